Source: an optimization exercise on an open RTL-to-GDS flow (aim: small area, a short achievable clock period and few clock cycles per item). Production flows keep margins and buffers that such runs may drop. Function was checked by simulation only, so behaviour that the tests miss may differ from the original. Runs are listed by start time; runs that overlapped did not see each other's results, and the first one shown may already differ from the original design. Not every run is shown, and edits may drop behaviour that the tests do not exercise.

<file path="flow/run.sh">
#!/bin/bash
# synth_recipe.tcl (not shown) runs the flow's synth.tcl, then flattens the netlist and writes it again
# the make line also repeats each setting of config.mk as NAME=value (left out here)
make -C /OpenROAD-flow-scripts/flow DESIGN_CONFIG=/design/flow/config.mk WORK_HOME=/design/flow/orfs CLKGATE_MAP_FILE= SYNTH_SCRIPT=/design/flow/synth_recipe.tcl finish
</file>
<file path="flow/config.mk">
export PLATFORM = sky130hd
export DESIGN_NAME = zi_lea128
export DESIGN_NICKNAME = zi_lea128
export VERILOG_FILES = /design/flow/design.v
export SDC_FILE = /design/flow/constraint.sdc
export NUM_CORES = 4
export LEC_CHECK = 0
export CAP_MARGIN = 20
export CORE_MARGIN = 2
export CORE_UTILIZATION = 40
export SLEW_MARGIN = 20
</file>
<file path="flow/constraint.sdc">
create_clock -name core_clock -period 12.0 [get_ports {clk}]
set_input_delay 2.4000 -clock core_clock [delete_from_list [all_inputs] [get_ports {clk}]]
set_output_delay 2.4000 -clock core_clock [all_outputs]
set_load 0.01 [all_outputs]
</file>
<file path="flow/design.v">
module zi_lea128 (
    input  wire         clk,
    input  wire         rst,           
    input  wire         in_valid,
    output wire         in_ready,
    input  wire         in_decrypt,    
    input  wire [127:0] in_key,
    input  wire [127:0] in_block,
    output reg          out_valid,
    output wire [127:0] out_block
);
    localparam [1:0] S_IDLE = 2'd0,
                     S_KEY  = 2'd1,    
                     S_ENC  = 2'd2,
                     S_DEC  = 2'd3;
    reg [1:0]  state;
    reg [4:0]  rnd;
    reg [31:0] x0, x1, x2, x3;         
    reg [31:0] t0, t1, t2, t3;         
    assign in_ready = (state == S_IDLE);
    wire   in_fire  = in_valid && in_ready;
    wire [31:0] kw0 = {in_key[103:96], in_key[111:104], in_key[119:112], in_key[127:120]};
    wire [31:0] kw1 = {in_key[71:64], in_key[79:72], in_key[87:80], in_key[95:88]};
    wire [31:0] kw2 = {in_key[39:32], in_key[47:40], in_key[55:48], in_key[63:56]};
    wire [31:0] kw3 = {in_key[7:0], in_key[15:8], in_key[23:16], in_key[31:24]};
    wire [31:0] bw0 = {in_block[103:96], in_block[111:104], in_block[119:112], in_block[127:120]};
    wire [31:0] bw1 = {in_block[71:64], in_block[79:72], in_block[87:80], in_block[95:88]};
    wire [31:0] bw2 = {in_block[39:32], in_block[47:40], in_block[55:48], in_block[63:56]};
    wire [31:0] bw3 = {in_block[7:0], in_block[15:8], in_block[23:16], in_block[31:24]};
    assign out_block = {x0[7:0], x0[15:8], x0[23:16], x0[31:24],
                        x1[7:0], x1[15:8], x1[23:16], x1[31:24],
                        x2[7:0], x2[15:8], x2[23:16], x2[31:24],
                        x3[7:0], x3[15:8], x3[23:16], x3[31:24]};
    reg [31:0] delta;
    always @(*) begin
        case (rnd[1:0])
            2'd0:    delta = 32'hc3efe9db;
            2'd1:    delta = 32'h44626b02;
            2'd2:    delta = 32'h79e27c8a;
            default: delta = 32'h78df30ec;
        endcase
    end
    wire [4:0]  r1 = rnd + 5'd1;
    wire [4:0]  r2 = rnd + 5'd2;
    wire [4:0]  r3 = rnd + 5'd3;
    wire [31:0] d0 = (delta << rnd) | (delta >> (6'd32 - {1'b0, rnd}));
    wire [31:0] d1 = (delta << r1)  | (delta >> (6'd32 - {1'b0, r1}));
    wire [31:0] d2 = (delta << r2)  | (delta >> (6'd32 - {1'b0, r2}));
    wire [31:0] d3 = (delta << r3)  | (delta >> (6'd32 - {1'b0, r3}));
    wire [31:0] a0 = t0 + d0;
    wire [31:0] a1 = t1 + d1;
    wire [31:0] a2 = t2 + d2;
    wire [31:0] a3 = t3 + d3;
    wire [31:0] f0 = {a0[30:0], a0[31]};
    wire [31:0] f1 = {a1[28:0], a1[31:29]};
    wire [31:0] f2 = {a2[25:0], a2[31:26]};
    wire [31:0] f3 = {a3[20:0], a3[31:21]};
    wire [31:0] b0 = {t0[0],    t0[31:1]}  - d0;
    wire [31:0] b1 = {t1[2:0],  t1[31:3]}  - d1;
    wire [31:0] b2 = {t2[5:0],  t2[31:6]}  - d2;
    wire [31:0] b3 = {t3[10:0], t3[31:11]} - d3;
    wire [31:0] e_s0 = (x0 ^ f0) + (x1 ^ f1);
    wire [31:0] e_s1 = (x1 ^ f2) + (x2 ^ f1);
    wire [31:0] e_s2 = (x2 ^ f3) + (x3 ^ f1);
    wire [31:0] e_y0 = {e_s0[22:0], e_s0[31:23]};    
    wire [31:0] e_y1 = {e_s1[4:0],  e_s1[31:5]};     
    wire [31:0] e_y2 = {e_s2[2:0],  e_s2[31:3]};     
    wire [31:0] d_y0 = x3;
    wire [31:0] d_y1 = ({x0[8:0],  x0[31:9]}  - (d_y0 ^ t0)) ^ t1;    
    wire [31:0] d_y2 = ({x1[26:0], x1[31:27]} - (d_y1 ^ t2)) ^ t1;    
    wire [31:0] d_y3 = ({x2[28:0], x2[31:29]} - (d_y2 ^ t3)) ^ t1;    
    always @(posedge clk) begin
        if (rst) begin
            state     <= S_IDLE;
            rnd       <= 5'd0;
            out_valid <= 1'b0;
        end else begin
            out_valid <= 1'b0;
            case (state)
                S_IDLE: begin
                    if (in_fire) begin
                        x0 <= bw0;
                        x1 <= bw1;
                        x2 <= bw2;
                        x3 <= bw3;
                        t0 <= kw0;
                        t1 <= kw1;
                        t2 <= kw2;
                        t3 <= kw3;
                        rnd   <= 5'd0;
                        state <= in_decrypt ? S_KEY : S_ENC;
                    end
                end
                S_KEY: begin
                    {t0, t1, t2, t3} <= {f0, f1, f2, f3};
                    if (rnd == 5'd23) begin
                        state <= S_DEC;           
                    end else begin
                        rnd <= rnd + 5'd1;
                    end
                end
                S_ENC: begin
                    {t0, t1, t2, t3} <= {f0, f1, f2, f3};
                    {x0, x1, x2, x3} <= {e_y0, e_y1, e_y2, x0};
                    rnd <= rnd + 5'd1;
                    if (rnd == 5'd23) begin
                        out_valid <= 1'b1;
                        state     <= S_IDLE;
                    end
                end
                default: begin  
                    {t0, t1, t2, t3} <= {b0, b1, b2, b3};
                    {x0, x1, x2, x3} <= {d_y0, d_y1, d_y2, d_y3};
                    rnd <= rnd - 5'd1;
                    if (rnd == 5'd0) begin
                        out_valid <= 1'b1;
                        state     <= S_IDLE;
                    end
                end
            endcase
        end
    end
endmodule
</file>
==> results of run 1 <==
## area by class of cell
class,count,area (sq um),area share
clock buffers,47,1006,0.01986
multi-input cells,4774,33670,0.6648
repair buffers,548,5105,0.1008
well taps,1403,1755,0.03466
inverters,275,1032,0.02038
diodes,14,35.03,0.0006917
clock inverters,20,195.2,0.003854
flip-flops and latches,264,7851,0.1550
## logic make-up (layout without fill, tap and decap cells)
group | Yosys count | after routing | share of synthesized area
simple gates | 1350 | 1350 | 0.1414
xor+xnor | 814 | 814 | 0.1656
buf+inv | 542 | 890 | 0.04722
fa+ha+maj | 474 | 474 | 0.1396
mux | 32 | 32 | 0.008385
flops | 264 | 264 | 0.1813
other cells | 0 | 14 | 0
compound gates | 2104 | 2104 | 0.3165
## worst reg2reg max path, delay by kind of cell, from the launching register on
family	cells	cell delay, ns
AOI/OAI and AO/OA	16	3.86
buffers and inverters	3	0.97
and+or+nand+nor	8	1.51
DFF	1	0.84
xor gates and xnor gates	5	2.00
adders and majority gates	3	1.19
## metal layers
metal  share of wire  wire length (um)
met1            0.39            103400
met2            0.41            109700
met3            0.12             32960
met4           0.082             21910
met5         0.00022                60
## final timing paths
| path | from | to | cells past startpoint | slack (ns) |
|---|---|---|---|---|
| max | rnd[3] | x2[27] | 35 | 1.35 |
| max reg2reg | rnd[3] | x2[27] | 35 | 1.35 |
| min reg2reg | rnd[2] | rnd[2] | 2 | 0.58 |
| min | rnd[2] | rnd[2] | 2 | 0.58 |
## state kept, by name, indices dropped and copies added, names as in the netlist
| register | count |
|---|---|
| out_valid | 1 |
| t3 | 32 |
| rnd | 5 |
| t2 | 32 |
| t0 | 32 |
| x1 | 32 |
| x0 | 32 |
| t1 | 32 |
| state | 2 |
| x2 | 32 |
| x3 | 32 |
## synth_stat cells (32+ instances only)
cell type,count,share of area
a211oi_1,74,0.013
a21o_1,211,0.037
a21oi_1,560,0.065
a221o_1,40,0.0093
a221oi_1,97,0.020
a22oi_1,115,0.020
a31oi_1,51,0.0074
and3_1,33,0.0048
clkbuf_1,229,0.020
edfxtp_1,256,0.18
ha_1,458,0.13
inv_1,271,0.024
nand2_1,455,0.039
nand2b_1,77,0.011
nand3_1,104,0.012
nor2_1,397,0.034
nor2b_1,52,0.0075
nor3_1,92,0.011
o211ai_1,61,0.011
o21a_1,59,0.010
o21ai_0,455,0.053
o21bai_1,64,0.011
o221ai_1,46,0.0093
o22ai_1,37,0.0053
or3_1,32,0.0046
xnor2_1,455,0.092
xor2_1,356,0.072
## layout by cell type, fill, tap and decap left out, types with 27 or more instances in the layout
cell	n
o22ai_1	37
a21oi_1	560
o21bai_1	64
inv_1	271
or3_1	32
and3_1	33
nand3_1	104
nand2b_1	77
a22oi_1	115
a221o_1	40
a211oi_1	73
buf_4	157
a21boi_0	28
a31oi_1	51
a21o_1	211
ha_1	454
nor3_1	91
nor2b_1	51
clkbuf_16	39
edfxtp_1	256
xnor2_1	432
a221oi_1	97
clkdlybuf4s50_1	389
o21a_1	59
nor2_1	394
nand4_1	27
nand2_1	455
o211ai_1	61
o221ai_1	46
xor2_1	353
o21ai_0	455
## through the flow
step           cells  area (sq um)  hold WS, ns  utilization  setup WS [ns]
4_1_cts         7330         50560       0.5700       0.4716          1.572
5_1_grt         7333         50620       0.6126       0.4722         0.7851
3_5_place_dp    7263         49360       0.5625       0.4604          1.612
6_report        7345         50650       0.5781       0.4725          1.351
3_3_place_gp    7262         49330       0.5565       0.4602          1.951
2_1_floorplan   5580         43280       0.5035            -          2.232
==> run notes, run 1 <==
status no timing/DRC/antenna violations; Syn. warnings 1; Die X 332.9 um; CTS tree done; setup_tns 0 ns; startpoint class of the critical path register; total of max-cap violations 0; CTS Buf Count 39; WS Path Type reg2reg; DR pass1 iterations 7; Post-Synthesis Cells 5580; CP required 12.33 ns; Vias/cell 6.744; crit path time final 10.65 ns; M3 GR Usage 0.1343; Worst Path Buf+Inv 3; grt met1 use 0.5855; post-CTS setup buffer count 0; Synth cell types 86; #FFs+latches synth 264; clock root cell clkbuf_16; Die ar. 0.1108 sq mm; # fillers 10800; actual slew at the worst max-slew pin 1.316 ns; final setup fails 0; Pins Over Slew Limit 0; die height 332.9 um; routing usage on met2 0.6777; # port buffers 389; fin crit share 0.8874; IO Count 390; Post-Syn Nets 6313; fmax 93.90 MHz; Critical Path Fanout Max 40; area grow syn2layout 17.04%; Post-DP HPWL 219400 um; number of DRC markers in iteration 0 7402; ANT nets after route 0; share of cells above drive strength 1 0.05111; RSZ-0062 raised after global routing false; largest net degree at the start of global routing 85; GPL Wtd Cong 1.105; vias 49530; GRT Util Overall 0.4616; Initial Util 0.4037; type of the worst min-delay path reg2reg; Post-CTS Hold Buffers 0; clock sink total 264; Relative slew margins 0.1162; DRC 0; clk slew on worst S/H paths 0.06 ns; final hold vios 0; share of the yosys chip area belonging to registers 0.1813; GR peak layer met2; Post-Syn Area 0.04327 sq mm; drt total wl 268000 um; CTS H-tree lvls 2; crit path DAT 10.98 ns; row cnt 120; Worst path top cell family by delay compound AO/OA/AOI/OAI gates; Post-synth EDFFs 256; post-CTS sizing 0; nets 6635; total grt overflow 0; Final Skew 0.04562 ns; slowest cell on the critical path dfxtp_2; Wirelength per Cell 36.49 um; vias in the first global route 45120; Crit. End Element register; crit-path max cell delay 0.84 ns; insertion delay to the later sink of the worst-skew pair 0.65 ns; first-pass GRT wire length 360000 um; CTS max path bufs 3; initial antenna violation count 24; Avg Cell Area, Syn 7.755 sq um; core area 0.1072 sq mm; Top FF cell, synth edfxtp_1; Post-synth ARST share 0
Testbench counts, summed over its fixed seeds: cycles 27,608, blocks 768.
Power of run 1 is not shown: default switching activity piles up to over one toggle a cycle in this logic, so the estimate is an artifact.
==> inputs of run 2 (changes only) <==
==> flow/design.v (replaced) <==
module zi_lea128 (
    input  wire         clk,
    input  wire         rst,           
    input  wire         in_valid,
    output wire         in_ready,
    input  wire         in_decrypt,    
    input  wire [127:0] in_key,
    input  wire [127:0] in_block,
    output reg          out_valid,
    output wire [127:0] out_block
);
    localparam [2:0] S_IDLE = 3'd0,
                     S_KEY  = 3'd1,    
                     S_ENC  = 3'd2,
                     S_DEC  = 3'd3,
                     S_KLD  = 3'd4;    
    reg [2:0]  state;
    reg [4:0]  rnd;
    reg [31:0] x0, x1, x2, x3;         
    reg [31:0] t0, t1, t2, t3;         
    reg [31:0] c0, c1, c2, c3;         
    reg        kvalid;                 
    assign in_ready = (state == S_IDLE);
    wire   in_fire  = in_valid && in_ready;
    wire [31:0] kw0 = {in_key[103:96], in_key[111:104], in_key[119:112], in_key[127:120]};
    wire [31:0] kw1 = {in_key[71:64], in_key[79:72], in_key[87:80], in_key[95:88]};
    wire [31:0] kw2 = {in_key[39:32], in_key[47:40], in_key[55:48], in_key[63:56]};
    wire [31:0] kw3 = {in_key[7:0], in_key[15:8], in_key[23:16], in_key[31:24]};
    wire [31:0] bw0 = {in_block[103:96], in_block[111:104], in_block[119:112], in_block[127:120]};
    wire [31:0] bw1 = {in_block[71:64], in_block[79:72], in_block[87:80], in_block[95:88]};
    wire [31:0] bw2 = {in_block[39:32], in_block[47:40], in_block[55:48], in_block[63:56]};
    wire [31:0] bw3 = {in_block[7:0], in_block[15:8], in_block[23:16], in_block[31:24]};
    assign out_block = {x0[7:0], x0[15:8], x0[23:16], x0[31:24],
                        x1[7:0], x1[15:8], x1[23:16], x1[31:24],
                        x2[7:0], x2[15:8], x2[23:16], x2[31:24],
                        x3[7:0], x3[15:8], x3[23:16], x3[31:24]};
    wire hit = kvalid && ({kw0[0],    kw0[31:1],  kw1[2:0],  kw1[31:3],
                           kw2[5:0],  kw2[31:6],  kw3[10:0], kw3[31:11]}
                          == {t0, t1, t2, t3});
    reg [31:0] dc;
    always @(*) begin
        case (rnd)
            5'd0:  dc = 32'hc3efe9db;
            5'd1:  dc = 32'h88c4d604;
            5'd2:  dc = 32'he789f229;
            5'd3:  dc = 32'hc6f98763;
            5'd4:  dc = 32'h3efe9dbc;
            5'd5:  dc = 32'h8c4d6048;
            5'd6:  dc = 32'h789f229e;
            5'd7:  dc = 32'h6f98763c;
            5'd8:  dc = 32'hefe9dbc3;
            5'd9:  dc = 32'hc4d60488;
            5'd10: dc = 32'h89f229e7;
            5'd11: dc = 32'hf98763c6;
            5'd12: dc = 32'hfe9dbc3e;
            5'd13: dc = 32'h4d60488c;
            5'd14: dc = 32'h9f229e78;
            5'd15: dc = 32'h98763c6f;
            5'd16: dc = 32'he9dbc3ef;
            5'd17: dc = 32'hd60488c4;
            5'd18: dc = 32'hf229e789;
            5'd19: dc = 32'h8763c6f9;
            5'd20: dc = 32'h9dbc3efe;
            5'd21: dc = 32'h60488c4d;
            5'd22: dc = 32'h229e789f;
            default: dc = 32'h763c6f98;
        endcase
    end
    wire        bwd = (state == S_DEC);
    wire [31:0] d0 = dc                    ^ {32{bwd}};
    wire [31:0] d1 = {dc[30:0], dc[31]}    ^ {32{bwd}};
    wire [31:0] d2 = {dc[29:0], dc[31:30]} ^ {32{bwd}};
    wire [31:0] d3 = {dc[28:0], dc[31:29]} ^ {32{bwd}};
    wire [31:0] a0 = t0 + d0 + {31'd0, bwd};
    wire [31:0] a1 = t1 + d1 + {31'd0, bwd};
    wire [31:0] a2 = t2 + d2 + {31'd0, bwd};
    wire [31:0] a3 = t3 + d3 + {31'd0, bwd};
    wire [31:0] f0 = {a0[30:0], a0[31]};           
    wire [31:0] f1 = {a1[28:0], a1[31:29]};        
    wire [31:0] f2 = {a2[25:0], a2[31:26]};        
    wire [31:0] f3 = {a3[20:0], a3[31:21]};        
    wire [31:0] g0 = {a0[0],    a0[31:1]};         
    wire [31:0] g1 = {a1[2:0],  a1[31:3]};         
    wire [31:0] g2 = {a2[5:0],  a2[31:6]};         
    wire [31:0] g3 = {a3[10:0], a3[31:11]};        
    wire [31:0] r0 = {t0[30:0], t0[31]};
    wire [31:0] r1 = {t1[28:0], t1[31:29]};
    wire [31:0] r2 = {t2[25:0], t2[31:26]};
    wire [31:0] r3 = {t3[20:0], t3[31:21]};
    wire [31:0] e_s0 = (x0 ^ f0) + (x1 ^ f1);
    wire [31:0] e_s1 = (x1 ^ f2) + (x2 ^ f1);
    wire [31:0] e_s2 = (x2 ^ f3) + (x3 ^ f1);
    wire [31:0] e_y0 = {e_s0[22:0], e_s0[31:23]};    
    wire [31:0] e_y1 = {e_s1[4:0],  e_s1[31:5]};     
    wire [31:0] e_y2 = {e_s2[2:0],  e_s2[31:3]};     
    wire [31:0] k12  = r1 ^ r2;
    wire [31:0] k13  = r1 ^ r3;
    wire [31:0] d_m0 = {x0[8:0],  x0[31:9]}  - (x3 ^ r0);     
    wire [31:0] d_m1 = {x1[26:0], x1[31:27]} - (d_m0 ^ k12);  
    wire [31:0] d_m2 = {x2[28:0], x2[31:29]} - (d_m1 ^ k13);  
    wire [31:0] d_y1 = d_m0 ^ r1;
    wire [31:0] d_y2 = d_m1 ^ r1;
    wire [31:0] d_y3 = d_m2 ^ r1;
    always @(posedge clk) begin
        case (state)
            S_IDLE: begin
                {x0, x1, x2, x3} <= {bw0, bw1, bw2, bw3};
                if (in_valid) begin
                    if (in_decrypt && hit)
                        {t0, t1, t2, t3} <= {c0, c1, c2, c3};
                    else
                        {t0, t1, t2, t3} <= {kw0, kw1, kw2, kw3};
                end
            end
            S_KEY: begin
                {t0, t1, t2, t3} <= {f0, f1, f2, f3};
                if (rnd == 5'd23)
                    {c0, c1, c2, c3} <= {a0, a1, a2, a3};
            end
            S_KLD: begin
                {t0, t1, t2, t3} <= {c0, c1, c2, c3};
            end
            S_ENC: begin
                {t0, t1, t2, t3} <= {f0, f1, f2, f3};
                {x0, x1, x2, x3} <= {e_y0, e_y1, e_y2, x0};
            end
            default: begin  
                {t0, t1, t2, t3} <= {g0, g1, g2, g3};
                {x0, x1, x2, x3} <= {x3, d_y1, d_y2, d_y3};
            end
        endcase
    end
    always @(posedge clk) begin
        if (rst) begin
            state     <= S_IDLE;
            rnd       <= 5'd0;
            out_valid <= 1'b0;
            kvalid    <= 1'b0;
        end else begin
            out_valid <= 1'b0;
            case (state)
                S_IDLE: begin
                    if (in_fire) begin
                        kvalid <= 1'b0;
                        if (!in_decrypt) begin
                            rnd   <= 5'd0;
                            state <= S_ENC;
                        end else if (hit) begin
                            rnd   <= 5'd23;
                            state <= S_DEC;
                        end else begin
                            rnd   <= 5'd0;
                            state <= S_KEY;
                        end
                    end
                end
                S_KEY: begin
                    if (rnd == 5'd23) begin
                        state <= S_KLD;           
                    end else begin
                        rnd <= rnd + 5'd1;
                    end
                end
                S_KLD: begin
                    state <= S_DEC;
                end
                S_ENC: begin
                    rnd <= rnd + 5'd1;
                    if (rnd == 5'd23) begin
                        out_valid <= 1'b1;
                        state     <= S_IDLE;
                    end
                end
                default: begin  
                    rnd <= rnd - 5'd1;
                    if (rnd == 5'd0) begin
                        out_valid <= 1'b1;
                        kvalid    <= 1'b1;
                        state     <= S_IDLE;
                    end
                end
            endcase
        end
    end
endmodule
--- a/flow/config.mk
+++ b/flow/config.mk
@@ -6,4 +6,5 @@
 export NUM_CORES = 4
 export LEC_CHECK = 0
+export ABC_AREA = 1
 export CAP_MARGIN = 20
 export CORE_MARGIN = 2
==> run notes, run 2 <==
largest area contributor in the netlist edfxtp_1; fmax 116.8 MHz; Die ar. 0.1120 sq mm; startpoint class of the critical path register; area grow syn2layout 17.11%; synth top area cells edfxtp_1 (26%), nand2_1 (13%), ha_1 (9.1%); initial antenna violation count 23; # fillers 11090; crit path DAT 9.11 ns; drt total wl 287000 um; share of cells above drive strength 1 0.05174; CTS tree done; simple-gate portion of the synthesized area 0.2496; Die X 334.6 um; Final Skew 0.04986 ns; Util after Layout 0.4710; count leader, synth nand2_1; nets 7000; Syn. warnings 1; setup_tns 0 ns; vias in the first global route 45750; clk slew on worst S/H paths 0.06 ns; Register Area 0.01237 sq mm; Crit. End Element register; Critical Path Fanout Max 5; Hold Path Stages 2; most frequent cells after synthesis nand2_1 (1528), inv_1 (649), a21oi_1 (553); die height 334.6 um; Post-Syn Nets 6641; total of max-cap violations 0; commonest cells after routing, fill and taps aside nand2_1 (1526), inv_1 (643), a21oi_1 (553), xor2_1 (439), nor2_1 (422); CP required 12.55 ns; Post-synth ARST share 0; Wirelength per Cell 36.43 um; CTS max path bufs 3; RSZ-0062 raised after global routing false; post-CTS sizing 0; type of the worst min-delay path reg2reg; share of the yosys chip area belonging to registers 0.2830; WS Path Type reg2reg; crit path time final 8.561 ns; Worst R2R End x3[28]; Post-Synthesis Cells 6053; post-synthesis compound-gate area fraction 0.1738; Relative slew margins 0.1043; DR pass1 iterations 9; Pins Over Slew Limit 0; area share of the largest cell type after synthesis 0.2638; ANT nets after route 0; fraction of the mapped netlist area in adder cells 0.09576; hold-critical path endpoint kvalid; actual slew at the worst max-slew pin 1.334 ns; HP Start kvalid; most common cell after layout, fill and taps aside nand2_1; Post-synth EDFFs 384; CTS H-tree lvls 2; slowest cell on the critical path xor2_1; clock sink total 426; Avg Cell Area, Syn 7.222 sq um; status no timing/DRC/antenna violations; reg2reg setup slack 3.44 ns; CTS Buf Count 54; Post-CTS Hold Buffers 0; first-pass GRT wire length 378000 um; Vias/cell 6.361; Post-DP HPWL 233800 um; vias 50110; IO Count 390; largest family of logic cells by synthesized area simple AND/OR/NAND/NOR gates; fin crit share 0.7134; GRT Util Overall 0.4945; core area 0.1087 sq mm; # port buffers 389; insertion delay to the later sink of the worst-skew pair 0.71 ns; XOR/XNOR Fraction of Synth Area 0.1252; multi-input logic area 0.02834 sq mm; Post-Syn Area 0.04372 sq mm; total grt overflow 0; multiplexer share of the synthesized area 0; crit-path max cell delay 0.76 ns; clock root cell clkbuf_16; largest net degree at the start of global routing 153; GPL Wtd Cong 1.129; R2R cell count 32; Initial Util 0.4022; final hold vios 0; final setup fails 0; reg2reg start x3[2]; DRC 0; Synth cell types 66; row cnt 121; number of DRC markers in iteration 0 7717; Top FF cell, synth edfxtp_1; post-CTS setup buffer count 0; #FFs+latches synth 426; Setup crit start x3[2]
## run 2: cell count changes in the layout (fill, tap and decap cells not counted), sizes merged, moves of 141 or more
cell	previous run	this run
nand2	455	1540
inv	273	670
xnor2	455	138
nand3	104	294
o21ai	469	325
ha	458	317
a21o	211	41
## run 2: final cells by class
class	instances	area share
Antenna cell	8	0.0003910
Tap cell	1414	0.03456
Clock buffer	68	0.02867
Inverter	667	0.04927
Sequential cell	426	0.2417
Multi-Input combinational cell	4799	0.5535
Clock inverter	31	0.004692
Timing Repair Buffer	464	0.08730
## run 2: how the worst max path moves through the flow
stage               slack [ns]  cells after the start     end
floorplan                 6.17                     35  x3[28]
global placement          3.69                     34  x3[28]
detailed placement        3.72                     32  x3[28]
CTS                       3.67                     32  x3[28]
global route              2.95                     32  x3[28]
finish                    3.44                     32  x3[28]
## run 2: stage by stage
stage	setup WS, ns	hold WS (ns)	area [sq um]	instances
floorplan	6.165	0.4334	43720	6053
global placement	3.686	0.4498	49380	7770
detailed placement	3.715	0.4668	49410	7770
CTS	3.670	0.4749	51120	7869
global route	2.949	0.5027	51180	7870
finish	3.439	0.4774	51200	7877
## run 2: cell families after synthesis
family,Yosys count
AOI/OAI and AO/OA,1288
xor gates and xnor gates,604
adders and majority gates,328
buffers and inverters,828
DFF,426
and+or+nand+nor,2579
## run 2: routing by layer
| layer | up-vias | wire length [um] | GRT usage |
|---|---|---|---|
| li1 | 21330 | - | - |
| met1 | 23650 | 105300 | 0.6223 |
| met2 | 4123 | 113600 | 0.6990 |
| met3 | 987 | 39810 | 0.1538 |
| met4 | 18 | 28160 | 0.3874 |
| met5 | - | 126 | 0 |
## run 2: worst max-delay path, delay by kind of cell, from the launching register on
kind / cells / cell delay (ns)
xor gates and xnor gates: 5 / 1.64
adders and majority gates: 3 / 1.18
buffers and inverters: 2 / 0.13
AOI/OAI and AO/OA: 12 / 3.36
and+or+nand+nor: 10 / 1.46
DFF: 1 / 0.64
Testbench counts for the RTL of run 2, summed over its fixed seeds: cycles 21,283, blocks 768.
Power of run 2 is left out for the same reason.
==> inputs of run 3 (changes only) <==
--- a/flow/config.mk
+++ b/flow/config.mk
@@ -10,3 +10,4 @@
 export CORE_MARGIN = 2
 export CORE_UTILIZATION = 40
+export SETUP_SLACK_MARGIN = 5
 export SLEW_MARGIN = 20
==> run notes, run 3 <==
#FFs+latches synth 426; vias in the first global route 45870; core area 0.1087 sq mm; largest area contributor in the netlist edfxtp_1; largest net degree at the start of global routing 153; Worst R2R End x3[31]; vias 50430; synth top area cells edfxtp_1 (26%), nand2_1 (13%), ha_1 (9.1%); # fillers 11020; fmax 141.1 MHz; Wirelength per Cell 36.25 um; reg2reg start x3[20]; most common cell after layout, fill and taps aside nand2_1; reg2reg setup slack 4.91 ns; setup_tns 0 ns; Post-Syn Nets 6641; Die X 334.6 um; DRC 0; status no timing/DRC/antenna violations; Post-DP HPWL 233800 um; Post-synth ARST share 0; hold-critical path endpoint kvalid; GPL Wtd Cong 1.129; Post-Syn Area 0.04372 sq mm; final hold vios 0; clk slew on worst S/H paths 0.06 ns; commonest cells after routing, fill and taps aside nand2_1 (1514), inv_1 (642), a21oi_1 (537), nor2_1 (421), xor2_1 (417); Register Area 0.01237 sq mm; final setup fails 0; crit path time final 7.089 ns; Crit. End Element register; CTS Buf Count 54; Relative slew margins 0.09323; total grt overflow 0; area grow syn2layout 19.57%; Top FF cell, synth edfxtp_1; row cnt 121; CTS H-tree lvls 2; ANT nets after route 0; CTS max path bufs 3; drt total wl 288200 um; Vias/cell 6.344; total of max-cap violations 0; area share of the largest cell type after synthesis 0.2638; Initial Util 0.4022; Hold Path Stages 2; post-route design area 0.05227 sq mm; most frequent cells after synthesis nand2_1 (1528), inv_1 (649), a21oi_1 (553); number of DRC markers in iteration 0 7964; clock sink total 426; HP Start kvalid; share of the yosys chip area belonging to registers 0.2830; multi-input logic area 0.02886 sq mm; Avg Cell Area, Syn 7.222 sq um; CTS tree done; Synth cell types 66; die height 334.6 um; IO Count 390; type of the worst min-delay path reg2reg; Pins Over Slew Limit 0; crit path DAT 7.54 ns; Syn. warnings 1; share of cells above drive strength 1 0.07493; Post-CTS Hold Buffers 0; fin crit share 0.5908; clock root cell clkbuf_16; # port buffers 389; count leader, synth nand2_1; Util after Layout 0.4809; Placement Cell Area 0.04941 sq mm; nets 7071; DR pass1 iterations 7; WS Path Type reg2reg; Die ar. 0.1120 sq mm; first-pass GRT wire length 379000 um; Critical Path Fanout Max 6; R2R cell count 26; GRT Util Overall 0.4956; RSZ-0062 raised after global routing false; insertion delay to the later sink of the worst-skew pair 0.71 ns; Post-Synthesis Cells 6053; Final Skew 0.05156 ns; actual slew at the worst max-slew pin 1.350 ns; Post-synth EDFFs 384; CP required 12.45 ns; startpoint class of the critical path register; initial antenna violation count 22
[run 3: changes by cell type in the layout (fill, tap and decap cells not counted), sizes merged]
cell	previous run	this run
nand3	294	295
buf	75	145
diode	8	9
[run 3: per-stage QoR]
stage | cells | hold slack, ns | worst slack (ns)
2_1_floorplan | 6053 | 0.4334 | 6.165
3_3_place_gp | 7770 | 0.4498 | 3.686
3_5_place_dp | 7770 | 0.4668 | 3.715
4_1_cts | 7884 | 0.4749 | 5.011
5_1_grt | 7941 | 0.5027 | 4.965
6_report | 7949 | 0.4783 | 4.911
[run 3: final cells by class]
type | count | area share
Multi-Input combinational cell | 4800 | 0.5520
Inverter | 667 | 0.04826
Sequential cell | 426 | 0.2367
Clock buffer | 68 | 0.02808
Clock inverter | 31 | 0.004596
Tap cell | 1414 | 0.03385
Timing Repair Buffer | 534 | 0.09603
Antenna cell | 9 | 0.0004308
[run 3: worst max-delay path: stages, from the launching register on]
cell	delay [ns]
edfxtp_1	0.67
xnor2_1	0.22
ha_1	0.38
nand2_1	0.17
inv_1	0.05
a21oi_1	0.42
o21ai_0	0.18
a2111oi_0	0.52
nand2_1	0.18
xor2_1	0.84
xor2_1	0.23
ha_1	0.49
nand2_1	0.08
nor2_1	0.12
nand2_1	0.07
nand2_1	0.09
xnor2_1	0.17
xor2_1	0.53
ha_1	0.40
inv_1	0.09
nor3_2	0.06
a21oi_1	0.14
o211ai_1	0.11
a31oi_2	0.33
nand3_1	0.13
nand3_1	0.11
nand2_1	0.06
[run 3: kinds of logic after synthesis]
logic type / count (synthesis) / synth area share
AOI/OAI and AO/OA: 1288 / 0.1738
adders and majority gates: 328 / 0.09576
xor gates and xnor gates: 604 / 0.1252
buffers and inverters: 828 / 0.07258
DFF: 426 / 0.2830
and+or+nand+nor: 2579 / 0.2496
[run 3: worst max-delay path by stage]
| stage | from | to | slack (ns) |
|---|---|---|---|
| 3_3_place_gp | t0[31] | x3[28] | 3.69 |
| 5_1_grt | t0[31] | x3[31] | 4.96 |
| 3_5_place_dp | x3[2] | x3[28] | 3.72 |
| 4_1_cts | t0[1] | x3[31] | 5.01 |
| 6_report | x3[20] | x3[31] | 4.91 |
| 2_1_floorplan | x3[0] | x3[28] | 6.17 |
[run 3: layer usage]
metal | part of all wire | global-route usage | vias to the layer above
met3 | 0.14 | 0.1595 | 945
li1 | - | - | 21430
met1 | 0.37 | 0.6194 | 23960
met5 | 0.00042 | 0 | -
met4 | 0.096 | 0.3885 | 16
met2 | 0.40 | 0.7016 | 4072
[run 3: what timing repair did]
action / 4_1_cts / 5_1_grt
cloned: 1 / 0
endpoints found under the setup margin: 27 / 60
setup buffers: 14 / 56
resized for setup: 39 / 75
pin swaps: 4 / 14
Power of run 3 is left out for the same reason.
==> inputs of run 4 (changes only) <==
--- a/flow/design.v
+++ b/flow/design.v
@@ -21,5 +21,6 @@
     reg [31:0] c0, c1, c2, c3;         
     reg        kvalid;                 
-    assign in_ready = (state == S_IDLE);
+    reg    rdy;                        
+    assign in_ready = rdy;
     wire   in_fire  = in_valid && in_ready;
     wire [31:0] kw0 = {in_key[103:96], in_key[111:104], in_key[119:112], in_key[127:120]};
@@ -96,7 +97,27 @@
     wire [31:0] k12  = r1 ^ r2;
     wire [31:0] k13  = r1 ^ r3;
-    wire [31:0] d_m0 = {x0[8:0],  x0[31:9]}  - (x3 ^ r0);     
-    wire [31:0] d_m1 = {x1[26:0], x1[31:27]} - (d_m0 ^ k12);  
-    wire [31:0] d_m2 = {x2[28:0], x2[31:29]} - (d_m1 ^ k13);  
+    function [31:0] subks(input [31:0] x, input [31:0] y);
+        reg [32:0] g, p, gn, pn;
+        integer l, i;
+        begin
+            g = {x & ~y, 1'b1};
+            p = {x ^ ~y, 1'b0};
+            for (l = 1; l < 33; l = l * 2) begin
+                gn = g;
+                pn = p;
+                for (i = 0; i < 33; i = i + 1)
+                    if (i >= l) begin
+                        gn[i] = g[i] | (p[i] & g[i - l]);
+                        pn[i] = p[i] & p[i - l];
+                    end
+                g = gn;
+                p = pn;
+            end
+            subks = x ^ ~y ^ g[31:0];
+        end
+    endfunction
+    wire [31:0] d_m0 = subks({x0[8:0],  x0[31:9]},  x3 ^ r0);     
+    wire [31:0] d_m1 = subks({x1[26:0], x1[31:27]}, d_m0 ^ k12);  
+    wire [31:0] d_m2 = subks({x2[28:0], x2[31:29]}, d_m1 ^ k13);  
     wire [31:0] d_y1 = d_m0 ^ r1;
     wire [31:0] d_y2 = d_m1 ^ r1;
@@ -134,4 +155,5 @@
         if (rst) begin
             state     <= S_IDLE;
+            rdy       <= 1'b1;
             rnd       <= 5'd0;
             out_valid <= 1'b0;
@@ -143,4 +165,5 @@
                     if (in_fire) begin
                         kvalid <= 1'b0;
+                        rdy    <= 1'b0;
                         if (!in_decrypt) begin
                             rnd   <= 5'd0;
@@ -169,4 +192,5 @@
                     if (rnd == 5'd23) begin
                         out_valid <= 1'b1;
+                        rdy       <= 1'b1;
                         state     <= S_IDLE;
                     end
@@ -177,4 +201,5 @@
                         out_valid <= 1'b1;
                         kvalid    <= 1'b1;
+                        rdy       <= 1'b1;
                         state     <= S_IDLE;
                     end
--- a/flow/config.mk
+++ b/flow/config.mk
@@ -10,4 +10,3 @@
 export CORE_MARGIN = 2
 export CORE_UTILIZATION = 40
-export SETUP_SLACK_MARGIN = 5
 export SLEW_MARGIN = 20
==> run notes, run 4 <==
DR pass1 iterations 6; post-CTS setup buffer count 0; Critical Path Fanout Max 5; status no timing/DRC/antenna violations; Post-synth ARST share 0; Avg Cell Area, Syn 7.203 sq um; most frequent cells after synthesis nand2_1 (1577), inv_1 (628), a21oi_1 (500); final hold vios 0; reg2reg setup slack 3.51 ns; GRT Util Overall 0.4425; first-pass GRT wire length 341100 um; synth top area cells edfxtp_1 (27%), nand2_1 (14%), ha_1 (9.3%); actual slew at the worst max-slew pin 1.441 ns; XOR/XNOR Fraction of Synth Area 0.1238; Final Skew 0.03194 ns; Post-Synthesis Cells 5972; Pins Over Slew Limit 0; Crit. End Element register; CTS max path bufs 3; fraction of the mapped netlist area in adder cells 0.09680; Post-synth EDFFs 384; Die X 331.9 um; crit path time final 8.492 ns; WS Path Type reg2reg; Initial Util 0.4024; Placement Cell Area 0.04892 sq mm; Post-CTS Hold Buffers 0; Post-Syn Nets 6560; nets 6940; HP Start rdy; largest area contributor in the netlist edfxtp_1; Synth cell types 64; largest family of logic cells by synthesized area simple AND/OR/NAND/NOR gates; # port buffers 389; fmax 117.8 MHz; post-synthesis compound-gate area fraction 0.1754; startpoint class of the critical path register; CTS tree done; Vias/cell 6.056; number of DRC markers in iteration 0 5958; commonest cells after routing, fill and taps aside nand2_1 (1575), inv_1 (624), a21oi_1 (500), nor2_1 (391), clkdlybuf4s50_1 (389); row cnt 120; core area 0.1069 sq mm; clock root cell clkbuf_16; count leader, synth nand2_1; most common cell after layout, fill and taps aside nand2_1; CTS H-tree lvls 2; fin crit share 0.7077; die height 331.9 um; vias 47310; hold-critical path endpoint rdy; Post-DP HPWL 203400 um; share of the yosys chip area belonging to registers 0.2881; final setup fails 0; CP required 12.37 ns; Post-Syn Area 0.04302 sq mm; setup_tns 0 ns; simple-gate portion of the synthesized area 0.2442; Worst R2R End x3[29]; Syn. warnings 1; Die ar. 0.1102 sq mm; GPL Wtd Cong 1.146; drt total wl 252700 um; R2R cell count 26; insertion delay to the later sink of the worst-skew pair 0.71 ns; ANT nets after route 0; Top FF cell, synth edfxtp_1; clk slew on worst S/H paths 0.06 ns; total of max-cap violations 0; share of cells above drive strength 1 0.05127; Hold Path Stages 2; area share of the largest cell type after synthesis 0.2681; Wirelength per Cell 32.35 um; RSZ-0062 raised after global routing false; clock sink total 427; post-route design area 0.05094 sq mm; initial antenna violation count 19; crit path DAT 8.87 ns; IO Count 390; #FFs+latches synth 427; multiplexer share of the synthesized area 0; CTS Buf Count 55; total grt overflow 0; DRC 0; post-CTS sizing 0; Relative slew margins 0.02946; reg2reg start t0[31]; vias in the first global route 43200; area grow syn2layout 18.42%; largest net degree at the start of global routing 130; type of the worst min-delay path reg2reg
-- run 4: how the worst max path moves through the flow --
stage                       from  endpoint  slack (ns)  cells after the start
after floorplan           rnd[1]    dc[24]        4.05                     13
after global placement    t0[31]    x3[29]        3.90                     36
after detailed placement  t0[31]    x3[29]        3.94                     36
after CTS                 t0[31]    x3[29]        3.91                     36
after global routing      t0[31]    x3[29]        3.50                     36
final                     t0[31]    x3[29]        3.51                     26
-- run 4: metrics by stage --
stage          std cells  setup WS (ns)  hold slack (ns)  utilization
3_5_place_dp        7698          3.938           0.4852       0.4576
2_1_floorplan       5972          4.055           0.5114            -
3_3_place_gp        7698          3.895           0.4854       0.4575
4_1_cts             7801          3.914           0.5042       0.4761
5_1_grt             7801          3.501           0.5262       0.4763
6_report            7812          3.508           0.5083       0.4765
-- run 4: worst max-delay path: stages, from the launching register on --
cell	delay, ns
edfxtp_1	0.55
xnor2_1	0.26
inv_1	0.07
ha_1	0.31
nand2_1	0.07
nand3b_1	0.12
a21oi_1	0.35
o21bai_1	0.23
a21oi_1	0.38
o21ai_0	0.21
xnor2_1	0.84
xor2_1	0.16
ha_1	0.41
nand2_1	0.13
nor4_1	0.52
nand3_1	0.24
nand3_1	0.23
xor2_1	0.39
xor2_1	0.24
ha_1	0.33
a21oi_1	0.25
o221a_2	0.24
o211ai_1	0.17
nand2_1	0.10
nand2_1	0.07
o21ai_0	1.11
nand3_1	0.17
-- run 4: cells by family (layout without fill, tap and decap cells) --
logic type      after synthesis  in the layout
compound gates             1288           1288
fa+ha+maj                   328            328
other cells                   0             11
buf+inv                     804           1230
xor+xnor                    601            601
flops                       427            427
simple gates               2524           2524
-- run 4: layout make-up --
type,count,area [sq um]
tap,1403,1755
inverter,645,2429
multi-input combinational,4741,27730
fill,10870,55960
antenna,11,27.53
clock buffer,72,1503
sequential,427,12390
timing repair buffer,482,4629
clock inverter,31,474.2
-- run 4: per-layer routing --
| metal | global-route usage | vias to the layer above | part of all wire |
|---|---|---|---|
| li1 | - | 21030 | - |
| met1 | 0.5764 | 22490 | 0.39 |
| met2 | 0.6444 | 3092 | 0.41 |
| met3 | 0.1122 | 692 | 0.12 |
| met4 | 0.2977 | 6 | 0.082 |
| met5 | 0 | - | 0.00020 |
Testbench counts for the RTL of run 4, summed over its fixed seeds: cycles 21,283, blocks 768.
Power of run 4 is left out for the same reason.
==> inputs of run 5 (changes only) <==
--- a/flow/config.mk
+++ b/flow/config.mk
@@ -9,4 +9,5 @@
 export CAP_MARGIN = 20
 export CORE_MARGIN = 2
-export CORE_UTILIZATION = 40
+export CORE_UTILIZATION = 55
+export SETUP_SLACK_MARGIN = 5
 export SLEW_MARGIN = 20
==> run notes, run 5 <==
clock root cell clkbuf_16; Post-DP HPWL 183000 um; # port buffers 389; Avg Cell Area, Syn 7.203 sq um; #FFs+latches synth 427; RSZ-0062 raised after global routing true; GPL Wtd Cong 1.161; row cnt 102; WS Path Type reg2reg; fmax 145.2 MHz; Post-synth EDFFs 384; total grt overflow 0; nets 6953; Die ar. 0.08046 sq mm; Post-synth ARST share 0; startpoint class of the critical path register; CTS Buf Count 52; fraction of the mapped netlist area in adder cells 0.09680; type of the worst min-delay path reg2reg; crit-path max cell delay 0.64 ns; Worst R2R End x3[26]; commonest cells after routing, fill and taps aside nand2_1 (1567), inv_1 (624), a21oi_1 (491), nor2_1 (390), clkdlybuf4s50_1 (389); Util after Layout 0.6563; Crit. End Element register; XOR/XNOR Fraction of Synth Area 0.1238; CP required 12.53 ns; Pins Over Slew Limit 0; most frequent cells after synthesis nand2_1 (1577), inv_1 (628), a21oi_1 (500); Initial Util 0.5553; IO Count 390; Post-Syn Area 0.04302 sq mm; vias in the first global route 45250; Post-CTS Hold Buffers 0; Final Skew 0.04568 ns; first-pass GRT wire length 320200 um; Wirelength per Cell 31.21 um; post-route design area 0.05084 sq mm; reg2reg setup slack 5.11 ns; initial antenna violation count 21; count leader, synth nand2_1; synth top area cells edfxtp_1 (27%), nand2_1 (14%), ha_1 (9.3%); DR pass1 iterations 13; fin crit share 0.5741; DRC 0; crit path DAT 7.42 ns; crit path time final 6.889 ns; area grow syn2layout 18.20%; HP Start rdy; final setup fails 0; # fillers 6710; Synth cell types 64; GRT Util Overall 0.5554; drt total wl 233300 um; slowest cell on the critical path edfxtp_1; clk slew on worst S/H paths 0.06 ns; CTS H-tree lvls 2; R2R cell count 26; simple-gate portion of the synthesized area 0.2442; Vias/cell 6.639; Relative slew margins 0.08826; Post-Syn Nets 6560; die height 283.7 um; Post-Synthesis Cells 5972; Die X 283.7 um; cell seen most often among critical-path stages nand2_1; largest net degree at the start of global routing 99; number of DRC markers in iteration 0 7876; area share of the largest cell type after synthesis 0.2681; Placement Cell Area 0.04824 sq mm; clock sink total 427; largest family of logic cells by synthesized area simple AND/OR/NAND/NOR gates; CTS max path bufs 3; status no timing/DRC/antenna violations; post-synthesis compound-gate area fraction 0.1754; share of the yosys chip area belonging to registers 0.2881; actual slew at the worst max-slew pin 1.363 ns; vias 49620; Critical Path Fanout Max 5; most common cell after layout, fill and taps aside nand2_1; CTS tree done; total of max-cap violations 0; Syn. warnings 1; Hold Path Stages 2; share of cells above drive strength 1 0.06304; hold-critical path endpoint rdy; setup_tns 0 ns; largest area contributor in the netlist edfxtp_1; Top FF cell, synth edfxtp_1; reg2reg start t0[11]; final hold vios 0; insertion delay to the later sink of the worst-skew pair 0.67 ns; ANT nets after route 0; multiplexer share of the synthesized area 0; core area 0.07747 sq mm
run 5: cell counts after synthesis:
No cell type changed its count.
run 5: metrics by stage:
stage | setup slack, ns | hold WS, ns | cells
after floorplan | 6.223 | 0.5114 | 5972
after global placement | 4.337 | 0.4796 | 7320
after detailed placement | 4.179 | 0.4893 | 7320
after CTS | 4.947 | 0.5039 | 7420
after global routing | 4.944 | 0.5828 | 7450
final | 5.111 | 0.5110 | 7474
run 5: worst max-delay path by stage:
stage	from	to	slack, ns	depth (start not counted)
after CTS	state[1]	x2[28]	4.95	28
final	t0[11]	x3[26]	5.11	26
after global routing	t0[31]	x3[30]	4.94	34
after floorplan	rnd[1]	dc[24]	6.22	16
after detailed placement	state[1]	x2[28]	4.18	28
after global placement	state[1]	x2[28]	4.34	28
run 5: area by class of cell:
| class | count | area [sq um] | share of cell area |
|---|---|---|---|
| repair buffers | 497 | 4717 | 0.09277 |
| clock buffers | 72 | 1475 | 0.02901 |
| diodes | 25 | 62.56 | 0.001230 |
| multi-input cells | 4742 | 28180 | 0.5542 |
| inverters | 645 | 2430 | 0.04779 |
| flip-flops and latches | 427 | 12390 | 0.2437 |
| clock inverters | 26 | 289.0 | 0.005685 |
| well taps | 1040 | 1301 | 0.02559 |
run 5: critical path, delay by kind of cell, from the launching register on:
kind                       cells  cell delay [ns]
xor gates and xnor gates       6             1.73
DFF                            1             0.64
adders and majority gates      3             1.17
and+or+nand+nor               12             2.26
AOI/OAI and AO/OA              5             0.95
run 5: logic make-up (layout without fill, tap and decap cells):
kind of cell | Yosys count | count (layout)
and+or+nand+nor | 2524 | 2525
AOI/OAI and AO/OA | 1288 | 1288
adders and majority gates | 328 | 328
DFF | 427 | 427
other | 0 | 25
buffers and inverters | 804 | 1240
xor gates and xnor gates | 601 | 601
run 5: metal layers:
metal,GRT usage,vias to the layer above,routed length (um),share of wire
met5,0.004167,-,142,0.00061
met4,0.4567,12,25090,0.11
met3,0.2646,1315,40710,0.17
met2,0.7724,4643,90630,0.39
met1,0.6442,22590,76690,0.33
li1,-,21060,-,-
run 5: repair_timing:
action	4_1_cts	5_1_grt
setup buffers	1	29
pin swaps	2	16
resized for setup	25	66
cloned	1	0
setup endpoints to repair	40	60
Power of run 5 is left out for the same reason.
==> inputs of run 6 (changes only) <==
==> flow/flow/run.sh (new file) <==
#!/bin/bash
# The standard layout (standard.sh: standard synthesis, then ORFS to
# finish), with one change: the buffer that ORFS puts on every input and
# output port is the platform's smallest buffer, buf_1, rather than the cell
# buffer_ports picks on its own (clkdlybuf4s50_1). The repair steps after it
# still resize port buffers where timing, slew or load call for it.
set -euo pipefail
export BUFFER_PORTS_ARGS="-buffer_cell sky130_fd_sc_hd__buf_1"
bash standard.sh > standard.log 2>&1
==> flow/standard.sh (new file) <==
#!/bin/bash
# synth_recipe.tcl (not shown) runs the flow's synth.tcl, then flattens the netlist and writes it again
# the make line also repeats each setting of config.mk as NAME=value (left out here)
make -C /OpenROAD-flow-scripts/flow DESIGN_CONFIG=/design/flow/config.mk WORK_HOME=/design/flow/orfs CLKGATE_MAP_FILE= SYNTH_SCRIPT=/design/flow/synth_recipe.tcl "${@:-finish}"
--- a/flow/config.mk
+++ b/flow/config.mk
@@ -9,5 +9,5 @@
 export CAP_MARGIN = 20
 export CORE_MARGIN = 2
-export CORE_UTILIZATION = 55
+export CORE_UTILIZATION = 40
 export SETUP_SLACK_MARGIN = 5
 export SLEW_MARGIN = 20
removed: flow/run.sh
==> run notes, run 6 <==
total of max-cap violations 0; drt total wl 260700 um; initial antenna violation count 18; share of the yosys chip area belonging to registers 0.2881; Post-DP HPWL 209900 um; count leader, synth nand2_1; commonest cells after routing, fill and taps aside nand2_1 (1560), inv_1 (624), a21oi_1 (485), buf_1 (389), nor2_1 (388); CTS max path bufs 3; WS Path Type reg2reg; largest area contributor in the netlist edfxtp_1; first-pass GRT wire length 349600 um; largest net degree at the start of global routing 130; Post-Syn Area 0.04302 sq mm; setup_tns 0 ns; Vias/cell 6.063; ANT nets after route 0; #FFs+latches synth 427; Syn. warnings 1; fin crit share 0.5714; vias in the first global route 44090; Synth cell types 64; most frequent cells after synthesis nand2_1 (1577), inv_1 (628), a21oi_1 (500); Wirelength per Cell 33.08 um; Crit. End Element register; clk slew on worst S/H paths 0.06 ns; number of DRC markers in iteration 0 6503; share of cells above drive strength 1 0.07713; Register Area 0.01239 sq mm; fmax 145.8 MHz; # port buffers 389; multi-input logic area 0.02839 sq mm; final hold vios 0; status no timing/DRC/antenna violations; Die X 331.9 um; GRT Util Overall 0.4565; insertion delay to the later sink of the worst-skew pair 0.69 ns; IO Count 390; Relative slew margins 0.1313; Post-Syn Nets 6560; crit path time final 6.857 ns; DR pass1 iterations 8; core area 0.1069 sq mm; slowest cell on the critical path edfxtp_1; Post-synth EDFFs 384; CP required 12.54 ns; RSZ-0062 raised after global routing true; Initial Util 0.4024; Die ar. 0.1102 sq mm; vias 47780; Avg Cell Area, Syn 7.203 sq um; crit path DAT 7.40 ns; startpoint class of the critical path register; DRC 0; clock sink total 427; row cnt 120; nets 7015; Top FF cell, synth edfxtp_1; # fillers 11130; type of the worst min-delay path reg2reg; Post-synth ARST share 0; area share of the largest cell type after synthesis 0.2681; crit-path max cell delay 0.61 ns; total grt overflow 0; Critical Path Fanout Max 5; CTS tree done; area grow syn2layout 14.95%; CTS H-tree lvls 2; Final Skew 0.01691 ns; final setup fails 0; GPL Wtd Cong 1.106; die height 331.9 um; Pins Over Slew Limit 0; actual slew at the worst max-slew pin 1.294 ns; most common cell after layout, fill and taps aside nand2_1; clock root cell clkbuf_16; CTS Buf Count 55; synth top area cells edfxtp_1 (27%), nand2_1 (14%), ha_1 (9.3%); Post-Synthesis Cells 5972
==> run 6: changes by cell type in the layout (fill, tap and decap cells not counted), sizes merged <==
cell	change
buf	+448
clkdlybuf4s50	-389
diode	-18
clkinv	+8
clkbuf	-6
inv	+4
bufinv	-2
clkinvlp	-2
==> run 6: metal layers <==
layer	vias to the layer above	routed length, um	track usage
li1	21150	-	-
met1	22740	99360	0.5829
met2	3140	109100	0.6775
met3	732	31160	0.1194
met4	12	20940	0.3048
met5	-	85	0
==> run 6: cell type report <==
cell class	instances	share of cell area
timing repair buffer	556	0.05539
clock inverter	34	0.005086
antenna	7	0.0003543
clock buffer	66	0.02973
multi-input combinational	4742	0.5741
inverter	645	0.04914
tap	1403	0.03550
sequential	427	0.2507
==> run 6: final timing paths <==
check | startpoint | to | slack, ns | depth (start not counted)
min | rdy | rdy | 0.51 | 2
min reg2reg | rdy | rdy | 0.51 | 2
max | t0[10] | x3[28] | 5.14 | 31
max reg2reg | t0[10] | x3[28] | 5.14 | 31
==> run 6: critical path: cells and delay by family (launching register included) <==
kind,cells,cell delay [ns]
adder cells (fa/ha/maj),3,1.17
flip-flops,1,0.61
AO/OA/AOI/OAI,8,1.64
AND/OR/NAND/NOR,11,1.64
buffers and inverters,3,0.40
XOR/XNOR,6,1.26
==> run 6: what timing repair did <==
| item | 4_1_cts | 5_1_grt |
|---|---|---|
| cloned | 1 | 0 |
| setup buffers | 28 | 34 |
| endpoints found under the hold margin | 0 | 0 |
| hold buffers | 0 | 0 |
| gates resized for setup | 46 | 90 |
| setup endpoints to repair | 30 | 43 |
| pin swaps | 8 | 11 |
==> run 6: logic make-up (layout without fill, tap and decap cells) <==
family / Yosys count / in the layout / share of synthesized area
simple gates: 2524 / 2525 / 0.2442
compound gates: 1288 / 1288 / 0.1754
buf+inv: 804 / 1301 / 0.07173
xor+xnor: 601 / 601 / 0.1238
flops: 427 / 427 / 0.2881
fa+ha+maj: 328 / 328 / 0.09680
other cells: 0 / 7 / 0
==> run 6: through the flow <==
step	utilization	cells	instance area [sq um]	hold slack [ns]	setup slack (ns)
after floorplan	-	5972	43020	0.5114	6.223
after global placement	0.4354	7710	46550	0.4750	4.050
after detailed placement	0.4355	7710	46550	0.5055	4.186
after CTS	0.4562	7839	48770	0.5218	5.016
after global routing	0.4624	7873	49430	0.5432	4.902
final	0.4625	7880	49440	0.5121	5.143
Power of run 6 is left out for the same reason.
==> inputs of run 7 (changes only) <==
--- a/flow/config.mk
+++ b/flow/config.mk
@@ -10,4 +10,5 @@
 export CORE_MARGIN = 2
 export CORE_UTILIZATION = 40
+export CTS_BUF_LIST = sky130_fd_sc_hd__clkbuf_8
 export SETUP_SLACK_MARGIN = 5
 export SLEW_MARGIN = 20
==> run notes, run 7 <==
most common cell after layout, fill and taps aside nand2_1; Post-Syn Nets 6560; status no timing/DRC/antenna violations; actual slew at the worst max-slew pin 1.261 ns; Wirelength per Cell 32.86 um; share of cells above drive strength 1 0.07812; Initial Util 0.4024; clock root cell clkbuf_8; Avg Cell Area, Syn 7.203 sq um; initial antenna violation count 19; number of DRC markers in iteration 0 6433; total grt overflow 0; vias 47980; Die ar. 0.1102 sq mm; fin crit share 0.5810; type of the worst min-delay path reg2reg; die height 331.9 um; row cnt 120; Post-Syn Area 0.04302 sq mm; WS Path Type reg2reg; CTS Buf Count 85; RSZ-0062 raised after global routing true; Pins Over Slew Limit 0; CTS H-tree lvls 3; ANT nets after route 0; Place WS 4.186 ns; Final Skew 0.04257 ns; Post-synth ARST share 0; GRT Util Overall 0.4570; slowest cell on the critical path xor2_2; multi-input logic area 0.02836 sq mm; largest area contributor in the netlist edfxtp_1; Syn. warnings 1; vias in the first global route 44310; cell seen most often among critical-path stages nand2_1; Crit. End Element register; share of the yosys chip area belonging to registers 0.2881; post-route worst setup slack 5.028 ns; # port buffers 389; count leader, synth nand2_1; fmax 143.4 MHz; largest net degree at the start of global routing 130; area share of the largest cell type after synthesis 0.2681; GPL Wtd Cong 1.106; Post-DP HPWL 209900 um; CTS max path bufs 3; area grow syn2layout 14.48%; Placed Cells 7710; setup_tns 0 ns; Top FF cell, synth edfxtp_1; tightest hold margin 0.5090 ns; CP required 12.63 ns; crit path time final 6.972 ns; Synth cell types 64; startpoint class of the critical path register; IO Count 390; DRC 0; Critical Path Fanout Max 5; crit-path max cell delay 0.54 ns; Die X 331.9 um; drt total wl 260700 um; final hold vios 0; CTS tree done; insertion delay to the later sink of the worst-skew pair 0.79 ns; Post-synth EDFFs 384; synth top area cells edfxtp_1 (27%), nand2_1 (14%), ha_1 (9.3%); Vias/cell 6.049; # fillers 11190; crit path DAT 7.60 ns; Register Area 0.01239 sq mm; final setup fails 0; first-pass GRT wire length 349800 um; most frequent cells after synthesis nand2_1 (1577), inv_1 (628), a21oi_1 (500); fin cells 7933; #FFs+latches synth 427; core area 0.1069 sq mm; total of max-cap violations 0; Post-Synthesis Cells 5972; nets 7034; DR pass1 iterations 8; clk slew on worst S/H paths 0.06 ns; commonest cells after routing, fill and taps aside nand2_1 (1562), inv_1 (647), a21oi_1 (484), buf_1 (389), nor2_1 (388); clock sink total 427; Relative slew margins 0.1533; reg2reg setup slack 5.03 ns
[run 7: changes by cell type in the layout (fill, tap and decap cells not counted), moves of 3 or more]
cell	previous run	this run
buf_4	165	153
clkbuf_1	8	0
clkbuf_16	57	0
clkbuf_8	1	90
clkinv_1	11	25
clkinv_2	13	10
clkinv_4	3	0
clkinvlp_4	2	7
diode_2	7	14
inv_1	624	647
inv_6	4	1
xor2_1	359	362
xor2_2	44	40
[run 7: worst max-delay path, delay by kind of cell, from the launching register on]
kind | cells | cell delay (ns)
AOI/OAI and AO/OA | 7 | 1.65
and+or+nand+nor | 11 | 1.28
buffers and inverters | 2 | 0.13
xor gates and xnor gates | 7 | 2.21
DFF | 1 | 0.43
adders and majority gates | 3 | 1.11
[run 7: metrics by stage]
step	utilization	instance area, sq um
finish	0.4607	49240
global route	0.4604	49210
CTS	0.4549	48630
detailed placement	0.4355	46550
global placement	0.4354	46550
floorplan	-	43020
[run 7: cell families after synthesis]
group | count (synthesis) | synth area share
buffers and inverters | 804 | 0.07173
AND/OR/NAND/NOR | 2524 | 0.2442
adder cells (fa/ha/maj) | 328 | 0.09680
XOR/XNOR | 601 | 0.1238
AO/OA/AOI/OAI | 1288 | 0.1754
flip-flops | 427 | 0.2881
[run 7: metal layers]
layer	global-route usage	share of wire
met5	0	0.00029
met4	0.3224	0.082
met2	0.6695	0.42
met3	0.1233	0.12
met1	0.5817	0.38
[run 7: path summary, 6_finish.rpt]
kind	start	end	depth (start not counted)
setup / recovery	t0[31]	x3[16]	30
hold / removal	rdy	rdy	2
setup reg to reg	t0[31]	x3[16]	30
hold reg to reg	rdy	rdy	2
[run 7: cell type report]
cell class	count	area share
diodes	14	0.0007114
clock inverters	67	0.007444
clock buffers	90	0.02515
well taps	1403	0.03565
flip-flops and latches	427	0.2517
repair buffers	545	0.05419
inverters	645	0.04934
multi-input cells	4742	0.5758
[run 7: repair_timing]
item	CTS	global route
gates resized for setup	46	84
setup buffers	25	26
setup endpoints to repair	28	43
cloned	1	0
hold buffers	0	0
pin swaps	8	10
Power of run 7 is left out for the same reason.
==> inputs of run 8 (changes only) <==
--- a/flow/design.v
+++ b/flow/design.v
@@ -127,10 +127,8 @@
             S_IDLE: begin
                 {x0, x1, x2, x3} <= {bw0, bw1, bw2, bw3};
-                if (in_valid) begin
-                    if (in_decrypt && hit)
-                        {t0, t1, t2, t3} <= {c0, c1, c2, c3};
-                    else
-                        {t0, t1, t2, t3} <= {kw0, kw1, kw2, kw3};
-                end
+                if (in_decrypt && hit)
+                    {t0, t1, t2, t3} <= {c0, c1, c2, c3};
+                else
+                    {t0, t1, t2, t3} <= {kw0, kw1, kw2, kw3};
             end
             S_KEY: begin
@@ -163,6 +161,6 @@
             case (state)
                 S_IDLE: begin
+                    kvalid <= 1'b0;
                     if (in_fire) begin
-                        kvalid <= 1'b0;
                         rdy    <= 1'b0;
                         if (!in_decrypt) begin
--- a/flow/config.mk
+++ b/flow/config.mk
@@ -10,5 +10,4 @@
 export CORE_MARGIN = 2
 export CORE_UTILIZATION = 40
-export CTS_BUF_LIST = sky130_fd_sc_hd__clkbuf_8
 export SETUP_SLACK_MARGIN = 5
 export SLEW_MARGIN = 20
==> run notes, run 8 <==
WS Path Type reg2reg; largest area contributor in the netlist edfxtp_1; share of the yosys chip area belonging to registers 0.2655; GRT Util Overall 0.4692; count leader, synth nand2_1; vias 47910; Worst path top cell family by delay simple AND/OR/NAND/NOR gates; Worst Path Buf+Inv 3; setup_tns 0 ns; status no timing/DRC/antenna violations; Vias/cell 6.086; CTS Buf Count 54; Syn. warnings 1; Final Skew 0.03836 ns; ANT nets after route 0; startpoint class of the critical path register; Top FF cell, synth edfxtp_1; first-pass GRT wire length 347800 um; Util after Layout 0.4711; nets 7026; CTS H-tree lvls 2; initial antenna violation count 16; Crit. End Element register; clock sink total 427; synth top area cells edfxtp_1 (18%), nand2_1 (14%), ha_1 (9.6%); number of DRC markers in iteration 0 6651; core area 0.1036 sq mm; fmax 143.8 MHz; actual slew at the worst max-slew pin 1.351 ns; Hold Path Stages 2; Synth cell types 65; drt total wl 261400 um; Post-Synthesis Cells 6000; Critical Path Fanout Max 5; type of the worst min-delay path reg2reg; CP required 12.43 ns; Post-synth ARST share 0; reg2reg setup slack 5.05 ns; Pins Over Slew Limit 0; total of max-cap violations 0; most frequent cells after synthesis nand2_1 (1601), inv_1 (614), a21oi_1 (489); largest net degree at the start of global routing 80; insertion delay to the later sink of the worst-skew pair 0.73 ns; crit path time final 6.954 ns; Post-DP HPWL 214800 um; fin crit share 0.5795; crit-path max cell delay 0.52 ns; row cnt 118; # fillers 10780; total grt overflow 0; IO Count 390; area share of the largest cell type after synthesis 0.1837; #FFs+latches synth 427; final setup fails 0; most common cell after layout, fill and taps aside nand2_1; hold-critical path endpoint t2[0]; tightest hold margin 0.4854 ns; Post-Syn Nets 6588; clk slew on worst S/H paths 0.07 ns; HP Start c2[0]; R2R cell count 38; area grow syn2layout 16.69%; Die ar. 0.1072 sq mm; reg2reg start x3[6]; Initial Util 0.4038; Post-Syn Area 0.04185 sq mm; die height 327.5 um; Worst R2R End x3[31]; Wirelength per Cell 33.20 um; clock root cell clkbuf_16; Post-synth EDFFs 256; cell seen most often among critical-path stages nand2_1; commonest cells after routing, fill and taps aside nand2_1 (1582), inv_1 (608), a21oi_1 (464), nor2_1 (427), buf_1 (389); Relative slew margins 0.09624; final hold vios 0; share of cells above drive strength 1 0.08251; CTS max path bufs 3; DRC 0; vias in the first global route 42960; GPL Wtd Cong 1.099; DR pass1 iterations 6; slowest cell on the critical path edfxtp_1; crit path DAT 7.39 ns; Die X 327.5 um; # port buffers 389; CTS tree done; Avg Cell Area, Syn 6.975 sq um; RSZ-0062 raised after global routing true
==> run 8: cell count changes after synthesis, sizes merged, moves of 15 or more <==
| cell | previous run | this run |
|---|---|---|
| dfxtp | 43 | 171 |
| edfxtp | 384 | 256 |
| nor2 | 397 | 433 |
| o21ai | 390 | 425 |
| nand3 | 296 | 269 |
| nand2 | 1589 | 1609 |
| o211ai | 92 | 72 |
| nand4 | 90 | 75 |
==> run 8: cell type report <==
| cell class | count | area, sq um | area share |
|---|---|---|---|
| Sequential cell | 427 | 11120 | 0.2278 |
| Multi-Input combinational cell | 4772 | 28880 | 0.5913 |
| Clock inverter | 36 | 544.3 | 0.01115 |
| Inverter | 638 | 2409 | 0.04932 |
| Tap cell | 1380 | 1727 | 0.03536 |
| Timing Repair Buffer | 545 | 2656 | 0.05440 |
| Clock buffer | 66 | 1478 | 0.03026 |
| Antenna cell | 8 | 20.02 | 0.0004100 |
==> run 8: metal layers <==
metal  vias up  track usage  wire length [um]
met5         -            0                93
met4        12       0.3275             21940
met3       719       0.1264             33440
met2      3385       0.6658            105100
met1     22750       0.6150            100800
li1      21050            -                 -
==> run 8: per-stage QoR <==
| stage | std cells | setup WS [ns] | area [sq um] |
|---|---|---|---|
| 2_1_floorplan | 6000 | 6.250 | 41850 |
| 3_3_place_gp | 7698 | 3.379 | 45170 |
| 3_5_place_dp | 7698 | 3.453 | 45180 |
| 4_1_cts | 7817 | 4.790 | 47880 |
| 5_1_grt | 7864 | 4.869 | 48810 |
| 6_report | 7872 | 5.046 | 48830 |
==> run 8: worst max-delay path by stage <==
stage | start | to | slack, ns | cells past startpoint
floorplan | x3[4] | x3[31] | 6.25 | 32
global placement | x3[6] | x3[31] | 3.38 | 32
detailed placement | x3[6] | x3[31] | 3.45 | 32
CTS | x3[10] | x3[31] | 4.79 | 31
global route | x3[0] | x3[31] | 4.87 | 34
finish | x3[6] | x3[31] | 5.05 | 38
==> run 8: kinds of logic after synthesis <==
| kind of cell | synth area share |
|---|---|
| AO/OA/AOI/OAI | 0.1826 |
| buffers and inverters | 0.07352 |
| XOR/XNOR | 0.1282 |
| adder cells (fa/ha/maj) | 0.09950 |
| AND/OR/NAND/NOR | 0.2506 |
| flip-flops | 0.2655 |
==> run 8: what timing repair did <==
| action | CTS | global route |
|---|---|---|
| gates resized for setup | 101 | 109 |
| pin swaps | 9 | 13 |
| gates cloned | 1 | 0 |
| setup buffers | 16 | 47 |
| endpoints found under the setup margin | 66 | 40 |
| hold buffers | 0 | 0 |
==> run 8: worst min-delay path, cell delays in order, from the launching register on <==
cell	delay, ns
edfxtp_1	0.34
nand2_1	0.05
nand4_1	0.07
Testbench counts for the RTL of run 8, summed over its fixed seeds: cycles 21,283, blocks 768.
Power of run 8 is left out for the same reason.
==> inputs of run 9 (changes only) <==
--- a/flow/config.mk
+++ b/flow/config.mk
@@ -10,4 +10,5 @@
 export CORE_MARGIN = 2
 export CORE_UTILIZATION = 40
+export PLACE_DENSITY = 0.7
 export SETUP_SLACK_MARGIN = 5
 export SLEW_MARGIN = 20
==> run notes, run 9 <==
status no timing/DRC/antenna violations; ANT nets after route 0; Top FF cell, synth edfxtp_1; crit path DAT 7.40 ns; Relative slew margins 0.1282; most common cell after layout, fill and taps aside nand2_1; Post-Synthesis Cells 6000; WL met1 104900 um; crit path time final 6.972 ns; Final Skew 0.04654 ns; CTS tree done; Post-synth ARST share 0; final setup fails 0; initial antenna violation count 14; share of the yosys chip area belonging to registers 0.2655; Place WS 3.543 ns; clock root cell clkbuf_16; fin crit share 0.5810; max layer used met5; die height 327.5 um; Initial Util 0.4038; vias in the first global route 43070; total of max-cap violations 0; count leader, synth nand2_1; largest net degree at the start of global routing 176; slowest cell on the critical path xnor2_2; Die X 327.5 um; most frequent cells after synthesis nand2_1 (1601), inv_1 (614), a21oi_1 (489); synth top area cells edfxtp_1 (18%), nand2_1 (14%), ha_1 (9.6%); RSZ-0062 raised after global routing false; CTS Buf Count 55; Post-Syn Area 0.04185 sq mm; largest area contributor in the netlist edfxtp_1; WS Path Type reg2reg; Syn. warnings 1; Post-synth EDFFs 256; type of the worst min-delay path reg2reg; share of cells above drive strength 1 0.08475; area grow syn2layout 16.69%; insertion delay to the later sink of the worst-skew pair 0.71 ns; Vias/cell 6.115; # port buffers 389; IO Count 390; CTS max path bufs 3; R2R cell count 22; reg2reg setup slack 5.03 ns; tightest hold margin 0.4753 ns; Post-CTS Hold Buffers 0; clock sink total 427; fmax 143.4 MHz; total grt overflow 0; area share of the largest cell type after synthesis 0.1837; actual slew at the worst max-slew pin 1.301 ns; Post-DP HPWL 220600 um; CTS H-tree lvls 2; DR pass1 iterations 6; setup_tns 0 ns; hold-critical path endpoint t3[2]; routed length on met3 35420 um; crit-path cells inv_4, nand3_4, buf_4, xnor2_4, ha_1, nand2_1, o21ai_0, a21oi_1, nand2_1, a21oi_1, xnor2_2, xor2_1, ha_1, a21oi_1, o21ai_0, a21oi_1, nand3_1, nand3_1, and2_1, nand3_1, nand3_1, nand2_1; Critical Path Fanout Max 12; Post-Syn Nets 6588; reg2reg start state[2]; vias 48170; post-route design area 0.04883 sq mm; Synth cell types 65; Crit. End Element register; Pins Over Slew Limit 0; Avg Cell Area, Syn 6.975 sq um; CP required 12.43 ns; commonest cells after routing, fill and taps aside nand2_1 (1582), inv_1 (607), a21oi_1 (454), nor2_1 (423), buf_1 (389); GRT Util Overall 0.4807; row cnt 118; drt total wl 267300 um; Worst R2R End x0[8]; Wirelength per Cell 33.94 um; HP Start c3[2]; clk slew on worst S/H paths 0.06 ns; GPL Wtd Cong 1.140; final hold vios 0; core area 0.1036 sq mm; startpoint class of the critical path register; number of DRC markers in iteration 0 7519; nets 7033; WL met2 107000 um; #FFs+latches synth 427; post-route worst setup slack 5.028 ns; Die ar. 0.1072 sq mm; Placement Cell Area 0.04524 sq mm; crit-path max cell delay 0.99 ns; Hold Path Stages 2; DRC 0; first-pass GRT wire length 355100 um
[run 9: logic make-up (layout without fill, tap and decap cells)]
| kind of cell | Yosys count | after routing | synth area share |
|---|---|---|---|
| buffers and inverters | 802 | 1291 | 0.07352 |
| AOI/OAI and AO/OA | 1305 | 1305 | 0.1826 |
| xor gates and xnor gates | 603 | 603 | 0.1282 |
| adders and majority gates | 328 | 328 | 0.09950 |
| DFF | 427 | 427 | 0.2655 |
| other | 0 | 7 | 0 |
| and+or+nand+nor | 2535 | 2536 | 0.2506 |
[run 9: worst max-delay path: cells and delay by family, from the launching register on]
kind | cells | cell delay, ns
DFF | 1 | 0.47
AOI/OAI and AO/OA | 6 | 1.15
adders and majority gates | 2 | 0.90
and+or+nand+nor | 9 | 1.46
xor gates and xnor gates | 3 | 2.11
buffers and inverters | 2 | 0.57
[run 9: layer usage]
| layer | track usage | vias up |
|---|---|---|
| li1 | - | 21080 |
| met4 | 0.3002 | 6 |
| met2 | 0.6768 | 3533 |
| met5 | 0 | - |
| met1 | 0.6419 | 22880 |
| met3 | 0.1388 | 664 |
[run 9: worst max path at each step]
stage,startpoint,slack [ns],depth (start not counted),end
4_1_cts,x3[0],4.96,32,x3[30]
5_1_grt,x3[0],4.97,35,x3[27]
3_3_place_gp,x3[0],3.52,33,x3[30]
2_1_floorplan,x3[4],6.25,32,x3[31]
6_report,state[2],5.03,22,x0[8]
3_5_place_dp,x3[4],3.54,31,x3[30]
[run 9: what timing repair did]
action                                  in CTS  in global routing
endpoints found under the setup margin      68                 66
cloned                                       1                  0
resized for setup                           95                146
pin swaps                                    8                 25
setup buffers                               13                 47
[run 9: cell type report]
| class | count | area (sq um) |
|---|---|---|
| inverters | 638 | 2407 |
| well taps | 1380 | 1727 |
| clock buffers | 75 | 1513 |
| multi-input cells | 4772 | 28940 |
| fillers | 10770 | 54810 |
| repair buffers | 551 | 2764 |
| flip-flops and latches | 427 | 11130 |
| diodes | 7 | 17.52 |
| clock inverters | 27 | 342.8 |
[run 9: stage by stage]
| stage | cells | utilization |
|---|---|---|
| floorplan | 6000 | - |
| global placement | 7706 | 0.4365 |
| detailed placement | 7706 | 0.4365 |
| CTS | 7822 | 0.4605 |
| global route | 7870 | 0.4710 |
| finish | 7877 | 0.4712 |
Power of run 9 is left out for the same reason.
==> inputs of run 10 (changes only) <==
--- a/flow/design.v
+++ b/flow/design.v
@@ -73,8 +73,13 @@
     wire [31:0] d2 = {dc[29:0], dc[31:30]} ^ {32{bwd}};
     wire [31:0] d3 = {dc[28:0], dc[31:29]} ^ {32{bwd}};
-    wire [31:0] a0 = t0 + d0 + {31'd0, bwd};
-    wire [31:0] a1 = t1 + d1 + {31'd0, bwd};
-    wire [31:0] a2 = t2 + d2 + {31'd0, bwd};
-    wire [31:0] a3 = t3 + d3 + {31'd0, bwd};
+    wire        idle = (state == S_IDLE);
+    wire [31:0] u0 = idle ? kw0 : t0;
+    wire [31:0] u1 = idle ? kw1 : t1;
+    wire [31:0] u2 = idle ? kw2 : t2;
+    wire [31:0] u3 = idle ? kw3 : t3;
+    wire [31:0] a0 = u0 + d0 + {31'd0, bwd};
+    wire [31:0] a1 = u1 + d1 + {31'd0, bwd};
+    wire [31:0] a2 = u2 + d2 + {31'd0, bwd};
+    wire [31:0] a3 = u3 + d3 + {31'd0, bwd};
     wire [31:0] f0 = {a0[30:0], a0[31]};           
     wire [31:0] f1 = {a1[28:0], a1[31:29]};        
@@ -89,7 +94,7 @@
     wire [31:0] r2 = {t2[25:0], t2[31:26]};
     wire [31:0] r3 = {t3[20:0], t3[31:21]};
-    wire [31:0] e_s0 = (x0 ^ f0) + (x1 ^ f1);
-    wire [31:0] e_s1 = (x1 ^ f2) + (x2 ^ f1);
-    wire [31:0] e_s2 = (x2 ^ f3) + (x3 ^ f1);
+    wire [31:0] e_s0 = (x0 ^ t0) + (x1 ^ t1);
+    wire [31:0] e_s1 = (x1 ^ t2) + (x2 ^ t1);
+    wire [31:0] e_s2 = (x2 ^ t3) + (x3 ^ t1);
     wire [31:0] e_y0 = {e_s0[22:0], e_s0[31:23]};    
     wire [31:0] e_y1 = {e_s1[4:0],  e_s1[31:5]};     
@@ -130,5 +135,5 @@
                     {t0, t1, t2, t3} <= {c0, c1, c2, c3};
                 else
-                    {t0, t1, t2, t3} <= {kw0, kw1, kw2, kw3};
+                    {t0, t1, t2, t3} <= {f0, f1, f2, f3};    
             end
             S_KEY: begin
@@ -165,5 +170,5 @@
                         rdy    <= 1'b0;
                         if (!in_decrypt) begin
-                            rnd   <= 5'd0;
+                            rnd   <= 5'd1;
                             state <= S_ENC;
                         end else if (hit) begin
@@ -171,5 +176,5 @@
                             state <= S_DEC;
                         end else begin
-                            rnd   <= 5'd0;
+                            rnd   <= 5'd1;
                             state <= S_KEY;
                         end
@@ -186,7 +191,8 @@
                     state <= S_DEC;
                 end
-                S_ENC: begin
+                S_ENC: begin              
                     rnd <= rnd + 5'd1;
-                    if (rnd == 5'd23) begin
+                    if (rnd == 5'd24) begin
+                        rnd       <= 5'd0;
                         out_valid <= 1'b1;
                         rdy       <= 1'b1;
@@ -197,4 +203,5 @@
                     rnd <= rnd - 5'd1;
                     if (rnd == 5'd0) begin
+                        rnd       <= 5'd0;
                         out_valid <= 1'b1;
                         kvalid    <= 1'b1;
--- a/flow/config.mk
+++ b/flow/config.mk
@@ -10,5 +10,4 @@
 export CORE_MARGIN = 2
 export CORE_UTILIZATION = 40
-export PLACE_DENSITY = 0.7
 export SETUP_SLACK_MARGIN = 5
 export SLEW_MARGIN = 20
==> run notes, run 10 <==
Relative slew margins 0.1796; number of DRC markers in iteration 0 6335; Post-Syn Nets 6610; startpoint class of the critical path register; Critical Path Fanout Max 55; post-route design area 0.04783 sq mm; Avg Cell Area, Syn 6.967 sq um; largest area contributor in the netlist edfxtp_1; synth top area cells edfxtp_1 (18%), nand2_1 (14%), ha_1 (9.5%); WS Path Type reg2reg; #FFs+latches synth 427; status no timing/DRC/antenna violations; area grow syn2layout 13.98%; setup_tns 0 ns; fmax 144.1 MHz; crit path time final 6.941 ns; GPL Wtd Cong 1.098; clock sink total 427; # port buffers 389; reg2reg start state[0]; Post-DP HPWL 213400 um; Synth cell types 58; largest net degree at the start of global routing 90; commonest cells after routing, fill and taps aside nand2_1 (1598), inv_1 (629), a21oi_1 (471), nor2_1 (439), xor2_1 (414); Vias/cell 6.005; core area 0.1038 sq mm; GRT Util Overall 0.4640; fin crit share 0.5785; Initial Util 0.4043; share of the yosys chip area belonging to registers 0.2648; DRC 0; Hold Path Stages 2; ANT nets after route 0; row cnt 118; drt total wl 258000 um; final setup fails 0; vias 47200; clock root cell clkbuf_16; Placement Cell Area 0.04533 sq mm; hold-critical path endpoint t2[6]; reg2reg setup slack 5.06 ns; CTS Buf Count 53; area share of the largest cell type after synthesis 0.1832; insertion delay to the later sink of the worst-skew pair 0.69 ns; HP Start c2[6]; Top FF cell, synth edfxtp_1; CP required 12.51 ns; count leader, synth nand2_1; crit path DAT 7.45 ns; Post-synth EDFFs 256; R2R cell count 12; Die X 327.9 um; Final Skew 0.02642 ns; Wirelength per Cell 32.82 um; final hold vios 0; die height 327.9 um; clk slew on worst S/H paths 0.07 ns; nets 7009; total grt overflow 0; first-pass GRT wire length 346300 um; fin cells 7861; Crit. End Element register; Worst R2R End t0[7]; IO Count 390; CTS H-tree lvls 2; most common cell after layout, fill and taps aside nand2_1; DR pass1 iterations 6; total of max-cap violations 0; Placed Cells 7728; CTS tree done; CTS max path bufs 3; actual slew at the worst max-slew pin 1.222 ns; Syn. warnings 1; Pins Over Slew Limit 0; type of the worst min-delay path reg2reg; initial antenna violation count 33; vias in the first global route 43880; share of cells above drive strength 1 0.06278; most frequent cells after synthesis nand2_1 (1607), inv_1 (634), a21oi_1 (480); Post-Synthesis Cells 6023; RSZ-0062 raised after global routing true; Die ar. 0.1075 sq mm; Post-Syn Area 0.04196 sq mm; Post-synth ARST share 0
run 10: cells by family (layout without fill, tap and decap cells):
kind of cell	Yosys count	count (layout)	synth area share
other	0	14	0
and+or+nand+nor	2555	2555	0.2510
xor gates and xnor gates	627	627	0.1310
buffers and inverters	817	1261	0.07639
AOI/OAI and AO/OA	1270	1270	0.1781
adders and majority gates	327	327	0.09875
DFF	427	427	0.2648
run 10: how the worst max path moves through the flow:
| stage | slack [ns] | end | start |
|---|---|---|---|
| 2_1_floorplan | 6.10 | x3[31] | x3[0] |
| 3_3_place_gp | 4.28 | x3[31] | x3[2] |
| 3_5_place_dp | 4.40 | x3[31] | x3[0] |
| 4_1_cts | 5.00 | x3[31] | x3[0] |
| 5_1_grt | 4.99 | x3[31] | x3[0] |
| 6_report | 5.06 | t0[7] | state[0] |
run 10: per-stage QoR:
stage / setup WS [ns] / utilization / hold slack, ns
3_5_place_dp: 4.397 / 0.4368 / 0.4464
2_1_floorplan: 6.105 / - / 0.4289
6_report: 5.059 / 0.4608 / 0.4538
4_1_cts: 4.998 / 0.4564 / 0.4553
5_1_grt: 4.987 / 0.4605 / 0.4825
3_3_place_gp: 4.282 / 0.4367 / 0.4387
run 10: routing by layer:
metal	vias to the layer above	routed length, um	global-route usage
met5	-	100	0
met4	16	26310	0.3976
met3	769	27410	0.09674
met2	3079	107000	0.6857
met1	22350	97110	0.5755
li1	20990	-	-
run 10: worst max-delay path, stage by stage, from the launching register on:
cell and delay [ns]:
dfxtp_1 0.40, nor2_4 0.77, buf_4 0.65, inv_2 0.51
nor2_4 0.89, inv_2 0.63, nand2_1 0.63, inv_1 0.18
nand2_4 0.61, buf_4 0.47, inv_2 0.05, buf_4 0.32
o221ai_1 0.51
run 10: cell type report:
| type | count | area, sq um |
|---|---|---|
| clock inverter | 24 | 251.5 |
| antenna | 14 | 35.03 |
| fill | 11020 | 55960 |
| multi-input combinational | 4779 | 28280 |
| clock buffer | 76 | 1579 |
| inverter | 646 | 2439 |
| timing repair buffer | 515 | 2406 |
| tap | 1380 | 1727 |
| sequential | 427 | 11110 |
run 10: timing repair:
action                                  in CTS  in global routing
gates resized for setup                     37                 62
pin swaps                                    0                 13
endpoints found under the setup margin      17                 16
setup buffers                                2                 17
hold buffers                                 0                  0
Testbench counts for the RTL of run 10, summed over its fixed seeds: cycles 21,200, blocks 768.
Power of run 10 is left out for the same reason.
==> inputs of run 11 (changes only) <==
--- a/flow/config.mk
+++ b/flow/config.mk
@@ -10,4 +10,6 @@
 export CORE_MARGIN = 2
 export CORE_UTILIZATION = 40
+export CTS_BUF_LIST = sky130_fd_sc_hd__clkbuf_8
+export PLACE_DENSITY = 0.7
 export SETUP_SLACK_MARGIN = 5
 export SLEW_MARGIN = 20
==> run notes, run 11 <==
type of the worst min-delay path reg2reg; commonest cells after routing, fill and taps aside nand2_1 (1599), inv_1 (647), a21oi_1 (471), nor2_1 (440), xor2_1 (421); multi-input logic area 0.02827 sq mm; # port buffers 389; initial antenna violation count 33; status no timing/DRC/antenna violations; RSZ-0062 raised after global routing true; Critical Path Fanout Max 5; Syn. warnings 1; fmax 148.6 MHz; first-pass GRT wire length 352900 um; Worst Path Buf+Inv 1; Pins Over Slew Limit 0; Die X 327.9 um; final setup fails 0; crit path DAT 7.29 ns; Synth cell types 58; drt total wl 265500 um; most frequent cells after synthesis nand2_1 (1607), inv_1 (634), a21oi_1 (480); actual slew at the worst max-slew pin 1.319 ns; IO Count 390; area grow syn2layout 13.84%; CTS H-tree lvls 3; total grt overflow 0; row cnt 118; CTS max path bufs 3; clock root cell clkbuf_8; insertion delay to the later sink of the worst-skew pair 0.80 ns; number of DRC markers in iteration 0 6503; final hold vios 0; most common cell after layout, fill and taps aside nand2_1; Initial Util 0.4043; CTS tree done; count leader, synth nand2_1; Relative slew margins 0.1140; R2R cell count 32; nets 7027; Register Area 0.01112 sq mm; setup_tns 0 ns; die height 327.9 um; synth top area cells edfxtp_1 (18%), nand2_1 (14%), ha_1 (9.5%); slowest cell on the critical path dfxtp_1; Final Skew 0.05246 ns; Crit. path cell count 32; largest area contributor in the netlist edfxtp_1; Post-Syn Nets 6610; Hold Path Stages 2; area share of the largest cell type after synthesis 0.1832; GRT Util Overall 0.4762; CTS Buf Count 85; DRC 0; Crit. End Element register; Post-Synthesis Cells 6023; WS Path Type reg2reg; Wirelength per Cell 33.60 um; clock sink total 427; Avg Cell Area, Syn 6.967 sq um; # fillers 10890; #FFs+latches synth 427; vias in the first global route 44450; clk slew on worst S/H paths 0.08 ns; ANT nets after route 0; share of the yosys chip area belonging to registers 0.2648; core area 0.1038 sq mm; Die ar. 0.1075 sq mm; Post-CTS Hold Buffers 0; CP required 12.56 ns; largest net degree at the start of global routing 84; cell seen most often among critical-path stages nand2_1; GPL Wtd Cong 1.130; Vias/cell 6.098; Post-synth ARST share 0; Top FF cell, synth edfxtp_1; total of max-cap violations 0; crit path time final 6.731 ns; share of cells above drive strength 1 0.06544; Post-synth EDFFs 256; Post-DP HPWL 218800 um; Worst path top cell family by delay simple AND/OR/NAND/NOR gates; Post-Syn Area 0.04196 sq mm; vias 48190; fin crit share 0.5609; crit-path max cell delay 0.57 ns; startpoint class of the critical path register; DR pass1 iterations 6
==> run 11: cell count changes in the layout (fill, tap and decap cells not counted), sizes merged <==
cell / change
clkinv: +9
diode: -2
clkbuf: +29
bufinv: +3
inv: +16
buf: -14
==> run 11: final timing paths <==
check / slack (ns) / end / from
worst max register to register: 5.27 / x3[31] / t0[7]
worst min-delay path: 0.44 / t3[16] / c3[16]
worst max-delay path: 5.27 / x3[31] / t0[7]
worst min register to register: 0.44 / t3[16] / c3[16]
==> run 11: metrics by stage <==
stage	instances	hold slack [ns]	utilization	instance area [sq um]	setup WS, ns
2_1_floorplan	6023	0.4289	-	41960	6.105
3_3_place_gp	7719	0.4326	0.4363	45290	4.302
3_5_place_dp	7719	0.4405	0.4364	45300	4.217
4_1_cts	7880	0.4357	0.4567	47400	4.998
5_1_grt	7892	0.4748	0.4600	47750	4.988
6_report	7902	0.4380	0.4603	47770	5.269
==> run 11: cell families after synthesis <==
logic type	count (synthesis)	share of synthesized area
AND/OR/NAND/NOR	2555	0.2510
AO/OA/AOI/OAI	1270	0.1781
buffers and inverters	817	0.07639
XOR/XNOR	627	0.1310
flip-flops	427	0.2648
adder cells (fa/ha/maj)	327	0.09875
==> run 11: final cells by class <==
cell class	instances	share of cell area
Tap cell	1380	0.03614
Multi-Input combinational cell	4779	0.5919
Timing Repair Buffer	501	0.04869
Sequential cell	427	0.2327
Clock buffer	105	0.03025
Clock inverter	52	0.008617
Inverter	646	0.05105
Antenna cell	12	0.0006286
==> run 11: timing repair <==
action / CTS / global route
setup endpoints to repair: 18 / 15
resized for setup: 38 / 52
setup buffers: 4 / 10
pin swaps: 3 / 7
==> run 11: metal layers <==
layer  global-route usage  part of all wire  up-vias
met5                    0           0.00052        -
met2               0.7184              0.42     3602
met1               0.5631              0.36    22600
li1                     -                 -    21060
met3               0.1376              0.12      912
met4               0.3862             0.098       22
==> run 11: tightest hold or removal path, cell delays in order, from the launching register on <==
cell	delay, ns
edfxtp_1	0.32
nand2_1	0.05
o221ai_1	0.05
Power of run 11 is left out for the same reason.
==> inputs of run 12 (changes only) <==
--- a/flow/design.v
+++ b/flow/design.v
@@ -22,4 +22,5 @@
     reg        kvalid;                 
     reg    rdy;                        
+    reg    dec;                        
     assign in_ready = rdy;
     wire   in_fire  = in_valid && in_ready;
@@ -94,18 +95,10 @@
     wire [31:0] r2 = {t2[25:0], t2[31:26]};
     wire [31:0] r3 = {t3[20:0], t3[31:21]};
-    wire [31:0] e_s0 = (x0 ^ t0) + (x1 ^ t1);
-    wire [31:0] e_s1 = (x1 ^ t2) + (x2 ^ t1);
-    wire [31:0] e_s2 = (x2 ^ t3) + (x3 ^ t1);
-    wire [31:0] e_y0 = {e_s0[22:0], e_s0[31:23]};    
-    wire [31:0] e_y1 = {e_s1[4:0],  e_s1[31:5]};     
-    wire [31:0] e_y2 = {e_s2[2:0],  e_s2[31:3]};     
-    wire [31:0] k12  = r1 ^ r2;
-    wire [31:0] k13  = r1 ^ r3;
-    function [31:0] subks(input [31:0] x, input [31:0] y);
+    function [31:0] addks(input [31:0] x, input [31:0] y, input ci);
         reg [32:0] g, p, gn, pn;
         integer l, i;
         begin
-            g = {x & ~y, 1'b1};
-            p = {x ^ ~y, 1'b0};
+            g = {x & y, ci};
+            p = {x ^ y, 1'b0};
             for (l = 1; l < 33; l = l * 2) begin
                 gn = g;
@@ -119,13 +112,25 @@
                 p = pn;
             end
-            subks = x ^ ~y ^ g[31:0];
+            addks = x ^ y ^ g[31:0];
         end
     endfunction
-    wire [31:0] d_m0 = subks({x0[8:0],  x0[31:9]},  x3 ^ r0);     
-    wire [31:0] d_m1 = subks({x1[26:0], x1[31:27]}, d_m0 ^ k12);  
-    wire [31:0] d_m2 = subks({x2[28:0], x2[31:29]}, d_m1 ^ k13);  
-    wire [31:0] d_y1 = d_m0 ^ r1;
-    wire [31:0] d_y2 = d_m1 ^ r1;
-    wire [31:0] d_y3 = d_m2 ^ r1;
+    wire [31:0] k12 = r1 ^ r2;
+    wire [31:0] k13 = r1 ^ r3;
+    wire [31:0] s0, s1, s2;
+    wire [31:0] p0 = dec ? {x0[8:0],  x0[31:9]}  : x0 ^ t0;
+    wire [31:0] p1 = dec ? {x1[26:0], x1[31:27]} : x1 ^ t2;
+    wire [31:0] p2 = dec ? {x2[28:0], x2[31:29]} : x2 ^ t3;
+    wire [31:0] q0 = dec ? ~(x3 ^ r0)  : x1 ^ t1;
+    wire [31:0] q1 = dec ? ~(s0 ^ k12) : x2 ^ t1;
+    wire [31:0] q2 = dec ? ~(s1 ^ k13) : x3 ^ t1;
+    assign s0 = addks(p0, q0, dec);
+    assign s1 = addks(p1, q1, dec);
+    assign s2 = addks(p2, q2, dec);
+    wire [31:0] e_y0 = {s0[22:0], s0[31:23]};        
+    wire [31:0] e_y1 = {s1[4:0],  s1[31:5]};         
+    wire [31:0] e_y2 = {s2[2:0],  s2[31:3]};         
+    wire [31:0] d_y1 = s0 ^ r1;
+    wire [31:0] d_y2 = s1 ^ r1;
+    wire [31:0] d_y3 = s2 ^ r1;
     always @(posedge clk) begin
         case (state)
@@ -158,4 +163,5 @@
         if (rst) begin
             state     <= S_IDLE;
+            dec       <= 1'b0;
             rdy       <= 1'b1;
             rnd       <= 5'd0;
@@ -174,4 +180,5 @@
                         end else if (hit) begin
                             rnd   <= 5'd23;
+                            dec   <= 1'b1;
                             state <= S_DEC;
                         end else begin
@@ -189,4 +196,5 @@
                 end
                 S_KLD: begin
+                    dec   <= 1'b1;
                     state <= S_DEC;
                 end
@@ -204,4 +212,5 @@
                     if (rnd == 5'd0) begin
                         rnd       <= 5'd0;
+                        dec       <= 1'b0;
                         out_valid <= 1'b1;
                         kvalid    <= 1'b1;
--- a/flow/config.mk
+++ b/flow/config.mk
@@ -10,6 +10,4 @@
 export CORE_MARGIN = 2
 export CORE_UTILIZATION = 40
-export CTS_BUF_LIST = sky130_fd_sc_hd__clkbuf_8
-export PLACE_DENSITY = 0.7
 export SETUP_SLACK_MARGIN = 5
 export SLEW_MARGIN = 20
==> run notes, run 12 <==
status no timing/DRC/antenna violations; GRT Util Overall 0.4789; CTS H-tree lvls 2; Syn. warnings 1; Register Area 0.01117 sq mm; crit path time final 7.582 ns; most common cell after layout, fill and taps aside nand2_1; vias in the first global route 41540; first-pass GRT wire length 328000 um; initial antenna violation count 16; Synth cell types 60; share of the yosys chip area belonging to registers 0.2877; cell seen most often among critical-path stages buf_4; reg2reg start t0[10]; largest area contributor in the netlist edfxtp_1; Pins Over Slew Limit 0; DR pass1 iterations 9; crit path DAT 8.00 ns; share of cells above drive strength 1 0.1262; total of max-cap violations 0; type of the worst min-delay path reg2reg; WS Path Type reg2reg; final hold vios 0; fin crit share 0.6318; row cnt 114; crit-path max cell delay 0.65 ns; Critical Path Fanout Max 4; #FFs+latches synth 428; Worst Setup EP x2[28]; actual slew at the worst max-slew pin 1.080 ns; ANT nets after route 0; Wirelength per Cell 33.02 um; Post-Syn Area 0.03869 sq mm; core area 0.09628 sq mm; Initial Util 0.4018; Vias/cell 6.068; startpoint class of the critical path register; count leader, synth nand2_1; area share of the largest cell type after synthesis 0.1987; Worst path top cell family by delay compound AO/OA/AOI/OAI gates; vias 45200; # fillers 10140; # port buffers 389; area grow syn2layout 21.14%; nets 6614; insertion delay to the later sink of the worst-skew pair 0.71 ns; Avg Cell Area, Syn 6.914 sq um; Relative slew margins 0.2750; Post-synth ARST share 0; GPL Wtd Cong 1.109; Top FF cell, synth edfxtp_1; Worst R2R End x2[28]; clock sink total 428; RSZ-0062 raised after global routing true; Crit. path cell count 43; Util after Layout 0.4868; reg2reg setup slack 4.42 ns; Worst Path Buf+Inv 10; IO Count 390; Post-Syn Nets 6087; clk slew on worst S/H paths 0.07 ns; CTS max path bufs 3; synth top area cells edfxtp_1 (20%), nand2_1 (15%), dfxtp_1 (8.9%); most frequent cells after synthesis nand2_1 (1532), a21oi_1 (530), inv_1 (483); multi-input logic area 0.02650 sq mm; largest net degree at the start of global routing 89; DRC 0; drt total wl 246000 um; Final Skew 0.05355 ns; Post-synth EDFFs 256; Die ar. 0.09923 sq mm; final setup fails 0; Post-DP HPWL 193800 um; Crit. End Element register; CTS Buf Count 52; commonest cells after routing, fill and taps aside nand2_1 (1493), a21oi_1 (487), inv_1 (467), nor2_1 (419), buf_1 (389); Post-CTS Hold Buffers 0; clock root cell clkbuf_16; total grt overflow 0; die height 315 um; R2R cell count 43; Setup crit start t0[10]; Die X 315 um; Post-Synthesis Cells 5596; number of DRC markers in iteration 0 6162; CTS tree done; fmax 131.9 MHz; CP required 12.42 ns; slowest cell on the critical path dfxtp_1; setup_tns 0 ns
-- run 12: cell count changes after synthesis, moves of 31 or more --
cell	previous run	this run
a21oi_1	480	530
o21ai_0	355	308
clkbuf_1	101	145
xor2_1	442	304
nand2_1	1607	1532
nor3_1	38	69
xnor2_1	184	238
ha_1	320	224
a221oi_1	34	3
inv_1	634	483
-- run 12: worst reg2reg max path, delay by kind of cell (launching register included) --
| kind | cells | cell delay, ns |
|---|---|---|
| compound gates | 12 | 2.07 |
| xor+xnor | 4 | 0.99 |
| fa+ha+maj | 3 | 1.02 |
| buf+inv | 10 | 1.16 |
| flops | 1 | 0.65 |
| simple gates | 14 | 1.45 |
-- run 12: through the flow --
step | instances | hold slack, ns | setup WS, ns | cell area (sq um)
floorplan | 5596 | 0.4349 | 5.073 | 38710
global placement | 7149 | 0.4390 | 3.127 | 41710
finish | 7450 | 0.4490 | 4.418 | 46870
detailed placement | 7149 | 0.4420 | 3.157 | 41720
CTS | 7381 | 0.4478 | 4.764 | 45690
global route | 7441 | 0.4683 | 4.169 | 46840
-- run 12: timing repair --
item                                    4_1_cts  5_1_grt
resized for setup                           238      166
setup buffers                               132       57
gates cloned                                  5        2
pin swaps                                    74      107
endpoints found under the setup margin       44       34
-- run 12: cell type report --
cell class | count | area share
multi-input cells | 4458 | 0.5654
flip-flops and latches | 428 | 0.2384
repair buffers | 677 | 0.08177
inverters | 502 | 0.04127
well taps | 1276 | 0.03406
clock buffers | 70 | 0.03140
clock inverters | 25 | 0.006327
repair inverters | 4 | 0.0008543
diodes | 10 | 0.0005339
-- run 12: cells by family after synthesis --
family	Yosys count	share of synthesized area
and+or+nand+nor	2501	0.2675
DFF	428	0.2877
buffers and inverters	710	0.07102
xor gates and xnor gates	546	0.1244
AOI/OAI and AO/OA	1180	0.1733
adders and majority gates	231	0.07606
-- run 12: how the worst min path moves through the flow --
stage | start | slack, ns | endpoint | depth (start not counted)
floorplan | c0[7] | 0.43 | t0[7] | 2
CTS | c1[6] | 0.45 | t1[6] | 2
detailed placement | c2[13] | 0.44 | t2[13] | 2
global placement | c2[13] | 0.44 | t2[13] | 2
finish | c1[6] | 0.45 | t1[6] | 2
global route | c0[13] | 0.47 | t0[13] | 2
-- run 12: metal layers --
| layer | wire [um] | GRT usage | vias up | share of wire |
|---|---|---|---|---|
| met5 | 77 | 0 | - | 0.00031 |
| met4 | 24180 | 0.3829 | 10 | 0.098 |
| met3 | 29360 | 0.1531 | 835 | 0.12 |
| met2 | 102000 | 0.7054 | 3097 | 0.41 |
| met1 | 90440 | 0.5729 | 21470 | 0.37 |
| li1 | - | - | 19790 | - |
Testbench counts for the RTL of run 12, summed over its fixed seeds: cycles 21,200, blocks 768.
Power of run 12 is left out for the same reason.
==> inputs of run 13 (changes only) <==
==> flow/design.v: back to that of run 10 <==
--- a/flow/config.mk
+++ b/flow/config.mk
@@ -7,7 +7,9 @@
 export LEC_CHECK = 0
 export ABC_AREA = 1
-export CAP_MARGIN = 20
+export CAP_MARGIN = 10
 export CORE_MARGIN = 2
 export CORE_UTILIZATION = 40
+export CTS_BUF_LIST = sky130_fd_sc_hd__clkbuf_8
+export PLACE_DENSITY = 0.7
 export SETUP_SLACK_MARGIN = 5
-export SLEW_MARGIN = 20
+export SLEW_MARGIN = 10
==> run notes, run 13 <==
largest area contributor in the netlist edfxtp_1; synth top area cells edfxtp_1 (18%), nand2_1 (14%), ha_1 (9.5%); crit path time final 6.842 ns; core area 0.1038 sq mm; CTS H-tree lvls 3; total grt overflow 0; area grow syn2layout 13.44%; Final Skew 0.08405 ns; CTS Buf Count 85; Pins Over Slew Limit 2; ANT nets after route 0; first-pass GRT wire length 354500 um; count leader, synth nand2_1; IO Count 390; CP required 12.51 ns; fin crit share 0.5702; insertion delay to the later sink of the worst-skew pair 0.84 ns; Layout Check Fails capacitance limit, slew limit; Vias/cell 6.095; most frequent cells after synthesis nand2_1 (1607), inv_1 (634), a21oi_1 (480); status finished with violations; slowest cell on the critical path xor2_1; final hold vios 0; Die X 327.9 um; vias in the first global route 44420; Syn. warnings 1; CTS max path bufs 3; Die ar. 0.1075 sq mm; largest net degree at the start of global routing 84; Critical Path Fanout Max 5; fmax 146.2 MHz; post-route worst setup slack 5.158 ns; #FFs+latches synth 427; share of cells above drive strength 1 0.06438; vias 48180; Post-synth EDFFs 256; final setup fails 0; number of DRC markers in iteration 0 7259; Util after Layout 0.4587; Post-synth ARST share 0; Place WS 4.299 ns; clk slew on worst S/H paths 0.08 ns; die height 327.9 um; Worst Path Buf+Inv 1; startpoint class of the critical path register; Relative slew margins -0.01077; nets 7025; Placed Cells 7719; initial antenna violation count 25; GRT Util Overall 0.4782; drt total wl 266100 um; WS Path Type reg2reg; Worst path top cell family by delay XOR/XNOR gates; crit-path cells xnor2_1, ha_1, nand2_1, nor4_1, nand4_1, nand2_1, nand2_1, nand2_1, xor2_1, xor2_1, ha_1, xnor2_1, xor2_1, xor2_1, ha_1, inv_1, nor3_1, and2_1, a221oi_1, nand4_1, nand2_1, o211ai_1; commonest cells after routing, fill and taps aside nand2_1 (1598), inv_1 (651), a21oi_1 (474), nor2_1 (440), xor2_1 (422); Post-Synthesis Cells 6023; clock root cell clkbuf_8; DRC 0; Synth cell types 58; RSZ-0062 raised after global routing true; Avg Cell Area, Syn 6.967 sq um; fin cells 7905; DR pass1 iterations 7; crit path DAT 7.35 ns; Wirelength per Cell 33.66 um; cell seen most often among critical-path stages nand2_1; Post-Syn Area 0.04196 sq mm; Initial Util 0.4043; total of max-cap violations 1; Post-Syn Nets 6610; Crit. End Element register; type of the worst min-delay path reg2reg; most common cell after layout, fill and taps aside nand2_1; actual slew at the worst max-slew pin 1.500 ns; CTS tree done; Top FF cell, synth edfxtp_1; share of the yosys chip area belonging to registers 0.2648; row cnt 118; crit-path max cell delay 0.97 ns; Post-DP HPWL 218800 um; GPL Wtd Cong 1.130; area share of the largest cell type after synthesis 0.1832; # port buffers 389; setup_tns 0 ns; clock sink total 427
==> run 13: repair_timing <==
action | in CTS | in global routing
cloned | 0 | 0
endpoints found under the setup margin | 18 | 15
pin swaps | 1 | 9
gates resized for setup | 32 | 53
setup buffers | 3 | 9
hold buffers | 0 | 0
==> run 13: through the flow <==
stage / hold WS [ns] / area (sq um)
3_5_place_dp: 0.4405 / 45290
6_report: 0.4327 / 47600
2_1_floorplan: 0.4289 / 41960
4_1_cts: 0.4344 / 47250
3_3_place_gp: 0.4326 / 45290
5_1_grt: 0.4796 / 47560
==> run 13: kinds of logic after synthesis <==
group / count (synthesis) / share of synthesized area
XOR/XNOR: 627 / 0.1310
AO/OA/AOI/OAI: 1270 / 0.1781
adder cells (fa/ha/maj): 327 / 0.09875
buffers and inverters: 817 / 0.07639
flip-flops: 427 / 0.2648
AND/OR/NAND/NOR: 2555 / 0.2510
==> run 13: cell type report <==
cell class                 instances  area, sq um
fill                           10930        56190
multi-input combinational       4779        28230
sequential                       427        11120
inverter                         646         2439
timing repair buffer             499         2298
tap                             1380         1727
clock buffer                      96         1321
clock inverter                    61        431.7
antenna                           17        42.54
==> run 13: worst min-delay path: stages, from the launching register on <==
cell	delay [ns]
edfxtp_1	0.32
nand2_1	0.05
o221ai_1	0.05
==> run 13: routing by layer <==
layer / share of wire / vias up / GRT usage
li1: - / 21070 / -
met1: 0.36 / 22540 / 0.5771
met4: 0.10 / 8 / 0.4045
met5: 0.00020 / - / 0
met3: 0.12 / 953 / 0.1225
met2: 0.42 / 3607 / 0.7115
==> run 13: final timing paths <==
| check | startpoint | to | slack (ns) | cells after the start |
|---|---|---|---|---|
| worst max register to register | x3[21] | x3[30] | 5.16 | 22 |
| worst max-delay path | x3[21] | x3[30] | 5.16 | 22 |
| worst min register to register | c3[16] | t3[16] | 0.43 | 2 |
| worst min-delay path | c3[16] | t3[16] | 0.43 | 2 |
Testbench counts for the RTL of run 13, summed over its fixed seeds: cycles 21,200, blocks 768.
Power of run 13 is left out for the same reason.
==> inputs of run 14 (changes only) <==
--- a/flow/config.mk
+++ b/flow/config.mk
@@ -7,9 +7,9 @@
 export LEC_CHECK = 0
 export ABC_AREA = 1
-export CAP_MARGIN = 10
+export CAP_MARGIN = 20
 export CORE_MARGIN = 2
 export CORE_UTILIZATION = 40
 export CTS_BUF_LIST = sky130_fd_sc_hd__clkbuf_8
-export PLACE_DENSITY = 0.7
+export PLACE_DENSITY = 0.8
 export SETUP_SLACK_MARGIN = 5
-export SLEW_MARGIN = 10
+export SLEW_MARGIN = 20
==> run notes, run 14 <==
cell seen most often among critical-path stages nand2_1; commonest cells after routing, fill and taps aside nand2_1 (1596), inv_1 (662), a21oi_1 (474), nor2_1 (439), xor2_1 (419); Top FF cell, synth edfxtp_1; startpoint class of the critical path register; clock sink total 427; share of the yosys chip area belonging to registers 0.2648; Avg Cell Area, Syn 6.967 sq um; Worst path top cell family by delay compound AO/OA/AOI/OAI gates; CP required 12.57 ns; Pins Over Slew Limit 0; clk slew on worst S/H paths 0.06 ns; Initial Util 0.4043; count leader, synth nand2_1; most frequent cells after synthesis nand2_1 (1607), inv_1 (634), a21oi_1 (480); CTS Buf Count 85; reg2reg setup slack 5.14 ns; Die X 327.9 um; Post-DP HPWL 211700 um; Worst Path Buf+Inv 2; Final Skew 0.06041 ns; Die ar. 0.1075 sq mm; Critical Path Fanout Max 4; DR pass1 iterations 7; area grow syn2layout 13.69%; Post-Synthesis Cells 6023; insertion delay to the later sink of the worst-skew pair 0.83 ns; WS Path Type reg2reg; GRT Util Overall 0.4672; Syn. warnings 1; Post-Syn Area 0.04196 sq mm; Synth cell types 58; status no timing/DRC/antenna violations; total of max-cap violations 0; type of the worst min-delay path reg2reg; # port buffers 389; Relative slew margins 0.1636; IO Count 390; RSZ-0062 raised after global routing true; die height 327.9 um; crit path time final 6.863 ns; most common cell after layout, fill and taps aside nand2_1; crit path DAT 7.43 ns; ANT nets after route 0; vias in the first global route 44300; initial antenna violation count 33; share of cells above drive strength 1 0.06409; Crit. End Element register; largest net degree at the start of global routing 146; setup_tns 0 ns; core area 0.1038 sq mm; DRC 0; total grt overflow 0; #FFs+latches synth 427; Post-Syn Nets 6610; drt total wl 260500 um; synth top area cells edfxtp_1 (18%), nand2_1 (14%), ha_1 (9.5%); first-pass GRT wire length 347800 um; final setup fails 0; Post-synth EDFFs 256; largest area contributor in the netlist edfxtp_1; CTS tree done; CTS max path bufs 3; Wirelength per Cell 32.97 um; Vias/cell 6.108; slowest cell on the critical path o21ai_1; Post-synth ARST share 0; number of DRC markers in iteration 0 7014; final hold vios 0; actual slew at the worst max-slew pin 1.248 ns; crit-path max cell delay 0.52 ns; clock root cell clkbuf_8; fmax 145.7 MHz; fin crit share 0.5719; CTS H-tree lvls 3; area share of the largest cell type after synthesis 0.1832; row cnt 118; vias 48270; nets 7020; GPL Wtd Cong 1.195
run 14: cell types whose count changed in the layout (fill, tap and decap cells not counted), sizes merged, moves of 2 or more:
cell	before	now
bufinv	5	7
inv	667	676
buf	499	494
clkinv	29	21
clkinvlp	6	3
clkbuf	96	99
run 14: layout make-up:
| class | count | area [sq um] |
|---|---|---|
| diodes | 16 | 40.04 |
| well taps | 1380 | 1727 |
| repair buffers | 494 | 2261 |
| inverters | 646 | 2439 |
| multi-input cells | 4779 | 28320 |
| flip-flops and latches | 427 | 11110 |
| fillers | 10810 | 56080 |
| clock buffers | 99 | 1363 |
| clock inverters | 61 | 451.7 |
run 14: layer usage:
| layer | up-vias | wire (um) | GRT usage | share of wire |
|---|---|---|---|---|
| li1 | 21040 | - | - | - |
| met1 | 22650 | 94370 | 0.5680 | 0.36 |
| met2 | 3600 | 107800 | 0.6928 | 0.41 |
| met3 | 968 | 32200 | 0.1254 | 0.12 |
| met4 | 16 | 26020 | 0.3795 | 0.10 |
| met5 | - | 128 | 0 | 0.00049 |
run 14: timing repair:
item                                   4_1_cts  5_1_grt
hold buffers                                 0        0
endpoints found under the hold margin        0        0
setup endpoints to repair                   19       17
pin swaps                                    3       16
gates resized for setup                     28       60
setup buffers                                3       14
run 14: final timing paths:
check,start,end,cells after the start
worst max register to register,x3[1],x3[30],29
worst min register to register,c2[17],t2[17],2
worst min-delay path,c2[17],t2[17],2
worst max-delay path,x3[1],x3[30],29
run 14: worst register-to-register path: cells and delay by family (launching register included):
kind | cells | cell delay, ns
AOI/OAI and AO/OA | 11 | 2.99
adders and majority gates | 3 | 1.15
and+or+nand+nor | 10 | 1.12
xor gates and xnor gates | 3 | 0.80
DFF | 1 | 0.46
buffers and inverters | 2 | 0.14
run 14: cells by family after synthesis:
| family | after synthesis | synth area share |
|---|---|---|
| AOI/OAI and AO/OA | 1270 | 0.1781 |
| xor gates and xnor gates | 627 | 0.1310 |
| adders and majority gates | 327 | 0.09875 |
| buffers and inverters | 817 | 0.07639 |
| DFF | 427 | 0.2648 |
| and+or+nand+nor | 2555 | 0.2510 |
run 14: through the flow:
step / utilization / std cells / hold WS (ns) / cell area, sq um / setup slack (ns)
2_1_floorplan: - / 6023 / 0.4289 / 41960 / 6.105
3_3_place_gp: 0.4358 / 7708 / 0.4356 / 45230 / 3.923
3_5_place_dp: 0.4358 / 7708 / 0.4402 / 45230 / 4.001
4_1_cts: 0.4550 / 7871 / 0.4570 / 47220 / 4.990
5_1_grt: 0.4594 / 7889 / 0.4732 / 47680 / 4.931
6_report: 0.4597 / 7902 / 0.4567 / 47710 / 5.137
Power of run 14 is left out for the same reason.
==> inputs of run 15 (changes only) <==
--- a/flow/config.mk
+++ b/flow/config.mk
@@ -9,7 +9,7 @@
 export CAP_MARGIN = 20
 export CORE_MARGIN = 2
-export CORE_UTILIZATION = 40
+export CORE_UTILIZATION = 45
 export CTS_BUF_LIST = sky130_fd_sc_hd__clkbuf_8
-export PLACE_DENSITY = 0.8
+export PLACE_DENSITY = 0.7
 export SETUP_SLACK_MARGIN = 5
 export SLEW_MARGIN = 20
==> run notes, run 15 <==
Post-DP HPWL 203900 um; drt total wl 250200 um; Place WS 4.257 ns; Post-synth EDFFs 256; final setup fails 0; Avg Cell Area, Syn 6.967 sq um; crit path time final 6.913 ns; clk slew on worst S/H paths 0.06 ns; CTS max path bufs 3; ANT nets after route 0; die height 309.4 um; clock sink total 427; Initial Util 0.4517; DRC 0; slowest cell on the critical path xor2_1; Placement Cell Area 0.04506 sq mm; area share of the largest cell type after synthesis 0.1832; type of the worst min-delay path reg2reg; initial antenna violation count 37; fmax 144.7 MHz; row cnt 112; reg2reg setup slack 5.09 ns; # port buffers 389; Synth cell types 58; fin crit share 0.5761; total grt overflow 0; total of max-cap violations 0; Post-Syn Area 0.04196 sq mm; Pins Over Slew Limit 0; commonest cells after routing, fill and taps aside nand2_1 (1601), inv_1 (656), a21oi_1 (474), nor2_1 (440), xor2_1 (424); most frequent cells after synthesis nand2_1 (1607), inv_1 (634), a21oi_1 (480); startpoint class of the critical path register; clock root cell clkbuf_8; vias in the first global route 44140; largest net degree at the start of global routing 104; CP required 12.47 ns; RSZ-0062 raised after global routing true; status no timing/DRC/antenna violations; cell seen most often among critical-path stages nand2_1; core area 0.09291 sq mm; Vias/cell 6.201; first-pass GRT wire length 336000 um; count leader, synth nand2_1; largest area contributor in the netlist edfxtp_1; Wirelength per Cell 32.15 um; post-route design area 0.04733 sq mm; crit path DAT 7.38 ns; share of the yosys chip area belonging to registers 0.2648; #FFs+latches synth 427; setup_tns 0 ns; area grow syn2layout 12.79%; CTS tree done; Top FF cell, synth edfxtp_1; most common cell after layout, fill and taps aside nand2_1; Syn. warnings 1; Post-Synthesis Cells 6023; WS Path Type reg2reg; vias 48250; Critical Path Fanout Max 4; Relative slew margins 0.1650; crit-path max cell delay 0.69 ns; DR pass1 iterations 7; GPL Wtd Cong 1.194; actual slew at the worst max-slew pin 1.248 ns; Post-Syn Nets 6610; CTS Buf Count 83; GRT Util Overall 0.5059; number of DRC markers in iteration 0 7559; Post-synth ARST share 0; insertion delay to the later sink of the worst-skew pair 0.78 ns; synth top area cells edfxtp_1 (18%), nand2_1 (14%), ha_1 (9.5%); IO Count 390; Crit. End Element register; Die X 309.4 um; # fillers 9520; Final Skew 0.05494 ns; final hold vios 0; nets 7019; share of cells above drive strength 1 0.06183; post-route worst setup slack 5.087 ns; Die ar. 0.09571 sq mm; CTS H-tree lvls 3
==> run 15: cell counts after synthesis <==
No cell type changed its count.
==> run 15: cell type report <==
type	count	area, sq um	area share
multi-input combinational	4779	28170	0.5952
sequential	427	11110	0.2348
inverter	646	2439	0.05153
timing repair buffer	495	2256	0.04767
tap	1254	1569	0.03315
clock buffer	96	1321	0.02792
clock inverter	59	401.6	0.008486
antenna	24	60.06	0.001269
==> run 15: logic make-up after synthesis <==
group                      share of synthesized area
and+or+nand+nor                               0.2510
AOI/OAI and AO/OA                             0.1781
buffers and inverters                        0.07639
xor gates and xnor gates                      0.1310
DFF                                           0.2648
adders and majority gates                    0.09875
==> run 15: critical path: cells and delay by family, from the launching register on <==
kind            cells  cell delay [ns]
compound gates      8             2.37
xor+xnor            6             1.91
fa+ha+maj           3             1.04
buf+inv             2             0.32
flops               1             0.43
simple gates        7             0.56
==> run 15: stage by stage <==
step	hold slack, ns	util	cells
finish	0.4432	0.5094	7780
global route	0.4654	0.5088	7758
CTS	0.4437	0.5055	7744
detailed placement	0.4393	0.4849	7585
global placement	0.4350	0.4849	7585
floorplan	0.4289	-	6023
==> run 15: per-layer routing <==
| layer | wire [um] | vias up | GRT usage |
|---|---|---|---|
| met4 | 28320 | 12 | 0.4748 |
| li1 | - | 21040 | - |
| met3 | 32370 | 1020 | 0.1320 |
| met5 | 85 | - | 0 |
| met2 | 101600 | 3819 | 0.7373 |
| met1 | 87740 | 22360 | 0.6046 |
==> run 15: timing repair <==
action | CTS | global route
setup buffers | 4 | 12
gates resized for setup | 29 | 40
hold buffers | 0 | 0
pin swaps | 3 | 7
endpoints found under the setup margin | 16 | 16
endpoints found under the hold margin | 0 | 0
==> run 15: path summary, 6_finish.rpt <==
kind / start / end / depth (start not counted)
setup reg to reg: x3[1] / x3[16] / 26
hold reg to reg: c1[17] / t1[17] / 2
hold / removal: c1[17] / t1[17] / 2
setup / recovery: x3[1] / x3[16] / 26
Power of run 15 is left out for the same reason.
==> inputs of run 16 (changes only) <==
--- a/flow/config.mk
+++ b/flow/config.mk
@@ -11,4 +11,5 @@
 export CORE_UTILIZATION = 45
 export CTS_BUF_LIST = sky130_fd_sc_hd__clkbuf_8
+export CTS_CLUSTER_SIZE = 12
 export PLACE_DENSITY = 0.7
 export SETUP_SLACK_MARGIN = 5
==> run notes, run 16 <==
area grow syn2layout 12.86%; # port buffers 389; Post-Syn Area 0.04196 sq mm; Synth cell types 58; actual slew at the worst max-slew pin 1.259 ns; Worst path top cell family by delay XOR/XNOR gates; Critical Path Fanout Max 4; Avg Cell Area, Syn 6.967 sq um; Die X 309.4 um; most common cell after layout, fill and taps aside nand2_1; Post-synth ARST share 0; Vias/cell 6.207; count leader, synth nand2_1; vias in the first global route 44160; Post-synth EDFFs 256; IO Count 390; Post-DP HPWL 203900 um; area share of the largest cell type after synthesis 0.1832; synth top area cells edfxtp_1 (18%), nand2_1 (14%), ha_1 (9.5%); #FFs+latches synth 427; number of DRC markers in iteration 0 7328; commonest cells after routing, fill and taps aside nand2_1 (1601), inv_1 (656), a21oi_1 (474), nor2_1 (440), xor2_1 (424); fin crit share 0.5772; WS Path Type reg2reg; CTS Buf Count 83; total grt overflow 0; CTS max path bufs 3; largest area contributor in the netlist edfxtp_1; reg2reg start x3[1]; Top FF cell, synth edfxtp_1; Syn. warnings 1; share of cells above drive strength 1 0.06183; fmax 144.4 MHz; vias 48290; core area 0.09291 sq mm; final setup fails 0; clk slew on worst S/H paths 0.07 ns; final hold vios 0; Pins Over Slew Limit 0; clock sink total 427; Relative slew margins 0.1567; Post-Syn Nets 6610; Crit. End Element register; most frequent cells after synthesis nand2_1 (1607), inv_1 (634), a21oi_1 (480); clock root cell clkbuf_8; startpoint class of the critical path register; CTS tree done; nets 7019; Worst Path Buf+Inv 0; CTS H-tree lvls 3; crit path DAT 7.40 ns; reg2reg setup slack 5.07 ns; Post-Synthesis Cells 6023; total of max-cap violations 0; Die ar. 0.09571 sq mm; crit-path max cell delay 0.74 ns; row cnt 112; Post-CTS Hold Buffers 0; hold-critical path endpoint t1[17]; largest net degree at the start of global routing 104; first-pass GRT wire length 336000 um; initial antenna violation count 36; Wirelength per Cell 32.19 um; HP Start c1[17]; insertion delay to the later sink of the worst-skew pair 0.80 ns; Initial Util 0.4517; ANT nets after route 0; Util after Layout 0.5097; share of the yosys chip area belonging to registers 0.2648; RSZ-0062 raised after global routing false; crit path time final 6.926 ns; R2R cell count 29; GRT Util Overall 0.5060; setup_tns 0 ns; Hold Path Stages 2; GPL Wtd Cong 1.194; type of the worst min-delay path reg2reg; die height 309.4 um; DRC 0; Worst R2R End x3[16]; CP required 12.48 ns; DR pass1 iterations 10; Final Skew 0.06546 ns; drt total wl 250400 um; cell seen most often among critical-path stages nand2_1; slowest cell on the critical path xor2_1; status no timing/DRC/antenna violations; # fillers 9517
==> run 16: cell counts after synthesis <==
No cell type changed its count.
==> run 16: metal layers <==
metal | track usage | up-vias | wire [um]
met5 | 0 | - | 46
met2 | 0.7358 | 3821 | 101300
li1 | - | 21060 | -
met3 | 0.1344 | 1059 | 32640
met4 | 0.4765 | 8 | 28540
met1 | 0.6039 | 22340 | 87910
==> run 16: what timing repair did <==
action	CTS	global route
endpoints found under the setup margin	16	16
setup buffers	4	12
resized for setup	29	40
pin swaps	3	7
==> run 16: worst register-to-register path, delay by kind of cell, from the launching register on <==
family	cells	cell delay (ns)
simple gates	14	1.58
flops	1	0.43
xor+xnor	6	1.96
fa+ha+maj	3	1.05
compound gates	6	1.63
==> run 16: how the worst max path moves through the flow <==
stage / depth (start not counted) / endpoint / slack (ns) / start
floorplan: 35 / x3[31] / 6.10 / x3[0]
global placement: 34 / x3[27] / 4.24 / x3[0]
detailed placement: 34 / x3[27] / 4.26 / x3[0]
CTS: 28 / x3[16] / 5.05 / x3[0]
global route: 39 / x3[31] / 4.96 / x3[0]
finish: 29 / x3[16] / 5.07 / x3[1]
==> run 16: stage by stage <==
step                      cell area, sq um  cells  hold WS (ns)  setup slack, ns
final                                47360   7779        0.4405            5.074
after global routing                 47310   7758        0.4654            4.965
after CTS                            47010   7744        0.4437            5.054
after detailed placement             45060   7585        0.4393            4.257
after global placement               45050   7585        0.4350            4.243
after floorplan                      41960   6023        0.4289            6.105
==> run 16: final cells by class <==
cell class / count / area (sq um) / share of cell area
Sequential cell: 427 / 11110 / 0.2346
Timing Repair Buffer: 495 / 2256 / 0.04763
Tap cell: 1254 / 1569 / 0.03313
Inverter: 646 / 2439 / 0.05149
Clock buffer: 96 / 1321 / 0.02790
Antenna cell: 23 / 57.56 / 0.001215
Multi-Input combinational cell: 4779 / 28160 / 0.5945
Clock inverter: 59 / 449.2 / 0.009485
==> run 16: kinds of logic after synthesis <==
logic type / share of synthesized area
buf+inv: 0.07639
compound gates: 0.1781
xor+xnor: 0.1310
flops: 0.2648
simple gates: 0.2510
fa+ha+maj: 0.09875
Power of run 16 is left out for the same reason.
==> inputs of run 17 (changes only) <==
--- a/flow/config.mk
+++ b/flow/config.mk
@@ -9,7 +9,7 @@
 export CAP_MARGIN = 20
 export CORE_MARGIN = 2
-export CORE_UTILIZATION = 45
-export CTS_BUF_LIST = sky130_fd_sc_hd__clkbuf_8
-export CTS_CLUSTER_SIZE = 12
+export CORE_UTILIZATION = 40
+export CTS_BUF_LIST = sky130_fd_sc_hd__clkbuf_16
+export CTS_CLUSTER_SIZE = 16
 export PLACE_DENSITY = 0.7
 export SETUP_SLACK_MARGIN = 5
==> run notes, run 17 <==
status no timing/DRC/antenna violations; CTS H-tree lvls 2; crit path time final 6.800 ns; clock root cell clkbuf_16; Worst Path Buf+Inv 4; commonest cells after routing, fill and taps aside nand2_1 (1599), inv_1 (640), a21oi_1 (473), nor2_1 (440), xor2_1 (422); Vias/cell 6.083; total grt overflow 0; reg2reg setup slack 5.20 ns; Relative slew margins 0.1597; vias in the first global route 44230; Initial Util 0.4043; crit path DAT 7.21 ns; drt total wl 264600 um; Crit. End Element register; number of DRC markers in iteration 0 6857; fin crit share 0.5666; post-route design area 0.04769 sq mm; CTS tree done; Avg Cell Area, Syn 6.967 sq um; slowest cell on the critical path edfxtp_1; # fillers 10890; Final Skew 0.04860 ns; WS Path Type reg2reg; GRT Util Overall 0.4738; Die ar. 0.1075 sq mm; final hold vios 0; Post-Syn Nets 6610; Post-Synthesis Cells 6023; most common cell after layout, fill and taps aside nand2_1; DRC 0; Syn. warnings 1; Post-DP HPWL 218800 um; die height 327.9 um; Placement Cell Area 0.04530 sq mm; synth top area cells edfxtp_1 (18%), nand2_1 (14%), ha_1 (9.5%); Top FF cell, synth edfxtp_1; DR pass1 iterations 7; Wirelength per Cell 33.68 um; startpoint class of the critical path register; IO Count 390; first-pass GRT wire length 351700 um; insertion delay to the later sink of the worst-skew pair 0.71 ns; Place WS 4.217 ns; Post-synth EDFFs 256; count leader, synth nand2_1; Util after Layout 0.4594; Post-CTS Hold Buffers 0; most frequent cells after synthesis nand2_1 (1607), inv_1 (634), a21oi_1 (480); Worst path top cell family by delay simple AND/OR/NAND/NOR gates; Synth cell types 58; CTS max path bufs 3; fmax 147.1 MHz; # port buffers 389; Post-synth ARST share 0; share of the yosys chip area belonging to registers 0.2648; CTS Buf Count 55; core area 0.1038 sq mm; total of max-cap violations 0; nets 6999; largest area contributor in the netlist edfxtp_1; Pins Over Slew Limit 0; setup_tns 0 ns; area share of the largest cell type after synthesis 0.1832; actual slew at the worst max-slew pin 1.256 ns; GPL Wtd Cong 1.130; row cnt 118; type of the worst min-delay path reg2reg; vias 47790; clock sink total 427; area grow syn2layout 13.64%; RSZ-0062 raised after global routing true; crit-path max cell delay 0.59 ns; CP required 12.41 ns; Critical Path Fanout Max 5; final setup fails 0; initial antenna violation count 29; cell seen most often among critical-path stages nand2_1; Post-Syn Area 0.04196 sq mm; Die X 327.9 um; ANT nets after route 0; largest net degree at the start of global routing 84; share of cells above drive strength 1 0.05993; #FFs+latches synth 427; clk slew on worst S/H paths 0.06 ns; post-route worst setup slack 5.200 ns
run 17: cell count changes in the layout (fill, tap and decap cells not counted), sizes merged:
cell / change
buf: +8
bufinv: -3
clkbuf: -40
clkinv: +2
clkinvlp: -1
diode: -4
inv: -10
run 17: worst paths after layout:
path,cells past startpoint,to,start
worst max-delay path,31,x3[31],x3[11]
worst min-delay path,2,t2[15],c2[15]
worst max register to register,31,x3[31],x3[11]
worst min register to register,2,t2[15],c2[15]
run 17: cells by family after synthesis:
family / after synthesis / share of synthesized area
adder cells (fa/ha/maj): 327 / 0.09875
flip-flops: 427 / 0.2648
AND/OR/NAND/NOR: 2555 / 0.2510
buffers and inverters: 817 / 0.07639
AO/OA/AOI/OAI: 1270 / 0.1781
XOR/XNOR: 627 / 0.1310
run 17: final cells by class:
type	count	area, sq um	area share
flip-flops and latches	427	11120	0.2332
clock inverters	47	382.9	0.008029
clock buffers	56	1401	0.02939
inverters	646	2439	0.05114
repair buffers	503	2316	0.04857
diodes	19	47.55	0.0009970
multi-input cells	4779	28250	0.5925
well taps	1380	1727	0.03621
run 17: worst min-delay path, stage by stage, from the launching register on:
cell,delay [ns]
edfxtp_1,0.32
nand2_1,0.05
o221ai_1,0.05
run 17: repair_timing:
action / in CTS / in global routing
resized for setup: 40 / 48
setup buffers: 4 / 12
pin swaps: 3 / 9
setup endpoints to repair: 18 / 16
run 17: routing by layer:
layer  vias to the layer above  share of wire  track usage
li1                      21000              -            -
met1                     22450           0.36       0.5659
met2                      3442           0.42       0.7148
met3                       901           0.12       0.1275
met4                         4          0.099       0.3845
met5                         -        0.00010            0
run 17: stage by stage:
step / hold slack (ns) / cells
floorplan: 0.4289 / 6023
global placement: 0.4326 / 7719
detailed placement: 0.4405 / 7719
CTS: 0.4407 / 7826
global route: 0.4703 / 7838
finish: 0.4562 / 7857
Power of run 17 is left out for the same reason.
==> inputs of run 18 (changes only) <==
--- a/flow/config.mk
+++ b/flow/config.mk
@@ -6,10 +6,9 @@
 export NUM_CORES = 4
 export LEC_CHECK = 0
-export ABC_AREA = 1
+export ABC_AREA = 0
 export CAP_MARGIN = 20
 export CORE_MARGIN = 2
 export CORE_UTILIZATION = 40
-export CTS_BUF_LIST = sky130_fd_sc_hd__clkbuf_16
-export CTS_CLUSTER_SIZE = 16
+export CTS_BUF_LIST = sky130_fd_sc_hd__clkbuf_8
 export PLACE_DENSITY = 0.7
 export SETUP_SLACK_MARGIN = 5
==> run notes, run 18 <==
# port buffers 389; CTS H-tree lvls 3; clock root cell clkbuf_8; Final Skew 0.03777 ns; Post-Synthesis Cells 4703; IO Count 390; row cnt 115; total grt overflow 0; most frequent cells after synthesis nand2_1 (574), xnor2_1 (429), a21oi_1 (379); Post-Syn Nets 5290; startpoint class of the critical path register; Top FF cell, synth edfxtp_1; fin cells 6514; Placed Cells 6296; type of the worst min-delay path reg2reg; Initial Util 0.4035; #FFs+latches synth 427; Post-DP HPWL 174800 um; Critical Path Fanout Max 5; total of max-cap violations 0; slowest cell on the critical path edfxtp_1; number of DRC markers in iteration 0 6021; actual slew at the worst max-slew pin 1.277 ns; GRT Util Overall 0.4171; Vias/cell 6.375; CP required 12.50 ns; ANT nets after route 0; share of the yosys chip area belonging to registers 0.2802; Post-Syn Area 0.03965 sq mm; CTS tree done; WS Path Type reg2reg; CTS Buf Count 84; most common cell after layout, fill and taps aside nand2_1; largest net degree at the start of global routing 78; vias in the first global route 38250; Hold Path Stages 2; # fillers 9870; Post-synth ARST share 0; drt total wl 221100 um; nets 5737; vias 41520; synth top area cells edfxtp_1 (19%), ha_1 (10%), xnor2_1 (9.5%); Die ar. 0.1017 sq mm; crit-path max cell delay 0.52 ns; first-pass GRT wire length 297600 um; clock sink total 427; Place WS 3.459 ns; core area 0.09828 sq mm; area share of the largest cell type after synthesis 0.1939; GPL Wtd Cong 1.088; DRC 0; Syn. warnings 1; count leader, synth nand2_1; Avg Cell Area, Syn 8.431 sq um; R2R cell count 29; fmax 146.0 MHz; area grow syn2layout 15.51%; fin crit share 0.5709; initial antenna violation count 16; CTS max path bufs 3; final setup fails 0; Pins Over Slew Limit 0; final hold vios 0; crit path time final 6.850 ns; commonest cells after routing, fill and taps aside nand2_1 (567), xnor2_1 (394), buf_1 (389), a21oi_1 (359), xor2_1 (341); crit path DAT 7.36 ns; DR pass1 iterations 9; clk slew on worst S/H paths 0.07 ns; setup_tns 0 ns; share of cells above drive strength 1 0.08983; Synth cell types 96; insertion delay to the later sink of the worst-skew pair 0.79 ns; Crit. End Element register; Wirelength per Cell 33.94 um; post-route worst setup slack 5.150 ns; largest area contributor in the netlist edfxtp_1; status no timing/DRC/antenna violations; die height 318.9 um; Post-synth EDFFs 256; Die X 318.9 um; RSZ-0062 raised after global routing true; Relative slew margins 0.1428
==> run 18: worst paths after layout <==
check / from / slack, ns / endpoint
worst min register to register: c0[26] / 0.43 / t0[26]
worst max-delay path: x0[13] / 5.15 / x3[31]
worst min-delay path: c0[26] / 0.43 / t0[26]
worst max register to register: x0[13] / 5.15 / x3[31]
==> run 18: per-stage QoR <==
step                  util  hold slack, ns  area, sq um
finish              0.4661          0.4319        45800
detailed placement  0.4378          0.4251        43030
global route        0.4659          0.4689        45790
CTS                 0.4571          0.4395        44930
global placement    0.4378          0.4180        43030
floorplan                -          0.4081        39650
==> run 18: per-layer routing <==
| layer | GRT usage | vias to the layer above | part of all wire |
|---|---|---|---|
| met5 | 0 | - | 0.00010 |
| met4 | 0.3235 | 6 | 0.093 |
| met3 | 0.1142 | 728 | 0.12 |
| met2 | 0.6147 | 2945 | 0.41 |
| met1 | 0.5146 | 19930 | 0.37 |
| li1 | - | 17910 | - |
==> run 18: area by class of cell <==
cell class | instances | area [sq um] | area share
multi-input combinational | 3888 | 27860 | 0.6083
sequential | 427 | 11120 | 0.2429
timing repair buffer | 570 | 2838 | 0.06196
tap | 1287 | 1610 | 0.03516
clock buffer | 93 | 1280 | 0.02795
inverter | 179 | 671.9 | 0.01467
clock inverter | 64 | 404.1 | 0.008824
antenna | 6 | 15.01 | 0.0003278
==> run 18: cell families after synthesis <==
group                    count (synthesis)  synth area share
AO/OA/AOI/OAI                         1364            0.2290
flip-flops                             427            0.2802
multiplexers                            80           0.02045
buffers and inverters                  388           0.03720
AND/OR/NAND/NOR                       1345            0.1581
XOR/XNOR                               771            0.1703
adder cells (fa/ha/maj)                328            0.1048
==> run 18: worst max-delay path, delay by kind of cell (launching register included) <==
kind	cells	cell delay, ns
compound gates	13	2.61
xor+xnor	5	0.88
fa+ha+maj	3	1.23
simple gates	8	1.34
flops	1	0.52
==> run 18: repair_timing <==
item,CTS,global route
resized for setup,29,110
gates cloned,0,0
hold buffers,0,0
pin swaps,9,69
endpoints found under the setup margin,16,18
setup buffers,9,46
Power of run 18 is left out for the same reason.
==> inputs of run 19 (changes only) <==
--- a/flow/config.mk
+++ b/flow/config.mk
@@ -9,5 +9,5 @@
 export CAP_MARGIN = 20
 export CORE_MARGIN = 2
-export CORE_UTILIZATION = 40
+export CORE_UTILIZATION = 45
 export CTS_BUF_LIST = sky130_fd_sc_hd__clkbuf_8
 export PLACE_DENSITY = 0.7
==> run notes, run 19 <==
status no timing/DRC/antenna violations; cell seen most often among critical-path stages xnor2_1; Vias/cell 6.509; clock sink total 427; Post-synth ARST share 0; CTS max path bufs 3; drt total wl 222400 um; WS Path Type reg2reg; CTS Buf Count 83; Die ar. 0.09051 sq mm; Avg Cell Area, Syn 8.431 sq um; largest family of logic cells by synthesized area compound AO/OA/AOI/OAI gates; GRT Util Overall 0.4745; Post-Syn Nets 5290; largest net degree at the start of global routing 142; CTS H-tree lvls 3; vias 41560; ANT nets after route 0; clock root cell clkbuf_8; CTS tree done; insertion delay to the later sink of the worst-skew pair 0.79 ns; Critical Path Fanout Max 7; largest area contributor in the netlist edfxtp_1; multiplexer share of the synthesized area 0.02045; nets 5727; reg2reg setup slack 4.93 ns; IO Count 390; Wirelength per Cell 34.84 um; DR pass1 iterations 7; row cnt 108; Initial Util 0.4557; DRC 0; XOR/XNOR Fraction of Synth Area 0.1703; startpoint class of the critical path register; Post-Synthesis Cells 4703; fmax 141.4 MHz; simple-gate portion of the synthesized area 0.1581; number of DRC markers in iteration 0 5566; R2R cell count 30; actual slew at the worst max-slew pin 1.296 ns; initial antenna violation count 20; Top FF cell, synth edfxtp_1; #FFs+latches synth 427; Post-Syn Area 0.03965 sq mm; final hold vios 0; reg2reg start t0[14]; crit path time final 7.073 ns; clk slew on worst S/H paths 0.06 ns; Worst Setup EP x3[31]; Pins Over Slew Limit 0; # port buffers 389; most common cell after layout, fill and taps aside nand2_1; fraction of the mapped netlist area in adder cells 0.1048; Post-synth EDFFs 256; final setup fails 0; vias in the first global route 38350; Relative slew margins 0.1297; fin crit share 0.5894; setup_tns 0 ns; slowest cell on the critical path dfxtp_1; crit-path max cell delay 0.77 ns; synth top area cells edfxtp_1 (19%), ha_1 (10%), xnor2_1 (9.5%); area grow syn2layout 14.86%; Crit. End Element register; count leader, synth nand2_1; total grt overflow 0; share of the yosys chip area belonging to registers 0.2802; Die X 300.8 um; type of the worst min-delay path reg2reg; total of max-cap violations 0; commonest cells after routing, fill and taps aside nand2_1 (568), xnor2_1 (398), buf_1 (389), a21oi_1 (360), xor2_1 (341); post-synthesis compound-gate area fraction 0.2290; die height 300.8 um; GPL Wtd Cong 1.062; first-pass GRT wire length 298400 um; Final Skew 0.05785 ns; CP required 12.46 ns; Setup crit start t0[14]; most frequent cells after synthesis nand2_1 (574), xnor2_1 (429), a21oi_1 (379); Syn. warnings 1; core area 0.08702 sq mm; Worst R2R End x3[31]; area share of the largest cell type after synthesis 0.1939; RSZ-0062 raised after global routing true; share of cells above drive strength 1 0.08791; Post-DP HPWL 176300 um; Synth cell types 96; crit path DAT 7.53 ns
run 19: cell type report:
class,count,area (sq um)
multi-input combinational,3888,27760
clock inverter,65,483.0
tap,1155,1445
inverter,179,671.9
clock buffer,90,1239
fill,8486,41480
timing repair buffer,561,2784
sequential,427,11120
antenna,19,47.55
run 19: cell families (layout without fill, tap and decap cells):
| kind of cell | Yosys count | after routing |
|---|---|---|
| buffers and inverters | 388 | 895 |
| other | 0 | 19 |
| AO/OA/AOI/OAI | 1364 | 1364 |
| flip-flops | 427 | 427 |
| multiplexers | 80 | 80 |
| XOR/XNOR | 771 | 771 |
| adder cells (fa/ha/maj) | 328 | 328 |
| AND/OR/NAND/NOR | 1345 | 1345 |
run 19: how the worst min path moves through the flow:
stage	from	endpoint	slack, ns	cells after the start
2_1_floorplan	c0[26]	t0[26]	0.41	2
3_3_place_gp	c3[5]	t3[5]	0.41	2
3_5_place_dp	c0[26]	t0[26]	0.42	2
4_1_cts	c1[10]	t1[10]	0.44	1
5_1_grt	c1[24]	t1[24]	0.44	1
6_report	c1[10]	t1[10]	0.43	1
run 19: repair_timing:
action,4_1_cts,5_1_grt
endpoints found under the setup margin,16,13
cloned,0,0
pin swaps,14,54
gates resized for setup,46,68
hold buffers,0,0
setup buffers,16,25
run 19: stage by stage:
stage | utilization | cells | worst slack, ns | hold WS (ns) | cell area, sq um
6_report | 0.5234 | 6384 | 4.927 | 0.4285 | 45550
5_1_grt | 0.5229 | 6368 | 4.724 | 0.4415 | 45510
4_1_cts | 0.5173 | 6340 | 4.989 | 0.4390 | 45020
3_5_place_dp | 0.4936 | 6169 | 3.520 | 0.4247 | 42950
3_3_place_gp | 0.4936 | 6169 | 3.546 | 0.4106 | 42950
2_1_floorplan | - | 4703 | 5.483 | 0.4081 | 39650
run 19: metal layers:
layer	global-route usage	part of all wire	wire [um]
met5	0	0.00042	94
met4	0.3939	0.097	21590
met3	0.1292	0.11	25440
met2	0.7022	0.42	92970
met1	0.5741	0.37	82340
run 19: worst max-delay path: cells and delay by family, from the launching register on:
kind,cells,cell delay (ns)
compound gates,11,2.11
xor+xnor,6,1.06
fa+ha+maj,3,1.17
flops,1,0.77
simple gates,10,1.66
Power of run 19 is left out for the same reason.
==> inputs of run 20 (changes only) <==
--- a/flow/config.mk
+++ b/flow/config.mk
@@ -9,7 +9,7 @@
 export CAP_MARGIN = 20
 export CORE_MARGIN = 2
-export CORE_UTILIZATION = 45
+export CORE_UTILIZATION = 40
 export CTS_BUF_LIST = sky130_fd_sc_hd__clkbuf_8
-export PLACE_DENSITY = 0.7
+export PLACE_DENSITY = 0.8
 export SETUP_SLACK_MARGIN = 5
 export SLEW_MARGIN = 20
==> run notes, run 20 <==
Avg Cell Area, Syn 8.431 sq um; clk slew on worst S/H paths 0.07 ns; XOR/XNOR Fraction of Synth Area 0.1703; DR pass1 iterations 9; ANT nets after route 0; RSZ-0062 raised after global routing true; IO Count 390; status no timing/DRC/antenna violations; post-synthesis compound-gate area fraction 0.2290; setup_tns 0 ns; Critical Path Fanout Max 6; Final Skew 0.06298 ns; clock root cell clkbuf_8; Initial Util 0.4035; # port buffers 389; Pins Over Slew Limit 0; largest family of logic cells by synthesized area compound AO/OA/AOI/OAI gates; #FFs+latches synth 427; Die ar. 0.1017 sq mm; total of max-cap violations 0; Post-DP HPWL 178200 um; area share of the largest cell type after synthesis 0.1939; multiplexer share of the synthesized area 0.02045; Post-Syn Area 0.03965 sq mm; Top FF cell, synth edfxtp_1; startpoint class of the critical path register; reg2reg setup slack 5.06 ns; row cnt 115; clock sink total 427; WS Path Type reg2reg; Post-Synthesis Cells 4703; simple-gate portion of the synthesized area 0.1581; drt total wl 224400 um; core area 0.09828 sq mm; Crit. End Element register; Relative slew margins 0.1528; nets 5722; HP Start c0[26]; Post-CTS Hold Buffers 0; Wirelength per Cell 34.50 um; actual slew at the worst max-slew pin 1.262 ns; reg2reg start x3[1]; total grt overflow 0; Die X 318.9 um; vias 42260; final setup fails 0; DRC 0; largest net degree at the start of global routing 73; Post-synth EDFFs 256; crit path time final 6.941 ns; fmax 144.1 MHz; CP required 12.49 ns; Vias/cell 6.499; crit path DAT 7.43 ns; synth top area cells edfxtp_1 (19%), ha_1 (10%), xnor2_1 (9.5%); slowest cell on the critical path edfxtp_1; area grow syn2layout 14.84%; fraction of the mapped netlist area in adder cells 0.1048; number of DRC markers in iteration 0 7228; CTS Buf Count 84; share of cells above drive strength 1 0.08514; CTS max path bufs 3; count leader, synth nand2_1; crit-path max cell delay 0.45 ns; largest area contributor in the netlist edfxtp_1; GRT Util Overall 0.4263; vias in the first global route 39340; most common cell after layout, fill and taps aside nand2_1; first-pass GRT wire length 305600 um; GPL Wtd Cong 1.107; CTS tree done; Setup crit start x3[1]; final hold vios 0; die height 318.9 um; Post-Syn Nets 5290; fin crit share 0.5785; most frequent cells after synthesis nand2_1 (574), xnor2_1 (429), a21oi_1 (379); CTS H-tree lvls 3; share of the yosys chip area belonging to registers 0.2802; Synth cell types 96; initial antenna violation count 30; type of the worst min-delay path reg2reg; Post-synth ARST share 0; commonest cells after routing, fill and taps aside nand2_1 (569), xnor2_1 (407), buf_1 (389), a21oi_1 (366), xor2_1 (340); Syn. warnings 1; insertion delay to the later sink of the worst-skew pair 0.81 ns
## run 20: critical path, delay by kind of cell, from the launching register on
| kind | cells | cell delay, ns |
|---|---|---|
| AOI/OAI and AO/OA | 17 | 3.42 |
| xor gates and xnor gates | 4 | 0.76 |
| adders and majority gates | 3 | 0.99 |
| buffers and inverters | 1 | 0.07 |
| DFF | 1 | 0.45 |
| muxes | 1 | 0.29 |
| and+or+nand+nor | 5 | 0.64 |
## run 20: cell type report
class,instances,area [sq um]
Clock inverter,55,382.9
Inverter,179,671.9
Clock buffer,99,1363
Multi-Input combinational cell,3888,27650
Antenna cell,13,32.53
Tap cell,1287,1610
Timing Repair Buffer,555,2706
Fill cell,9811,52740
Sequential cell,427,11130
## run 20: kinds of logic after synthesis
group | Yosys count
flops | 427
buf+inv | 388
simple gates | 1345
compound gates | 1364
xor+xnor | 771
fa+ha+maj | 328
mux | 80
## run 20: worst paths after layout
path,to,depth (start not counted)
setup reg to reg,x3[31],31
hold / removal,t0[26],2
setup / recovery,x3[31],31
hold reg to reg,t0[26],2
## run 20: metrics by stage
| step | util | hold WS [ns] | cell area, sq um | setup WS (ns) | instances |
|---|---|---|---|---|---|
| 2_1_floorplan | - | 0.4081 | 39650 | 5.483 | 4703 |
| 3_3_place_gp | 0.4369 | 0.4132 | 42940 | 3.617 | 6297 |
| 3_5_place_dp | 0.4370 | 0.4166 | 42940 | 3.735 | 6297 |
| 4_1_cts | 0.4573 | 0.4477 | 44940 | 4.979 | 6460 |
| 5_1_grt | 0.4631 | 0.4674 | 45510 | 4.782 | 6491 |
| 6_report | 0.4634 | 0.4399 | 45540 | 5.059 | 6503 |
## run 20: what timing repair did
item | in CTS | in global routing
pin swaps | 7 | 33
setup endpoints to repair | 15 | 12
setup buffers | 9 | 30
gates resized for setup | 40 | 68
## run 20: per-layer routing
metal  part of all wire  vias to the layer above  GRT usage
li1                   -                    17910          -
met1               0.36                    20060     0.5331
met2               0.41                     3478     0.6112
met3               0.14                      793     0.1377
met4              0.087                       26     0.3134
met5            0.00099                        -          0
Power of run 20 is left out for the same reason.
==> inputs of run 21 (changes only) <==
--- a/flow/design.v
+++ b/flow/design.v
@@ -94,7 +94,7 @@
     wire [31:0] r2 = {t2[25:0], t2[31:26]};
     wire [31:0] r3 = {t3[20:0], t3[31:21]};
-    wire [31:0] e_s0 = (x0 ^ t0) + (x1 ^ t1);
-    wire [31:0] e_s1 = (x1 ^ t2) + (x2 ^ t1);
-    wire [31:0] e_s2 = (x2 ^ t3) + (x3 ^ t1);
+    wire [31:0] e_s0 = addsk(x0 ^ t0, x1 ^ t1, 1'b0);
+    wire [31:0] e_s1 = addsk(x1 ^ t2, x2 ^ t1, 1'b0);
+    wire [31:0] e_s2 = addsk(x2 ^ t3, x3 ^ t1, 1'b0);
     wire [31:0] e_y0 = {e_s0[22:0], e_s0[31:23]};    
     wire [31:0] e_y1 = {e_s1[4:0],  e_s1[31:5]};     
@@ -102,4 +102,19 @@
     wire [31:0] k12  = r1 ^ r2;
     wire [31:0] k13  = r1 ^ r3;
+    function [31:0] addsk(input [31:0] x, input [31:0] y, input ci);
+        reg [32:0] g, p;
+        integer l, i;
+        begin
+            g = {x & y, ci};
+            p = {x ^ y, 1'b0};
+            for (l = 0; l < 6; l = l + 1)
+                for (i = 0; i < 33; i = i + 1)
+                    if (i[l]) begin
+                        g[i] = g[i] | (p[i] & g[((i >> l) << l) - 1]);
+                        p[i] = p[i] & p[((i >> l) << l) - 1];
+                    end
+            addsk = x ^ y ^ g[31:0];
+        end
+    endfunction
     function [31:0] subks(input [31:0] x, input [31:0] y);
         reg [32:0] g, p, gn, pn;
--- a/flow/config.mk
+++ b/flow/config.mk
@@ -11,5 +11,5 @@
 export CORE_UTILIZATION = 40
 export CTS_BUF_LIST = sky130_fd_sc_hd__clkbuf_8
-export PLACE_DENSITY = 0.8
+export PLACE_DENSITY = 0.7
 export SETUP_SLACK_MARGIN = 5
 export SLEW_MARGIN = 20
==> run notes, run 21 <==
type of the worst min-delay path reg2reg; Final Skew 0.07684 ns; RSZ-0062 raised after global routing true; ANT nets after route 0; slowest cell on the critical path edfxtp_1; WS Path Type reg2reg; Syn. warnings 1; initial antenna violation count 29; area share of the largest cell type after synthesis 0.1979; share of the yosys chip area belonging to registers 0.2860; Placement Cell Area 0.04186 sq mm; post-route design area 0.04453 sq mm; insertion delay to the later sink of the worst-skew pair 0.78 ns; share of cells above drive strength 1 0.08353; most common cell after layout, fill and taps aside nand2_1; startpoint class of the critical path register; Post-Synthesis Cells 4526; CTS max path bufs 3; CP required 12.46 ns; Crit. path cell count 30; drt total wl 212200 um; Avg Cell Area, Syn 8.582 sq um; Initial Util 0.4028; Vias/cell 6.328; clk slew on worst S/H paths 0.06 ns; area grow syn2layout 14.65%; clock root cell clkbuf_8; IO Count 390; status no timing/DRC/antenna violations; fmax 145.3 MHz; Post-Syn Area 0.03884 sq mm; actual slew at the worst max-slew pin 1.154 ns; final hold vios 0; core area 0.09642 sq mm; crit path DAT 7.35 ns; Critical Path Fanout Max 6; Post-synth ARST share 0; Worst Setup EP x3[31]; GPL Wtd Cong 1.110; DR pass1 iterations 8; total grt overflow 0; crit-path max cell delay 0.60 ns; Post-CTS Hold Buffers 0; GRT Util Overall 0.4116; Crit. End Element register; CTS Buf Count 86; die height 315.6 um; Post-DP HPWL 168100 um; Post-synth EDFFs 256; count leader, synth nand2_1; final setup fails 0; nets 5531; DRC 0; clock sink total 427; synth top area cells edfxtp_1 (20%), ha_1 (10%), xnor2_1 (9.5%); Worst Path Buf+Inv 0; Setup crit start x0[18]; cell seen most often among critical-path stages a21o_1; CTS tree done; fin crit share 0.5737; post-route worst setup slack 5.116 ns; Worst path top cell family by delay compound AO/OA/AOI/OAI gates; # port buffers 389; total of max-cap violations 0; #FFs+latches synth 427; number of DRC markers in iteration 0 5397; Pins Over Slew Limit 0; Die X 315.6 um; R2R cell count 30; reg2reg setup slack 5.12 ns; vias in the first global route 37410; Die ar. 0.09962 sq mm; reg2reg start x0[18]; Place WS 3.863 ns; Synth cell types 101; setup_tns 0 ns; largest net degree at the start of global routing 128; crit path time final 6.884 ns; Wirelength per Cell 33.71 um; Post-Syn Nets 5122; first-pass GRT wire length 286400 um; Top FF cell, synth edfxtp_1; largest area contributor in the netlist edfxtp_1; vias 39830; Relative slew margins 0.2308; row cnt 114; commonest cells after routing, fill and taps aside nand2_1 (495), xnor2_1 (406), buf_1 (389), xor2_1 (336), a21oi_1 (335); Worst R2R End x3[31]; most frequent cells after synthesis nand2_1 (499), xnor2_1 (421), a21oi_1 (349); CTS H-tree lvls 3
## run 21: area by class of cell
type,count,area (sq um)
Timing Repair Buffer,527,2516
Tap cell,1276,1597
Antenna cell,15,37.54
Sequential cell,427,11130
Clock buffer,101,1390
Inverter,224,843.3
Fill cell,9715,51890
Multi-Input combinational cell,3669,26560
Clock inverter,56,462.9
## run 21: how the worst min path moves through the flow
stage	startpoint	endpoint	slack, ns	cells after the start
6_report	c0[18]	t0[18]	0.44	2
5_1_grt	c1[30]	t1[30]	0.48	1
4_1_cts	c2[29]	t2[29]	0.44	2
3_5_place_dp	c3[3]	t3[3]	0.43	2
3_3_place_gp	c0[28]	t0[28]	0.43	2
2_1_floorplan	c0[28]	t0[28]	0.43	2
## run 21: timing repair
action,4_1_cts,5_1_grt
resized for setup,45,54
setup endpoints to repair,13,11
pin swaps,12,60
setup buffers,9,35
## run 21: metal layers
metal,vias to the layer above,routed length (um),GRT usage
met5,-,220,0
met4,32,20020,0.3271
met3,743,28840,0.1335
met2,2854,85960,0.5977
met1,19050,77190,0.5000
li1,17150,-,-
## run 21: worst min-delay path: stages, from the launching register on
cell	delay [ns]
edfxtp_1	0.32
a22oi_1	0.06
o21ai_0	0.06
## run 21: logic make-up after synthesis
group,share of synthesized area
muxes,0.01720
DFF,0.2860
xor gates and xnor gates,0.1727
and+or+nand+nor,0.1435
AOI/OAI and AO/OA,0.2247
buffers and inverters,0.04426
adders and majority gates,0.1116
## run 21: per-stage QoR
stage / cells / hold WS [ns] / util
4_1_cts: 6245 / 0.4361 / 0.4560
3_3_place_gp: 6079 / 0.4289 / 0.4341
3_5_place_dp: 6079 / 0.4341 / 0.4342
6_report: 6295 / 0.4368 / 0.4619
5_1_grt: 6282 / 0.4805 / 0.4615
2_1_floorplan: 4526 / 0.4251 / -
Testbench counts for the RTL of run 21, summed over its fixed seeds: cycles 21,200, blocks 768.
Power of run 21 is left out for the same reason.
==> inputs of run 22 (changes only) <==
--- a/flow/design.v
+++ b/flow/design.v
@@ -78,8 +78,8 @@
     wire [31:0] u2 = idle ? kw2 : t2;
     wire [31:0] u3 = idle ? kw3 : t3;
-    wire [31:0] a0 = u0 + d0 + {31'd0, bwd};
-    wire [31:0] a1 = u1 + d1 + {31'd0, bwd};
-    wire [31:0] a2 = u2 + d2 + {31'd0, bwd};
-    wire [31:0] a3 = u3 + d3 + {31'd0, bwd};
+    wire [31:0] a0 = addsk(u0, d0, bwd);
+    wire [31:0] a1 = addsk(u1, d1, bwd);
+    wire [31:0] a2 = addsk(u2, d2, bwd);
+    wire [31:0] a3 = addsk(u3, d3, bwd);
     wire [31:0] f0 = {a0[30:0], a0[31]};           
     wire [31:0] f1 = {a1[28:0], a1[31:29]};        
==> run notes, run 22 <==
Relative slew margins 0.1086; CTS H-tree lvls 3; RSZ-0062 raised after global routing true; die height 310.3 um; area grow syn2layout 16.07%; HP Start c1[20]; CTS max path bufs 3; share of cells above drive strength 1 0.09263; Post-synth ARST share 0; final hold vios 0; insertion delay to the later sink of the worst-skew pair 0.77 ns; Avg Cell Area, Syn 8.732 sq um; commonest cells after routing, fill and taps aside nand2_1 (478), buf_1 (389), xnor2_1 (385), xor2_1 (330), ha_1 (313); reg2reg start x3[2]; total of max-cap violations 0; largest area contributor in the netlist edfxtp_1; Die X 310.3 um; final setup fails 0; status no timing/DRC/antenna violations; IO Count 390; fin crit share 0.6004; share of the yosys chip area belonging to registers 0.2961; synth top area cells edfxtp_1 (20%), ha_1 (11%), xnor2_1 (9.6%); GRT Util Overall 0.4126; tightest hold margin 0.4331 ns; Post-CTS Hold Buffers 0; setup_tns 0 ns; slowest cell on the critical path xnor2_1; startpoint class of the critical path register; fmax 138.8 MHz; most common cell after layout, fill and taps aside nand2_1; Vias/cell 6.160; Util after Layout 0.4674; Die ar. 0.09629 sq mm; total grt overflow 0; Wirelength per Cell 33.55 um; count leader, synth nand2_1; CTS Buf Count 85; WS Path Type reg2reg; CTS tree done; cell seen most often among critical-path stages xnor2_1; R2R cell count 28; number of DRC markers in iteration 0 4968; vias in the first global route 35320; Final Skew 0.04870 ns; crit-path max cell delay 0.58 ns; type of the worst min-delay path reg2reg; clock root cell clkbuf_8; clock sink total 427; # port buffers 389; Post-synth EDFFs 256; nets 5355; area share of the largest cell type after synthesis 0.2048; Worst R2R End x3[30]; Post-DP HPWL 162900 um; initial antenna violation count 15; # fillers 9354; vias 37430; largest net degree at the start of global routing 132; crit path time final 7.204 ns; Hold Path Stages 2; Crit. End Element register; crit path DAT 7.67 ns; most frequent cells after synthesis nand2_1 (482), xnor2_1 (413), xor2_1 (332); Syn. warnings 1; drt total wl 203800 um; #FFs+latches synth 427; Post-Syn Area 0.03753 sq mm; Post-Syn Nets 4906; DRC 0; row cnt 112; first-pass GRT wire length 273400 um; clk slew on worst S/H paths 0.07 ns; DR pass1 iterations 10; Pins Over Slew Limit 0; Initial Util 0.4027; core area 0.09319 sq mm; Top FF cell, synth edfxtp_1; Critical Path Fanout Max 4; Synth cell types 89; hold-critical path endpoint t1[20]; CP required 12.46 ns; GPL Wtd Cong 1.034; reg2reg setup slack 4.80 ns; ANT nets after route 0; Post-Synthesis Cells 4298; actual slew at the worst max-slew pin 1.335 ns
-- run 22: worst max-delay path by stage --
stage	endpoint	depth (start not counted)	slack, ns	start
2_1_floorplan	x3[29]	35	5.02	x3[4]
3_3_place_gp	x3[29]	35	3.42	x3[4]
5_1_grt	x3[30]	33	4.53	x3[0]
6_report	x3[30]	28	4.80	x3[2]
4_1_cts	x3[30]	33	4.69	x3[0]
3_5_place_dp	x3[29]	35	3.33	x3[4]
-- run 22: through the flow --
step	setup slack (ns)	std cells	area [sq um]
2_1_floorplan	5.015	4298	37540
3_3_place_gp	3.421	5868	40890
3_5_place_dp	3.333	5868	40890
4_1_cts	4.689	6061	43200
5_1_grt	4.531	6069	43540
6_report	4.796	6076	43560
-- run 22: repair_timing --
item	in CTS	in global routing
pin swaps	55	49
cloned	0	0
setup endpoints to repair	14	15
endpoints found under the hold margin	0	0
setup buffers	38	8
gates resized for setup	65	59
-- run 22: worst max-delay path: cells and delay by family (launching register included) --
| kind | cells | cell delay [ns] |
|---|---|---|
| AO/OA/AOI/OAI | 16 | 3.50 |
| XOR/XNOR | 7 | 1.60 |
| adder cells (fa/ha/maj) | 3 | 0.87 |
| flip-flops | 1 | 0.48 |
| AND/OR/NAND/NOR | 2 | 0.43 |
-- run 22: cell type report --
type                       instances  area [sq um]  area share
multi-input combinational       3461         25510      0.5856
clock buffer                     103          1418     0.03255
clock inverter                    52         341.6    0.007842
tap                             1254          1569     0.03602
inverter                         218         818.3     0.01879
timing repair buffer             554          2756     0.06328
sequential                       427         11130      0.2555
antenna                            7         17.52   0.0004021
-- run 22: per-layer routing --
| layer | vias to the layer above | wire (um) | global-route usage |
|---|---|---|---|
| li1 | 16310 | - | - |
| met1 | 18020 | 75640 | 0.4952 |
| met2 | 2433 | 86280 | 0.6229 |
| met3 | 650 | 23260 | 0.1196 |
| met4 | 10 | 18600 | 0.3154 |
| met5 | - | 64 | 0 |
-- run 22: cells by family (layout without fill, tap and decap cells) --
group,after synthesis,after routing,synth area share
simple gates,1150,1150,0.1413
mux,71,71,0.01917
flops,427,427,0.2961
other cells,0,7,0
fa+ha+maj,349,349,0.1219
xor+xnor,745,745,0.1739
compound gates,1146,1146,0.2058
buf+inv,410,927,0.04191
Testbench counts for the RTL of run 22, summed over its fixed seeds: cycles 21,200, blocks 768.
Power of run 22 is left out for the same reason.

==> static timing again, ports no longer ideal <==
How much do the figures lean on ideal ports? The routed layouts below were timed once more, with nothing changed but the port constraints. Step 1 (the two cells are an assumption about what drives the block):
set clk [get_ports {clk}]
set_driving_cell -lib_cell sky130_fd_sc_hd__clkbuf_16 $clk
set_driving_cell -lib_cell sky130_fd_sc_hd__buf_2 [delete_from_list [all_inputs] $clk]
Step 2, shift: input delay + t, output delay - t, t = (earliest + latest rising clock arrival at the registers) / 2. This alone moves slack from input paths to output paths. Three values: no drivers, after step 1, after step 2; two values: the first two.
run | t, ns | setup slack, ns | hold slack, ns | worst setup path at the end | worst register clock-pin slew, ns
run 1 | 0.706 | 1.351 / 1.351 / 1.351 | 0.578 / 0.578 / 0.578 | register to register | 0.07 / 0.07
run 2 | 0.762 | 3.439 / 3.439 / 3.439 | 0.477 / 0.477 / 0.477 | register to register | 0.08 / 0.08
run 3 | 0.766 | 4.911 / 4.911 / 4.585 | 0.478 / 0.478 / 0.478 | input to register | 0.08 / 0.08
run 4 | 0.763 | 3.508 / 3.508 / 3.508 | 0.508 / 0.508 / 0.508 | register to register | 0.07 / 0.07
run 5 | 0.722 | 5.111 / 5.111 / 4.783 | 0.511 / 0.511 / 0.511 | input to register | 0.07 / 0.07
run 6 | 0.756 | 5.143 / 5.143 / 4.532 | 0.512 / 0.512 / 0.512 | input to register | 0.07 / 0.07
run 7 | 0.834 | 5.028 / 5.028 / 4.429 | 0.509 / 0.509 / 0.509 | input to register | 0.08 / 0.08
run 8 | 0.786 | 5.046 / 5.046 / 5.013 | 0.485 / 0.485 / 0.485 | input to register | 0.07 / 0.07
run 9 | 0.756 | 5.028 / 5.028 / 5.028 | 0.475 / 0.475 / 0.475 | register to register | 0.08 / 0.08
run 10 | 0.754 | 5.059 / 5.059 / 4.934 | 0.454 / 0.454 / 0.454 | input to register | 0.08 / 0.08
run 11 | 0.852 | 5.269 / 5.269 / 4.614 | 0.438 / 0.438 / 0.438 | input to register | 0.08 / 0.08
run 12 | 0.764 | 4.418 / 4.418 / 4.418 | 0.449 / 0.449 / 0.449 | register to register | 0.07 / 0.07
run 13 | 0.869 | 5.158 / 5.158 / 4.965 | 0.433 / 0.433 / 0.433 | input to register | 0.09 / 0.09
run 14 | 0.879 | 5.137 / 5.137 / 5.137 | 0.457 / 0.457 / 0.457 | register to register | 0.08 / 0.08
run 15 | 0.830 | 5.087 / 5.087 / 4.931 | 0.443 / 0.443 / 0.443 | input to register | 0.08 / 0.08
run 16 | 0.842 | 5.074 / 5.074 / 4.959 | 0.440 / 0.440 / 0.440 | input to register | 0.07 / 0.07
run 17 | 0.758 | 5.200 / 5.200 / 4.619 | 0.456 / 0.456 / 0.456 | input to register | 0.08 / 0.08
run 18 | 0.835 | 5.150 / 5.150 / 4.465 | 0.432 / 0.432 / 0.432 | input to register | 0.07 / 0.07
run 19 | 0.827 | 4.927 / 4.927 / 4.593 | 0.428 / 0.428 / 0.428 | input to register | 0.08 / 0.08
run 20 | 0.850 | 5.059 / 5.059 / 4.357 | 0.440 / 0.440 / 0.440 | input to register | 0.07 / 0.07
run 21 | 0.814 | 5.116 / 5.116 / 4.870 | 0.437 / 0.437 / 0.437 | input to register | 0.07 / 0.07
run 22 | 0.812 | 4.796 / 4.796 / 4.551 | 0.433 / 0.433 / 0.433 | input to register | 0.07 / 0.07
For run 20, which loses most, drivers alone change the setup slack by 0.000 ns; drivers and shift together by -0.702 ns.
